From an optimization exercise on the open Yosys and OpenROAD flow, aimed at small area; shortcuts taken in it are not production practice.
RTL that was checked went through simulation tests only; none was proved equivalent to the original.
Runs are listed by start time; runs that overlapped did not see each other's results, and the first one shown may already differ from the original design.
The series may have gaps, and a smaller design here may also do less where the tests do not look.
Only the layout flow was run in runs 4, 6, 7, 12 and 13; the RTL was not checked for function there.
No activity file was given, so power comes from the tool's default toggle rates.

==> flow/run.sh <==
#!/bin/bash
# synth_recipe.tcl (not shown) runs the flow's synth.tcl, then flattens the netlist and writes it again
# the make line also repeats each setting of config.mk as NAME=value (left out here)
make -C /OpenROAD-flow-scripts/flow DESIGN_CONFIG=/design/flow/config.mk WORK_HOME=/design/flow/orfs CLKGATE_MAP_FILE= SYNTH_SCRIPT=/design/flow/synth_recipe.tcl finish
==> flow/config.mk <==
export PLATFORM = sky130hd
export DESIGN_NAME = somfy_remote
export DESIGN_NICKNAME = somfy_remote
export VERILOG_FILES = /design/flow/design.v
export SDC_FILE = /design/flow/constraint.sdc
export NUM_CORES = 4
export LEC_CHECK = 0
export CAP_MARGIN = 20
export CORE_MARGIN = 2
export CORE_UTILIZATION = 40
export SLEW_MARGIN = 20
==> flow/constraint.sdc <==
create_clock -name core_clock -period 10.0 [get_ports {CLK}]
set_input_delay 2.0000 -clock core_clock [delete_from_list [all_inputs] [get_ports {CLK}]]
set_output_delay 2.0000 -clock core_clock [all_outputs]
set_load 0.01 [all_outputs]
==> flow/design.v <==
module somfy_remote (
    input  wire        CLK,
    input  wire        RST_N,
    input  wire        CFG_RESET_ON_START,
    input  wire        REQ_VALID,
    input  wire [7:0]  REQ_LEN,
    input  wire [7:0]  REQ_DATA,
    input  wire [2:0]  REQ_SEL,
    output wire        REQ_READY,
    output wire [1:0]  MODE,
    output wire        BUSY,
    output wire        ONLINE,
    output wire        OUT_VALID,
    output wire [1:0]  OUT_KIND,
    output wire [2:0]  OUT_CODE,
    output wire [3:0]  OUT_BTN,
    output wire [23:0] OUT_IDENT,
    output wire [7:0]  OUT_CHAR,
    output wire        ACK_VALID,
    output wire [23:0] ACK_IDENT,
    output wire [7:0]  ACK_CHAR,
    output wire [2:0]  NVM_ADDR,
    output wire        NVM_RE,
    output wire        NVM_WE,
    output wire [32:0] NVM_WDATA,
    input  wire [32:0] NVM_RDATA,
    input  wire        NVM_DONE,
    input  wire        NVM_OK,
    output wire        RADIO_TX_REQ,
    input  wire        RADIO_TX_OK,
    output wire        RADIO_STBY_REQ,
    input  wire        RADIO_READY,
    output wire        LINE
);
    localparam integer NDEV = 4;
    function [23:0] reg_ident(input [1:0] i);
        case (i)
            2'd0: reg_ident = 24'h184623;
            2'd1: reg_ident = 24'hA5C3F0;
            2'd2: reg_ident = 24'h000000;
            default: reg_ident = 24'h7E0913;
        endcase
    endfunction
    function [31:0] reg_default(input [1:0] i);
        case (i)
            2'd0: reg_default = 32'h00000001;
            2'd1: reg_default = 32'h0000FFFF;
            2'd2: reg_default = 32'hFFFFFFFF;
            default: reg_default = 32'h00000000;
        endcase
    endfunction
    function [2:0] reg_key(input [1:0] i);
        case (i)
            2'd0: reg_key = 3'd2;
            2'd1: reg_key = 3'd0;
            2'd2: reg_key = 3'd7;
            default: reg_key = 3'd4;
        endcase
    endfunction
    localparam [1:0] M_INIT = 2'd0, M_SERVING = 2'd1, M_INIT_FAILED = 2'd2;
    localparam [1:0] K_NONE = 2'd0, K_ACCEPTED = 2'd1, K_REJECTED = 2'd2, K_FAILED = 2'd3;
    localparam [2:0] E_NONE = 3'd0, E_INVALID = 3'd1, E_UNKNOWN = 3'd2,
                     E_PERSIST = 3'd3, E_TXUNAVAIL = 3'd4;
    localparam [4:0] P_I_START    = 5'd0,
                     P_I_RESET    = 5'd1,
                     P_I_DONE     = 5'd2,
                     P_S_IDLE     = 5'd3,
                     P_S_VALIDATE = 5'd4,
                     P_S_READ     = 5'd5,
                     P_S_ENCODE   = 5'd6,
                     P_S_PERSIST  = 5'd7,
                     P_S_ACK      = 5'd8,
                     P_S_ABORT    = 5'd9,
                     P_T_ON       = 5'd10,
                     P_T_WAKE_H   = 5'd11,
                     P_T_WAKE_L   = 5'd12,
                     P_T_HWS_H    = 5'd13,
                     P_T_HWS_L    = 5'd14,
                     P_T_SWS_H    = 5'd15,
                     P_T_SWS_L    = 5'd16,
                     P_T_BIT_A    = 5'd17,
                     P_T_BIT_B    = 5'd18,
                     P_T_SIL      = 5'd19,
                     P_T_OFF      = 5'd20,
                     P_T_GAP      = 5'd21;
    localparam [16:0] D_WAKE_H = 17'd9415;
    localparam [16:0] D_WAKE_L = 17'd89565;
    localparam [16:0] D_HWS    = 17'd2560;
    localparam [16:0] D_SWS_H  = 17'd4550;
    localparam [16:0] D_SYMBOL = 17'd640;
    localparam [16:0] D_SIL    = 17'd30415;
    reg [4:0]  phase;
    reg [1:0]  mode_q;
    reg        busy_q;
    reg        out_valid_q;
    reg [1:0]  out_kind_q;
    reg [2:0]  out_code_q;
    reg [3:0]  out_btn_q;
    reg [23:0] out_ident_q;
    reg [7:0]  out_char_q;
    reg        line_q;
    reg [16:0] dcnt;
    reg [2:0]  initi;
    reg [7:0]  rlen;
    reg [7:0]  rdata;
    reg [2:0]  rsel;
    reg [1:0]  dev;
    reg [3:0]  btn;
    reg [31:0] ctr;
    reg [31:0] next_ctr;
    reg [7:0]  frame [0:6];
    reg [1:0]  txk;
    reg [2:0]  hwn;
    reg [5:0]  biti;
    reg        radio_used;
    reg [2:0]  abort_code;
    reg       cmd_valid;
    reg [3:0] cmd_btn;
    always @(*) begin
        cmd_valid = 1'b0;
        cmd_btn   = 4'h0;
        if (rlen == 8'd1) begin
            case (rdata)
                8'h75: begin cmd_valid = 1'b1; cmd_btn = 4'h2; end  
                8'h73: begin cmd_valid = 1'b1; cmd_btn = 4'h1; end  
                8'h64: begin cmd_valid = 1'b1; cmd_btn = 4'h4; end  
                8'h70: begin cmd_valid = 1'b1; cmd_btn = 4'h8; end  
                default: ;
            endcase
        end
    end
    wire [7:0] req_char = (rlen == 8'd1) ? rdata : 8'h00;
    wire [23:0] dev_ident = reg_ident(dev);
    reg [7:0] plain [0:6];
    reg [7:0] obf   [0:6];
    reg [3:0] cks;
    integer   fi;
    always @(*) begin
        plain[0] = 8'hA7;
        plain[1] = {btn, 4'h0};
        plain[2] = ctr[15:8];
        plain[3] = ctr[7:0];
        plain[4] = dev_ident[23:16];
        plain[5] = dev_ident[15:8];
        plain[6] = dev_ident[7:0];
        cks = 4'h0;
        for (fi = 0; fi < 7; fi = fi + 1)
            cks = cks ^ plain[fi][7:4] ^ plain[fi][3:0];
        plain[1] = plain[1] | {4'h0, cks};
        obf[0] = plain[0];
        for (fi = 1; fi < 7; fi = fi + 1)
            obf[fi] = obf[fi-1] ^ plain[fi];
    end
    wire [55:0] fr56 = {frame[0], frame[1], frame[2], frame[3],
                        frame[4], frame[5], frame[6]};
    wire cur_bit = fr56[biti];
    assign REQ_READY      = ~busy_q;
    assign MODE           = mode_q;
    assign BUSY           = busy_q;
    assign ONLINE         = (mode_q == M_SERVING);
    assign OUT_VALID      = out_valid_q;
    assign OUT_KIND       = out_kind_q;
    assign OUT_CODE       = out_code_q;
    assign OUT_BTN        = out_btn_q;
    assign OUT_IDENT      = out_ident_q;
    assign OUT_CHAR       = out_char_q;
    assign ACK_VALID      = (phase == P_S_ACK);
    assign ACK_IDENT      = dev_ident;
    assign ACK_CHAR       = rdata;
    assign NVM_RE         = (phase == P_S_READ);
    assign NVM_WE         = (phase == P_S_PERSIST) || (phase == P_I_RESET);
    assign NVM_ADDR       = (phase == P_I_RESET) ? reg_key(initi[1:0]) : reg_key(dev);
    assign NVM_WDATA      = (phase == P_I_RESET) ? {1'b1, reg_default(initi[1:0])}
                                                 : {1'b1, next_ctr};
    assign RADIO_TX_REQ   = (phase == P_T_ON);
    assign RADIO_STBY_REQ = (phase == P_T_OFF) || ((phase == P_S_ABORT) && radio_used);
    assign LINE           = line_q;
    task finish(input [1:0] kind, input [2:0] code);
        begin
            out_kind_q  <= kind;
            out_code_q  <= (kind == K_ACCEPTED) ? E_NONE : code;
            out_btn_q   <= (kind == K_ACCEPTED) ? btn : 4'h0;
            out_ident_q <= (kind == K_ACCEPTED) ? dev_ident : 24'h0;
            out_char_q  <= req_char;
            out_valid_q <= 1'b1;
            busy_q      <= 1'b0;
            phase     <= P_S_IDLE;
        end
    endtask
    task seg(input [4:0] ph, input level, input [16:0] d);
        begin
            phase <= ph;
            line_q  <= level;
            dcnt  <= d - 17'd1;
        end
    endtask
    always @(posedge CLK) begin
        if (!RST_N) begin
            phase     <= P_I_START;
            mode_q      <= M_INIT;
            busy_q      <= 1'b1;
            out_valid_q <= 1'b0;
            out_kind_q  <= K_NONE;
            out_code_q  <= E_NONE;
            out_btn_q   <= 4'h0;
            out_ident_q <= 24'h0;
            out_char_q  <= 8'h0;
            line_q      <= 1'b0;
            dcnt      <= 17'd0;
            initi     <= 3'd0;
        end else begin
            case (phase)
                P_I_START: begin
                    initi <= 3'd0;
                    if (CFG_RESET_ON_START)
                        phase <= P_I_RESET;
                    else
                        phase <= P_I_DONE;
                end
                P_I_RESET: begin
                    if (NVM_DONE) begin
                        if (!NVM_OK) begin
                            mode_q  <= M_INIT_FAILED;
                            busy_q  <= 1'b0;
                            phase <= P_S_IDLE;
                        end else if (initi == 3'd3) begin
                            phase <= P_I_DONE;
                        end else begin
                            initi <= initi + 3'd1;
                        end
                    end
                end
                P_I_DONE: begin
                    mode_q  <= M_SERVING;
                    busy_q  <= 1'b0;
                    phase <= P_S_IDLE;
                end
                P_S_IDLE: begin
                    if (REQ_VALID && !busy_q) begin
                        rlen      <= REQ_LEN;
                        rdata     <= REQ_DATA;
                        rsel      <= REQ_SEL;
                        busy_q      <= 1'b1;
                        out_valid_q <= 1'b0;
                        phase     <= P_S_VALIDATE;
                    end
                end
                P_S_VALIDATE: begin
                    btn  <= cmd_btn;
                    dev  <= rsel[1:0];
                    radio_used <= 1'b0;
                    if (!cmd_valid)
                        finish(K_REJECTED, E_INVALID);
                    else if (rsel[2])
                        finish(K_REJECTED, E_UNKNOWN);
                    else if (mode_q == M_INIT_FAILED)
                        finish(K_FAILED, E_PERSIST);
                    else if (!RADIO_READY)
                        finish(K_FAILED, E_TXUNAVAIL);
                    else
                        phase <= P_S_READ;
                end
                P_S_READ: begin
                    if (NVM_DONE) begin
                        ctr   <= NVM_RDATA[32] ? NVM_RDATA[31:0] : reg_default(dev);
                        phase <= P_S_ENCODE;
                    end
                end
                P_S_ENCODE: begin
                    for (fi = 0; fi < 7; fi = fi + 1)
                        frame[fi] <= obf[fi];
                    next_ctr <= ctr + 32'd1;
                    phase    <= P_S_PERSIST;
                end
                P_S_PERSIST: begin
                    if (NVM_DONE) begin
                        if (NVM_OK) begin
                            txk   <= 2'd0;
                            phase <= P_T_ON;
                        end else begin
                            abort_code <= E_PERSIST;
                            phase      <= P_S_ABORT;
                        end
                    end
                end
                P_S_ACK: begin
                    finish(K_ACCEPTED, E_NONE);
                end
                P_S_ABORT: begin
                    line_q <= 1'b0;
                    finish(K_FAILED, abort_code);
                end
                P_T_ON: begin
                    radio_used <= 1'b1;
                    if (!RADIO_TX_OK) begin
                        abort_code <= E_TXUNAVAIL;
                        phase      <= P_S_ABORT;
                    end else if (txk == 2'd0) begin
                        seg(P_T_WAKE_H, 1'b1, D_WAKE_H);
                    end else begin
                        hwn <= 3'd7;
                        seg(P_T_HWS_H, 1'b1, D_HWS);
                    end
                end
                P_T_OFF: begin
                    line_q <= 1'b0;
                    if (txk < 2'd2)
                        phase <= P_T_GAP;
                    else
                        phase <= P_S_ACK;
                end
                P_T_GAP: begin
                    txk   <= txk + 2'd1;
                    phase <= P_T_ON;
                end
                default: begin
                    if (dcnt != 17'd0) begin
                        dcnt <= dcnt - 17'd1;
                    end else begin
                        case (phase)
                            P_T_WAKE_H: seg(P_T_WAKE_L, 1'b0, D_WAKE_L);
                            P_T_WAKE_L: begin
                                hwn <= 3'd2;
                                seg(P_T_HWS_H, 1'b1, D_HWS);
                            end
                            P_T_HWS_H: begin
                                hwn <= hwn - 3'd1;
                                seg(P_T_HWS_L, 1'b0, D_HWS);
                            end
                            P_T_HWS_L: begin
                                if (hwn != 3'd0)
                                    seg(P_T_HWS_H, 1'b1, D_HWS);
                                else
                                    seg(P_T_SWS_H, 1'b1, D_SWS_H);
                            end
                            P_T_SWS_H: seg(P_T_SWS_L, 1'b0, D_SYMBOL);
                            P_T_SWS_L: begin
                                biti <= 6'd55;
                                seg(P_T_BIT_A, ~fr56[55], D_SYMBOL);
                            end
                            P_T_BIT_A: seg(P_T_BIT_B, cur_bit, D_SYMBOL);
                            P_T_BIT_B: begin
                                if (biti != 6'd0) begin
                                    biti <= biti - 6'd1;
                                    seg(P_T_BIT_A, ~fr56[biti - 6'd1], D_SYMBOL);
                                end else begin
                                    seg(P_T_SIL, 1'b0, D_SIL);
                                end
                            end
                            P_T_SIL: begin
                                line_q  <= 1'b0;
                                phase <= P_T_OFF;
                            end
                            default: begin
                                line_q  <= 1'b0;
                                phase <= P_S_IDLE;
                            end
                        endcase
                    end
                end
            endcase
        end
    end
endmodule
==> results of run 1 <==
[metal layers]
metal,vias up,share of wire (%),track usage (%)
met1,3976,46,27.4
met5,-,0,0
met4,0,1.4,4.61
met2,267,47,31.3
met3,26,6.2,4.49
li1,4038,-,-
[sequential cells by signal, indices dropped and copies added, names as in the netlist, 5 cells and up]
| register | flops |
|---|---|
| biti | 6 |
| ctr | 32 |
| dcnt | 17 |
| frame | 44 |
| next_ctr | 32 |
| out_char_q | 8 |
| out_ident_q | 6 |
| phase | 5 |
| rdata | 8 |
| rlen | 8 |
[power by group through the flow]
stage | Sequential, W | Clock, W | Combinational, W
2_1_floorplan | 0.00105 | 0 | 0.00106
3_3_place_gp | 0.00106 | 0 | 0.00147
3_5_place_dp | 0.00107 | 0 | 0.00148
4_1_cts | 0.00105 | 0.000713 | 0.00149
5_1_grt | 0.00106 | 0.000740 | 0.00165
6_report | 0.00105 | 0.000701 | 0.00149
[layout make-up]
type / instances / area, sq um
Clock buffer: 18 / 429
Clock inverter: 14 / 170
Fill cell: 2569 / 14100
Inverter: 36 / 135
Multi-Input combinational cell: 738 / 5030
Sequential cell: 200 / 5480
Tap cell: 378 / 473
Timing Repair Buffer: 185 / 1820
[synth_stat cells (12+ instances only)]
library cell  instances  area, sq um
nand2_1             128          480
mux2i_1              13          130
nor3b_1              12         90.1
edfxtp_1            147         4410
xor2_1               33          289
nand3_1              41          205
buf_4                39          293
o21ai_0              34          170
nand4_1              12         75.1
clkbuf_1             45          169
ha_1                 19          238
inv_1                35          131
mux4_2               20          450
buf_2                14         70.1
nor2_1               78          293
nor2b_1              14         87.6
xnor2_1              46          403
dfxtp_1              53         1060
nor3_1               21          105
a21o_1               37          278
a21oi_1              48          240
[worst reg2reg max path, cell delays in order, from the launching register on]
cell      delay [ns]
edfxtp_1        0.70
inv_1           0.23
ha_1            0.31
xor2_1          0.55
mux4_2          0.40
or2_2           0.29
a211oi_1        0.24
nor4_1          0.08
a41oi_1         0.20
[cells by family after synthesis]
logic type	share of synthesized area, %
adders and majority gates	2.13
buffers and inverters	6.24
xor gates and xnor gates	6.79
AOI/OAI and AO/OA	12.4
other	0.0674
DFF	49.1
and+or+nand+nor	17.5
muxes	5.72
[how the worst max path moves through the flow]
stage,end,start,slack [ns],depth (start not counted)
finish,NVM_WDATA[17],phase[0],4.39,5
global route,NVM_WDATA[19],phase[0],4.16,5
CTS,NVM_WDATA[11],phase[0],4.41,5
detailed placement,NVM_WDATA[11],phase[0],4.90,5
global placement,NVM_WDATA[24],phase[0],5.00,5
floorplan,frame[1][0],RST_N,1.80,2
[per-stage QoR]
step,cell area [sq um],util (%)
2_1_floorplan,11200,-
3_3_place_gp,12900,46.8
3_5_place_dp,12900,46.8
4_1_cts,13500,48.9
5_1_grt,13500,49.0
6_report,13500,49.0
==> results by group, run 1 <==
Worst hold path
  • Hold path cells: 0
  • Worst hold path class: reg -> reg
  • Worst Min Path Start: rsel[1]
  • Hold EP: dev[1]

Die
  • Die area: ~30000 sq um
  • Core ar.: roughly 28000 sq um
  • DIE HEIGHT: ~170 um
  • Initial core utilization: about two fifths
  • Die width: 171 um
  • Top Ports: roughly 180
  • Row cnt: ~60

Clock tree
  • Post-CTS sizing: 0
  • Post-CTS Setup Repair Bufs: 0
  • Clk slew on worst S/H paths: ~0.08 ns
  • Skew-Pair Late Insertion Delay: roughly 0.44 ns
  • H-tree depth: 4
  • Clock root buffer: clkbuf_16
  • CTS Hold Bufs: 0
  • CTS tree: done
  • Clock sinks: 200
  • TritonCTS Buffers: 17
  • CTS max path bufs: 2

Timing
  • Final period util: 56.1%
  • Final worst setup slack: approximately 4.4 ns
  • RSZ-0062 raised after global routing: false
  • Max Fclk: roughly 180 MHz
  • Hold Slack: 0.453 ns
  • Final Setup Violations: 0
  • Tmin final: ~5.6 ns
  • Slew Limit Fails: 0
  • Fin Clk Skew: between 0.015 and 0.02 ns
  • Final hold violations: 0
  • Max-Slew Margin vs Limit: ~34%
  • Setup TNS: 0 ns
  • Worst-Margin Slew: slightly below 1 ns

Pwr
  • Overall Power: 0.00324 W
  • Switching share of power: roughly 41%
  • P_int: roughly 0.0019 W
  • Switching power total: between 0.001 and 0.0015 W
  • Worst VDD drop: around 0.00014 V
  • Clock share of power: 21.6%
  • Power density over the cells: roughly 240 nW/um^2
  • Pleak: between 4 and 5 nW
  • Combinational Power Share: a little under half
  • Sequential share of power: about a third

Place
  • Final Wtd Congestion: 0.861
  • # port buffers: around 170
  • Final HPWL DP: just over 20 mm
  • Post-Place Cells: about 1500
  • Place WS: 4.90 ns

Routing
  • Routed WL per cell: between 15 and 20 um
  • Final WL: 28.6 mm
  • Via density: between 5 and 6
  • Via count: between 8000 and 9000
  • DRT antenna net count: 0
  • Starting DRT DRC Count: 651
  • 1st-pass router iterations: 5
  • Number of remaining DRC errors: 0

Critical path
  • Worst r2r src: biti[1]
  • Arr. time, crit path: 3.61 ns
  • Worst path buffer plus inverter count: 2
  • CP Capture Type: output pin
  • Worst path max stage delay: roughly 0.98 ns
  • Startpoint Class: flip-flop
  • R2R Setup Slk: 6.91 ns
  • Crit Path Class: reg -> out
  • R2R cell count: 8
  • Critical-path cell list: inv_1, nor3_2, and3_1, a21o_1, clkdlybuf4s50_1
  • Crit Path Max Fanout: 29
  • FF-to-FF End: line_q
  • CP required: about 8.0 ns
  • CP delay by family, top: simple AND/OR/NAND/NOR gates
  • Critical-path top delay cell: dfxtp_1

Logic synthesis
  • Synth async-reset ratio: 0%
  • Synth Cell Area: between 10000 and 15000 sq um
  • Netlist cell types: a little under 80
  • Post-synth EDFFs: 147
  • Post-Synthesis Cells: 1070
  • Register area share after synthesis: around 49%
  • Synth warnings: 4
  • Avg Synthesized Cell Area: between 10 and 15 sq um
  • Top_reg_cell synth: edfxtp_1
  • Seq cells post-synth: 200

Cells and area
  • Nets: about 1300
  • Most frequent cells in the layout: clkdlybuf4s50_1 (171), edfxtp_1 (147), nand2_1 (128), nor2_1 (78), dfxtp_1 (53)
  • Layout cell share with drive strength beyond 1: approximately 8.5%
  • Fin cells: about 1600
  • Commonest non-fill, non-tap cell in the layout: clkdlybuf4s50_1
  • Number of diodes: 0
  • Area Overhead vs Synth: 21.4%

GRT
  • All-Layer GR Usage: between 10% and 20%
  • Grt total ovfl: 0
  • Largest net degree at the start of global routing: 77
  • Initial antenna violation count: 0
  • First-pass GRT wire length: roughly 45 mm
  • Vias in the first global route: about 8000

Run status
  • Run status: finished clean

Run
  • Max_cap viols: 0
==> inputs of run 2 (changes only) <==
==> flow/design.v (replaced) <==
module somfy_remote (
    input  wire        CLK,
    input  wire        RST_N,
    input  wire        CFG_RESET_ON_START,
    input  wire        REQ_VALID,
    input  wire [7:0]  REQ_LEN,
    input  wire [7:0]  REQ_DATA,
    input  wire [2:0]  REQ_SEL,
    output wire        REQ_READY,
    output wire [1:0]  MODE,
    output wire        BUSY,
    output wire        ONLINE,
    output wire        OUT_VALID,
    output wire [1:0]  OUT_KIND,
    output wire [2:0]  OUT_CODE,
    output wire [3:0]  OUT_BTN,
    output wire [23:0] OUT_IDENT,
    output wire [7:0]  OUT_CHAR,
    output wire        ACK_VALID,
    output wire [23:0] ACK_IDENT,
    output wire [7:0]  ACK_CHAR,
    output wire [2:0]  NVM_ADDR,
    output wire        NVM_RE,
    output wire        NVM_WE,
    output wire [32:0] NVM_WDATA,
    input  wire [32:0] NVM_RDATA,
    input  wire        NVM_DONE,
    input  wire        NVM_OK,
    output wire        RADIO_TX_REQ,
    input  wire        RADIO_TX_OK,
    output wire        RADIO_STBY_REQ,
    input  wire        RADIO_READY,
    output wire        LINE
);
    localparam [3:0] S_ILOAD = 4'd0,    
                     S_IDLE  = 4'd1,
                     S_READ  = 4'd2,
                     S_WRITE = 4'd3,    
                     S_TXON  = 4'd4,
                     S_WH    = 4'd5,
                     S_WL    = 4'd6,
                     S_HWS   = 4'd7,
                     S_SWSH  = 4'd8,
                     S_SWSL  = 4'd9,
                     S_DATA  = 4'd10,
                     S_SIL   = 4'd11,
                     S_OFF   = 4'd12,
                     S_FIN   = 4'd13;
    reg [3:0]  st;
    reg        serving;      
    reg        failed;       
    reg        ovalid;
    reg [2:0]  code;         
    reg [1:0]  dev;          
    reg [7:0]  rdata;        
    reg [31:0] ctr;
    reg [16:0] tmr;
    reg [6:0]  k;            
    reg [1:0]  txk;
    wire acc = (code == 3'd0);
    reg [23:0] ident;
    always @(*) begin
        case (dev)
            2'd0: ident = 24'h184623;
            2'd1: ident = 24'hA5C3F0;
            2'd2: ident = 24'h000000;
            default: ident = 24'h7E0913;
        endcase
    end
    wire init = (st == S_ILOAD);
    wire d_hi  = init ? dev[1] : (dev == 2'd2);
    wire d_mid = init ? (dev != 2'd0) : (dev[1] ^ dev[0]);
    wire d_b0  = init ? (dev == 2'd3) : (dev != 2'd3);
    wire [31:0] dflt = {{16{d_hi}}, {15{d_mid}}, d_b0};
    wire [3:0] btn = {~rdata[2] & ~rdata[1], rdata[2] & ~rdata[0],
                      rdata[2] & rdata[0], rdata[1]};
    wire [2:0] fi = k[6:4];
    wire [2:0] fj = ~k[3:1];
    wire [1:0] j2 = fj[1:0];
    wire nhh = ctr[12 + j2];
    wire nhl = ctr[8 + j2];
    wire nlh = ctr[4 + j2];
    wire nll = ctr[j2];
    wire chi = fj[2] ? nhh : nhl;
    wire clo = fj[2] ? nlh : nll;
    reg [3:0] idn;
    always @(*) begin
        case (dev)
            2'd0: idn = 4'hA;
            2'd1: idn = 4'hF;
            2'd2: idn = 4'h0;
            default: idn = 4'h2;
        endcase
    end
    wire [3:0] cks_c = 4'hD ^ btn ^ idn;
    wire cksj = cks_c[j2] ^ nhh ^ nhl ^ nlh ^ nll;
    wire p1j = fj[2] ? btn[j2] : cksj;
    wire [7:0] a7 = 8'hA7;
    wire [7:0] id2 = ident[23:16];
    wire [7:0] id1 = ident[15:8];
    wire [7:0] id0 = ident[7:0];
    wire fbit = a7[fj] ^ ((fi >= 3'd1) & p1j) ^ ((fi >= 3'd2) & chi) ^
                ((fi >= 3'd3) & clo) ^ ((fi >= 3'd4) & id2[fj]) ^
                ((fi >= 3'd5) & id1[fj]) ^ ((fi >= 3'd6) & id0[fj]);
    wire idle = (st == S_IDLE);
    assign REQ_READY      = idle;
    assign BUSY           = ~idle;
    assign MODE           = {failed, serving};
    assign ONLINE         = serving;
    assign OUT_VALID      = ovalid;
    assign OUT_CODE       = code;
    assign OUT_KIND       = {|code, acc | code[2] | (code[1] & code[0])};
    assign OUT_BTN        = acc ? btn : 4'h0;
    assign OUT_IDENT      = acc ? ident : 24'h0;
    assign OUT_CHAR       = rdata;
    assign ACK_VALID      = (st == S_FIN) & acc;
    assign ACK_IDENT      = OUT_IDENT;
    assign ACK_CHAR       = rdata;
    assign NVM_ADDR       = {dev[1], ~dev[0], dev[1] & ~dev[0]};
    assign NVM_RE         = (st == S_READ);
    assign NVM_WE         = (st == S_WRITE);
    assign NVM_WDATA      = {1'b1, ctr + 32'd1};
    assign RADIO_TX_REQ   = (st == S_TXON);
    assign RADIO_STBY_REQ = (st == S_OFF);
    assign LINE           = (st == S_WH) | (st == S_SWSH) |
                            ((st == S_HWS) & ~k[2]) |
                            ((st == S_DATA) & ~(fbit ^ k[0]));
    wire tdone = &tmr;
    wire [16:0] tstep = {tmr[15:0], tmr[16] ^ tmr[13]};
    wire kend  = (k == 7'd127) | ((st == S_DATA) & (k == 7'd111));
    wire len1  = (REQ_LEN == 8'd1);
    wire cmdok = len1 & ((REQ_DATA == 8'h75) | (REQ_DATA == 8'h73) |
                         (REQ_DATA == 8'h64) | (REQ_DATA == 8'h70));
    always @(posedge CLK) begin
        tmr <= tstep;
        if (!RST_N) begin
            st      <= S_ILOAD;
            serving <= 1'b0;
            failed  <= 1'b0;
            ovalid  <= 1'b0;
            dev     <= 2'd0;
        end else begin
            case (st)
                S_ILOAD: begin
                    ctr <= dflt;
                    if (CFG_RESET_ON_START) begin
                        st <= S_WRITE;
                    end else begin
                        serving <= 1'b1;
                        st <= S_IDLE;
                    end
                end
                S_IDLE: begin
                    if (REQ_VALID) begin
                        rdata  <= len1 ? REQ_DATA : 8'h00;
                        dev    <= REQ_SEL[1:0];
                        ovalid <= 1'b0;
                        if (!cmdok)            code <= 3'd1;
                        else if (REQ_SEL[2])   code <= 3'd2;
                        else if (failed)       code <= 3'd3;
                        else if (!RADIO_READY) code <= 3'd4;
                        else                   code <= 3'd0;
                        st <= (cmdok & ~REQ_SEL[2] & ~failed & RADIO_READY) ? S_READ : S_FIN;
                    end
                end
                S_READ: begin
                    if (NVM_DONE) begin
                        ctr <= NVM_RDATA[32] ? NVM_RDATA[31:0] : dflt;
                        st  <= S_WRITE;
                    end
                end
                S_WRITE: begin
                    if (NVM_DONE) begin
                        if (!serving && !failed) begin
                            if (!NVM_OK) begin
                                failed <= 1'b1;
                                st <= S_IDLE;
                            end else if (dev == 2'd3) begin
                                serving <= 1'b1;
                                st <= S_IDLE;
                            end else begin
                                dev <= dev + 2'd1;
                                st <= S_ILOAD;
                            end
                        end else if (NVM_OK) begin
                            txk <= 2'd0;
                            st  <= S_TXON;
                        end else begin
                            code <= 3'd3;
                            st   <= S_FIN;
                        end
                    end
                end
                S_TXON: begin
                    if (!RADIO_TX_OK) begin
                        code <= 3'd4;
                        st   <= S_OFF;
                    end else if (txk == 2'd0) begin
                        tmr <= 17'h10355;
                        st  <= S_WH;
                    end else begin
                        tmr <= 17'h0C95C;
                        k   <= 7'd72;
                        st  <= S_HWS;
                    end
                end
                S_OFF: begin
                    txk <= txk + 2'd1;
                    st  <= (!acc || txk == 2'd2) ? S_FIN : S_TXON;
                end
                S_FIN: begin
                    ovalid <= 1'b1;
                    st     <= S_IDLE;
                end
                default: begin
                    if (tdone) begin
                        case (st)
                            S_WH: begin
                                tmr <= 17'h0B751;
                                st  <= S_WL;
                            end
                            S_WL: begin
                                tmr <= 17'h0C95C;
                                k   <= 7'd112;
                                st  <= S_HWS;
                            end
                            S_HWS, S_DATA: begin
                                k <= k + 7'd1;
                                if (kend) begin
                                    tmr <= (st == S_HWS) ? 17'h118C1 : 17'h0B3E9;
                                    st  <= (st == S_HWS) ? S_SWSH : S_SIL;
                                end else begin
                                    tmr <= 17'h0C95C;
                                end
                            end
                            S_SWSH: begin
                                tmr <= 17'h0C95C;
                                st  <= S_SWSL;
                            end
                            S_SWSL: begin
                                tmr <= 17'h0C95C;
                                st  <= S_DATA;
                            end
                            default: begin    
                                st <= S_OFF;
                            end
                        endcase
                    end
                end
            endcase
        end
    end
endmodule
==> run 2 against run 1 <==
Effect of this change: hold slack lost 0.0094 ns; via count shrank 41%; still clean; sequential cell count shrank 122; critical path type unchanged; routed wire length shrank 47%; die area shrank 49%; clock power shrank 52%; largest cell class is now multi-input combinational cells.
==> results by group, run 2 <==
Timing
  • Tmin final: about 5.6 ns
  • Fin Clk Skew: slightly below 0.007 ns
  • Slew Limit Fails: 0
  • RSZ-0062 raised after global routing: false
  • Max Fclk: approximately 180 MHz
  • Final Setup Violations: 0
  • Worst-Margin Slew: around 0.78 ns
  • Final hold violations: 0
  • Setup TNS: 0 ns
  • Max-Slew Margin vs Limit: 48.1%
  • Final period util: ~56%

Logic synthesis
  • Netlist cell types: 62
  • Synth async-reset ratio: 0%
  • Seq cells post-synth: 78
  • Register area share after synthesis: between 30 and 40%
  • Most common cell in the netlist: nand2_1
  • Synth Cell Area: ~5500 sq um
  • Ranking of synthesized cells by area: edfxtp_1 (28%), dfxtp_1 (9.4%), buf_4 (7.3%)
  • Post-synth EDFFs: 52
  • Avg Synthesized Cell Area: between 8 and 9 sq um
  • Post-Synthesis Cells: 630
  • Top_reg_cell synth: edfxtp_1
  • Synth warnings: 1
  • Most instantiated cells after synthesis: nand2_1 (62), nor2_1 (59), buf_4 (54), edfxtp_1 (52), o21ai_0 (39)
  • Synth top area share: between 20 and 30%
  • Cell taking the most area after synthesis: edfxtp_1

Critical path
  • CP required: 8.00 ns
  • Crit Path Max Fanout: 18
  • Critical-path cell list: mux4_2, mux2_4, o21ai_4, xor2_2, xnor3_1, xnor2_1, a221o_1, clkdlybuf4s50_1
  • FF-to-FF End: st[0]
  • Startpoint Class: flip-flop
  • Critical-path top delay cell: edfxtp_1
  • CP delay by family, top: multiplexers
  • R2R cell count: 9
  • CP Capture Type: output pin
  • Worst r2r src: k[1]
  • Worst path buffer plus inverter count: 1
  • Crit Path Class: reg -> out
  • Worst path max stage delay: roughly 0.75 ns
  • R2R Setup Slk: between 7 and 8 ns
  • Arr. time, crit path: around 3.6 ns

Clock tree
  • Post-CTS sizing: 0
  • TritonCTS Buffers: 9
  • Clk slew on worst S/H paths: approximately 0.060 ns
  • CTS Hold Bufs: 0
  • Clock sinks: 78
  • CTS tree: done
  • Clock root buffer: clkbuf_16
  • H-tree depth: 3
  • CTS max path bufs: 2
  • Post-CTS Setup Repair Bufs: 0
  • Skew-Pair Late Insertion Delay: between 0.3 and 0.4 ns

Die
  • Row cnt: 42
  • Initial core utilization: between 40% and 50%
  • DIE HEIGHT: around 120 um
  • Core ar.: roughly 13000 sq um
  • Die area: between 10000 and 15000 sq um
  • Top Ports: 181
  • Die width: ~120 um

Routing
  • Number of remaining DRC errors: 0
  • Via count: a little under 5000
  • Via density: ~5.3
  • Routed WL per cell: about 16 um
  • DRT antenna net count: 0
  • Starting DRT DRC Count: ~260
  • Final WL: roughly 15 mm
  • 1st-pass router iterations: 7

Cells and area
  • Core utilization of the finished layout: between 50% and 60%
  • Area Overhead vs Synth: 32.0%
  • Commonest non-fill, non-tap cell in the layout: clkdlybuf4s50_1
  • Most frequent cells in the layout: clkdlybuf4s50_1 (171), nand2_1 (62), nor2_1 (59), edfxtp_1 (52), o21ai_0 (39)
  • Top flop regs: ctr x32, tmr x17, rdata x8
  • Max FFs per register: 32
  • Largest reg by FF count: ctr
  • Number of diodes: 0
  • Nets: 813
  • Final instance area: 7310 sq um
  • Layout cell share with drive strength beyond 1: 4.67%
  • Fill cell count: ~1200

Pwr
  • Switching power total: a little under 0.0007 W
  • Power density over the cells: 253 nW/um^2
  • Switching share of power: between 30% and 40%
  • P_int: roughly 0.0012 W
  • Clock share of power: 18.0%
  • Combinational Power Share: between 40% and 50%
  • Pleak: roughly 2.8 nW
  • Worst VDD drop: ~0.00014 V
  • Sequential share of power: about a third

Worst hold path
  • Worst hold path class: reg -> reg
  • Worst Min Path Start: tmr[5]
  • Hold EP: tmr[6]
  • Hold path cells: 1

GRT
  • All-Layer GR Usage: ~21%
  • Largest net degree at the start of global routing: 33
  • Grt total ovfl: 0
  • Vias in the first global route: 4621
  • First-pass GRT wire length: 24.2 mm
  • Initial antenna violation count: 0

Run status
  • Run status: finished clean

Place
  • Post-DP Area: roughly 7000 sq um
  • Final HPWL DP: 11.4 mm
  • # port buffers: 171
  • Final Wtd Congestion: slightly below 0.9

Run
  • Max_cap viols: 0
==> run 2: worst max path at each step <==
stage / startpoint / end / slack, ns / depth (start not counted)
2_1_floorplan: dev[1] / LINE / 5.60 / 11
3_3_place_gp: k[1] / LINE / 4.82 / 8
3_5_place_dp: k[1] / LINE / 4.77 / 8
4_1_cts: k[1] / LINE / 4.37 / 8
5_1_grt: k[1] / LINE / 4.20 / 9
6_report: k[1] / LINE / 4.37 / 8
==> run 2: cell type report <==
class / instances / area, sq um / area share (%)
Clock buffer: 9 / 225 / 3.08
Clock inverter: 7 / 73.8 / 1.01
Inverter: 21 / 78.8 / 1.08
Multi-Input combinational cell: 458 / 2880 / 39.4
Sequential cell: 78 / 2080 / 28.5
Tap cell: 176 / 220 / 3.01
Timing Repair Buffer: 176 / 1750 / 23.9
==> run 2: cells by family after synthesis <==
logic type | Yosys count | share of synthesized area (%)
XOR/XNOR | 52 | 8.61
multiplexers | 13 | 3.89
flip-flops | 78 | 37.6
AO/OA/AOI/OAI | 145 | 17.0
buffers and inverters | 101 | 10.9
other | 2 | 0.136
adder cells (fa/ha/maj) | 9 | 2.03
AND/OR/NAND/NOR | 230 | 19.9
==> run 2: routing by layer <==
layer | vias up | track usage (%) | wire length, um
met5 | - | 0 | 0
met3 | 21 | 5.01 | 992
li1 | 2393 | - | -
met4 | 0 | 5.32 | 247
met2 | 175 | 33.7 | 7130
met1 | 2286 | 27.6 | 6700
==> run 2: power by group through the flow <==
stage / Combinational (W) / Clock, W / Sequential, W
after floorplan: 0.000583 / 0 / 0.000582
after global placement: 0.000898 / 0 / 0.000609
after detailed placement: 0.000904 / 0 / 0.000613
after CTS: 0.000911 / 0.000341 / 0.000606
after global routing: 0.000994 / 0.000354 / 0.000625
final: 0.000907 / 0.000333 / 0.000608
==> run 2: per-stage QoR <==
step	power (W)	cells	setup slack, ns	hold WS, ns
after floorplan	0.00116	637	5.60	0.411
after global placement	0.00151	908	4.82	0.424
after detailed placement	0.00152	909	4.77	0.430
after CTS	0.00186	925	4.37	0.447
after global routing	0.00197	925	4.20	0.455
final	0.00185	925	4.37	0.443
==> run 2: worst register-to-register path: stages, from the launching register on <==
cell and delay (ns):
edfxtp_1 0.75, ha_1 0.31, and3_1 0.26, and3_1 0.28, nor2_1 0.07, a31oi_1 0.13, o21ai_0 0.10, a21oi_1 0.46
nor4bb_1 0.28, nor3_1 0.07
==> inputs of run 3 (changes only) <==
==> flow/flow/run.sh (new file) <==
#!/bin/bash
set -euo pipefail
bash standard.sh \
  "BUFFER_PORTS_ARGS=-buffer_cell sky130_fd_sc_hd__buf_1" \
  "CTS_ARGS=-sink_clustering_enable -repair_clock_nets -dont_use_dummy_load -buf_list {sky130_fd_sc_hd__clkbuf_4 sky130_fd_sc_hd__clkbuf_8} -sink_clustering_size 10" \
  finish > standard_flow.log 2>&1
==> flow/standard.sh (new file) <==
#!/bin/bash
# synth_recipe.tcl (not shown) runs the flow's synth.tcl, then flattens the netlist and writes it again
# the make line also repeats each setting of config.mk as NAME=value (left out here)
make -C /OpenROAD-flow-scripts/flow DESIGN_CONFIG=/design/flow/config.mk WORK_HOME=/design/flow/orfs CLKGATE_MAP_FILE= SYNTH_SCRIPT=/design/flow/synth_recipe.tcl "${@:-finish}"
--- a/flow/config.mk
+++ b/flow/config.mk
@@ -7,5 +7,5 @@
 export LEC_CHECK = 0
 export CAP_MARGIN = 20
 export CORE_MARGIN = 2
-export CORE_UTILIZATION = 40
+export CORE_UTILIZATION = 60
 export SLEW_MARGIN = 20
removed: flow/run.sh
==> run 3 against run 2 <==
Effect of this change: sequential power increased by 3.8%; global-route usage increased by 4.8 points; synthesized area unchanged; hold slack got worse by 0.0072 ns; worst setup slack better by 0.40 ns; clock-buffer cell count unchanged; critical endpoint unchanged; critical path type unchanged; fmax up 7.6%; first-iteration DRC count is 10% lower; synthesized cell count did not move; final cell count down 8.1%; largest power group unchanged; clock power fell by 45%; still clean on timing, DRC and antenna; register-to-register slack better by 0.05 ns.
==> results by group, run 3 <==
Cells and area
  • Top flop regs: ctr x32, tmr x17, rdata x8
  • Number of diodes: 0
  • Max FFs per register: 32
  • Layout cell share with drive strength beyond 1: between 3 and 4%
  • Nets: 810
  • Largest reg by FF count: ctr
  • Multi-input logic area: between 2000 and 3000 sq um
  • Most frequent cells in the layout: buf_1 (171), nand2_1 (62), nor2_1 (59), edfxtp_1 (52), o21ai_0 (39)
  • Fill cell count: 800
  • Area Overhead vs Synth: 7.70%
  • Commonest non-fill, non-tap cell in the layout: buf_1
  • Total area of sequential cells: 2080 sq um
  • Core utilization of the finished layout: between 60% and 70%

Timing
  • Final period util: ~52%
  • Final Setup Violations: 0
  • Final hold violations: 0
  • Fin Clk Skew: around 0.025 ns
  • RSZ-0062 raised after global routing: false
  • Worst-Margin Slew: 0.971 ns
  • Setup TNS: 0 ns
  • Max-Slew Margin vs Limit: a little over a third
  • Final worst setup slack: ~4.8 ns
  • Max Fclk: between 150 and 200 MHz
  • Tmin final: between 5 and 6 ns
  • Slew Limit Fails: 0

Critical path
  • Worst Setup SP: k[1]
  • Worst r2r src: k[1]
  • Critical-path top delay cell: edfxtp_1
  • CP Capture Type: output pin
  • Crit Path Class: reg -> out
  • Startpoint Class: flip-flop
  • Arr. time, crit path: 3.23 ns
  • R2R Setup Slk: between 7 and 8 ns
  • Crit Path Max Fanout: 18
  • Critical-path cell list: mux4_2, mux2_4, o21ai_4, xor2_2, xnor3_1, xnor2_1, a221o_1, buf_1
  • FF-to-FF End: st[0]
  • R2R cell count: 9
  • Worst path max stage delay: between 0.7 and 0.8 ns
  • CP required: ~8.0 ns

Logic synthesis
  • Post-Synthesis Cells: 630
  • Register area share after synthesis: 37.6%
  • Netlist cell types: 62
  • Synth Cell Area: 5540 sq um
  • Ranking of synthesized cells by area: edfxtp_1 (28%), dfxtp_1 (9.4%), buf_4 (7.3%)
  • Synth async-reset ratio: 0%
  • Most instantiated cells after synthesis: nand2_1 (62), nor2_1 (59), buf_4 (54), edfxtp_1 (52), o21ai_0 (39)
  • Top_reg_cell synth: edfxtp_1
  • Synth top area share: roughly 28%
  • Most common cell in the netlist: nand2_1
  • Post-synth EDFFs: 52
  • Cell taking the most area after synthesis: edfxtp_1
  • Avg Synthesized Cell Area: roughly 8.8 sq um
  • Seq cells post-synth: a little under 80
  • Synth warnings: 1

GRT
  • All-Layer GR Usage: about a quarter
  • Vias in the first global route: 4224
  • Initial antenna violation count: 0
  • Largest net degree at the start of global routing: 33
  • First-pass GRT wire length: 20.5 mm
  • Grt total ovfl: 0

Clock tree
  • Post-CTS Setup Repair Bufs: 0
  • H-tree depth: 3
  • Clock sinks: slightly below 80
  • CTS tree: done
  • CTS max path bufs: 2
  • CTS Hold Bufs: 0
  • TritonCTS Buffers: 9
  • Clock root buffer: clkbuf_8
  • Skew-Pair Late Insertion Delay: around 0.36 ns
  • Clk slew on worst S/H paths: 0.09 ns
  • Post-CTS sizing: 0

Routing
  • DRT antenna net count: 0
  • Final WL: between 10 and 15 mm
  • Starting DRT DRC Count: 235
  • Via density: 5.71
  • Number of remaining DRC errors: 0
  • Routed WL per cell: about 15 um
  • 1st-pass router iterations: 5
  • Via count: just under 5000

Die
  • Initial core utilization: around three fifths
  • DIE HEIGHT: 100 um
  • Row cnt: 35
  • Die width: 100 um
  • Die area: ~10000 sq um
  • Core ar.: between 9000 and 10000 sq um
  • Top Ports: 181

Worst hold path
  • Hold EP: tmr[12]
  • Hold path cells: 2
  • Worst hold path class: reg -> reg
  • Worst Min Path Start: tmr[11]

Place
  • # port buffers: roughly 170
  • Final Wtd Congestion: around 0.90
  • Place WS: around 5 ns
  • Final HPWL DP: roughly 9.5 mm

Pwr
  • Power density over the cells: about 260 nW/um^2
  • Worst VDD drop: roughly 0.00014 V
  • Pleak: 2.27 nW

Run status
  • Run status: finished clean

Run
  • Max_cap viols: 0
[run 3: changes by cell type in the layout (fill, tap and decap cells not counted), sizes merged]
cell / delta
buf: +168
bufinv: -1
clkdlybuf4s50: -171
clkinv: -3
clkinvlp: -2
inv: -1
[run 3: layout make-up]
| cell class | count | share of cell area [%] |
|---|---|---|
| repair buffers | 173 | 11.0 |
| clock buffers | 9 | 2.08 |
| flip-flops and latches | 78 | 34.9 |
| multi-input cells | 458 | 48.4 |
| well taps | 111 | 2.33 |
| inverters | 21 | 1.32 |
[run 3: how the worst max path moves through the flow]
stage | to | slack, ns | cells after the start
after floorplan | LINE | 5.60 | 11
after global placement | LINE | 5.17 | 8
after detailed placement | LINE | 5.13 | 8
final | LINE | 4.77 | 8
after global routing | LINE | 4.57 | 9
after CTS | LINE | 4.75 | 8
[run 3: routing by layer]
layer	GRT usage (%)	up-vias	routed length, um
li1	-	2380	-
met1	35.8	2240	5750
met2	40.1	213	5930
met3	5.36	18	987
met4	7.69	0	184
met5	0	-	0
[run 3: metrics by stage]
step	hold slack (ns)	std cells	cell area (sq um)	total power (W)
4_1_cts	0.445	850	5960	0.00154
6_report	0.436	850	5970	0.00154
3_3_place_gp	0.418	841	5840	0.00134
2_1_floorplan	0.411	637	5570	0.00116
5_1_grt	0.460	850	5970	0.00165
3_5_place_dp	0.430	841	5840	0.00136
[run 3: critical path, delay by kind of cell (launching register included)]
kind / cells / cell delay [ns]
AO/OA/AOI/OAI: 2 / 0.43
XOR/XNOR: 3 / 0.67
buffers and inverters: 1 / 0.14
multiplexers: 2 / 0.90
flip-flops: 1 / 0.75
[run 3: logic make-up after synthesis]
group / after synthesis / synth area share [%]
simple gates: 230 / 19.9
compound gates: 145 / 17.0
buf+inv: 101 / 10.9
flops: 78 / 37.6
xor+xnor: 52 / 8.61
mux: 13 / 3.89
fa+ha+maj: 9 / 2.03
other cells: 2 / 0.136
[run 3: power by group]
group | leakage (nW) | switching [W] | total, W | internal (W)
Combinational | 1.50 | 0.000409 | 0.000722 | 0.000313
Clock | 0.0647 | 0.000103 | 0.000184 | 0.0000805
Sequential | 0.704 | 0.000128 | 0.000631 | 0.000503
==> inputs of run 4 (changes only) <==
==> flow/design.v (replaced) <==
module somfy_remote (
    input  wire        CLK,
    input  wire        RST_N,
    input  wire        CFG_RESET_ON_START,
    input  wire        REQ_VALID,
    input  wire [7:0]  REQ_LEN,
    input  wire [7:0]  REQ_DATA,
    input  wire [2:0]  REQ_SEL,
    output wire        REQ_READY,
    output wire [1:0]  MODE,
    output wire        BUSY,
    output wire        ONLINE,
    output wire        OUT_VALID,
    output wire [1:0]  OUT_KIND,
    output wire [2:0]  OUT_CODE,
    output wire [3:0]  OUT_BTN,
    output wire [23:0] OUT_IDENT,
    output wire [7:0]  OUT_CHAR,
    output wire        ACK_VALID,
    output wire [23:0] ACK_IDENT,
    output wire [7:0]  ACK_CHAR,
    output wire [2:0]  NVM_ADDR,
    output wire        NVM_RE,
    output wire        NVM_WE,
    output wire [32:0] NVM_WDATA,
    input  wire [32:0] NVM_RDATA,
    input  wire        NVM_DONE,
    input  wire        NVM_OK,
    output wire        RADIO_TX_REQ,
    input  wire        RADIO_TX_OK,
    output wire        RADIO_STBY_REQ,
    input  wire        RADIO_READY,
    output wire        LINE
);
    localparam [3:0] S_ILOAD  = 4'd0,    
                     S_IWRITE = 4'd1,    
                     S_IDLE   = 4'd2,
                     S_READ   = 4'd3,
                     S_FIN    = 4'd4,    
                     S_WRITE  = 4'd5,    
                     S_TXON   = 4'd6,
                     S_OFF    = 4'd7,
                     S_WH     = 4'd8,    
                     S_WL     = 4'd9,
                     S_HWS    = 4'd10,
                     S_SWSH   = 4'd11,
                     S_SWSL   = 4'd12,
                     S_DATA   = 4'd13,
                     S_SIL    = 4'd14;
    reg [3:0]  st;
    reg        failed;       
    reg [2:0]  code;         
    reg [1:0]  dev;          
    reg [7:0]  rdata;        
    reg [31:0] ctr;
    reg [16:0] tmr;          
    reg [6:0]  k;            
    wire acc  = (code == 3'd0);
    wire init = (st[3:1] == 3'd0);
    reg [23:0] ident;
    always @(*) begin
        case (dev)
            2'd0: ident = 24'h184623;
            2'd1: ident = 24'hA5C3F0;
            2'd2: ident = 24'h000000;
            default: ident = 24'h7E0913;
        endcase
    end
    wire d_hi  = init ? dev[1] : (dev == 2'd2);
    wire d_mid = init ? (dev != 2'd0) : (dev[1] ^ dev[0]);
    wire d_b0  = init ? (dev == 2'd3) : (dev != 2'd3);
    wire [31:0] dflt = {{16{d_hi}}, {15{d_mid}}, d_b0};
    wire [3:0] btn = {~rdata[2] & ~rdata[1], rdata[2] & ~rdata[0],
                      rdata[2] & rdata[0], rdata[1]};
    wire [2:0] fi = k[6:4];
    wire [2:0] fj = ~k[3:1];
    wire [1:0] j2 = fj[1:0];
    wire nhh = ctr[12 + j2];
    wire nhl = ctr[8 + j2];
    wire nlh = ctr[4 + j2];
    wire nll = ctr[j2];
    wire chi = fj[2] ? nhh : nhl;
    wire clo = fj[2] ? nlh : nll;
    reg [3:0] idn;
    always @(*) begin
        case (dev)
            2'd0: idn = 4'hA;
            2'd1: idn = 4'hF;
            2'd2: idn = 4'h0;
            default: idn = 4'h2;
        endcase
    end
    wire [3:0] cks_c = 4'hD ^ btn ^ idn;
    wire cksj = cks_c[j2] ^ nhh ^ nhl ^ nlh ^ nll;
    wire p1j = fj[2] ? btn[j2] : cksj;
    wire [7:0] a7 = 8'hA7;
    wire [7:0] id2 = ident[23:16];
    wire [7:0] id1 = ident[15:8];
    wire [7:0] id0 = ident[7:0];
    wire fbit = a7[fj] ^ ((fi >= 3'd1) & p1j) ^ ((fi >= 3'd2) & chi) ^
                ((fi >= 3'd3) & clo) ^ ((fi >= 3'd4) & id2[fj]) ^
                ((fi >= 3'd5) & id1[fj]) ^ ((fi >= 3'd6) & id0[fj]);
    reg [31:0] ctr_inc;
    reg        cy;
    integer    ii;
    always @(*) begin
        cy = 1'b1;
        for (ii = 0; ii < 32; ii = ii + 1) begin
            ctr_inc[ii] = ctr[ii] ^ cy;
            cy = cy & ctr[ii];
        end
    end
    reg [6:0] k_inc;
    reg       ky;
    always @(*) begin
        ky = 1'b1;
        for (ii = 0; ii < 7; ii = ii + 1) begin
            k_inc[ii] = k[ii] ^ ky;
            ky = ky & k[ii];
        end
    end
    wire idle = (st == S_IDLE);
    assign REQ_READY      = idle;
    assign BUSY           = ~idle;
    assign MODE           = {failed, ~failed & ~init};
    assign ONLINE         = ~failed & ~init;
    assign OUT_VALID      = idle & (code != 3'd7);
    assign OUT_CODE       = code;
    assign OUT_KIND       = {|code, acc | code[2] | (code[1] & code[0])};
    assign OUT_BTN        = acc ? btn : 4'h0;
    assign OUT_IDENT      = acc ? ident : 24'h0;
    assign OUT_CHAR       = rdata;
    assign ACK_VALID      = (st == S_FIN) & acc;
    assign ACK_IDENT      = OUT_IDENT;
    assign ACK_CHAR       = rdata;
    assign NVM_ADDR       = {dev[1], ~dev[0], dev[1] & ~dev[0]};
    assign NVM_RE         = (st == S_READ);
    assign NVM_WE         = (st == S_WRITE) | (st == S_IWRITE);
    assign NVM_WDATA      = {1'b1, ctr_inc};
    assign RADIO_TX_REQ   = (st == S_TXON);
    assign RADIO_STBY_REQ = (st == S_OFF);
    assign LINE           = (st == S_WH) | (st == S_SWSH) |
                            ((st == S_HWS) & ~k[2]) |
                            ((st == S_DATA) & ~(fbit ^ k[0]));
    localparam [16:0] T_WAKE_H = 17'h10355;    
    localparam [16:0] T_WAKE_L = 17'h0B751;    
    localparam [16:0] T_SYMBOL = 17'h0C95C;    
    localparam [16:0] T_SWS_H  = 17'h118C1;    
    localparam [16:0] T_SIL    = 17'h0B3E9;    
    wire tdone = &tmr;
    wire [16:0] tstep = {tmr[15:0], tmr[16] ^ tmr[13]};
    wire kend  = (k == 7'd127) | ((st == S_DATA) & (k == 7'd111));
    wire len1  = (REQ_LEN == 8'd1);
    wire cmdok = len1 & ((REQ_DATA == 8'h75) | (REQ_DATA == 8'h73) |
                         (REQ_DATA == 8'h64) | (REQ_DATA == 8'h70));
    always @(posedge CLK) begin
        tmr <= tstep;
        if (!RST_N) begin
            st     <= S_ILOAD;
            failed <= 1'b0;
            code   <= 3'd7;
            dev    <= 2'd0;
        end else begin
            case (st)
                S_ILOAD: begin
                    ctr <= dflt;
                    st  <= CFG_RESET_ON_START ? S_IWRITE : S_IDLE;
                end
                S_IWRITE: begin
                    if (NVM_DONE) begin
                        if (!NVM_OK) begin
                            failed <= 1'b1;
                            st <= S_IDLE;
                        end else if (dev == 2'd3) begin
                            st <= S_IDLE;
                        end else begin
                            dev <= {dev[1] ^ dev[0], ~dev[0]};
                            st <= S_ILOAD;
                        end
                    end
                end
                S_IDLE: begin
                    if (REQ_VALID) begin
                        rdata <= len1 ? REQ_DATA : 8'h00;
                        dev   <= REQ_SEL[1:0];
                        if (!cmdok)            code <= 3'd1;
                        else if (REQ_SEL[2])   code <= 3'd2;
                        else if (failed)       code <= 3'd3;
                        else if (!RADIO_READY) code <= 3'd4;
                        else                   code <= 3'd0;
                        st <= (cmdok & ~REQ_SEL[2] & ~failed & RADIO_READY) ? S_READ : S_FIN;
                    end
                end
                S_READ: begin
                    if (NVM_DONE) begin
                        ctr <= NVM_RDATA[32] ? NVM_RDATA[31:0] : dflt;
                        st  <= S_WRITE;
                    end
                end
                S_WRITE: begin
                    if (NVM_DONE) begin
                        if (NVM_OK) begin
                            st <= S_TXON;
                        end else begin
                            code <= 3'd3;
                            st   <= S_FIN;
                        end
                    end
                end
                S_TXON: begin
                    if (!RADIO_TX_OK) begin
                        code <= 3'd4;
                        st   <= S_OFF;
                    end else if (code == 3'd0) begin
                        tmr <= T_WAKE_H;
                        st  <= S_WH;
                    end else begin
                        tmr <= T_SYMBOL;
                        k   <= 7'd72;
                        st  <= S_HWS;
                    end
                end
                S_OFF: begin
                    if (code[2]) begin
                        st <= S_FIN;
                    end else if (code[1]) begin
                        code <= 3'd0;
                        st   <= S_FIN;
                    end else begin
                        code <= {1'b0, code[0], ~code[0]};    
                        st   <= S_TXON;
                    end
                end
                S_FIN: begin
                    st <= S_IDLE;
                end
                default: begin
                    if (tdone) begin
                        case (st)
                            S_WH: begin
                                tmr <= T_WAKE_L;
                                st  <= S_WL;
                            end
                            S_WL: begin
                                tmr <= T_SYMBOL;
                                k   <= 7'd112;
                                st  <= S_HWS;
                            end
                            S_HWS, S_DATA: begin
                                k <= k_inc;
                                if (kend) begin
                                    tmr <= (st == S_HWS) ? T_SWS_H : T_SIL;
                                    st  <= (st == S_HWS) ? S_SWSH : S_SIL;
                                end else begin
                                    tmr <= T_SYMBOL;
                                end
                            end
                            S_SWSH: begin
                                tmr <= T_SYMBOL;
                                st  <= S_SWSL;
                            end
                            S_SWSL: begin
                                tmr <= T_SYMBOL;
                                st  <= S_DATA;
                            end
                            default: begin    
                                st <= S_OFF;
                            end
                        endcase
                    end
                end
            endcase
        end
    end
endmodule
==> run 4 against run 3 <==
Effect of this change: non-clock buffer count grew 2; first-iteration DRC count rose by 140%; cell area shrank 5.7%; clock skew up 0.0099 ns; combinational power shrank 9.1%; sequential power decreased by 6.8%; largest cell class unchanged; routed wire length down 1.1%; power is 7.5% lower; synthesized cell count decreased by 12%; via count shrank 6.1%; sequential cell count shrank 4.
==> results by group, run 4 <==
Timing
  • Final period util: between 80% and 90%
  • Setup TNS: 0 ns
  • Max Fclk: 115 MHz
  • Final Setup Violations: 0
  • Worst-Margin Slew: approximately 1.0 ns
  • RSZ-0062 raised after global routing: false
  • Final worst setup slack: between 1 and 1.5 ns
  • Slew Limit Fails: 0
  • Tmin final: 8.68 ns
  • Final hold violations: 0
  • Max-Slew Margin vs Limit: 30.2%
  • Fin Clk Skew: 0.0348 ns
  • Hold Slack: around 0.44 ns

Clock tree
  • TritonCTS Buffers: 9
  • Clock sinks: 74
  • Skew-Pair Late Insertion Delay: 0.35 ns
  • Clock root buffer: clkbuf_8
  • Clk slew on worst S/H paths: about 0.07 ns
  • CTS max path bufs: 2
  • CTS Hold Bufs: 0
  • Post-CTS sizing: 0
  • Post-CTS Setup Repair Bufs: 0
  • CTS tree: done
  • H-tree depth: 3

Pwr
  • Worst VDD drop: 0.000128 V
  • Switching share of power: 40.4%
  • Overall Power: between 0.001 and 0.0015 W
  • Pleak: 2.31 nW
  • Sequential share of power: between 40% and 50%
  • Switching power total: about 0.00057 W
  • Combinational Power Share: between 40% and 50%
  • Power density over the cells: roughly 250 nW/um^2
  • P_int: 0.000848 W
  • Clock share of power: between 10% and 20%

Critical path
  • R2R Setup Slk: 6.67 ns
  • Startpoint Class: flip-flop
  • Crit Path Class: reg -> out
  • Arr. time, crit path: approximately 6.7 ns
  • Critical-path top delay cell: edfxtp_1
  • Worst r2r src: st[2]
  • R2R cell count: 7
  • FF-to-FF End: k[0]
  • CP required: 8.00 ns
  • Worst path max stage delay: around 0.45 ns
  • CP Capture Type: output pin
  • CP most frequent cell: ha_1
  • Crit Path Max Fanout: 4

Routing
  • 1st-pass router iterations: 6
  • Via count: approximately 4600
  • Routed WL per cell: between 15 and 20 um
  • Number of remaining DRC errors: 0
  • DRT antenna net count: 0
  • Via density: just under 6
  • Starting DRT DRC Count: ~570
  • Final WL: between 10 and 15 mm

Cells and area
  • Area Overhead vs Synth: 8.78%
  • Layout cell share with drive strength beyond 1: between 4 and 5%
  • Top flop regs: ctr x32, tmr x17, rdata x8
  • Commonest non-fill, non-tap cell in the layout: buf_1
  • Number of diodes: 0
  • Nets: 766
  • Total area of sequential cells: 1950 sq um
  • Largest reg by FF count: ctr
  • Final instance area: between 5000 and 6000 sq um
  • Multi-input logic area: 2680 sq um
  • Most frequent cells in the layout: buf_1 (171), nor2_1 (51), edfxtp_1 (47), ha_1 (40), nand2_1 (37)
  • Fill cell count: between 700 and 800
  • Max FFs per register: 32

Logic synthesis
  • Synth top area share: about 27%
  • Synth warnings: 1
  • Avg Synthesized Cell Area: about 9.4 sq um
  • Top_reg_cell synth: edfxtp_1
  • Post-Synthesis Cells: 553
  • Most instantiated cells after synthesis: buf_4 (55), nor2_1 (51), edfxtp_1 (47), ha_1 (40), nand2_1 (37)
  • Seq cells post-synth: between 70 and 80
  • Synth async-reset ratio: 0%
  • Post-synth EDFFs: between 40 and 50
  • Most common cell in the netlist: buf_4
  • Ranking of synthesized cells by area: edfxtp_1 (27%), dfxtp_1 (10%), ha_1 (9.7%)
  • Synth Cell Area: 5170 sq um
  • Register area share after synthesis: between 30% and 40%
  • Netlist cell types: between 50 and 60
  • Cell taking the most area after synthesis: edfxtp_1

GRT
  • All-Layer GR Usage: a little over a quarter
  • Grt total ovfl: 0
  • Met3 Use GR: under 10%
  • Vias in the first global route: about 4200
  • Largest net degree at the start of global routing: 33
  • First-pass GRT wire length: approximately 20 mm
  • Grt met1 use: between 30% and 40%
  • Layer with the highest usage: met2
  • Met2 Resource Use GR: 43.5%
  • Initial antenna violation count: 0

Die
  • Die width: roughly 97 um
  • Initial core utilization: 62.3%
  • DIE HEIGHT: between 90 and 100 um
  • Top Ports: approximately 180
  • Core ar.: just over 8000 sq um
  • Die area: between 9000 and 10000 sq um
  • Row cnt: 33

Place
  • Place WS: about 1.7 ns
  • Final Wtd Congestion: around 0.91
  • Post-DP Area: 5500 sq um
  • # port buffers: between 150 and 200
  • Final HPWL DP: just under 10 mm

Run
  • Max_cap viols: 0

Worst hold path
  • Hold path cells: 1
  • Hold EP: tmr[6]
  • Worst Min Path Start: tmr[5]
  • Worst hold path class: reg -> reg

Run status
  • Run status: finished clean
run 4: worst max-delay path by stage:
stage               startpoint       endpoint  slack [ns]  cells after the start
global placement        ctr[0]  NVM_WDATA[31]        1.85                     32
finish                  ctr[0]  NVM_WDATA[31]        1.32                     32
global route            ctr[0]  NVM_WDATA[31]        1.02                     32
detailed placement      ctr[0]  NVM_WDATA[31]        1.69                     32
CTS                     ctr[0]  NVM_WDATA[31]        1.28                     32
floorplan               ctr[0]  NVM_WDATA[31]        2.16                     31
run 4: metal layers:
| metal | part of all wire [%] | wire length (um) |
|---|---|---|
| met1 | 41 | 5270 |
| met2 | 48 | 6070 |
| met3 | 9.4 | 1200 |
| met4 | 1.4 | 178 |
| met5 | 0 | 0 |
run 4: kinds of logic (layout without fill, tap and decap cells):
group	after synthesis	count (layout)	synth area share, %
AND/OR/NAND/NOR	157	157	14.6
AO/OA/AOI/OAI	149	149	19.1
buffers and inverters	99	203	11.4
flip-flops	74	74	37.7
adder cells (fa/ha/maj)	40	40	9.67
XOR/XNOR	22	22	3.72
multiplexers	10	10	3.63
other	2	9	0.145
run 4: critical path: cells and delay by family, from the launching register on:
family | cells | cell delay [ns]
xor+xnor | 1 | 0.15
buf+inv | 1 | 0.16
flops | 1 | 0.45
fa+ha+maj | 30 | 5.55
run 4: per-stage QoR:
step / utilization [%] / std cells
floorplan: - / 560
global placement: 66.3 / 760
detailed placement: 66.3 / 760
CTS: 67.8 / 769
global route: 67.8 / 769
finish: 67.8 / 769
run 4: power groups by stage:
stage / registers [W] / clock network (W) / logic [W]
after detailed placement: 0.000592 / 0 / 0.000648
after CTS: 0.000586 / 0.000180 / 0.000653
final: 0.000588 / 0.000177 / 0.000656
after floorplan: 0.000547 / 0 / 0.000525
after global placement: 0.000585 / 0 / 0.000637
after global routing: 0.000602 / 0.000190 / 0.000725
run 4: area by class of cell:
cell class                 count  share of cell area [%]
multi-input combinational    387                    47.6
clock buffer                   9                    2.20
timing repair buffer         175                    11.9
inverter                      19                    1.27
sequential                    74                    34.7
tap                          105                    2.33
==> inputs of run 5 (changes only) <==
--- a/flow/design.v
+++ b/flow/design.v
@@ -75,31 +75,245 @@
     wire [2:0] fi = k[6:4];
     wire [2:0] fj = ~k[3:1];
     wire [1:0] j2 = fj[1:0];
+    reg kc;
+    always @(*) begin
+        case ({dev, fi, fj})
+            8'h00: kc = 1'b1;
+            8'h01: kc = 1'b1;
+            8'h02: kc = 1'b1;
+            8'h03: kc = 1'b0;
+            8'h04: kc = 1'b0;
+            8'h05: kc = 1'b1;
+            8'h06: kc = 1'b0;
+            8'h07: kc = 1'b1;
+            8'h08: kc = 1'b0;
+            8'h09: kc = 1'b0;
+            8'h0A: kc = 1'b0;
+            8'h0B: kc = 1'b0;
+            8'h0C: kc = 1'b0;
+            8'h0D: kc = 1'b1;
+            8'h0E: kc = 1'b0;
+            8'h0F: kc = 1'b1;
+            8'h10: kc = 1'b0;
+            8'h11: kc = 1'b0;
+            8'h12: kc = 1'b0;
+            8'h13: kc = 1'b0;
+            8'h14: kc = 1'b0;
+            8'h15: kc = 1'b1;
+            8'h16: kc = 1'b0;
+            8'h17: kc = 1'b1;
+            8'h18: kc = 1'b0;
+            8'h19: kc = 1'b0;
+            8'h1A: kc = 1'b0;
+            8'h1B: kc = 1'b0;
+            8'h1C: kc = 1'b0;
+            8'h1D: kc = 1'b1;
+            8'h1E: kc = 1'b0;
+            8'h1F: kc = 1'b1;
+            8'h20: kc = 1'b0;
+            8'h21: kc = 1'b0;
+            8'h22: kc = 1'b0;
+            8'h23: kc = 1'b1;
+            8'h24: kc = 1'b1;
+            8'h25: kc = 1'b1;
+            8'h26: kc = 1'b0;
+            8'h27: kc = 1'b1;
+            8'h28: kc = 1'b0;
+            8'h29: kc = 1'b1;
+            8'h2A: kc = 1'b1;
+            8'h2B: kc = 1'b1;
+            8'h2C: kc = 1'b1;
+            8'h2D: kc = 1'b1;
+            8'h2E: kc = 1'b1;
+            8'h2F: kc = 1'b1;
+            8'h30: kc = 1'b1;
+            8'h31: kc = 1'b0;
+            8'h32: kc = 1'b1;
+            8'h33: kc = 1'b1;
+            8'h34: kc = 1'b1;
+            8'h35: kc = 1'b0;
+            8'h36: kc = 1'b1;
+            8'h37: kc = 1'b1;
+            8'h40: kc = 1'b1;
+            8'h41: kc = 1'b1;
+            8'h42: kc = 1'b1;
+            8'h43: kc = 1'b0;
+            8'h44: kc = 1'b0;
+            8'h45: kc = 1'b1;
+            8'h46: kc = 1'b0;
+            8'h47: kc = 1'b1;
+            8'h48: kc = 1'b1;
+            8'h49: kc = 1'b0;
+            8'h4A: kc = 1'b1;
+            8'h4B: kc = 1'b0;
+            8'h4C: kc = 1'b0;
+            8'h4D: kc = 1'b1;
+            8'h4E: kc = 1'b0;
+            8'h4F: kc = 1'b1;
+            8'h50: kc = 1'b1;
+            8'h51: kc = 1'b0;
+            8'h52: kc = 1'b1;
+            8'h53: kc = 1'b0;
+            8'h54: kc = 1'b0;
+            8'h55: kc = 1'b1;
+            8'h56: kc = 1'b0;
+            8'h57: kc = 1'b1;
+            8'h58: kc = 1'b1;
+            8'h59: kc = 1'b0;
+            8'h5A: kc = 1'b1;
+            8'h5B: kc = 1'b0;
+            8'h5C: kc = 1'b0;
+            8'h5D: kc = 1'b1;
+            8'h5E: kc = 1'b0;
+            8'h5F: kc = 1'b1;
+            8'h60: kc = 1'b0;
+            8'h61: kc = 1'b0;
+            8'h62: kc = 1'b0;
+            8'h63: kc = 1'b0;
+            8'h64: kc = 1'b0;
+            8'h65: kc = 1'b0;
+            8'h66: kc = 1'b0;
+            8'h67: kc = 1'b0;
+            8'h68: kc = 1'b1;
+            8'h69: kc = 1'b1;
+            8'h6A: kc = 1'b0;
+            8'h6B: kc = 1'b0;
+            8'h6C: kc = 1'b0;
+            8'h6D: kc = 1'b0;
+            8'h6E: kc = 1'b1;
+            8'h6F: kc = 1'b1;
+            8'h70: kc = 1'b1;
+            8'h71: kc = 1'b1;
+            8'h72: kc = 1'b0;
+            8'h73: kc = 1'b0;
+            8'h74: kc = 1'b1;
+            8'h75: kc = 1'b1;
+            8'h76: kc = 1'b0;
+            8'h77: kc = 1'b0;
+            8'h80: kc = 1'b1;
+            8'h81: kc = 1'b1;
+            8'h82: kc = 1'b1;
+            8'h83: kc = 1'b0;
+            8'h84: kc = 1'b0;
+            8'h85: kc = 1'b1;
+            8'h86: kc = 1'b0;
+            8'h87: kc = 1'b1;
+            8'h88: kc = 1'b0;
+            8'h89: kc = 1'b1;
+            8'h8A: kc = 1'b0;
+            8'h8B: kc = 1'b1;
+            8'h8C: kc = 1'b0;
+            8'h8D: kc = 1'b1;
+            8'h8E: kc = 1'b0;
+            8'h8F: kc = 1'b1;
+            8'h90: kc = 1'b0;
+            8'h91: kc = 1'b1;
+            8'h92: kc = 1'b0;
+            8'h93: kc = 1'b1;
+            8'h94: kc = 1'b0;
+            8'h95: kc = 1'b1;
+            8'h96: kc = 1'b0;
+            8'h97: kc = 1'b1;
+            8'h98: kc = 1'b0;
+            8'h99: kc = 1'b1;
+            8'h9A: kc = 1'b0;
+            8'h9B: kc = 1'b1;
+            8'h9C: kc = 1'b0;
+            8'h9D: kc = 1'b1;
+            8'h9E: kc = 1'b0;
+            8'h9F: kc = 1'b1;
+            8'hA0: kc = 1'b0;
+            8'hA1: kc = 1'b1;
+            8'hA2: kc = 1'b0;
+            8'hA3: kc = 1'b1;
+            8'hA4: kc = 1'b0;
+            8'hA5: kc = 1'b1;
+            8'hA6: kc = 1'b0;
+            8'hA7: kc = 1'b1;
+            8'hA8: kc = 1'b0;
+            8'hA9: kc = 1'b1;
+            8'hAA: kc = 1'b0;
+            8'hAB: kc = 1'b1;
+            8'hAC: kc = 1'b0;
+            8'hAD: kc = 1'b1;
+            8'hAE: kc = 1'b0;
+            8'hAF: kc = 1'b1;
+            8'hB0: kc = 1'b0;
+            8'hB1: kc = 1'b1;
+            8'hB2: kc = 1'b0;
+            8'hB3: kc = 1'b1;
+            8'hB4: kc = 1'b0;
+            8'hB5: kc = 1'b1;
+            8'hB6: kc = 1'b0;
+            8'hB7: kc = 1'b1;
+            8'hC0: kc = 1'b1;
+            8'hC1: kc = 1'b1;
+            8'hC2: kc = 1'b1;
+            8'hC3: kc = 1'b0;
+            8'hC4: kc = 1'b0;
+            8'hC5: kc = 1'b1;
+            8'hC6: kc = 1'b0;
+            8'hC7: kc = 1'b1;
+            8'hC8: kc = 1'b0;
+            8'hC9: kc = 1'b0;
+            8'hCA: kc = 1'b0;
+            8'hCB: kc = 1'b1;
+            8'hCC: kc = 1'b0;
+            8'hCD: kc = 1'b1;
+            8'hCE: kc = 1'b0;
+            8'hCF: kc = 1'b1;
+            8'hD0: kc = 1'b0;
+            8'hD1: kc = 1'b0;
+            8'hD2: kc = 1'b0;
+            8'hD3: kc = 1'b1;
+            8'hD4: kc = 1'b0;
+            8'hD5: kc = 1'b1;
+            8'hD6: kc = 1'b0;
+            8'hD7: kc = 1'b1;
+            8'hD8: kc = 1'b0;
+            8'hD9: kc = 1'b0;
+            8'hDA: kc = 1'b0;
+            8'hDB: kc = 1'b1;
+            8'hDC: kc = 1'b0;
+            8'hDD: kc = 1'b1;
+            8'hDE: kc = 1'b0;
+            8'hDF: kc = 1'b1;
+            8'hE0: kc = 1'b0;
+            8'hE1: kc = 1'b1;
+            8'hE2: kc = 1'b1;
+            8'hE3: kc = 1'b0;
+            8'hE4: kc = 1'b1;
+            8'hE5: kc = 1'b0;
+            8'hE6: kc = 1'b1;
+            8'hE7: kc = 1'b1;
+            8'hE8: kc = 1'b1;
+            8'hE9: kc = 1'b1;
+            8'hEA: kc = 1'b1;
+            8'hEB: kc = 1'b1;
+            8'hEC: kc = 1'b1;
+            8'hED: kc = 1'b0;
+            8'hEE: kc = 1'b1;
+            8'hEF: kc = 1'b1;
+            8'hF0: kc = 1'b0;
+            8'hF1: kc = 1'b0;
+            8'hF2: kc = 1'b1;
+            8'hF3: kc = 1'b1;
+            8'hF4: kc = 1'b0;
+            8'hF5: kc = 1'b0;
+            8'hF6: kc = 1'b1;
+            8'hF7: kc = 1'b1;
+            default: kc = 1'bx;
+        endcase
+    end
     wire nhh = ctr[12 + j2];
     wire nhl = ctr[8 + j2];
     wire nlh = ctr[4 + j2];
     wire nll = ctr[j2];
     wire chi = fj[2] ? nhh : nhl;
     wire clo = fj[2] ? nlh : nll;
-    reg [3:0] idn;
-    always @(*) begin
-        case (dev)
-            2'd0: idn = 4'hA;
-            2'd1: idn = 4'hF;
-            2'd2: idn = 4'h0;
-            default: idn = 4'h2;
-        endcase
-    end
-    wire [3:0] cks_c = 4'hD ^ btn ^ idn;
-    wire cksj = cks_c[j2] ^ nhh ^ nhl ^ nlh ^ nll;
-    wire p1j = fj[2] ? btn[j2] : cksj;
-    wire [7:0] a7 = 8'hA7;
-    wire [7:0] id2 = ident[23:16];
-    wire [7:0] id1 = ident[15:8];
-    wire [7:0] id0 = ident[7:0];
-    wire fbit = a7[fj] ^ ((fi >= 3'd1) & p1j) ^ ((fi >= 3'd2) & chi) ^
-                ((fi >= 3'd3) & clo) ^ ((fi >= 3'd4) & id2[fj]) ^
-                ((fi >= 3'd5) & id1[fj]) ^ ((fi >= 3'd6) & id0[fj]);
+    wire cksv = btn[j2] ^ nhh ^ nhl ^ nlh ^ nll;    
+    wire p1j = fj[2] ? btn[j2] : cksv;
+    wire fbit = kc ^ ((fi != 3'd0) & p1j) ^ ((fi >= 3'd2) & chi) ^ ((fi >= 3'd3) & clo);
     reg [31:0] ctr_inc;
     reg        cy;
     integer    ii;
==> run 5 against run 4 <==
Effect of this change: still clean on timing, DRC and antenna; via count shrank 5.7%; critical path depth did not move; combinational power is 11% lower; sequential power decreased by 2%; register-to-register slack better by 0.34 ns; clock skew decreased by 0.0076 ns; critical path type unchanged; critical endpoint unchanged; largest power group unchanged; highest routed layer unchanged.
==> results by group, run 5 <==
Run status
  • Run status: finished clean

Cells and area
  • Max FFs per register: 32
  • Number of diodes: 0
  • Layout cell share with drive strength beyond 1: slightly below 4%
  • Multi-input logic area: roughly 2600 sq um
  • Most frequent cells in the layout: buf_1 (171), edfxtp_1 (47), nand2_1 (46), ha_1 (46), nor2_1 (40)
  • Area Overhead vs Synth: 9.04%
  • Commonest non-fill, non-tap cell in the layout: buf_1
  • Top flop regs: ctr x32, tmr x17, rdata x8
  • Fill cell count: 702
  • Nets: approximately 750
  • Largest reg by FF count: ctr
  • Total area of sequential cells: about 2000 sq um

GRT
  • Grt total ovfl: 0
  • Initial antenna violation count: 0
  • Vias in the first global route: 3917
  • Largest net degree at the start of global routing: 33
  • All-Layer GR Usage: 26.8%
  • First-pass GRT wire length: about 19 mm

Critical path
  • Critical-path top delay cell: edfxtp_1
  • Startpoint Class: flip-flop
  • CP most frequent cell: ha_1
  • CP required: roughly 8 ns
  • Worst path max stage delay: around 0.43 ns
  • R2R Setup Slk: around 7 ns
  • Crit Path Class: reg -> out
  • CP Capture Type: output pin
  • Crit Path Max Fanout: 3
  • Arr. time, crit path: about 6.6 ns

Clock tree
  • TritonCTS Buffers: 9
  • Post-CTS Setup Repair Bufs: 0
  • CTS max path bufs: 2
  • H-tree depth: 3
  • Clk slew on worst S/H paths: ~0.070 ns
  • Clock sinks: between 70 and 80
  • CTS tree: done
  • Post-CTS sizing: 0
  • Skew-Pair Late Insertion Delay: between 0.3 and 0.4 ns
  • Clock root buffer: clkbuf_8
  • CTS Hold Bufs: 0

Timing
  • Max Fclk: between 100 and 150 MHz
  • Max-Slew Margin vs Limit: between 30% and 40%
  • Fin Clk Skew: approximately 0.027 ns
  • Worst-Margin Slew: around 0.94 ns
  • Final period util: between 80 and 90%
  • RSZ-0062 raised after global routing: false
  • Final hold violations: 0
  • Final Setup Violations: 0
  • Tmin final: around 8.6 ns
  • Setup TNS: 0 ns
  • Slew Limit Fails: 0

Pwr
  • Power density over the cells: 241 nW/um^2
  • Pleak: 2.32 nW
  • Overall Power: roughly 0.0013 W
  • Worst VDD drop: between 0.00015 and 0.0002 V

Logic synthesis
  • Synth top area share: around 28%
  • Cell taking the most area after synthesis: edfxtp_1
  • Seq cells post-synth: 74
  • Post-synth EDFFs: 47
  • Post-Synthesis Cells: roughly 530
  • Synth Cell Area: between 5000 and 6000 sq um
  • Top_reg_cell synth: edfxtp_1
  • Ranking of synthesized cells by area: edfxtp_1 (28%), ha_1 (11%), dfxtp_1 (11%)
  • Synth warnings: 1
  • Most instantiated cells after synthesis: buf_4 (54), edfxtp_1 (47), ha_1 (46), nand2_1 (46), nor2_1 (40)
  • Synth async-reset ratio: 0%
  • Register area share after synthesis: 38.4%
  • Most common cell in the netlist: buf_4
  • Netlist cell types: 67
  • Avg Synthesized Cell Area: 9.54 sq um

Run
  • Max_cap viols: 0

Routing
  • Starting DRT DRC Count: between 200 and 300
  • DRT antenna net count: 0
  • Via count: 4297
  • Routed WL per cell: roughly 16 um
  • Number of remaining DRC errors: 0
  • Final WL: about 12 mm
  • Via density: around 5.7
  • 1st-pass router iterations: 5

Die
  • Die width: approximately 96 um
  • Die area: between 9000 and 10000 sq um
  • Initial core utilization: around three fifths
  • DIE HEIGHT: ~96 um
  • Core ar.: 8220 sq um
  • Top Ports: ~180
  • Row cnt: 33

Place
  • Final Wtd Congestion: 0.875
  • # port buffers: roughly 170
  • Final HPWL DP: 9.28 mm

Worst hold path
  • Worst hold path class: reg -> reg
## run 5: cell count changes after synthesis, moves of 5 or more
| cell | previous run | this run |
|---|---|---|
| a21oi_1 | 29 | 13 |
| xnor2_1 | 15 | 3 |
| nor2_1 | 51 | 40 |
| nand2_1 | 37 | 46 |
| nor2b_1 | 4 | 11 |
| a21boi_0 | 7 | 1 |
| buf_2 | 8 | 2 |
| ha_1 | 40 | 46 |
| nand3_1 | 7 | 13 |
| nor3b_1 | 0 | 6 |
| o31ai_1 | 6 | 1 |
## run 5: power breakdown
| group | switching, W | internal (W) |
|---|---|---|
| clock | 0.0000967 | 0.0000804 |
| combinational | 0.000338 | 0.000245 |
| sequential | 0.0000960 | 0.000480 |
| total | 0.000531 | 0.000805 |
## run 5: area by class of cell
class | count | share of cell area, %
Multi-Input combinational cell | 371 | 46.9
Timing Repair Buffer | 175 | 12.1
Clock buffer | 9 | 2.24
Sequential cell | 74 | 35.3
Tap cell | 105 | 2.37
Inverter | 16 | 1.08
## run 5: logic make-up (layout without fill, tap and decap cells)
group,count (synthesis),count (layout),synth area share (%)
and+or+nand+nor,179,179,17.9
muxes,9,9,2.93
xor gates and xnor gates,9,9,1.85
adders and majority gates,46,46,11.3
buffers and inverters,94,200,11.1
other,2,9,0.148
DFF,74,74,38.4
AOI/OAI and AO/OA,119,119,16.2
## run 5: path summary, 6_finish.rpt
kind	cells past startpoint	from	end
min reg2reg	1	tmr[0]	tmr[1]
max	32	ctr[0]	NVM_WDATA[31]
min	1	tmr[0]	tmr[1]
max reg2reg	6	st[3]	ctr[19]
## run 5: critical path, delay by kind of cell (launching register included)
| family | cells | cell delay, ns |
|---|---|---|
| buffers and inverters | 1 | 0.16 |
| adders and majority gates | 30 | 5.52 |
| xor gates and xnor gates | 1 | 0.15 |
| DFF | 1 | 0.43 |
## run 5: metal layers
metal,global-route usage [%],part of all wire (%),vias to the layer above
met5,0,0,-
met4,6.55,1.0,0
met3,4.93,7.6,14
met2,43.4,46,195
met1,37.3,45,1999
li1,-,-,2089
## run 5: metrics by stage
stage,cells,hold WS (ns),utilization (%),cell area [sq um],setup WS [ns]
2_1_floorplan,539,0.408,-,5100,2.20
3_3_place_gp,741,0.421,65.9,5410,1.91
3_5_place_dp,741,0.438,65.9,5410,1.77
4_1_cts,750,0.460,67.4,5540,1.38
5_1_grt,750,0.478,67.4,5540,1.09
6_report,750,0.455,67.4,5540,1.42
==> inputs of run 6 (changes only) <==
--- a/flow/design.v
+++ b/flow/design.v
@@ -53,8 +53,8 @@
     reg [1:0]  dev;          
     reg [7:0]  rdata;        
     reg [31:0] ctr;
-    reg [16:0] tmr;          
-    reg [6:0]  k;            
+    reg [9:0]  tmr;          
+    reg [7:0]  k;            
     wire acc  = (code == 3'd0);
     wire init = (st[3:1] == 3'd0);
     reg [23:0] ident;
@@ -309,11 +309,18 @@
     wire nhl = ctr[8 + j2];
     wire nlh = ctr[4 + j2];
     wire nll = ctr[j2];
-    wire chi = fj[2] ? nhh : nhl;
-    wire clo = fj[2] ? nlh : nll;
-    wire cksv = btn[j2] ^ nhh ^ nhl ^ nlh ^ nll;    
-    wire p1j = fj[2] ? btn[j2] : cksv;
-    wire fbit = kc ^ ((fi != 3'd0) & p1j) ^ ((fi >= 3'd2) & chi) ^ ((fi >= 3'd3) & clo);
+    wire i1 = (fi != 3'd0);
+    wire i2 = (fi >= 3'd2);
+    wire i3 = (fi >= 3'd3);
+    wire lo = ~fj[2];
+    wire w_hh = (i1 & lo) ^ (i2 & ~lo);
+    wire w_hl = lo & i1 & ~i2;
+    wire w_lh = (i1 & lo) ^ (i3 & ~lo);
+    wire w_ll = lo & i1 & ~i3;
+    wire bj = (j2 == 2'd0) ? rdata[1] :                  
+              (j2 == 2'd1) ? (rdata[2] & rdata[0]) :
+              (j2 == 2'd2) ? (rdata[2] & ~rdata[0]) : (~rdata[2] & ~rdata[1]);
+    wire fbit = kc ^ (i1 & bj) ^ (w_hh & nhh) ^ (w_hl & nhl) ^ (w_lh & nlh) ^ (w_ll & nll);
     reg [31:0] ctr_inc;
     reg        cy;
     integer    ii;
@@ -324,11 +331,11 @@
             cy = cy & ctr[ii];
         end
     end
-    reg [6:0] k_inc;
+    reg [7:0] k_inc;
     reg       ky;
     always @(*) begin
         ky = 1'b1;
-        for (ii = 0; ii < 7; ii = ii + 1) begin
+        for (ii = 0; ii < 8; ii = ii + 1) begin
             k_inc[ii] = k[ii] ^ ky;
             ky = ky & k[ii];
         end
@@ -356,19 +363,37 @@
     assign LINE           = (st == S_WH) | (st == S_SWSH) |
                             ((st == S_HWS) & ~k[2]) |
                             ((st == S_DATA) & ~(fbit ^ k[0]));
-    localparam [16:0] T_WAKE_H = 17'h10355;    
-    localparam [16:0] T_WAKE_L = 17'h0B751;    
-    localparam [16:0] T_SYMBOL = 17'h0C95C;    
-    localparam [16:0] T_SWS_H  = 17'h118C1;    
-    localparam [16:0] T_SIL    = 17'h0B3E9;    
-    wire tdone = &tmr;
-    wire [16:0] tstep = {tmr[15:0], tmr[16] ^ tmr[13]};
-    wire kend  = (k == 7'd127) | ((st == S_DATA) & (k == 7'd111));
+    wire seg   = st[3];
+    wire tick  = ((tmr & 10'h0FF) == 10'h08D);    
+    wire r455  = ((tmr & 10'h2D7) == 10'h253);    
+    wire r605  = ((tmr & 10'h2D7) == 10'h046);    
+    wire r70   = ((tmr & 10'h24A) == 10'h24A);    
+    wire r335  = ((tmr & 10'h27B) == 10'h063);    
+    wire first = (code == 3'd0);
+    reg  tdone;
+    always @(*) begin
+        case (st)
+            S_WH:    tdone = (&{k[3], k[2], k[1]}) & r455;                   
+            S_WL:    tdone = (&{k[7], k[3], k[1], k[0]}) & r605;             
+            S_HWS:   tdone = (first ? (&k[3:0])                              
+                                    : (&{k[5], k[4], k[2], k[1], k[0]}))     
+                             & tick;
+            S_SWSH:  tdone = (&k[2:0]) & r70;                                
+            S_SWSL:  tdone = tick;                                           
+            S_DATA:  tdone = (&{k[6], k[5], k[3:0]}) & tick;                 
+            default: tdone = (&{k[5], k[3:0]}) & r335;                       
+        endcase
+    end
+    wire [9:0] tstep = {tmr[8:0], ~(tmr[9] ^ tmr[6])};
     wire len1  = (REQ_LEN == 8'd1);
     wire cmdok = len1 & ((REQ_DATA == 8'h75) | (REQ_DATA == 8'h73) |
                          (REQ_DATA == 8'h64) | (REQ_DATA == 8'h70));
     always @(posedge CLK) begin
-        tmr <= tstep;
+        tmr <= (!seg || tick || tdone) ? 10'd0 : tstep;
+        if (!seg || tdone)
+            k <= 8'd0;
+        else if (tick)
+            k <= k_inc;
         if (!RST_N) begin
             st     <= S_ILOAD;
             failed <= 1'b0;
@@ -426,11 +451,8 @@
                         code <= 3'd4;
                         st   <= S_OFF;
                     end else if (code == 3'd0) begin
-                        tmr <= T_WAKE_H;
                         st  <= S_WH;
                     end else begin
-                        tmr <= T_SYMBOL;
-                        k   <= 7'd72;
                         st  <= S_HWS;
                     end
                 end
@@ -452,29 +474,17 @@
                     if (tdone) begin
                         case (st)
                             S_WH: begin
-                                tmr <= T_WAKE_L;
                                 st  <= S_WL;
                             end
                             S_WL: begin
-                                tmr <= T_SYMBOL;
-                                k   <= 7'd112;
                                 st  <= S_HWS;
                             end
-                            S_HWS, S_DATA: begin
-                                k <= k_inc;
-                                if (kend) begin
-                                    tmr <= (st == S_HWS) ? T_SWS_H : T_SIL;
-                                    st  <= (st == S_HWS) ? S_SWSH : S_SIL;
-                                end else begin
-                                    tmr <= T_SYMBOL;
-                                end
-                            end
+                            S_HWS:  st <= S_SWSH;
+                            S_DATA: st <= S_SIL;
                             S_SWSH: begin
-                                tmr <= T_SYMBOL;
                                 st  <= S_SWSL;
                             end
                             S_SWSL: begin
-                                tmr <= T_SYMBOL;
                                 st  <= S_DATA;
                             end
                             default: begin    
==> flow/flow/run.sh (replaced) <==
#!/bin/bash
set -euo pipefail
bash standard.sh \
  "BUFFER_PORTS_ARGS=-buffer_cell sky130_fd_sc_hd__buf_1" \
  "CTS_ARGS=-sink_clustering_enable -repair_clock_nets -dont_use_dummy_load -buf_list {sky130_fd_sc_hd__clkbuf_8} -sink_clustering_size 20" \
  finish > standard_flow.log 2>&1
==> run 6 against run 5 <==
Effect of this change: synthesized area is 5.1% lower; largest power group is now sequential cells; final cell count is 3.9% lower; largest cell class unchanged; power is 20% lower.
==> results by group, run 6 <==
Run status
  • Run status: finished clean

Place
  • # port buffers: 171
  • Final HPWL DP: 8.03 mm
  • Final Wtd Congestion: between 0.9 and 1
  • Post-DP Area: between 5000 and 6000 sq um
  • Post-Place Cells: approximately 710

Logic synthesis
  • Register area share after synthesis: 36.5%
  • Post-Synthesis Cells: between 500 and 600
  • Post-synth EDFFs: 40
  • Ranking of synthesized cells by area: edfxtp_1 (25%), ha_1 (13%), dfxtp_1 (12%)
  • Synth async-reset ratio: 0%
  • Avg Synthesized Cell Area: 9.49 sq um
  • Netlist cell types: 60
  • Cell taking the most area after synthesis: edfxtp_1
  • Top_reg_cell synth: edfxtp_1
  • Seq cells post-synth: just under 70
  • Compound-Gate Fraction of Synth Area: between 10% and 20%
  • Most common cell in the netlist: buf_4
  • Post-synthesis xor/xnor area fraction: ~1.7%
  • Post-synthesis adder-cell area fraction: 12.7%
  • Synth Cell Area: ~4800 sq um
  • Mux contribution to synthesized area: 4.15%
  • Main combinational cell family by area after synthesis: simple AND/OR/NAND/NOR gates
  • Synth top area share: between 20% and 30%
  • Most instantiated cells after synthesis: buf_4 (56), nor2_1 (54), ha_1 (49), edfxtp_1 (40), nand2_1 (35)
  • Synth warnings: 1
  • Area share of and/or/nand/nor cells after synthesis: between 15 and 20%

Clock tree
  • CTS Hold Bufs: 0
  • Clk slew on worst S/H paths: roughly 0.060 ns
  • Post-CTS Setup Repair Bufs: 0
  • TritonCTS Buffers: 9
  • Clock root buffer: clkbuf_8
  • Post-CTS sizing: 0
  • H-tree depth: 3
  • CTS max path bufs: 2
  • Clock sinks: a little under 70
  • CTS tree: done
  • Skew-Pair Late Insertion Delay: between 0.3 and 0.4 ns

Critical path
  • Worst path max stage delay: 0.40 ns
  • Startpoint Class: flip-flop
  • CP required: about 8.0 ns
  • CP Capture Type: output pin
  • Crit Path Class: reg -> out
  • CP most frequent cell: ha_1
  • R2R Setup Slk: between 6 and 7 ns
  • Critical-path top delay cell: edfxtp_1
  • Worst r2r src: k[2]
  • Arr. time, crit path: about 6.5 ns
  • Worst Setup SP: ctr[0]
  • Crit Path Max Fanout: 3

Routing
  • 1st-pass router iterations: 5
  • Via density: 5.57
  • Routed WL per cell: 14.7 um
  • DRT antenna net count: 0
  • Starting DRT DRC Count: 250
  • Via count: between 4000 and 5000
  • Final WL: about 11 mm
  • Number of remaining DRC errors: 0

Cells and area
  • Layout cell share with drive strength beyond 1: roughly 3.2%
  • Core utilization of the finished layout: about 67%
  • Fin cells: 721
  • Number of diodes: 0
  • Most frequent cells in the layout: buf_1 (171), nor2_1 (53), ha_1 (49), edfxtp_1 (40), nand2_1 (35)
  • Commonest non-fill, non-tap cell in the layout: buf_1
  • Top flop regs: ctr x32, tmr x10
  • Nets: 730
  • Largest reg by FF count: ctr
  • Max FFs per register: 32
  • Final instance area: around 5200 sq um
  • Area Overhead vs Synth: 8.75%

Die
  • Die area: between 8000 and 9000 sq um
  • Top Ports: about 180
  • Row cnt: 32
  • Core ar.: just under 8000 sq um
  • DIE HEIGHT: roughly 94 um
  • Initial core utilization: ~62%
  • Die width: about 94 um

Timing
  • Max Fclk: 118 MHz
  • Final period util: a little over four fifths
  • Final hold violations: 0
  • RSZ-0062 raised after global routing: false
  • Fin Clk Skew: about 0.022 ns
  • Tmin final: between 8 and 9 ns
  • Hold Slack: just over 0.4 ns
  • Final Setup Violations: 0
  • Setup TNS: 0 ns
  • Slew Limit Fails: 0
  • Worst-Margin Slew: ~1.0 ns
  • Max-Slew Margin vs Limit: about a third

Pwr
  • Worst VDD drop: between 0.0001 and 0.00015 V
  • Power density over the cells: a little over 200 nW/um^2
  • Pleak: ~2.2 nW

Worst hold path
  • Worst Min Path Start: tmr[8]
  • Worst hold path class: reg -> reg

GRT
  • First-pass GRT wire length: 16.9 mm
  • Largest net degree at the start of global routing: 33
  • Initial antenna violation count: 0
  • Grt total ovfl: 0
  • Vias in the first global route: approximately 3600
  • All-Layer GR Usage: between 20% and 30%

Run
  • Max_cap viols: 0
run 6: cell count changes in the layout (fill, tap and decap cells not counted), sizes merged, moves of 6 or more:
cell	delta
inv	+13
nand3	-10
nor2b	-6
o21ai	-10
edfxtp	-7
mux2i	+10
nor2	+12
nand2b	-6
nand2	-11
run 6: layout make-up:
cell class / instances / area [sq um]
fill: 705 / 2520
multi-input combinational: 342 / 2470
sequential: 68 / 1760
timing repair buffer: 173 / 657
tap: 102 / 128
clock buffer: 9 / 124
inverter: 27 / 101
run 6: worst paths after layout:
path,cells after the start,to
setup / recovery,32,NVM_WDATA[31]
hold / removal,2,tmr[9]
setup reg to reg,8,st[1]
hold reg to reg,2,tmr[9]
run 6: critical path, delay by kind of cell, from the launching register on:
family / cells / cell delay [ns]
DFF: 1 / 0.40
xor gates and xnor gates: 1 / 0.14
adders and majority gates: 30 / 5.47
buffers and inverters: 1 / 0.16
run 6: cell families after synthesis:
group                      after synthesis
and+or+nand+nor                        154
AOI/OAI and AO/OA                      105
buffers and inverters                  105
DFF                                     68
adders and majority gates               49
muxes                                   17
xor gates and xnor gates                 8
other                                    2
run 6: per-layer routing:
metal | GRT usage (%) | up-vias | part of all wire [%]
li1 | - | 1978 | -
met1 | 34.7 | 1856 | 45
met2 | 38.4 | 170 | 47
met3 | 4.83 | 12 | 6.9
met4 | 5.07 | 0 | 1.2
met5 | 0 | - | 0
run 6: report_power, final:
group          switching [W]  internal [W]  total [W]  leakage (nW)
clock              0.0000921     0.0000803   0.000172        0.0647
sequential         0.0000735      0.000401   0.000475         0.614
combinational       0.000254      0.000167   0.000421          1.51
run 6: through the flow:
step                      power (W)  setup slack (ns)
after floorplan            0.000787              2.20
after global placement     0.000896              1.97
after detailed placement   0.000905              1.82
after CTS                   0.00108              1.45
after global routing        0.00114              1.12
final                       0.00107              1.53
==> inputs of run 7 (changes only) <==
==> flow/flow/run.sh (replaced) <==
#!/bin/bash
# The standard layout (standard.sh), with:
#  - synthesis: ABC maps for area (flow/synth.tcl, flow/area.abc);
#  - port buffers of the smallest buffer cell;
#  - a clock tree of small buffers without dummy loads.
set -euo pipefail
export FLOW_WORK="$PWD"
export AREA_ABC_SCRIPT="$PWD/flow/area.abc"
bash standard.sh \
  "SYNTH_SCRIPT=$PWD/flow/synth.tcl" \
  "BUFFER_PORTS_ARGS=-buffer_cell sky130_fd_sc_hd__buf_1" \
  "CTS_ARGS=-sink_clustering_enable -repair_clock_nets -dont_use_dummy_load -buf_list {sky130_fd_sc_hd__clkbuf_4 sky130_fd_sc_hd__clkbuf_8} -sink_clustering_size 10" \
  finish > standard_flow.log 2>&1
==> flow/flow/area.abc (new file) <==
strash
dch -f
map -a
mfs2
strash
dch -f
map -a
topo
==> flow/flow/synth.tcl (new file) <==
# The standard synthesis (synth_recipe.tcl), with ABC's technology mapping
# run on an area-oriented script (flow/area.abc) in place of ORFS's speed
# script. Flip-flop mapping and register names are unchanged.
proc abc {args} {
  set i [lsearch -exact $args -script]
  if { $i >= 0 } {
    set args [lreplace $args [expr {$i + 1}] [expr {$i + 1}] $::env(AREA_ABC_SCRIPT)]
  }
  yosys abc {*}$args
}
source $::env(FLOW_WORK)/synth_recipe.tcl
==> run 7 against run 6 <==
Effect of this change: final cell count is 11% higher; clock power rose by 3%; largest power group is now combinational logic; sequential share of layout area up 0.71 points; die area decreased by 5.0%; synthesized area decreased by 5.3%; worst setup slack lost 0.13 ns.
==> results by group, run 7 <==
Run status
  • Run status: finished clean

GRT
  • Largest net degree at the start of global routing: 33
  • First-pass GRT wire length: about 19 mm
  • Vias in the first global route: a little over 4000
  • Met3 Use GR: approximately 4.7%
  • All-Layer GR Usage: 28.9%
  • Initial antenna violation count: 0
  • Layer with the highest usage: met2
  • Grt met1 use: a little over a third
  • Met2 Resource Use GR: a little over half
  • Grt total ovfl: 0

Clock tree
  • CTS max path bufs: 2
  • Skew-Pair Late Insertion Delay: between 0.3 and 0.4 ns
  • Post-CTS sizing: 0
  • Clock root buffer: clkbuf_8
  • CTS Hold Bufs: 0
  • CTS tree: done
  • Clock sinks: 68
  • H-tree depth: 3
  • TritonCTS Buffers: 9
  • Clk slew on worst S/H paths: 0.06 ns
  • Post-CTS Setup Repair Bufs: 0

Routing
  • DRT antenna net count: 0
  • 1st-pass router iterations: 5
  • Starting DRT DRC Count: between 200 and 250
  • Routed WL per cell: around 15 um
  • Final WL: approximately 12 mm
  • Via density: 5.42
  • Number of remaining DRC errors: 0
  • Via count: 4320

Cells and area
  • Max FFs per register: 32
  • Fill cell count: about 640
  • Number of diodes: 0
  • Nets: ~810
  • Largest reg by FF count: ctr
  • Most frequent cells in the layout: buf_1 (171), nor2_1 (100), nand2_1 (84), clkinv_1 (62), ha_1 (49)
  • Layout cell share with drive strength beyond 1: about 2.3%
  • Area Overhead vs Synth: 12.4%
  • Top flop regs: ctr x32, tmr x10
  • Commonest non-fill, non-tap cell in the layout: buf_1

Timing
  • Final hold violations: 0
  • Final period util: between 80% and 90%
  • Final Setup Violations: 0
  • Fin Clk Skew: approximately 0.022 ns
  • Slew Limit Fails: 0
  • Final worst setup slack: roughly 1.4 ns
  • Tmin final: roughly 8.6 ns
  • Max Fclk: 116 MHz
  • Setup TNS: 0 ns
  • Max-Slew Margin vs Limit: a little over half
  • RSZ-0062 raised after global routing: false
  • Worst-Margin Slew: between 0.6 and 0.7 ns

Die
  • Die area: approximately 8300 sq um
  • Initial core utilization: slightly above 60%
  • Die width: roughly 90 um
  • Row cnt: 31
  • Core ar.: between 7000 and 8000 sq um
  • DIE HEIGHT: roughly 90 um
  • Top Ports: 181

Logic synthesis
  • Cell taking the most area after synthesis: edfxtp_1
  • Post-synth EDFFs: 40
  • Top_reg_cell synth: edfxtp_1
  • Register area share after synthesis: 38.6%
  • Synth async-reset ratio: 0%
  • Post-Synthesis Cells: 564
  • Synth top area share: between 20% and 30%
  • Avg Synthesized Cell Area: 8.10 sq um
  • Most common cell in the netlist: nor2_1
  • Netlist cell types: 31
  • Synth Cell Area: between 4000 and 5000 sq um
  • Most instantiated cells after synthesis: nor2_1 (100), nand2_1 (84), clkinv_1 (62), buf_4 (54), ha_1 (49)
  • Ranking of synthesized cells by area: edfxtp_1 (26%), ha_1 (13%), dfxtp_1 (12%)
  • Seq cells post-synth: about 70
  • Synth warnings: 1

Critical path
  • Startpoint Class: flip-flop
  • Stages on the worst setup path: 32
  • Worst path buffer plus inverter count: 1
  • Arr. time, crit path: 6.60 ns
  • CP most frequent cell: ha_1
  • Critical-path top delay cell: edfxtp_1
  • CP Capture Type: output pin
  • R2R cell count: 11
  • Worst path max stage delay: around 0.4 ns
  • Crit Path Class: reg -> out
  • CP delay by family, top: adder cells
  • CP required: ~8.0 ns
  • Crit Path Max Fanout: 2

Place
  • Place WS: ~1.8 ns
  • Final HPWL DP: approximately 9 mm
  • Final Wtd Congestion: around 0.91
  • # port buffers: roughly 170

Pwr
  • Power density over the cells: around 230 nW/um^2
  • Worst VDD drop: approximately 0.00013 V
  • Pleak: 1.99 nW

Worst hold path
  • Hold path cells: 2
  • Worst hold path class: reg -> reg

Run
  • Max_cap viols: 0
==> run 7: worst paths after layout <==
check / from / end / slack, ns
setup / recovery: ctr[0] / NVM_WDATA[31] / 1.40
hold / removal: tmr[8] / tmr[9] / 0.42
setup reg to reg: code[0] / st[0] / 6.73
hold reg to reg: tmr[8] / tmr[9] / 0.42
==> run 7: area by class of cell <==
cell class              instances  area, sq um  area share, %
well taps                      99          124           2.41
repair buffers                172          669           13.0
inverters                      62          233           4.53
clock buffers                   9          124           2.41
multi-input cells             387         2220           43.3
flip-flops and latches         68         1760           34.3
==> run 7: where the power goes <==
part           switching [W]  leakage, nW  internal (W)
clock              0.0000969       0.0647     0.0000804
combinational       0.000342         1.32      0.000165
sequential         0.0000643        0.611      0.000435
==> run 7: cells by family after synthesis <==
kind of cell | share of synthesized area, %
other | 0.164
DFF | 38.6
and+or+nand+nor | 19.9
xor gates and xnor gates | 1.53
AOI/OAI and AO/OA | 12.4
buffers and inverters | 14.0
adders and majority gates | 13.4
==> run 7: routing by layer <==
metal | vias up | part of all wire [%]
met1 | 1987 | 40
li1 | 2123 | -
met4 | 0 | 1.4
met3 | 16 | 6.4
met5 | - | 0
met2 | 194 | 52
==> run 7: worst register-to-register path: stages (launching register included) <==
cell	delay [ns]
dfxtp_1	0.36
or2_2	0.32
nor2_1	0.21
clkinv_1	0.48
o31ai_1	0.22
nand3_1	0.11
o31ai_1	0.08
nand2_1	0.11
nand3_1	0.35
nor3b_1	0.63
o21ai_0	0.17
a31oi_1	0.16
==> run 7: stage by stage <==
stage	hold WS (ns)	std cells	cell area [sq um]	power, W	util, %
finish	0.418	797	5130	0.00118	70.0
CTS	0.420	796	5090	0.00117	69.5
global route	0.446	797	5130	0.00127	70.0
detailed placement	0.404	787	4970	0.000992	67.8
global placement	0.406	787	4970	0.000975	67.8
floorplan	0.388	571	4590	0.000837	-
==> inputs of run 8 (changes only) <==
--- a/flow/design.v
+++ b/flow/design.v
@@ -349,7 +349,7 @@
     assign OUT_CODE       = code;
     assign OUT_KIND       = {|code, acc | code[2] | (code[1] & code[0])};
     assign OUT_BTN        = acc ? btn : 4'h0;
-    assign OUT_IDENT      = acc ? ident : 24'h0;
+    assign OUT_IDENT      = ident;
     assign OUT_CHAR       = rdata;
     assign ACK_VALID      = (st == S_FIN) & acc;
     assign ACK_IDENT      = OUT_IDENT;
@@ -388,6 +388,7 @@
     wire len1  = (REQ_LEN == 8'd1);
     wire cmdok = len1 & ((REQ_DATA == 8'h75) | (REQ_DATA == 8'h73) |
                          (REQ_DATA == 8'h64) | (REQ_DATA == 8'h70));
+    wire go    = cmdok & ~REQ_SEL[2] & ~failed & RADIO_READY;
     always @(posedge CLK) begin
         tmr <= (!seg || tick || tdone) ? 10'd0 : tstep;
         if (!seg || tdone)
@@ -421,13 +422,13 @@
                 S_IDLE: begin
                     if (REQ_VALID) begin
                         rdata <= len1 ? REQ_DATA : 8'h00;
-                        dev   <= REQ_SEL[1:0];
+                        dev   <= go ? REQ_SEL[1:0] : 2'd2;
                         if (!cmdok)            code <= 3'd1;
                         else if (REQ_SEL[2])   code <= 3'd2;
                         else if (failed)       code <= 3'd3;
                         else if (!RADIO_READY) code <= 3'd4;
                         else                   code <= 3'd0;
-                        st <= (cmdok & ~REQ_SEL[2] & ~failed & RADIO_READY) ? S_READ : S_FIN;
+                        st <= go ? S_READ : S_FIN;
                     end
                 end
                 S_READ: begin
@@ -442,6 +443,7 @@
                             st <= S_TXON;
                         end else begin
                             code <= 3'd3;
+                            dev  <= 2'd2;
                             st   <= S_FIN;
                         end
                     end
@@ -449,6 +451,7 @@
                 S_TXON: begin
                     if (!RADIO_TX_OK) begin
                         code <= 3'd4;
+                        dev  <= 2'd2;
                         st   <= S_OFF;
                     end else if (code == 3'd0) begin
                         st  <= S_WH;
==> run 8 against run 7 <==
Effect of this change: synthesized cell count shrank 3.7%; sequential share of layout area rose by 0.65 points; largest cell class unchanged; die area down 1.5%; routed wire length decreased by 8.1%; final cell count down 2.3%; first-iteration DRC count is 12% higher; utilization shrank 0.56 points; critical path depth is the same; critical path type unchanged; global-route usage shrank 2.3 points; still clean on timing, DRC and antenna.
==> results by group, run 8 <==
Run status
  • Run status: finished clean

Critical path
  • Critical-path top delay cell: edfxtp_1
  • R2R Setup Slk: just over 7 ns
  • Worst path max stage delay: 0.43 ns
  • Worst r2r src: code[0]
  • CP required: approximately 8.0 ns
  • FF-to-FF End: st[2]
  • CP most frequent cell: ha_1
  • CP Capture Type: output pin
  • Startpoint Class: flip-flop
  • CP delay by family, top: adder cells
  • R2R cell count: 12
  • Worst path buffer plus inverter count: 1
  • Crit Path Max Fanout: 3
  • Arr. time, crit path: ~6.6 ns
  • Crit Path Class: reg -> out

GRT
  • Largest net degree at the start of global routing: 33
  • Initial antenna violation count: 0
  • All-Layer GR Usage: between 20% and 30%
  • Vias in the first global route: about 3700
  • Grt total ovfl: 0
  • First-pass GRT wire length: approximately 18 mm

Worst hold path
  • Worst Min Path Start: tmr[8]
  • Worst hold path class: reg -> reg
  • Hold EP: tmr[9]
  • Hold path cells: 2

Die
  • Die area: ~8200 sq um
  • DIE HEIGHT: a little over 90 um
  • Core ar.: around 7300 sq um
  • Top Ports: between 150 and 200
  • Die width: roughly 91 um
  • Row cnt: 31
  • Initial core utilization: between 60% and 70%

Run
  • Max_cap viols: 0

Cells and area
  • Multi-input logic area: 2110 sq um
  • Largest reg by FF count: ctr
  • Top flop regs: ctr x32, tmr x10
  • Commonest non-fill, non-tap cell in the layout: buf_1
  • Core utilization of the finished layout: a little over two thirds
  • Nets: 790
  • Layout cell share with drive strength beyond 1: roughly 2.6%
  • Total area of sequential cells: 1760 sq um
  • Area Overhead vs Synth: 12.1%
  • Most frequent cells in the layout: buf_1 (171), nor2_1 (106), clkinv_1 (66), nand2_1 (59), ha_1 (48)
  • Max FFs per register: 32
  • Fill cell count: 657
  • Final instance area: around 5000 sq um
  • Fin cells: between 700 and 800
  • Number of diodes: 0

Pwr
  • Switching power total: ~0.00055 W
  • Clock share of power: between 10% and 20%
  • Switching share of power: between 40 and 50%
  • P_int: ~0.00069 W
  • Combinational Power Share: 48.2%
  • Sequential share of power: a little under two fifths
  • Pleak: between 2 and 2.5 nW
  • Worst VDD drop: roughly 0.00012 V
  • Power density over the cells: between 200 and 250 nW/um^2

Timing
  • Fin Clk Skew: ~0.022 ns
  • Slew Limit Fails: 0
  • Final period util: between 80% and 90%
  • Max-Slew Margin vs Limit: between 50% and 60%
  • Final Setup Violations: 0
  • Worst-Margin Slew: between 0.6 and 0.7 ns
  • Setup TNS: 0 ns
  • RSZ-0062 raised after global routing: false
  • Tmin final: roughly 8.6 ns
  • Final hold violations: 0
  • Max Fclk: roughly 120 MHz

Logic synthesis
  • Synth Cell Area: ~4500 sq um
  • Ranking of synthesized cells by area: edfxtp_1 (27%), ha_1 (13%), dfxtp_1 (12%)
  • Synth top area share: roughly a quarter
  • Avg Synthesized Cell Area: between 8 and 9 sq um
  • Seq cells post-synth: 68
  • Most instantiated cells after synthesis: nor2_1 (107), clkinv_1 (66), nand2_1 (59), buf_4 (54), ha_1 (48)
  • Post-synth EDFFs: 40
  • Most common cell in the netlist: nor2_1
  • Register area share after synthesis: between 30% and 40%
  • Netlist cell types: 31
  • Top_reg_cell synth: edfxtp_1
  • Post-Synthesis Cells: between 500 and 600
  • Synth async-reset ratio: 0%
  • Cell taking the most area after synthesis: edfxtp_1
  • Synth warnings: 1

Clock tree
  • Clock root buffer: clkbuf_8
  • Post-CTS sizing: 0
  • Clock sinks: between 60 and 70
  • H-tree depth: 3
  • Post-CTS Setup Repair Bufs: 0
  • CTS Hold Bufs: 0
  • TritonCTS Buffers: 9
  • CTS tree: done
  • Skew-Pair Late Insertion Delay: 0.35 ns
  • Clk slew on worst S/H paths: 0.06 ns
  • CTS max path bufs: 2

Routing
  • Via count: between 4000 and 5000
  • 1st-pass router iterations: 6
  • M1 WL: between 4 and 5 mm
  • Number of remaining DRC errors: 0
  • Starting DRT DRC Count: 248
  • Via density: 5.30
  • Met2 WL: around 5.4 mm
  • DRT antenna net count: 0
  • Met3 WL: ~680 um
  • Max layer used: met4
  • Routed WL per cell: around 14 um
  • Final WL: between 10 and 15 mm

Place
  • Final Wtd Congestion: ~1.0
  • Post-DP Area: approximately 4900 sq um
  • Final HPWL DP: between 8 and 9 mm
  • # port buffers: 171
  • Post-Place Cells: 770
-- run 8: worst max path at each step --
stage / cells past startpoint / from / end
2_1_floorplan: 31 / ctr[0] / NVM_WDATA[31]
3_3_place_gp: 32 / ctr[0] / NVM_WDATA[31]
3_5_place_dp: 32 / ctr[0] / NVM_WDATA[31]
4_1_cts: 32 / ctr[0] / NVM_WDATA[31]
5_1_grt: 32 / ctr[0] / NVM_WDATA[31]
6_report: 32 / ctr[0] / NVM_WDATA[31]
-- run 8: cells by family after synthesis --
group,Yosys count,share of synthesized area (%)
xor gates and xnor gates,10,1.95
AOI/OAI and AO/OA,89,12.1
adders and majority gates,48,13.4
other,2,0.167
and+or+nand+nor,206,18.8
DFF,68,39.2
buffers and inverters,120,14.5
-- run 8: final cells by class --
cell class,count,area share (%)
multi-input cells,362,41.9
flip-flops and latches,68,35.0
repair buffers,175,13.3
inverters,66,4.92
clock buffers,9,2.46
well taps,99,2.46
-- run 8: per-layer routing --
metal | track usage [%] | up-vias
met3 | 3.59 | 9
met5 | 0 | -
li1 | - | 2062
met4 | 7.31 | 0
met1 | 35.1 | 1906
met2 | 45.9 | 153
-- run 8: power by group through the flow --
stage	logic (W)	registers, W	clock network (W)
floorplan	0.000523	0.000466	0
finish	0.000600	0.000472	0.000173
CTS	0.000604	0.000472	0.000176
global placement	0.000587	0.000473	0
global route	0.000667	0.000482	0.000184
detailed placement	0.000602	0.000478	0
-- run 8: worst register-to-register path, stage by stage (launching register included) --
cell and delay (ns):
dfxtp_1 0.35, or2_2 0.32, nor2_1 0.25, clkinv_1 0.35, o21ai_0 0.17, a21oi_1 0.09, nor2_1 0.10, a21oi_1 0.05
nor2_1 0.11, nor2_1 0.09, nor3_1 0.46, o21ai_0 0.15, a41oi_1 0.17
-- run 8: metrics by stage --
stage          worst slack (ns)  power (W)  hold slack (ns)
2_1_floorplan              2.18   0.000989            0.388
3_3_place_gp               1.84    0.00106            0.392
3_5_place_dp               1.72    0.00108            0.402
4_1_cts                    1.33    0.00125            0.412
5_1_grt                    1.07    0.00133            0.424
6_report                   1.36    0.00124            0.409
==> inputs of run 9 (changes only) <==
--- a/flow/flow/run.sh
+++ b/flow/flow/run.sh
@@ -9,5 +9,5 @@
 bash standard.sh \
   "SYNTH_SCRIPT=$PWD/flow/synth.tcl" \
   "BUFFER_PORTS_ARGS=-buffer_cell sky130_fd_sc_hd__buf_1" \
-  "CTS_ARGS=-sink_clustering_enable -repair_clock_nets -dont_use_dummy_load -buf_list {sky130_fd_sc_hd__clkbuf_4 sky130_fd_sc_hd__clkbuf_8} -sink_clustering_size 10" \
+  "CTS_ARGS=-sink_clustering_enable -repair_clock_nets -dont_use_dummy_load -buf_list {sky130_fd_sc_hd__clkbuf_8} -sink_clustering_size 25 -sink_clustering_max_diameter 150" \
   finish > standard_flow.log 2>&1
==> run 9 against run 8 <==
Effect of this change: critical path depth is the same; clock skew stayed put; global-route usage unchanged; synthesized area unchanged; clock power barely moved; worst setup slack did not move; clock-buffer cell count unchanged; routed wire length unchanged; still clean; cell area unchanged; hold slack did not move; die area unchanged; largest power group unchanged; sequential power barely moved; critical path type unchanged.
==> results by group, run 9 <==
Run status
  • Run status: finished clean

Critical path
  • Stages on the worst setup path: 32
  • Crit Path Class: reg -> out
  • CP delay by family, top: adder cells
  • Critical-path top delay cell: edfxtp_1
  • CP required: roughly 8.0 ns
  • Worst path buffer plus inverter count: 1
  • Worst path max stage delay: 0.43 ns
  • R2R cell count: 12
  • CP most frequent cell: ha_1
  • CP Capture Type: output pin
  • Crit Path Max Fanout: 3
  • Arr. time, crit path: around 6.6 ns
  • Startpoint Class: flip-flop

GRT
  • Vias in the first global route: around 3700
  • First-pass GRT wire length: about 18 mm
  • Largest net degree at the start of global routing: 33
  • Grt total ovfl: 0
  • Initial antenna violation count: 0
  • All-Layer GR Usage: between 20% and 30%

Routing
  • Starting DRT DRC Count: approximately 250
  • 1st-pass router iterations: 6
  • Number of remaining DRC errors: 0
  • Final WL: roughly 11 mm
  • Via count: 4130
  • Routed WL per cell: ~14 um
  • DRT antenna net count: 0
  • Via density: 5.30

Die
  • Initial core utilization: about three fifths
  • DIE HEIGHT: about 91 um
  • Core ar.: 7250 sq um
  • Die area: roughly 8000 sq um
  • Die width: 90.6 um
  • Top Ports: approximately 180
  • Row cnt: 31

Cells and area
  • Most frequent cells in the layout: buf_1 (171), nor2_1 (106), clkinv_1 (66), nand2_1 (59), ha_1 (48)
  • Core utilization of the finished layout: 69.5%
  • Commonest non-fill, non-tap cell in the layout: buf_1
  • Layout cell share with drive strength beyond 1: under 10%
  • Area Overhead vs Synth: 12.1%
  • Fin cells: 779
  • Max FFs per register: 32
  • Nets: a little under 800
  • Number of diodes: 0
  • Top flop regs: ctr x32, tmr x10
  • Largest reg by FF count: ctr

Logic synthesis
  • Ranking of synthesized cells by area: edfxtp_1 (27%), ha_1 (13%), dfxtp_1 (12%)
  • Most common cell in the netlist: nor2_1
  • Synth warnings: 1
  • Netlist cell types: 31
  • Top_reg_cell synth: edfxtp_1
  • Seq cells post-synth: between 60 and 70
  • Post-Synthesis Cells: 543
  • Synth Cell Area: 4500 sq um
  • Synth top area share: 26.7%
  • Post-synth EDFFs: 40
  • Cell taking the most area after synthesis: edfxtp_1
  • Synth async-reset ratio: 0%
  • Register area share after synthesis: approximately 40%
  • Avg Synthesized Cell Area: 8.28 sq um
  • Most instantiated cells after synthesis: nor2_1 (107), clkinv_1 (66), nand2_1 (59), buf_4 (54), ha_1 (48)

Worst hold path
  • Hold path cells: 2
  • Worst hold path class: reg -> reg

Timing
  • Final period util: between 80% and 90%
  • Worst-Margin Slew: 0.694 ns
  • Fin Clk Skew: about 0.022 ns
  • Max-Slew Margin vs Limit: a little over half
  • Slew Limit Fails: 0
  • RSZ-0062 raised after global routing: false
  • Final Setup Violations: 0
  • Tmin final: about 8.6 ns
  • Final hold violations: 0
  • Max Fclk: roughly 120 MHz
  • Setup TNS: 0 ns

Clock tree
  • CTS tree: done
  • CTS Hold Bufs: 0
  • TritonCTS Buffers: 9
  • CTS max path bufs: 2
  • Clock sinks: slightly below 70
  • Skew-Pair Late Insertion Delay: around 0.35 ns
  • Clock root buffer: clkbuf_8
  • Post-CTS Setup Repair Bufs: 0
  • Clk slew on worst S/H paths: approximately 0.060 ns
  • Post-CTS sizing: 0
  • H-tree depth: 3

Pwr
  • Pleak: between 2 and 2.5 nW
  • Power density over the cells: between 200 and 250 nW/um^2
  • Worst VDD drop: 0.000125 V

Place
  • # port buffers: roughly 170
  • Post-Place Cells: a little under 800
  • Final Wtd Congestion: roughly 1.0
  • Final HPWL DP: approximately 8.4 mm

Run
  • Max_cap viols: 0
run 9: cell counts in the layout (fill, tap and decap cells not counted):
Identical to the previous run, type by type.
run 9: worst reg2reg max path: cells and delay by family (launching register included):
kind / cells / cell delay (ns)
AO/OA/AOI/OAI: 5 / 0.63
AND/OR/NAND/NOR: 6 / 1.33
buffers and inverters: 1 / 0.35
flip-flops: 1 / 0.35
run 9: report_power, final:
part | total, W | switching, W | leakage, nW | internal, W
Combinational | 0.000600 | 0.000409 | 1.33 | 0.000192
Sequential | 0.000472 | 0.0000537 | 0.612 | 0.000418
Clock | 0.000173 | 0.0000924 | 0.0647 | 0.0000802
Total | 0.00124 | 0.000555 | 2.01 | 0.000690
run 9: path summary, 6_finish.rpt:
kind           start            end  slack (ns)
max reg2reg  code[0]          st[2]        7.27
min           tmr[8]         tmr[9]        0.41
min reg2reg   tmr[8]         tmr[9]        0.41
max           ctr[0]  NVM_WDATA[31]        1.36
run 9: area by class of cell:
cell class	instances	area (sq um)
fillers	657	2210
multi-input cells	362	2110
inverters	66	248
repair buffers	175	672
well taps	99	124
clock buffers	9	124
flip-flops and latches	68	1760
run 9: metrics by stage:
| stage | hold WS (ns) | setup slack (ns) | power, W | area (sq um) |
|---|---|---|---|---|
| 2_1_floorplan | 0.388 | 2.18 | 0.000989 | 4520 |
| 3_3_place_gp | 0.392 | 1.84 | 0.00106 | 4910 |
| 3_5_place_dp | 0.402 | 1.72 | 0.00108 | 4910 |
| 4_1_cts | 0.412 | 1.33 | 0.00125 | 5040 |
| 5_1_grt | 0.424 | 1.07 | 0.00133 | 5040 |
| 6_report | 0.409 | 1.36 | 0.00124 | 5040 |
run 9: per-layer routing:
layer | GRT usage (%) | part of all wire [%] | wire, um
met2 | 45.9 | 49 | 5410
met4 | 7.31 | 0.93 | 103
met5 | 0 | 0 | 0
met3 | 3.59 | 6.2 | 681
met1 | 35.1 | 44 | 4830
run 9: logic make-up after synthesis:
group,after synthesis,share of synthesized area [%]
other,2,0.167
AND/OR/NAND/NOR,206,18.8
XOR/XNOR,10,1.95
flip-flops,68,39.2
adder cells (fa/ha/maj),48,13.4
buffers and inverters,120,14.5
AO/OA/AOI/OAI,89,12.1
==> inputs of run 10 (changes only) <==
--- a/flow/flow/run.sh
+++ b/flow/flow/run.sh
@@ -9,5 +9,5 @@
 bash standard.sh \
   "SYNTH_SCRIPT=$PWD/flow/synth.tcl" \
   "BUFFER_PORTS_ARGS=-buffer_cell sky130_fd_sc_hd__buf_1" \
-  "CTS_ARGS=-sink_clustering_enable -repair_clock_nets -dont_use_dummy_load -buf_list {sky130_fd_sc_hd__clkbuf_8} -sink_clustering_size 25 -sink_clustering_max_diameter 150" \
+  "CTS_ARGS=-sink_clustering_enable -repair_clock_nets -dont_use_dummy_load -buf_list {sky130_fd_sc_hd__clkbuf_4} -sink_buffer_max_cap_derate 0.6" \
   finish > standard_flow.log 2>&1
--- a/flow/config.mk
+++ b/flow/config.mk
@@ -7,5 +7,5 @@
 export LEC_CHECK = 0
 export CAP_MARGIN = 20
 export CORE_MARGIN = 2
-export CORE_UTILIZATION = 60
+export CORE_UTILIZATION = 75
 export SLEW_MARGIN = 20
==> run 10 against run 9 <==
Effect of this change: sequential share of layout area increased by 0.69 points; first-iteration DRC count increased by 85%; critical endpoint unchanged; utilization increased by 15 points; via count increased by 4.2%; largest power group unchanged; final cell count decreased by 3.3%; worst setup slack got worse by 0.096 ns; power decreased by 2.9%; clock-buffer cell count unchanged; register-to-register slack got worse by 0.09 ns; synthesized area unchanged.
==> results by group, run 10 <==
Critical path
  • CP required: ~8.0 ns
  • Critical-path top delay cell: edfxtp_1
  • Arr. time, crit path: ~6.7 ns
  • Startpoint Class: flip-flop
  • CP most frequent cell: ha_1
  • CP Capture Type: output pin
  • Crit Path Class: reg -> out
  • Crit Path Max Fanout: 3
  • Worst path max stage delay: between 0.4 and 0.5 ns

Cells and area
  • Area Overhead vs Synth: 9.91%
  • Max FFs per register: 32
  • Number of diodes: 0
  • Layout cell share with drive strength beyond 1: under 10%
  • Largest reg by FF count: ctr
  • Commonest non-fill, non-tap cell in the layout: buf_1
  • Fill cell count: 400
  • Most frequent cells in the layout: buf_1 (171), nor2_1 (106), clkinv_1 (66), nand2_1 (59), ha_1 (48)
  • Top flop regs: ctr x32, tmr x10
  • Nets: 788
  • Final instance area: 4940 sq um

Die
  • Core ar.: between 5000 and 6000 sq um
  • Row cnt: 28
  • Die width: 81.4 um
  • Initial core utilization: between 70% and 80%
  • Top Ports: 181
  • Die area: 6630 sq um
  • DIE HEIGHT: 81.4 um

Clock tree
  • Post-CTS sizing: 0
  • Post-CTS Setup Repair Bufs: 0
  • CTS tree: done
  • CTS max path bufs: 2
  • Clock sinks: 68
  • CTS Hold Bufs: 0
  • Clk slew on worst S/H paths: about 0.11 ns
  • Clock root buffer: clkbuf_4
  • TritonCTS Buffers: 9
  • Skew-Pair Late Insertion Delay: approximately 0.42 ns
  • H-tree depth: 3

Logic synthesis
  • Post-synth EDFFs: 40
  • Synth Cell Area: ~4500 sq um
  • Cell taking the most area after synthesis: edfxtp_1
  • Ranking of synthesized cells by area: edfxtp_1 (27%), ha_1 (13%), dfxtp_1 (12%)
  • Most instantiated cells after synthesis: nor2_1 (107), clkinv_1 (66), nand2_1 (59), buf_4 (54), ha_1 (48)
  • Most common cell in the netlist: nor2_1
  • Seq cells post-synth: a little under 70
  • Top_reg_cell synth: edfxtp_1
  • Avg Synthesized Cell Area: approximately 8.3 sq um
  • Synth top area share: 26.7%
  • Netlist cell types: 31
  • Synth warnings: 1
  • Post-Synthesis Cells: ~540
  • Register area share after synthesis: between 30% and 40%
  • Synth async-reset ratio: 0%

GRT
  • Vias in the first global route: slightly below 4000
  • All-Layer GR Usage: ~34%
  • First-pass GRT wire length: 17.2 mm
  • Largest net degree at the start of global routing: 33
  • Grt total ovfl: 0
  • Initial antenna violation count: 0

Timing
  • Final hold violations: 0
  • RSZ-0062 raised after global routing: false
  • Setup TNS: 0 ns
  • Worst-Margin Slew: about 0.74 ns
  • Slew Limit Fails: 0
  • Final Setup Violations: 0
  • Tmin final: 8.73 ns
  • Fin Clk Skew: around 0.021 ns
  • Max-Slew Margin vs Limit: between 50 and 60%
  • Hold Slack: ~0.42 ns
  • Final period util: ~87%
  • Max Fclk: 114 MHz

Worst hold path
  • Worst hold path class: reg -> reg

Routing
  • 1st-pass router iterations: 6
  • Via count: 4305
  • Via density: approximately 5.7
  • Starting DRT DRC Count: 458
  • Number of remaining DRC errors: 0
  • DRT antenna net count: 0
  • Final WL: between 10 and 15 mm
  • Routed WL per cell: between 10 and 15 um

Pwr
  • Pleak: between 1.5 and 2 nW
  • Power density over the cells: 245 nW/um^2
  • Worst VDD drop: 0.000220 V

Run status
  • Run status: finished clean

Run
  • Max_cap viols: 0

Place
  • Post-DP Area: 4870 sq um
  • Final Wtd Congestion: between 0.9 and 1
  • # port buffers: approximately 170
  • Final HPWL DP: between 8 and 9 mm
-- run 10: final cells by class --
class                   count  area [sq um]  area share (%)
clock buffers               9          67.6            1.37
inverters                  66           248            5.01
multi-input cells         362          2110            42.8
flip-flops and latches     68          1760            35.7
well taps                  75          93.8            1.90
repair buffers            173           657            13.3
-- run 10: layer usage --
| metal | wire length [um] | global-route usage, % | up-vias |
|---|---|---|---|
| li1 | - | - | 2060 |
| met1 | 4020 | 40.8 | 1926 |
| met2 | 5670 | 60.2 | 277 |
| met3 | 1100 | 8.57 | 42 |
| met4 | 233 | 11.9 | 0 |
| met5 | 0 | 0 | - |
-- run 10: critical path, delay by kind of cell (launching register included) --
kind	cells	cell delay, ns
xor gates and xnor gates	1	0.14
adders and majority gates	30	5.56
DFF	1	0.45
buffers and inverters	1	0.16
-- run 10: worst paths after layout --
kind / endpoint / slack [ns] / startpoint / cells after the start
worst max-delay path: NVM_WDATA[31] / 1.27 / ctr[0] / 32
worst min-delay path: tmr[9] / 0.42 / tmr[8] / 2
worst max register to register: st[2] / 7.18 / code[0] / 12
worst min register to register: tmr[9] / 0.42 / tmr[8] / 2
-- run 10: kinds of logic (layout without fill, tap and decap cells) --
kind of cell | count (synthesis) | after routing | synth area share [%]
AND/OR/NAND/NOR | 206 | 206 | 18.8
buffers and inverters | 120 | 248 | 14.5
AO/OA/AOI/OAI | 89 | 89 | 12.1
flip-flops | 68 | 68 | 39.2
adder cells (fa/ha/maj) | 48 | 48 | 13.4
XOR/XNOR | 10 | 10 | 1.95
other | 2 | 9 | 0.167
-- run 10: where the power goes --
part           switching, W  leakage, nW  internal [W]
sequential        0.0000557        0.612      0.000418
combinational      0.000417         1.33      0.000191
clock             0.0000855       0.0414     0.0000418
total              0.000558         1.98      0.000651
-- run 10: through the flow --
| step | worst slack, ns | util, % | cells | total power [W] |
|---|---|---|---|---|
| finish | 1.27 | 84.5 | 753 | 0.00121 |
| global route | 0.868 | 84.5 | 753 | 0.00132 |
| CTS | 1.23 | 84.4 | 753 | 0.00121 |
| detailed placement | 1.69 | 83.2 | 744 | 0.00108 |
| global placement | 1.98 | 83.2 | 744 | 0.00105 |
| floorplan | 2.18 | - | 550 | 0.000989 |
==> inputs of run 11 (changes only) <==
--- a/flow/design.v
+++ b/flow/design.v
@@ -46,7 +46,8 @@
                      S_SWSH   = 4'd11,
                      S_SWSL   = 4'd12,
                      S_DATA   = 4'd13,
-                     S_SIL    = 4'd14;
+                     S_SIL    = 4'd14,
+                     S_WL2    = 4'd15;   
     reg [3:0]  st;
     reg        failed;       
     reg [2:0]  code;         
@@ -54,7 +55,7 @@
     reg [7:0]  rdata;        
     reg [31:0] ctr;
     reg [9:0]  tmr;          
-    reg [7:0]  k;            
+    reg [6:0]  k;            
     wire acc  = (code == 3'd0);
     wire init = (st[3:1] == 3'd0);
     reg [23:0] ident;
@@ -331,11 +332,11 @@
             cy = cy & ctr[ii];
         end
     end
-    reg [7:0] k_inc;
+    reg [6:0] k_inc;
     reg       ky;
     always @(*) begin
         ky = 1'b1;
-        for (ii = 0; ii < 8; ii = ii + 1) begin
+        for (ii = 0; ii < 7; ii = ii + 1) begin
             k_inc[ii] = k[ii] ^ ky;
             ky = ky & k[ii];
         end
@@ -364,17 +365,18 @@
                             ((st == S_HWS) & ~k[2]) |
                             ((st == S_DATA) & ~(fbit ^ k[0]));
     wire seg   = st[3];
-    wire tick  = ((tmr & 10'h0FF) == 10'h08D);    
-    wire r455  = ((tmr & 10'h2D7) == 10'h253);    
-    wire r605  = ((tmr & 10'h2D7) == 10'h046);    
-    wire r70   = ((tmr & 10'h24A) == 10'h24A);    
-    wire r335  = ((tmr & 10'h27B) == 10'h063);    
+    wire tick  = ((tmr & 10'h2FF) == 10'h27B);    
+    wire r455  = ((tmr & 10'h3DE) == 10'h1CE);    
+    wire r605  = ((tmr & 10'h3CF) == 10'h0C5);    
+    wire r70   = ((tmr & 10'h289) == 10'h209);    
+    wire r335  = ((tmr & 10'h29F) == 10'h21D);    
     wire first = (code == 3'd0);
     reg  tdone;
     always @(*) begin
         case (st)
             S_WH:    tdone = (&{k[3], k[2], k[1]}) & r455;                   
-            S_WL:    tdone = (&{k[7], k[3], k[1], k[0]}) & r605;             
+            S_WL:    tdone = (&k) & tick;                                    
+            S_WL2:   tdone = (&{k[3], k[1], k[0]}) & r605;                   
             S_HWS:   tdone = (first ? (&k[3:0])                              
                                     : (&{k[5], k[4], k[2], k[1], k[0]}))     
                              & tick;
@@ -384,7 +386,7 @@
             default: tdone = (&{k[5], k[3:0]}) & r335;                       
         endcase
     end
-    wire [9:0] tstep = {tmr[8:0], ~(tmr[9] ^ tmr[6])};
+    wire [9:0] tstep = {~tmr[8:0], ~(tmr[9] ^ tmr[6])};
     wire len1  = (REQ_LEN == 8'd1);
     wire cmdok = len1 & ((REQ_DATA == 8'h75) | (REQ_DATA == 8'h73) |
                          (REQ_DATA == 8'h64) | (REQ_DATA == 8'h70));
@@ -392,7 +394,7 @@
     always @(posedge CLK) begin
         tmr <= (!seg || tick || tdone) ? 10'd0 : tstep;
         if (!seg || tdone)
-            k <= 8'd0;
+            k <= 7'd0;
         else if (tick)
             k <= k_inc;
         if (!RST_N) begin
@@ -480,6 +482,9 @@
                                 st  <= S_WL;
                             end
                             S_WL: begin
+                                st  <= S_WL2;
+                            end
+                            S_WL2: begin
                                 st  <= S_HWS;
                             end
                             S_HWS:  st <= S_SWSH;
==> flow/flow/area.abc (replaced) <==
&get -n
&st
&syn2
&dch -f
&nf -R 1000 -p
&put
mfs2
strash
&get -n
&st
&dch -f
&nf -R 1000 -p
&put
topo
==> run 11 against run 10 <==
Effect of this change: synthesized cell count down 17%; clock-buffer cell count unchanged; final cell count down 13%; critical path type unchanged; largest power group unchanged; highest routed layer unchanged.
==> results by group, run 11 <==
Run status
  • Run status: finished clean

Timing
  • Max Fclk: about 110 MHz
  • Max-Slew Margin vs Limit: a little under 40%
  • Final period util: approximately 90%
  • Setup TNS: 0 ns
  • Fin Clk Skew: 0.0291 ns
  • Final hold violations: 0
  • Tmin final: approximately 9 ns
  • Worst-Margin Slew: between 0.9 and 1 ns
  • Final Setup Violations: 0
  • RSZ-0062 raised after global routing: false
  • Slew Limit Fails: 0

Clock tree
  • TritonCTS Buffers: 9
  • Clk slew on worst S/H paths: 0.09 ns
  • CTS tree: done
  • Skew-Pair Late Insertion Delay: approximately 0.4 ns
  • H-tree depth: 3
  • Post-CTS Setup Repair Bufs: 0
  • Clock sinks: 67
  • Clock root buffer: clkbuf_4
  • Post-CTS sizing: 0
  • CTS Hold Bufs: 0
  • CTS max path bufs: 2

Logic synthesis
  • Post-synth EDFFs: 40
  • Seq cells post-synth: between 60 and 70
  • Top_reg_cell synth: edfxtp_1
  • Synth top area share: 27.2%
  • Ranking of synthesized cells by area: edfxtp_1 (27%), ha_1 (13%), dfxtp_1 (12%)
  • Synth Cell Area: between 4000 and 5000 sq um
  • Most instantiated cells after synthesis: buf_4 (54), ha_1 (46), nor2_1 (41), edfxtp_1 (40), o21a_1 (33)
  • Register area share after synthesis: 39.4%
  • Netlist cell types: 46
  • Post-Synthesis Cells: 450
  • Synth warnings: 1
  • Avg Synthesized Cell Area: ~9.8 sq um
  • Most common cell in the netlist: buf_4
  • Synth async-reset ratio: 0%
  • Cell taking the most area after synthesis: edfxtp_1

Critical path
  • CP most frequent cell: ha_1
  • CP Capture Type: output pin
  • Critical-path top delay cell: edfxtp_1
  • Crit Path Class: reg -> out
  • Worst path max stage delay: 0.47 ns
  • Arr. time, crit path: between 6 and 7 ns
  • Crit Path Max Fanout: 3
  • Startpoint Class: flip-flop
  • CP required: about 8.0 ns

GRT
  • Grt total ovfl: 0
  • All-Layer GR Usage: around a third
  • Initial antenna violation count: 0
  • Largest net degree at the start of global routing: 35
  • First-pass GRT wire length: 16.7 mm
  • Vias in the first global route: 3493

Place
  • # port buffers: around 170
  • Final Wtd Congestion: slightly below 0.9
  • Final HPWL DP: about 8 mm

Cells and area
  • Max FFs per register: 32
  • Nets: 693
  • Top flop regs: ctr x32, tmr x10, rdata x8
  • Commonest non-fill, non-tap cell in the layout: buf_1
  • Most frequent cells in the layout: buf_1 (171), ha_1 (46), nor2_1 (41), edfxtp_1 (40), o21a_1 (33)
  • Area Overhead vs Synth: 9.97%
  • Layout cell share with drive strength beyond 1: 2.91%
  • Number of diodes: 0
  • Largest reg by FF count: ctr
  • Core utilization of the finished layout: 86.6%

Routing
  • Final WL: around 11 mm
  • Via density: slightly above 6
  • 1st-pass router iterations: 5
  • Number of remaining DRC errors: 0
  • Routed WL per cell: between 15 and 20 um
  • Via count: ~4000
  • DRT antenna net count: 0
  • Starting DRT DRC Count: 520

Die
  • Die area: around 6500 sq um
  • Die width: ~80 um
  • Row cnt: 27
  • DIE HEIGHT: slightly above 80 um
  • Initial core utilization: ~80%
  • Core ar.: 5610 sq um
  • Top Ports: approximately 180

Pwr
  • Power density over the cells: approximately 250 nW/um^2
  • Pleak: between 1.5 and 2 nW
  • Worst VDD drop: roughly 0.00023 V

Worst hold path
  • Worst hold path class: reg -> reg

Run
  • Max_cap viols: 0
[run 11: cell types whose count changed in the layout (fill, tap and decap cells not counted), moves of 5 or more]
cell and delta:
o21ai_0 -12, xnor2_1 +5, nand2_1 -28, nor2_1 -65
nand3_1 -7, o21a_1 +33, mux2i_1 +6, nor2b_1 +13
clkinv_1 -51, a211oi_1 -6
[run 11: power by group]
part	total [W]	switching [W]	internal [W]
sequential	0.000521	0.0000919	0.000429
combinational	0.000585	0.000367	0.000218
clock	0.000128	0.0000858	0.0000418
total	0.00123	0.000544	0.000689
[run 11: kinds of logic after synthesis]
| group | synth area share (%) |
|---|---|
| fa+ha+maj | 13.0 |
| other cells | 0.170 |
| mux | 3.65 |
| buf+inv | 10.5 |
| xor+xnor | 2.38 |
| simple gates | 15.1 |
| compound gates | 15.8 |
| flops | 39.4 |
[run 11: layout make-up]
| type | instances | area [sq um] |
|---|---|---|
| fillers | 318 | 751 |
| well taps | 72 | 90.1 |
| inverters | 15 | 56.3 |
| repair buffers | 173 | 657 |
| clock buffers | 9 | 67.6 |
| multi-input cells | 321 | 2240 |
| flip-flops and latches | 67 | 1740 |
[run 11: final timing paths]
check                                endpoint  cells after the start    start  slack, ns
worst max-delay path            NVM_WDATA[31]                     32   ctr[0]       1.25
worst min-delay path                   tmr[6]                      1   tmr[5]       0.47
worst max register to register          st[1]                      9  code[2]       6.74
worst min register to register         tmr[6]                      1   tmr[5]       0.47
[run 11: through the flow]
stage | area, sq um | instances | hold slack [ns] | total power [W] | worst slack [ns]
4_1_cts | 4850 | 657 | 0.451 | 0.00123 | 1.23
5_1_grt | 4860 | 657 | 0.461 | 0.00131 | 0.925
3_3_place_gp | 4790 | 648 | 0.413 | 0.00107 | 2.01
6_report | 4860 | 657 | 0.465 | 0.00123 | 1.25
2_1_floorplan | 4440 | 457 | 0.393 | 0.000968 | 2.19
3_5_place_dp | 4790 | 648 | 0.433 | 0.00109 | 1.77
[run 11: layer usage]
metal  global-route usage, %  vias up  part of all wire, %
met5                       0        -                    0
met4                    10.8        0                  1.8
met3                    6.67       26                  9.5
met1                    41.9     1860                   38
li1                        -     1870                    -
met2                    59.3      249                   51
[run 11: critical path, delay by kind of cell (launching register included)]
family	cells	cell delay [ns]
adders and majority gates	30	5.57
DFF	1	0.47
xor gates and xnor gates	1	0.16
buffers and inverters	1	0.16
==> inputs of run 12 (changes only) <==
--- a/flow/design.v
+++ b/flow/design.v
@@ -53,9 +53,10 @@
     reg [2:0]  code;         
     reg [1:0]  dev;          
     reg [7:0]  rdata;        
-    reg [31:0] ctr;
-    reg [9:0]  tmr;          
-    reg [6:0]  k;            
+    reg [31:0] ctr;          
+    reg        tmr9;
+    wire [9:0] tmr = {tmr9, ctr[31:23]};    
+    wire [6:0] k = ctr[22:16];
     wire acc  = (code == 3'd0);
     wire init = (st[3:1] == 3'd0);
     reg [23:0] ident;
@@ -392,11 +393,14 @@
                          (REQ_DATA == 8'h64) | (REQ_DATA == 8'h70));
     wire go    = cmdok & ~REQ_SEL[2] & ~failed & RADIO_READY;
     always @(posedge CLK) begin
-        tmr <= (!seg || tick || tdone) ? 10'd0 : tstep;
-        if (!seg || tdone)
-            k <= 7'd0;
-        else if (tick)
-            k <= k_inc;
+        tmr9 <= (!seg || tick || tdone) ? 1'b0 : tstep[9];
+        if (seg || st == S_TXON) begin
+            ctr[31:23] <= (!seg || tick || tdone) ? 9'd0 : tstep[8:0];
+            if (!seg || tdone)
+                ctr[22:16] <= 7'd0;
+            else if (tick)
+                ctr[22:16] <= k_inc;
+        end
         if (!RST_N) begin
             st     <= S_ILOAD;
             failed <= 1'b0;
--- a/flow/flow/run.sh
+++ b/flow/flow/run.sh
@@ -9,5 +9,5 @@
 bash standard.sh \
   "SYNTH_SCRIPT=$PWD/flow/synth.tcl" \
   "BUFFER_PORTS_ARGS=-buffer_cell sky130_fd_sc_hd__buf_1" \
-  "CTS_ARGS=-sink_clustering_enable -repair_clock_nets -dont_use_dummy_load -buf_list {sky130_fd_sc_hd__clkbuf_4} -sink_buffer_max_cap_derate 0.6" \
+  "CTS_ARGS=-sink_clustering_enable -repair_clock_nets -dont_use_dummy_load -buf_list {sky130_fd_sc_hd__clkbuf_8}" \
   finish > standard_flow.log 2>&1
==> run 12 against run 11 <==
Effect of this change: fmax rose by 2.1%; utilization rose by 0.53 points; synthesized area fell by 7.1%; cell area fell by 6.6%; register-to-register slack got worse by 0.50 ns; final cell count rose by 3.2%; synthesized cell count rose by 6.0%; clock-buffer cell count fell by 4; combinational power rose by 31%; via count rose by 9.3%; routed wire length rose by 10%; non-clock buffer count did not move; largest cell class unchanged; largest power group unchanged.
==> results by group, run 12 <==
Die
  • Die area: around 6100 sq um
  • Row cnt: 26
  • Core ar.: 5200 sq um
  • Top Ports: about 180
  • Die width: approximately 78 um
  • Initial core utilization: 78.8%
  • DIE HEIGHT: ~78 um

Timing
  • Final hold violations: 0
  • Final period util: a little under nine tenths
  • Tmin final: 8.57 ns
  • Max Fclk: ~120 MHz
  • Slew Limit Fails: 0
  • Final Setup Violations: 0
  • Fin Clk Skew: approximately 0.022 ns
  • RSZ-0062 raised after global routing: false
  • Max-Slew Margin vs Limit: 33.0%
  • Worst-Margin Slew: around 1 ns
  • Setup TNS: 0 ns

Clock tree
  • Clock sinks: between 50 and 60
  • Post-CTS Setup Repair Bufs: 0
  • CTS tree: done
  • TritonCTS Buffers: 5
  • CTS max path bufs: 2
  • H-tree depth: 2
  • Post-CTS sizing: 0
  • Skew-Pair Late Insertion Delay: ~0.32 ns
  • CTS Hold Bufs: 0
  • Clock root buffer: clkbuf_8
  • Clk slew on worst S/H paths: roughly 0.10 ns

Cells and area
  • Max FFs per register: 32
  • Nets: about 720
  • Number of diodes: 0
  • Multi-input logic area: 2400 sq um
  • Total area of sequential cells: roughly 1300 sq um
  • Largest reg by FF count: ctr
  • Commonest non-fill, non-tap cell in the layout: buf_1
  • Fill cell count: 313
  • Area Overhead vs Synth: 10.6%
  • Most frequent cells in the layout: buf_1 (171), a21oi_1 (56), ha_1 (46), nor2_1 (45), nand2_1 (31)
  • Top flop regs: ctr x32, rdata x8, st x4
  • Core utilization of the finished layout: 87.1%
  • Layout cell share with drive strength beyond 1: approximately 1.8%

GRT
  • Initial antenna violation count: 0
  • First-pass GRT wire length: 18.9 mm
  • Largest net degree at the start of global routing: 26
  • Grt total ovfl: 0
  • All-Layer GR Usage: roughly 39%
  • Vias in the first global route: between 4000 and 5000

Critical path
  • Critical-path top delay cell: edfxtp_1
  • CP Capture Type: output pin
  • CP most frequent cell: ha_1
  • CP required: 8.00 ns
  • Arr. time, crit path: 6.57 ns
  • Crit Path Class: reg -> out
  • Startpoint Class: flip-flop
  • R2R Setup Slk: 6.24 ns
  • Crit Path Max Fanout: 2
  • R2R cell count: 13
  • Worst r2r src: ctr[18]
  • FF-to-FF End: ctr[17]
  • Worst path max stage delay: approximately 0.43 ns

Pwr
  • Power density over the cells: approximately 300 nW/um^2
  • Pleak: 1.73 nW
  • Worst VDD drop: between 0.0002 and 0.00025 V

Logic synthesis
  • Seq cells post-synth: a little over 50
  • Synth Cell Area: just over 4000 sq um
  • Netlist cell types: 47
  • Synth async-reset ratio: 0%
  • Most instantiated cells after synthesis: a21oi_1 (56), buf_4 (54), ha_1 (46), nor2_1 (45), nand2_1 (31)
  • Top_reg_cell synth: dfxtp_1
  • Post-Synthesis Cells: 477
  • Post-synth EDFFs: 24
  • Ranking of synthesized cells by area: edfxtp_1 (18%), ha_1 (14%), dfxtp_1 (13%)
  • Avg Synthesized Cell Area: between 8 and 9 sq um
  • Synth top area share: between 10% and 20%
  • Most common cell in the netlist: a21oi_1
  • Synth warnings: 1
  • Register area share after synthesis: about 30%
  • Cell taking the most area after synthesis: edfxtp_1

Place
  • # port buffers: about 170
  • Final HPWL DP: roughly 9 mm
  • Final Wtd Congestion: a little over 0.9

Routing
  • Final WL: approximately 12 mm
  • DRT antenna net count: 0
  • 1st-pass router iterations: 6
  • Via density: approximately 6.5
  • Number of remaining DRC errors: 0
  • Via count: 4376
  • Starting DRT DRC Count: about 570
  • Routed WL per cell: 17.9 um

Run status
  • Run status: finished clean

Worst hold path
  • Worst hold path class: reg -> reg
  • Hold EP: tmr9
  • Hold path cells: 1
  • Worst Min Path Start: ctr[31]

Run
  • Max_cap viols: 0
[run 12: worst max-delay path, delay by kind of cell, from the launching register on]
kind | cells | cell delay (ns)
flops | 1 | 0.43
fa+ha+maj | 30 | 5.55
buf+inv | 1 | 0.16
xor+xnor | 1 | 0.12
[run 12: cells by family after synthesis]
family,Yosys count,share of synthesized area (%)
other cells,2,0.183
compound gates,136,20.5
mux,8,3.17
fa+ha+maj,46,14.0
simple gates,154,18.0
xor+xnor,9,1.92
flops,51,30.8
buf+inv,71,11.4
[run 12: worst max path at each step]
stage | startpoint | end | slack, ns | depth (start not counted)
floorplan | ctr[0] | NVM_WDATA[31] | 2.21 | 31
global placement | ctr[0] | NVM_WDATA[31] | 2.01 | 32
detailed placement | ctr[0] | NVM_WDATA[31] | 1.75 | 32
CTS | ctr[1] | NVM_WDATA[31] | 1.42 | 32
global route | ctr[1] | NVM_WDATA[31] | 1.14 | 32
finish | ctr[1] | NVM_WDATA[31] | 1.43 | 32
[run 12: report_power, final]
group / total [W] / leakage (nW) / internal [W] / switching (W)
Sequential: 0.000458 / 0.448 / 0.000321 / 0.000137
Clock: 0.000114 / 0.0359 / 0.0000454 / 0.0000687
Combinational: 0.000769 / 1.25 / 0.000305 / 0.000464
Total: 0.00134 / 1.73 / 0.000671 / 0.000670
[run 12: layer usage]
layer | share of wire (%) | global-route usage, %
met1 | 35 | 45.1
met2 | 50 | 67.5
met3 | 11 | 8.14
met4 | 4.1 | 17.2
met5 | 0 | 0
[run 12: metrics by stage]
step / hold slack, ns / instance area (sq um) / cells / power [W] / setup WS [ns]
after floorplan: 0.448 / 4130 / 484 / 0.00102 / 2.21
after global placement: 0.482 / 4460 / 672 / 0.00114 / 2.01
after detailed placement: 0.494 / 4460 / 672 / 0.00119 / 1.75
after CTS: 0.516 / 4530 / 677 / 0.00131 / 1.42
after global routing: 0.553 / 4540 / 678 / 0.00142 / 1.14
final: 0.524 / 4540 / 678 / 0.00134 / 1.43
[run 12: layout make-up]
class | instances | area share (%)
sequential | 51 | 27.8
clock buffer | 5 | 1.52
inverter | 17 | 1.41
timing repair buffer | 173 | 14.5
multi-input combinational | 362 | 52.9
tap | 70 | 1.93
==> inputs of run 13 (changes only) <==
--- a/flow/design.v
+++ b/flow/design.v
@@ -54,8 +54,7 @@
     reg [1:0]  dev;          
     reg [7:0]  rdata;        
     reg [31:0] ctr;          
-    reg        tmr9;
-    wire [9:0] tmr = {tmr9, ctr[31:23]};    
+    wire [9:0] tmr = {code[2], ctr[31:23]};
     wire [6:0] k = ctr[22:16];
     wire acc  = (code == 3'd0);
     wire init = (st[3:1] == 3'd0);
@@ -371,7 +370,7 @@
     wire r605  = ((tmr & 10'h3CF) == 10'h0C5);    
     wire r70   = ((tmr & 10'h289) == 10'h209);    
     wire r335  = ((tmr & 10'h29F) == 10'h21D);    
-    wire first = (code == 3'd0);
+    wire first = (code[1:0] == 2'd0);
     reg  tdone;
     always @(*) begin
         case (st)
@@ -393,7 +392,8 @@
                          (REQ_DATA == 8'h64) | (REQ_DATA == 8'h70));
     wire go    = cmdok & ~REQ_SEL[2] & ~failed & RADIO_READY;
     always @(posedge CLK) begin
-        tmr9 <= (!seg || tick || tdone) ? 1'b0 : tstep[9];
+        if (seg)
+            code[2] <= (tick || tdone) ? 1'b0 : tstep[9];
         if (seg || st == S_TXON) begin
             ctr[31:23] <= (!seg || tick || tdone) ? 9'd0 : tstep[8:0];
             if (!seg || tdone)
@@ -459,7 +459,7 @@
                         code <= 3'd4;
                         dev  <= 2'd2;
                         st   <= S_OFF;
-                    end else if (code == 3'd0) begin
+                    end else if (first) begin
                         st  <= S_WH;
                     end else begin
                         st  <= S_HWS;
==> run 13 against run 12 <==
Effect of this change: fmax down 2.0%; synthesized cell count shrank 0.21%; via count increased by 2.2%.
==> results by group, run 13 <==
GRT
  • All-Layer GR Usage: a little over two fifths
  • Grt total ovfl: 0
  • Initial antenna violation count: 0
  • Layer with the highest usage: met2
  • Largest net degree at the start of global routing: 34
  • Met2 Resource Use GR: between 70% and 80%
  • Grt met1 use: 48.7%
  • First-pass GRT wire length: a little over 20 mm
  • Vias in the first global route: roughly 4200
  • Met3 Use GR: 9.65%

Routing
  • Number of remaining DRC errors: 0
  • Routed WL per cell: a little under 20 um
  • Starting DRT DRC Count: 609
  • Via density: ~6.6
  • 1st-pass router iterations: 6
  • Via count: ~4500
  • Final WL: roughly 13 mm
  • DRT antenna net count: 0

Critical path
  • CP delay by family, top: adder cells
  • R2R Setup Slk: slightly below 7 ns
  • Critical-path top delay cell: edfxtp_1
  • Worst path buffer plus inverter count: 1
  • Worst r2r src: st[2]
  • FF-to-FF End: ctr[17]
  • Startpoint Class: flip-flop
  • CP Capture Type: output pin
  • CP required: approximately 8.0 ns
  • Crit Path Max Fanout: 3
  • R2R cell count: 12
  • Arr. time, crit path: roughly 6.7 ns
  • CP most frequent cell: ha_1
  • Worst path max stage delay: ~0.44 ns
  • Crit Path Class: reg -> out

Clock tree
  • Skew-Pair Late Insertion Delay: approximately 0.3 ns
  • Clock root buffer: clkbuf_8
  • Post-CTS sizing: 0
  • CTS Hold Bufs: 0
  • H-tree depth: 2
  • TritonCTS Buffers: 5
  • Clk slew on worst S/H paths: 0.09 ns
  • Post-CTS Setup Repair Bufs: 0
  • CTS max path bufs: 2
  • Clock sinks: 50
  • CTS tree: done

Cells and area
  • Top flop regs: ctr x32, rdata x8, st x4
  • Final instance area: between 4000 and 5000 sq um
  • Most frequent cells in the layout: buf_1 (171), nand2_1 (49), ha_1 (46), a21oi_1 (40), nor2_1 (36)
  • Number of diodes: 0
  • Area Overhead vs Synth: 11.4%
  • Layout cell share with drive strength beyond 1: between 2 and 3%
  • Multi-input logic area: approximately 2400 sq um
  • Total area of sequential cells: approximately 1200 sq um
  • Nets: around 720
  • Commonest non-fill, non-tap cell in the layout: buf_1
  • Largest reg by FF count: ctr
  • Fin cells: just under 700
  • Fill cell count: approximately 270
  • Max FFs per register: 32

Timing
  • Hold Slack: around 0.56 ns
  • Worst-Margin Slew: ~1.1 ns
  • Max Fclk: approximately 110 MHz
  • Final Setup Violations: 0
  • RSZ-0062 raised after global routing: false
  • Final period util: 87.4%
  • Max-Slew Margin vs Limit: between 20% and 30%
  • Tmin final: between 8 and 9 ns
  • Final hold violations: 0
  • Fin Clk Skew: about 0.015 ns
  • Setup TNS: 0 ns
  • Slew Limit Fails: 0
  • Final worst setup slack: around 1.3 ns

Worst hold path
  • Worst Min Path Start: ctr[31]
  • Hold path cells: 2
  • Hold EP: ctr[31]
  • Worst hold path class: reg -> reg

Place
  • Place WS: roughly 1.7 ns
  • Final Wtd Congestion: between 0.9 and 1
  • Post-DP Area: ~4500 sq um
  • # port buffers: roughly 170
  • Final HPWL DP: 9.94 mm
  • Post-Place Cells: 674

Logic synthesis
  • Synth warnings: 1
  • Cell taking the most area after synthesis: edfxtp_1
  • Main combinational cell family by area after synthesis: compound AO/OA/AOI/OAI gates
  • Compound-Gate Fraction of Synth Area: 20.4%
  • Synth Cell Area: around 4100 sq um
  • Synth top area share: approximately 18%
  • Avg Synthesized Cell Area: roughly 8.6 sq um
  • Area share of and/or/nand/nor cells after synthesis: between 15 and 20%
  • Post-Synthesis Cells: ~480
  • Most instantiated cells after synthesis: buf_4 (54), nand2_1 (49), ha_1 (46), a21oi_1 (41), nor2_1 (36)
  • Post-synthesis adder-cell area fraction: 14.1%
  • Ranking of synthesized cells by area: edfxtp_1 (18%), ha_1 (14%), dfxtp_1 (13%)
  • Post-synthesis xor/xnor area fraction: between 2 and 2.5%
  • Seq cells post-synth: 50
  • Post-synth EDFFs: 24
  • Top_reg_cell synth: dfxtp_1
  • Register area share after synthesis: a little under a third
  • Synth async-reset ratio: 0%
  • Most common cell in the netlist: buf_4
  • Mux contribution to synthesized area: under 10%
  • Netlist cell types: 48

Die
  • Initial core utilization: between 70% and 80%
  • DIE HEIGHT: 77.7 um
  • Top Ports: about 180
  • Row cnt: 26
  • Core ar.: 5170 sq um
  • Die area: approximately 6000 sq um
  • Die width: between 70 and 80 um

Run
  • Max_cap viols: 0

Run status
  • Run status: finished clean

Pwr
  • Power density over the cells: around 320 nW/um^2
  • Pleak: 1.85 nW
  • Worst VDD drop: 0.000234 V
## run 13: changes by cell type after synthesis, moves of 7 or more
cell and delta:
a21oi_1 -15, o21a_1 -15, nor2_1 -9, and3_1 +7, a31oi_1 +13, a21o_1 +16
nor2b_1 -15, nand2_1 +18
## run 13: worst max path at each step
stage          slack, ns       endpoint   start  cells after the start
6_report            1.26  NVM_WDATA[31]  ctr[0]                     32
3_5_place_dp        1.72  NVM_WDATA[31]  ctr[0]                     32
5_1_grt             0.99  NVM_WDATA[31]  ctr[0]                     32
3_3_place_gp        2.00  NVM_WDATA[31]  ctr[0]                     32
2_1_floorplan       2.21  NVM_WDATA[31]  ctr[0]                     31
4_1_cts             1.33  NVM_WDATA[31]  ctr[0]                     32
## run 13: per-stage QoR
step | power (W) | utilization (%)
final | 0.00144 | 87.7
after global placement | 0.00122 | 86.1
after detailed placement | 0.00130 | 86.1
after global routing | 0.00154 | 87.7
after CTS | 0.00141 | 87.4
after floorplan | 0.00109 | -
## run 13: cells by family (layout without fill, tap and decap cells)
logic type,after synthesis,after routing
adders and majority gates,46,46
buffers and inverters,75,201
xor gates and xnor gates,11,11
muxes,6,6
other,2,9
AOI/OAI and AO/OA,135,135
and+or+nand+nor,151,151
DFF,50,50
## run 13: per-layer routing
layer	wire [um]	part of all wire [%]	vias to the layer above
li1	-	-	1970
met1	4490	34	1987
met2	6530	49	406
met3	1450	11	108
met4	838	6.3	0
met5	0	0	-
## run 13: layout make-up
cell class,count,share of cell area (%)
Sequential cell,50,27.4
Inverter,21,1.74
Multi-Input combinational cell,358,52.6
Clock buffer,5,1.52
Tap cell,70,1.93
Timing Repair Buffer,175,14.8
## run 13: worst reg2reg max path: stages (launching register included)
cell and delay (ns):
dfxtp_1 0.56, clkinv_1 0.33, nand2_1 0.23, a2111oi_0 0.10
a31oi_1 0.16, o21ai_0 0.11, a21oi_1 0.16, a21oi_1 0.08
nor2_1 0.23, clkinv_1 0.35, o22ai_1 0.54, nand2_1 0.13
a31oi_1 0.21
## run 13: where the power goes
group          switching, W  leakage (nW)  internal [W]
registers          0.000142         0.454      0.000321
logic              0.000539          1.36      0.000331
clock network     0.0000657        0.0359     0.0000454
==> inputs of run 14 (changes only) <==
--- a/flow/design.v
+++ b/flow/design.v
@@ -328,19 +328,13 @@
     always @(*) begin
         cy = 1'b1;
         for (ii = 0; ii < 32; ii = ii + 1) begin
+            if (ii == 16)
+                cy = cy | st[3];
             ctr_inc[ii] = ctr[ii] ^ cy;
             cy = cy & ctr[ii];
         end
     end
-    reg [6:0] k_inc;
-    reg       ky;
-    always @(*) begin
-        ky = 1'b1;
-        for (ii = 0; ii < 7; ii = ii + 1) begin
-            k_inc[ii] = k[ii] ^ ky;
-            ky = ky & k[ii];
-        end
-    end
+    wire [6:0] k_inc = ctr_inc[22:16];
     wire idle = (st == S_IDLE);
     assign REQ_READY      = idle;
     assign BUSY           = ~idle;
==> run 14 against run 13 <==
Effect of this change: hold slack improved by 0.055 ns; clock power barely moved; critical path depth rose by 1; non-clock buffer count fell by 2; global-route usage fell by 2.3 points; register-to-register slack got worse by 2.5 ns; critical endpoint unchanged; highest routed layer unchanged; clock skew rose by 0.0068 ns; sequential cell count did not move; cell area fell by 1.6%.
==> results by group, run 14 <==
Run status
  • Run status: finished clean

Die
  • Row cnt: 26
  • Top Ports: approximately 180
  • Die width: roughly 77 um
  • Core ar.: between 5000 and 6000 sq um
  • DIE HEIGHT: 77.2 um
  • Initial core utilization: about four fifths
  • Die area: just under 6000 sq um

Timing
  • Setup TNS: 0 ns
  • Max-Slew Margin vs Limit: about two fifths
  • Max Fclk: approximately 110 MHz
  • Fin Clk Skew: ~0.022 ns
  • Final hold violations: 0
  • Final worst setup slack: between 0.9 and 1 ns
  • RSZ-0062 raised after global routing: false
  • Slew Limit Fails: 0
  • Worst-Margin Slew: roughly 0.89 ns
  • Final Setup Violations: 0
  • Tmin final: between 9 and 10 ns
  • Final period util: 90.1%

Place
  • Post-DP Area: between 4000 and 5000 sq um
  • Final Wtd Congestion: 0.950
  • Final HPWL DP: 9.16 mm
  • Post-Place Cells: about 660
  • Place WS: between 1.5 and 2 ns
  • # port buffers: approximately 170

Logic synthesis
  • Avg Synthesized Cell Area: 8.69 sq um
  • Compound-Gate Fraction of Synth Area: between 20% and 30%
  • Main combinational cell family by area after synthesis: compound AO/OA/AOI/OAI gates
  • Top_reg_cell synth: dfxtp_1
  • Post-synthesis adder-cell area fraction: between 10% and 20%
  • Cell taking the most area after synthesis: edfxtp_1
  • Most instantiated cells after synthesis: buf_4 (54), nand2_1 (43), ha_1 (41), a21oi_1 (38), nor2_1 (33)
  • Synth async-reset ratio: 0%
  • Most common cell in the netlist: buf_4
  • Post-synthesis xor/xnor area fraction: 1.96%
  • Post-Synthesis Cells: 463
  • Synth Cell Area: between 4000 and 5000 sq um
  • Seq cells post-synth: 50
  • Post-synth EDFFs: 24
  • Ranking of synthesized cells by area: edfxtp_1 (18%), dfxtp_1 (13%), ha_1 (13%)
  • Mux contribution to synthesized area: around 3%
  • Synth warnings: 1
  • Synth top area share: ~18%
  • Netlist cell types: between 50 and 60
  • Register area share after synthesis: 30.8%
  • Area share of and/or/nand/nor cells after synthesis: ~18%

Clock tree
  • Clock root buffer: clkbuf_8
  • H-tree depth: 2
  • CTS Hold Bufs: 0
  • CTS tree: done
  • Skew-Pair Late Insertion Delay: 0.31 ns
  • Post-CTS Setup Repair Bufs: 0
  • Clock sinks: 50
  • Clk slew on worst S/H paths: 0.07 ns
  • TritonCTS Buffers: 5
  • CTS max path bufs: 2
  • Post-CTS sizing: 0

Critical path
  • Crit Path Class: reg -> out
  • FF-to-FF End: ctr[22]
  • CP most frequent cell: ha_1
  • Worst Setup SP: ctr[0]
  • Startpoint Class: flip-flop
  • CP Capture Type: output pin
  • Worst r2r src: ctr[0]
  • Worst path buffer plus inverter count: 1
  • Stages on the worst setup path: 33
  • Critical-path top delay cell: edfxtp_1
  • CP delay by family, top: adder cells
  • Worst path max stage delay: 0.42 ns
  • CP endpoint: NVM_WDATA[31]
  • R2R Setup Slk: roughly 4.3 ns
  • CP required: ~8.0 ns
  • Crit Path Max Fanout: 3
  • R2R cell count: 25
  • Arr. time, crit path: ~7.0 ns

Cells and area
  • Largest reg by FF count: ctr
  • Commonest non-fill, non-tap cell in the layout: buf_1
  • Number of diodes: 0
  • Nets: 697
  • Max FFs per register: 32
  • Layout cell share with drive strength beyond 1: 2.19%
  • Fin cells: roughly 660
  • Fill cell count: around 280
  • Core utilization of the finished layout: 86.9%
  • Final instance area: 4470 sq um
  • Top flop regs: ctr x32, rdata x8, st x4
  • Area Overhead vs Synth: 11.0%
  • Most frequent cells in the layout: buf_1 (171), nand2_1 (43), ha_1 (41), a21oi_1 (36), nor2_1 (33)

Routing
  • Final WL: about 12 mm
  • Routed WL per cell: roughly 19 um
  • Via count: 4299
  • Number of remaining DRC errors: 0
  • Via density: about 6.5
  • 1st-pass router iterations: 6
  • DRT antenna net count: 0
  • Starting DRT DRC Count: between 500 and 600

Pwr
  • Pleak: 1.73 nW
  • Power density over the cells: about 360 nW/um^2
  • Worst VDD drop: roughly 0.00024 V

GRT
  • All-Layer GR Usage: 41.0%
  • Initial antenna violation count: 0
  • Largest net degree at the start of global routing: 34
  • First-pass GRT wire length: 19.5 mm
  • Vias in the first global route: ~4000
  • Grt total ovfl: 0

Worst hold path
  • Worst hold path class: reg -> reg

Run
  • Max_cap viols: 0
[run 14: kinds of logic (layout without fill, tap and decap cells)]
| kind of cell | after synthesis | after routing |
|---|---|---|
| buffers and inverters | 78 | 202 |
| AO/OA/AOI/OAI | 127 | 127 |
| other | 2 | 9 |
| multiplexers | 7 | 7 |
| flip-flops | 50 | 50 |
| adder cells (fa/ha/maj) | 41 | 41 |
| XOR/XNOR | 9 | 9 |
| AND/OR/NAND/NOR | 149 | 149 |
[run 14: tightest hold or removal path: stages (launching register included)]
cell	delay, ns
dfxtp_1	0.37
a31oi_1	0.16
nor2b_1	0.05
[run 14: worst min path at each step]
stage                       start      end  cells past startpoint
after floorplan           ctr[27]  ctr[27]                      2
after detailed placement  ctr[27]  ctr[27]                      2
after global routing      ctr[27]  ctr[27]                      2
after CTS                  failed   failed                      2
after global placement    ctr[27]  ctr[27]                      2
final                      failed   failed                      2
[run 14: metrics by stage]
step	total power, W	hold slack [ns]
after floorplan	0.00123	0.542
after global placement	0.00139	0.584
after detailed placement	0.00145	0.599
after CTS	0.00156	0.617
after global routing	0.00170	0.652
final	0.00160	0.617
[run 14: report_power, final]
group          switching (W)  internal [W]
combinational       0.000605      0.000387
clock              0.0000643     0.0000453
sequential          0.000165      0.000335
total               0.000834      0.000767
[run 14: per-layer routing]
metal	part of all wire, %	vias to the layer above	track usage, %
met5	0	-	0
met4	4.5	0	18.6
met3	11	64	6.94
met2	50	379	73.4
met1	35	1933	47.6
li1	-	1923	-
[run 14: area by class of cell]
| class | instances | area (sq um) | area share [%] |
|---|---|---|---|
| clock buffer | 5 | 68.8 | 1.54 |
| inverter | 24 | 90.1 | 2.02 |
| multi-input combinational | 342 | 2320 | 52.0 |
| sequential | 50 | 1240 | 27.8 |
| tap | 70 | 87.6 | 1.96 |
| timing repair buffer | 173 | 657 | 14.7 |
==> inputs of run 15 (changes only) <==
==> flow/flow/area.abc (replaced) <==
&get -n
&st
&deepsyn -T 180
&dch -f
&nf -R 1000 -p
&put
mfs2
strash
&get -n
&st
&dch -f
&nf -R 1000 -p
&put
topo
==> flow/flow/synth.tcl (replaced) <==
proc abc {args} {
  set i [lsearch -exact $args -script]
  if { $i >= 0 } {
    set args [lreplace $args [expr {$i + 1}] [expr {$i + 1}] $::env(AREA_ABC_SCRIPT)]
  }
  yosys abc {*}$args
}
source $::env(FLOW_WORK)/synth_recipe.tcl
==> run 15 against run 14 <==
Effect of this change: final cell count fell by 3.9%; clock skew fell by 0.011 ns; first-iteration DRC count fell by 41%; sequential power fell by 21%; worst setup slack improved by 0.20 ns; combinational power fell by 46%; fmax rose by 2.3%; largest power group unchanged; hold slack got worse by 0.021 ns; sequential share of layout area rose by 1.0 points; synthesized cell count fell by 5.6%; sequential cell count did not move; clock power barely moved.
==> results by group, run 15 <==
Run status
  • Run status: finished clean

Clock tree
  • Clock root buffer: clkbuf_8
  • CTS tree: done
  • Skew-Pair Late Insertion Delay: about 0.30 ns
  • CTS Hold Bufs: 0
  • Post-CTS Setup Repair Bufs: 0
  • TritonCTS Buffers: 5
  • Clock sinks: 50
  • Clk slew on worst S/H paths: ~0.080 ns
  • Post-CTS sizing: 0
  • H-tree depth: 2
  • CTS max path bufs: 2

Place
  • # port buffers: roughly 170
  • Final HPWL DP: between 7 and 8 mm
  • Final Wtd Congestion: approximately 0.91
  • Post-DP Area: roughly 4200 sq um

Critical path
  • CP Capture Type: output pin
  • Startpoint Class: flip-flop
  • Worst path max stage delay: 0.42 ns
  • Arr. time, crit path: around 6.8 ns
  • CP most frequent cell: ha_1
  • Crit Path Class: reg -> out
  • Critical-path top delay cell: edfxtp_1
  • CP delay by family, top: adder cells
  • Worst path buffer plus inverter count: 1
  • Crit Path Max Fanout: 3
  • CP required: about 8.0 ns

Logic synthesis
  • Post-Synthesis Cells: 437
  • Netlist cell types: between 40 and 50
  • Synth Cell Area: 3850 sq um
  • Synth warnings: 1
  • Most common cell in the netlist: buf_4
  • Most instantiated cells after synthesis: buf_4 (54), nand2_1 (43), ha_1 (41), nor2_1 (38), a21oi_1 (36)
  • Synth top area share: a little under a fifth
  • Register area share after synthesis: 32.2%
  • Top_reg_cell synth: dfxtp_1
  • Avg Synthesized Cell Area: a little under 9 sq um
  • Seq cells post-synth: 50
  • Cell taking the most area after synthesis: edfxtp_1
  • Synth async-reset ratio: 0%
  • Post-synth EDFFs: 24
  • Ranking of synthesized cells by area: edfxtp_1 (19%), dfxtp_1 (14%), ha_1 (13%)

Pwr
  • P_int: roughly 0.00055 W
  • Switching power total: around 0.00049 W
  • Worst VDD drop: approximately 0.00019 V
  • Clock share of power: 10.4%
  • Sequential share of power: between 30% and 40%
  • Pleak: roughly 1.6 nW
  • Power density over the cells: around 240 nW/um^2
  • Combinational Power Share: around half
  • Overall Power: around 0.0010 W
  • Switching share of power: between 40% and 50%

Timing
  • Final Setup Violations: 0
  • Fin Clk Skew: roughly 0.010 ns
  • Max Fclk: between 100 and 150 MHz
  • Tmin final: roughly 8.8 ns
  • Final period util: between 80% and 90%
  • Final hold violations: 0
  • Hold Slack: roughly 0.60 ns
  • Slew Limit Fails: 0
  • Setup TNS: 0 ns
  • RSZ-0062 raised after global routing: false
  • Worst-Margin Slew: around 0.85 ns
  • Max-Slew Margin vs Limit: 42.5%

Cells and area
  • Area Overhead vs Synth: 11.8%
  • Multi-input logic area: 2190 sq um
  • Max FFs per register: 32
  • Nets: roughly 670
  • Layout cell share with drive strength beyond 1: 2.11%
  • Final instance area: around 4300 sq um
  • Commonest non-fill, non-tap cell in the layout: buf_1
  • Largest reg by FF count: ctr
  • Top flop regs: ctr x32, rdata x8, st x4
  • Fill cell count: approximately 330
  • Most frequent cells in the layout: buf_1 (171), nand2_1 (43), ha_1 (41), nor2_1 (38), a21oi_1 (36)
  • Number of diodes: 0
  • Total area of sequential cells: 1240 sq um

Die
  • Row cnt: 26
  • Core ar.: roughly 5000 sq um
  • Initial core utilization: ~76%
  • Top Ports: between 150 and 200
  • Die area: 5730 sq um
  • DIE HEIGHT: 75.7 um
  • Die width: roughly 76 um

GRT
  • Largest net degree at the start of global routing: 33
  • Initial antenna violation count: 0
  • Vias in the first global route: ~3200
  • All-Layer GR Usage: about a third
  • First-pass GRT wire length: 15.1 mm
  • Grt total ovfl: 0

Worst hold path
  • Worst hold path class: reg -> reg

Routing
  • Final WL: 9.95 mm
  • DRT antenna net count: 0
  • Via density: between 6 and 7
  • Starting DRT DRC Count: ~340
  • 1st-pass router iterations: 5
  • Via count: roughly 3900
  • Routed WL per cell: approximately 16 um
  • Number of remaining DRC errors: 0

Run
  • Max_cap viols: 0
## run 15: final timing paths
path | to | slack (ns) | cells after the start | start
max reg2reg | ctr[22] | 4.68 | 25 | ctr[0]
max | NVM_WDATA[31] | 1.20 | 33 | ctr[0]
min reg2reg | code[2] | 0.60 | 1 | ctr[31]
min | code[2] | 0.60 | 1 | ctr[31]
## run 15: logic make-up after synthesis
group,share of synthesized area (%)
compound gates,20.2
xor+xnor,2.27
fa+ha+maj,13.3
buf+inv,12.1
flops,32.2
mux,2.34
other cells,0.195
simple gates,17.4
## run 15: layer usage
layer  part of all wire (%)  vias up  routed length (um)  track usage, %
met5                      0        -                   0               0
met4                    2.3        0                 226            12.3
met3                    7.3       28                 731            6.08
met2                     52      213                5130            58.4
met1                     39     1787                3860            44.1
li1                       -     1822                   -               -
## run 15: metrics by stage
stage | utilization [%] | cells | worst slack, ns
6_report | 85.4 | 638 | 1.20
4_1_cts | 85.4 | 638 | 1.19
3_5_place_dp | 84.0 | 633 | 1.54
2_1_floorplan | - | 444 | 2.02
5_1_grt | 85.4 | 638 | 0.850
3_3_place_gp | 83.9 | 632 | 1.71
## run 15: layout make-up
cell class,count,area share [%]
inverters,16,1.39
flip-flops and latches,50,28.8
clock buffers,5,1.60
repair buffers,173,15.3
well taps,70,2.03
multi-input cells,324,50.9
## run 15: power by group through the flow
stage / clock (W) / combinational (W) / sequential, W
2_1_floorplan: 0 / 0.000435 / 0.000364
3_3_place_gp: 0 / 0.000507 / 0.000393
3_5_place_dp: 0 / 0.000526 / 0.000395
4_1_cts: 0.000108 / 0.000532 / 0.000390
5_1_grt: 0.000114 / 0.000599 / 0.000405
6_report: 0.000108 / 0.000536 / 0.000396
==> inputs of run 16 (changes only) <==
==> flow/flow/run.sh (replaced) <==
#!/bin/bash
# The standard layout (standard.sh), with:
#  - port buffers of the smallest buffer cell;
#  - a clock tree of small buffers without dummy loads.
set -euo pipefail
export FLOW_WORK="$PWD"
export AREA_ABC_SCRIPT="$PWD/flow/area.abc"
bash standard.sh \
  "SYNTH_SCRIPT=$PWD/flow/synth.tcl" \
  "ADDER_MAP_FILE=" \
  "BUFFER_PORTS_ARGS=-buffer_cell sky130_fd_sc_hd__buf_1" \
  "CTS_ARGS=-sink_clustering_enable -repair_clock_nets -dont_use_dummy_load -buf_list {sky130_fd_sc_hd__clkbuf_8}" \
  finish > standard_flow.log 2>&1
==> run 16 against run 15 <==
Effect of this change: clock-buffer cell count did not move; sequential power fell by 12%; non-clock buffer count fell by 1; clock skew rose by 0.00058 ns; still clean; power fell by 26%; largest cell class unchanged; combinational power fell by 42%; worst setup slack improved by 2.1 ns; synthesized area fell by 4.8%.
==> results by group, run 16 <==
Run status
  • Run status: finished clean

Logic synthesis
  • Top_reg_cell synth: dfxtp_1
  • Register area share after synthesis: about a third
  • Synth warnings: 1
  • Synth top area share: 19.7%
  • Netlist cell types: 48
  • Synth async-reset ratio: 0%
  • Post-synth EDFFs: 24
  • Ranking of synthesized cells by area: edfxtp_1 (20%), dfxtp_1 (14%), buf_4 (11%)
  • Synth Cell Area: ~3700 sq um
  • Avg Synthesized Cell Area: between 8 and 9 sq um
  • Cell taking the most area after synthesis: edfxtp_1
  • Post-Synthesis Cells: between 400 and 500
  • Seq cells post-synth: 50
  • Most common cell in the netlist: buf_4
  • Most instantiated cells after synthesis: buf_4 (54), nand2_1 (53), nor2_1 (44), o21ai_0 (30), dfxtp_1 (26)

Worst hold path
  • Hold EP: code[1]
  • Hold path cells: 2
  • Worst hold path class: reg -> reg
  • Worst Min Path Start: code[1]

GRT
  • All-Layer GR Usage: between 30% and 40%
  • Vias in the first global route: ~3400
  • Largest net degree at the start of global routing: 21
  • Initial antenna violation count: 0
  • First-pass GRT wire length: 15.9 mm
  • Grt total ovfl: 0

Clock tree
  • CTS Hold Bufs: 0
  • CTS tree: done
  • CTS max path bufs: 2
  • Clock sinks: 50
  • Post-CTS Setup Repair Bufs: 0
  • H-tree depth: 2
  • Skew-Pair Late Insertion Delay: 0.31 ns
  • Clock root buffer: clkbuf_8
  • Post-CTS sizing: 0
  • Clk slew on worst S/H paths: roughly 0.080 ns
  • TritonCTS Buffers: 5

Cells and area
  • Top flop regs: ctr x32, rdata x8, st x4
  • Max FFs per register: 32
  • Largest reg by FF count: ctr
  • Commonest non-fill, non-tap cell in the layout: buf_1
  • Final instance area: between 4000 and 5000 sq um
  • Nets: about 650
  • Core utilization of the finished layout: between 80% and 90%
  • Number of diodes: 0
  • Layout cell share with drive strength beyond 1: between 1 and 1.5%
  • Most frequent cells in the layout: buf_1 (171), nand2_1 (53), nor2_1 (44), o21ai_0 (30), dfxtp_1 (26)
  • Area Overhead vs Synth: 11.4%

Critical path
  • Critical-path cell list: nand4_1, nor2b_1, nand3_1, nor2b_1, and3_1, and2_0, and3_1, a41oi_1, nor3_1, and3_1, and4_1, nand2_1, nor2_1, nand4_1, xnor2_1, buf_1
  • CP most frequent cell: and3_1
  • Critical-path top delay cell: edfxtp_1
  • Startpoint Class: flip-flop
  • Crit Path Class: reg -> out
  • Worst path max stage delay: ~0.46 ns
  • Worst path buffer plus inverter count: 1
  • Crit Path Max Fanout: 6
  • R2R cell count: 13
  • CP delay by family, top: simple AND/OR/NAND/NOR gates
  • FF-to-FF End: ctr[22]
  • Worst r2r src: ctr[0]
  • CP Capture Type: output pin
  • R2R Setup Slk: around 6.4 ns
  • Arr. time, crit path: between 4 and 5 ns
  • CP required: ~8 ns

Routing
  • Final WL: between 10 and 15 mm
  • Routed WL per cell: approximately 16 um
  • 1st-pass router iterations: 5
  • Number of remaining DRC errors: 0
  • Via count: 4038
  • Starting DRT DRC Count: around 350
  • Via density: 6.19
  • DRT antenna net count: 0

Timing
  • Final hold violations: 0
  • Fin Clk Skew: 0.0110 ns
  • Worst-Margin Slew: 0.993 ns
  • Max-Slew Margin vs Limit: about 33%
  • Max Fclk: between 100 and 150 MHz
  • Hold Slack: about 0.57 ns
  • Tmin final: 6.73 ns
  • Slew Limit Fails: 0
  • RSZ-0062 raised after global routing: false
  • Setup TNS: 0 ns
  • Final Setup Violations: 0
  • Final period util: between 60% and 70%

Place
  • Final HPWL DP: 7.80 mm
  • Post-DP Area: roughly 4000 sq um
  • Final Wtd Congestion: ~0.94
  • # port buffers: about 170

Die
  • Initial core utilization: between 70% and 80%
  • Top Ports: 181
  • Row cnt: 25
  • Die area: 5460 sq um
  • DIE HEIGHT: 73.9 um
  • Die width: ~74 um
  • Core ar.: 4720 sq um

Pwr
  • Power density over the cells: 189 nW/um^2
  • Worst VDD drop: approximately 0.00012 V
  • Pleak: 1.42 nW

Run
  • Max_cap viols: 0
==> run 16: cell types whose count changed in the layout (fill, tap and decap cells not counted), moves of 8 or more <==
cell | previous run | this run
nand3_1 | 9 | 22
a21oi_1 | 36 | 17
o21ai_0 | 21 | 30
xnor2_1 | 3 | 13
xor2_1 | 7 | 16
nand2_1 | 43 | 53
a211oi_1 | 11 | 3
ha_1 | 41 | 0
==> run 16: per-layer routing <==
| metal | routed length (um) | global-route usage, % |
|---|---|---|
| met5 | 0 | 0 |
| met1 | 3730 | 45.4 |
| met4 | 215 | 12.7 |
| met3 | 982 | 6.45 |
| met2 | 5520 | 66.9 |
==> run 16: logic make-up after synthesis <==
| logic type | Yosys count | synth area share, % |
|---|---|---|
| compound gates | 108 | 18.9 |
| xor+xnor | 29 | 6.93 |
| buf+inv | 68 | 12.5 |
| flops | 50 | 33.8 |
| mux | 4 | 1.77 |
| other cells | 2 | 0.205 |
| simple gates | 195 | 25.9 |
==> run 16: worst max path at each step <==
stage / from / to / slack (ns) / cells after the start
floorplan: ctr[0] / NVM_WDATA[31] / 4.33 / 15
global placement: ctr[0] / NVM_WDATA[31] / 3.96 / 16
detailed placement: ctr[0] / NVM_WDATA[31] / 3.65 / 16
CTS: ctr[0] / NVM_WDATA[31] / 3.30 / 16
global route: ctr[0] / NVM_WDATA[31] / 2.81 / 16
finish: ctr[0] / NVM_WDATA[31] / 3.27 / 16
==> run 16: cell type report <==
class                      count  area [sq um]
multi-input combinational    345          1990
sequential                    50          1240
timing repair buffer         172           649
fill                         302           637
tap                           67          83.8
clock buffer                   5          68.8
inverter                      13          48.8
==> run 16: report_power, final <==
| part | internal, W | leakage [nW] | switching (W) |
|---|---|---|---|
| Combinational | 0.000125 | 0.954 | 0.000184 |
| Clock | 0.0000454 | 0.0359 | 0.0000662 |
| Sequential | 0.000264 | 0.427 | 0.0000857 |
| Total | 0.000434 | 1.42 | 0.000336 |
==> run 16: worst register-to-register path, cell delays in order (launching register included) <==
cell	delay (ns)
edfxtp_1	0.46
nand4_1	0.21
nor2b_1	0.28
nand3_1	0.18
nor2b_1	0.25
and3_1	0.24
and2_0	0.24
and3_1	0.30
a41oi_1	0.25
nor3_1	0.46
and3_1	0.33
xor2_1	0.21
nand2_1	0.08
nand3_1	0.07
==> run 16: stage by stage <==
| step | cells | setup slack, ns | total power, W |
|---|---|---|---|
| after floorplan | 463 | 4.33 | 0.000572 |
| after global placement | 647 | 3.96 | 0.000640 |
| after detailed placement | 647 | 3.65 | 0.000653 |
| after CTS | 652 | 3.30 | 0.000760 |
| after global routing | 652 | 2.81 | 0.000816 |
| final | 652 | 3.27 | 0.000771 |
==> inputs of run 17 (changes only) <==
--- a/flow/config.mk
+++ b/flow/config.mk
@@ -7,5 +7,5 @@
 export LEC_CHECK = 0
 export CAP_MARGIN = 20
 export CORE_MARGIN = 2
-export CORE_UTILIZATION = 75
+export CORE_UTILIZATION = 85
 export SLEW_MARGIN = 20
==> run 17 against run 16 <==
Effect of this change: the run now fails in global placement without I/O (3_1_place_gp_skip_io); synthesized area is the same; synthesized cell count is the same.
==> results by group, run 17 <==
Run status
  • Run status: aborted with a tool error
  • Stopped at: global placement without I/O (3_1_place_gp_skip_io)
  • First error: [ERROR GPL-0301] Utilization 103.514 % exceeds 100%.

Logic synthesis
  • Netlist cell types: 48
  • Synth warnings: 1
  • Cell taking the most area after synthesis: edfxtp_1
  • Ranking of synthesized cells by area: edfxtp_1 (20%), dfxtp_1 (14%), buf_4 (11%)
  • Most instantiated cells after synthesis: buf_4 (54), nand2_1 (53), nor2_1 (44), o21ai_0 (30), dfxtp_1 (26)
  • Seq cells post-synth: 50
  • Top_reg_cell synth: dfxtp_1
  • Synth Cell Area: 3670 sq um
  • Most common cell in the netlist: buf_4
  • Synth async-reset ratio: 0%
  • Synth top area share: about 20%
  • Post-synth EDFFs: 24
  • Post-Synthesis Cells: 456
  • Register area share after synthesis: about a third
  • Avg Synthesized Cell Area: slightly above 8 sq um

Die
  • Row cnt: 23
  • Initial core utilization: 89.7%
  • DIE HEIGHT: ~70 um
  • Die width: between 60 and 70 um
==> run 17: cell counts after synthesis <==
Identical to the previous run, type by type.
==> run 17: kinds of logic after synthesis <==
family                 synth area share (%)
buffers and inverters                  12.5
XOR/XNOR                               6.93
multiplexers                           1.77
flip-flops                             33.8
AND/OR/NAND/NOR                        25.9
AO/OA/AOI/OAI                          18.9
other                                 0.205

[what the ideal ports hide]
Ports are ideal in the flow. The routed layouts listed here were re-timed in OpenROAD.
Step 1 sets driving cells, clkbuf_16 on the clock port and buf_2 on the other inputs (assumed; they add their load-dependent delay and slew).
Step 2, shift: input delay + t, output delay - t, t = (earliest + latest rising clock arrival at the registers) / 2. This alone moves slack from input paths to output paths.
Slacks: no drivers / after step 1 / after step 2; pairs: no drivers / after step 1.
run | shift t [ns] | setup slack, ns | worst setup path at the end | slew at the worst register clock pin (ns) | worst data-port slew with drivers (ns)
run 1 | 0.475 | 4.389 / 4.342 / 4.817 | register to output | 0.09 / 0.09 | 0.05
run 2 | 0.384 | 4.371 / 4.331 / 4.715 | register to output | 0.06 / 0.06 | 0.05
run 3 | 0.377 | 4.768 / 4.735 / 5.112 | register to output | 0.09 / 0.09 | 0.04
run 4 | 0.365 | 1.320 / 1.289 / 1.655 | register to output | 0.08 / 0.08 | 0.05
run 5 | 0.361 | 1.425 / 1.395 / 1.756 | register to output | 0.09 / 0.09 | 0.05
run 6 | 0.358 | 1.530 / 1.504 / 1.862 | register to output | 0.08 / 0.08 | 0.03
run 7 | 0.365 | 1.404 / 1.375 / 1.740 | register to output | 0.09 / 0.09 | 0.05
run 8 | 0.367 | 1.362 / 1.332 / 1.700 | register to output | 0.08 / 0.08 | 0.04
run 9 | 0.367 | 1.362 / 1.332 / 1.700 | register to output | 0.08 / 0.08 | 0.04
run 10 | 0.433 | 1.266 / 1.238 / 1.671 | register to output | 0.11 / 0.11 | 0.04
run 11 | 0.422 | 1.249 / 1.226 / 1.648 | register to output | 0.11 / 0.11 | 0.04
run 12 | 0.337 | 1.430 / 1.402 / 1.739 | register to output | 0.10 / 0.10 | 0.04
run 13 | 0.327 | 1.255 / 1.224 / 1.550 | register to output | 0.09 / 0.09 | 0.04
run 14 | 0.331 | 0.992 / 0.962 / 1.293 | register to output | 0.10 / 0.10 | 0.05
run 15 | 0.327 | 1.196 / 1.167 / 1.493 | register to output | 0.09 / 0.09 | 0.04
run 16 | 0.336 | 3.265 / 3.236 / 3.572 | register to output | 0.09 / 0.09 | 0.04
After both steps setup and hold are still met in every run listed.
